This is an optimization exercise on Yosys and OpenROAD, whose aim is small area, a short achievable clock period and few clock cycles, not a production implementation.
RTL that was checked went through simulation tests only; none was proved equivalent to the original.
The runs stand in the order in which they began. Some may have run side by side, so a run need not build on the results above it, and the first need not be the original design.
Not every run is shown, and edits may drop behaviour that the tests do not exercise.
No functional check of the RTL was part of runs 3 and 4.
Power is estimated from default activity; no workload was simulated.

### flow/run.sh
#!/bin/bash
# synth_recipe.tcl (not shown) runs the flow's synth.tcl, then flattens the netlist and writes it again
# the make line also repeats each setting of config.mk as NAME=value (left out here)
make -C /OpenROAD-flow-scripts/flow DESIGN_CONFIG=/design/flow/config.mk WORK_HOME=/design/flow/orfs CLKGATE_MAP_FILE= SYNTH_SCRIPT=/design/flow/synth_recipe.tcl finish
### flow/config.mk
export PLATFORM = sky130hd
export DESIGN_NAME = rpt_fmt
export DESIGN_NICKNAME = rpt_fmt
export VERILOG_FILES = /design/flow/design.v
export SDC_FILE = /design/flow/constraint.sdc
export NUM_CORES = 4
export LEC_CHECK = 0
export CAP_MARGIN = 20
export CORE_MARGIN = 2
export CORE_UTILIZATION = 30
export PLACE_DENSITY = 0.5
export SLEW_MARGIN = 20
### flow/constraint.sdc
create_clock -name core_clock -period 40.0 [get_ports {clk}]
set_input_delay 8.0000 -clock core_clock [delete_from_list [all_inputs] [get_ports {clk}]]
set_output_delay 8.0000 -clock core_clock [all_outputs]
set_load 0.01 [all_outputs]
### flow/design.v
module rpt_fmt (
    input  wire        clk,
    input  wire        rst,         
    input  wire        req_valid,
    output wire        req_ready,
    input  wire        req_kind,    
    input  wire [7:0]  req_t,
    input  wire [7:0]  req_h,
    input  wire [15:0] req_f,
    output wire        tx_valid,
    input  wire        tx_ready,
    output wire [7:0]  tx_data
);
    localparam [1:0] S_IDLE  = 2'd0,
                     S_BUILD = 2'd1,
                     S_SEND  = 2'd2;
    localparam [2:0] F_HEAD  = 3'd0,    
                     F_NUM1  = 3'd1,    
                     F_HSEP  = 3'd2,    
                     F_NUM2  = 3'd3,    
                     F_CKSEP = 3'd4,    
                     F_CKNUM = 3'd5,    
                     F_END   = 3'd6;    
    reg [1:0]  state;
    reg        kind;
    reg [7:0]  t_val, h_val;
    reg [15:0] f_val;
    reg [7:0]  txq [0:31];
    reg [4:0]  wr;         
    reg [4:0]  rd;         
    reg [2:0]  fld;
    reg [3:0]  k;          
    reg [7:0]  sum;
    assign req_ready = (state == S_IDLE);
    assign tx_valid  = (state == S_SEND);
    assign tx_data   = txq[rd];
    function [2:0] ndigits;
        input [15:0] v;
        begin
            if (v >= 16'd10000)     ndigits = 3'd5;
            else if (v >= 16'd1000) ndigits = 3'd4;
            else if (v >= 16'd100)  ndigits = 3'd3;
            else if (v >= 16'd10)   ndigits = 3'd2;
            else                    ndigits = 3'd1;
        end
    endfunction
    function [3:0] digit;
        input [15:0] v;
        input [2:0]  p;
        reg   [15:0] q;
        begin
            case (p)
            3'd0:    q = v % 16'd10;
            3'd1:    q = (v / 16'd10) % 16'd10;
            3'd2:    q = (v / 16'd100) % 16'd10;
            3'd3:    q = (v / 16'd1000) % 16'd10;
            default: q = v / 16'd10000;
            endcase
            digit = q[3:0];
        end
    endfunction
    reg [15:0] num;
    reg [2:0]  nd;
    reg [7:0]  b;
    reg        last;
    always @(*) begin
        case (fld)
        F_NUM1:  num = kind ? f_val : {8'd0, t_val};
        F_NUM2:  num = {8'd0, h_val};
        default: num = {8'd0, sum};
        endcase
        nd   = ndigits(num);
        b    = 8'h00;
        last = 1'b0;
        case (fld)
        F_HEAD: begin
            if (kind) begin
                case (k)
                4'd0: b = "F"; 4'd1: b = "R"; 4'd2: b = "E"; 4'd3: b = "Q";
                default: b = ":";
                endcase
                last = (k == 4'd4);
            end else begin
                b    = (k == 4'd0) ? "T" : ":";
                last = (k == 4'd1);
            end
        end
        F_HSEP: begin
            case (k)
            4'd0: b = " "; 4'd1: b = "H";
            default: b = ":";
            endcase
            last = (k == 4'd2);
        end
        F_CKSEP: begin
            case (k)
            4'd0: b = " "; 4'd1: b = "C"; 4'd2: b = "H"; 4'd3: b = "E";
            4'd4: b = "C"; 4'd5: b = "K"; 4'd6: b = "S"; 4'd7: b = "U";
            4'd8: b = "M";
            default: b = ":";
            endcase
            last = (k == 4'd9);
        end
        F_END: begin
            b    = (k == 4'd0) ? 8'h0D : 8'h0A;
            last = (k == 4'd1);
        end
        default: begin    
            b    = 8'h30 + {4'd0, digit(num, nd - 3'd1 - k[2:0])};
            last = ({1'b0, k} == {1'b0, nd} - 4'd1);
        end
        endcase
    end
    always @(posedge clk) begin
        if (state == S_BUILD)
            txq[wr] <= b;
    end
    always @(posedge clk) begin
        if (rst) begin
            state <= S_IDLE;
        end else begin
            case (state)
            S_IDLE: begin
                if (req_valid) begin
                    kind  <= req_kind;
                    t_val <= req_t;
                    h_val <= req_h;
                    f_val <= req_f;
                    wr    <= 5'd0;
                    fld   <= F_HEAD;
                    k     <= 4'd0;
                    sum   <= 8'd0;
                    state <= S_BUILD;
                end
            end
            S_BUILD: begin
                wr <= wr + 5'd1;
                if (fld < F_CKSEP)
                    sum <= sum + b;
                if (!last) begin
                    k <= k + 4'd1;
                end else begin
                    k <= 4'd0;
                    if (fld == F_END) begin
                        rd    <= 5'd0;
                        state <= S_SEND;
                    end else if (fld == F_NUM1 && kind) begin
                        fld <= F_CKSEP;    
                    end else begin
                        fld <= fld + 3'd1;
                    end
                end
            end
            S_SEND: begin
                if (tx_ready) begin
                    if (rd == wr - 5'd1)
                        state <= S_IDLE;
                    rd <= rd + 5'd1;
                end
            end
            default: state <= S_IDLE;
            endcase
        end
    end
endmodule
==> summary.txt, run 1 <==
CTS tree = built
Number of global-route vias before repair = 14700
TritonCTS buffer count = 30
Most frequent cells in the layout = 282 x edfxtp_1, 177 x nor2_1, 165 x nand2_1
Hold crit path type = reg -> reg
Starting Density = 30.3%
Number of diodes = 0
Crit path max-delay cell type = nor2_1
Row count = 94
Worst skew pair latency = 0.56 ns
Setup Viol. Count Final = 0
Post-synth EDFFs = 282
FF/Latch Area = 8760 um^2
FF+latch count, synth = 296
GRT Total Usage = 15.6%
Predominant post-synthesis flop cell = edfxtp_1
Fin. Hold Viols = 0
Largest net degree at the start of global routing = 57
Clock transition at path regs = 0.06 ns
Unrepaired setup endpoints after global routing = no
Grt ovf = 0
Minimum clock period = 34.22 ns
Vias = 14800
Placeable Area = 65600 um^2
Layout Nets = 2010
Remaining antenna violation count after routing = 0
Relative slew slack = 32.5%
First-pass GRT wire length = 84100 um
Synthesized area = 19900 um^2
Die height = 261 um
Vias/cell = 5.37
CP peak stage delay = 0.80 ns
Data arrival, critical path = 34.50 ns
Area occupied by multi-input gates = 10700 um^2
Ranking of synthesized cells by area = edfxtp_1 43%, mux4_2 8.0%, ha_1 6.9%, nor2_1 3.4%, nand2_1 3.1%
Crit. End Element = flop
Setup Skew = 0.0108 ns
F_max = 29.2 MHz
Status = no timing/DRC/antenna violations
Fin crit share = 85.5%
Post-route setup TNS = 0 ns
Startpoint types = flop
Clk sinks = 296
Die Area = 68300 um^2
Layout fillers = 6568
Number of synthesis warnings = 1
Cts hold-fix bufs = 0
Port Buf Inserts = 45
Library cells used by synthesis = 116
Register area share after synthesis = 44.0%
Cell mode on critical path = ha_1
DRC = 0
Worst Max-Slew Pin Slew = 1.01 ns
Root buffer cell = clkbuf_16
Resized Gates After CTS = 0
Initial DRC count = 1055
Asr flop ratio synth = 0%
Final HPWL DP = 39100 um
Routed wire per std cell = 19.5 um
Post-CTS setup buffers = 0
CTS Buffer Depth = 3
WL final = 53700 um
Cell count after synthesis = 1824
Area delta synth->final = 12.5%
Worst EP required = 40.29 ns
Antenna violations before repair = 0
Post-synthesis average cell area = 10.9 um^2
Slew Viols, Final = 0
H-tree depth = 1
DRT Pass-1 Iters = 5
Share of layout cells above drive strength 1 = 12.2%
Max-Cap Viols = 0
Kind of critical path = reg -> reg
Crit Path Max Fanout = 33
Die width = 261 um
Leading area contributor after synthesis = edfxtp_1
Final Wtd Congestion = 0.864
Commonest non-fill, non-tap cell in the layout = edfxtp_1
Synth Net Count = 1972
Post-synth top area share = 42.6%
IO Pins = 47
==> kinds of logic (layout without fill, tap and decap cells) <==
| kind of cell | after synthesis | in the layout | share of synthesized area [%] |
|---|---|---|---|
| xor gates and xnor gates | 83 | 83 | 3.66 |
| muxes | 133 | 133 | 11.3 |
| and+or+nand+nor | 600 | 600 | 14.6 |
| adders and majority gates | 111 | 111 | 7.06 |
| buffers and inverters | 121 | 183 | 2.45 |
| other | 1 | 1 | 0.0189 |
| AOI/OAI and AO/OA | 479 | 479 | 16.9 |
| DFF | 296 | 296 | 44.0 |
==> metal layers <==
layer	up-vias	GRT usage [%]	share of wire, %
li1	7112	-	-
met3	52	1.18	3.7
met1	7246	21.0	46
met2	348	27.6	49
met4	0	2.95	1.6
met5	-	0	0
==> final timing paths <==
kind	startpoint	slack (ns)	end	cells after the start
min	rd[3]	0.62	flop	2
min reg2reg	rd[3]	0.62	flop	2
max	fld[2]	5.78	sum[7]	135
max reg2reg	fld[2]	5.78	sum[7]	135
==> through the flow <==
stage / area, um^2 / cells / util [%] / worst slack (ns) / hold slack [ns]
after floorplan: 19900 / 1824 / - / 11.29 / 0.525
after global placement: 21300 / 2694 / 32.5 / 6.94 / 0.592
after detailed placement: 21300 / 2694 / 32.5 / 6.01 / 0.602
after CTS: 22400 / 2750 / 34.1 / 5.93 / 0.612
after global routing: 22400 / 2750 / 34.1 / 2.55 / 0.646
final: 22400 / 2750 / 34.1 / 5.78 / 0.615
==> state kept, by name (all words and copies together), names as in the netlist, named ones only <==
register,flops
state,2
wr,5
sum,8
t_val,8
h_val,8
k,4
f_val,16
fld,3
rd,5
txq,224
kind,1
==> cell usage after synthesis, types with 38 or more instances <==
cell      instances
nor3_1           47
nand2_1         165
o21ai_0         101
a21oi_1         101
nor2_1          179
inv_1            60
ha_1            109
edfxtp_1        282
mux2i_1          39
xnor2_1          52
nand3_1          38
mux4_2           71
==> worst max-delay path, delay by kind of cell, from the launching register on <==
family	cells	cell delay, ns
compound gates	58	14.75
xor+xnor	2	0.57
fa+ha+maj	17	5.52
buf+inv	6	0.87
flops	1	0.73
mux	4	1.38
simple gates	48	10.03
==> cell type report <==
type | count | share of cell area [%]
clock buffer | 37 | 3.65
sequential | 296 | 39.1
multi-input combinational | 1407 | 47.7
clock inverter | 19 | 0.940
tap | 864 | 4.83
inverter | 64 | 1.07
timing repair buffer | 63 | 2.62
Testbench counts, summed over its fixed seeds: cycles 74,970.
Power of run 1 is left out: the tool's default activity adds up to more than one toggle a clock period on the data nets, which glitch-free logic cannot reach.
==> run 2, diff against run 1 <==
==> flow/design.v (replaced) <==
module rpt_fmt (
    input  wire        clk,
    input  wire        rst,         
    input  wire        req_valid,
    output wire        req_ready,
    input  wire        req_kind,    
    input  wire [7:0]  req_t,
    input  wire [7:0]  req_h,
    input  wire [15:0] req_f,
    output wire        tx_valid,
    input  wire        tx_ready,
    output wire [7:0]  tx_data
);
    localparam [4:0] Q_HEAD = 5'd0,     
                     Q_T1   = 5'd1,     
                     Q_TN   = 5'd2,     
                     Q_H0   = 5'd3,     
                     Q_H1   = 5'd4,     
                     Q_H2   = 5'd5,     
                     Q_HN   = 5'd6,     
                     Q_F1   = 5'd7,     
                     Q_F2   = 5'd8,     
                     Q_F3   = 5'd9,     
                     Q_F4   = 5'd10,    
                     Q_FN   = 5'd11,    
                     Q_K0   = 5'd12,    
                     Q_K9   = 5'd21,
                     Q_KN   = 5'd22,    
                     Q_CR   = 5'd23,
                     Q_LF   = 5'd24;
    reg        txv;
    reg [7:0]  txd;
    reg        rfree;       
    reg        kind;
    reg [19:0] r;           
    reg [4:0]  rstep;       
    reg [9:0]  s;           
    reg [4:0]  st;
    reg [2:0]  p;           
    assign req_ready = rfree;
    assign tx_valid  = txv;
    assign tx_data   = txd;
    function [3:0] add3;
        input [3:0] x;
        add3 = (x >= 4'd5) ? x + 4'd3 : x;
    endfunction
    wire rdone = kind ? rstep[4] : rstep[3];
    wire ge2  = |rstep[4:1];
    wire ge4  = |rstep[4:2];
    wire ge6  = rstep[4] | rstep[3] | (rstep[2] & rstep[1]);
    wire ge8  = |rstep[4:3];
    wire ge12 = rstep[4] | (rstep[3] & rstep[2]);
    wire en0  = kind ? 1'b1 : ge2;
    wire en1  = kind ? ge4  : ge6;
    wire en2  = kind ? ge8  : ge2;
    wire en3  = kind ? ge12 : ge6;
    reg [19:0] ra, rn;
    always @(*) begin
        ra = r;
        if (en0) ra[3:0]   = add3(r[3:0]);
        if (en1) ra[7:4]   = add3(r[7:4]);
        if (en2) ra[11:8]  = add3(r[11:8]);
        if (en3) ra[15:12] = add3(r[15:12]);
        rn = {ra[18:0], ra[19]};
        if (!kind) begin
            rn[0]  = ra[17];
            rn[8]  = ra[19];
            rn[16] = ra[7];
            rn[18] = ra[15];
        end
    end
    wire [2:0] kidx = st - Q_K0;    
    reg  [9:0] sa, sn;
    always @(*) begin
        sa = s;
        if (kidx >= 3'd2) sa[3:0] = add3(s[3:0]);
        if (kidx >= 3'd6) sa[7:4] = add3(s[7:4]);
        sn = {sa[8:0], sa[9]};
    end
    wire [2:0] p_t = (|r[19:18]) ? 3'd2 : (|r[15:12]) ? 3'd1 : 3'd0;
    wire [2:0] p_h = (|r[17:16]) ? 3'd2 : (|r[7:4])   ? 3'd1 : 3'd0;
    wire [2:0] p_f = (|r[18:16]) ? 3'd4 : (|r[15:12]) ? 3'd3 :
                     (|r[11:8])  ? 3'd2 : (|r[7:4])   ? 3'd1 : 3'd0;
    wire [2:0] p_s = (|s[9:8])   ? 3'd2 : (|s[7:4])   ? 3'd1 : 3'd0;
    reg [3:0] dg;
    always @(*) begin
        dg = 4'd0;
        case (st)
        Q_TN: case (p[1:0])
              2'd2:    dg = {2'b00, r[19:18]};
              2'd1:    dg = r[15:12];
              default: dg = r[11:8];
              endcase
        Q_HN: case (p[1:0])
              2'd2:    dg = {2'b00, r[17:16]};
              2'd1:    dg = r[7:4];
              default: dg = r[3:0];
              endcase
        Q_KN: case (p[1:0])
              2'd2:    dg = {2'b00, s[9:8]};
              2'd1:    dg = s[7:4];
              default: dg = s[3:0];
              endcase
        default: case (p)
              3'd4:    dg = {1'b0, r[18:16]};
              3'd3:    dg = r[15:12];
              3'd2:    dg = r[11:8];
              3'd1:    dg = r[7:4];
              default: dg = r[3:0];
              endcase
        endcase
    end
    reg [7:0] nb;
    reg       have;
    reg [4:0] nst;
    always @(*) begin
        have = 1'b1;
        nst  = st + 5'd1;
        nb   = 8'h00;
        case (st)
        Q_HEAD: begin
            have = ~rfree;
            nb   = kind ? "F" : "T";
            nst  = kind ? Q_F1 : Q_T1;
        end
        Q_T1:  begin nb = ":"; have = rdone; end
        Q_TN:  begin nb = {4'h3, dg}; if (p != 3'd0) nst = st; end
        Q_H0:  nb = " ";
        Q_H1:  nb = "H";
        Q_H2:  nb = ":";
        Q_HN:  begin nb = {4'h3, dg}; nst = (p != 3'd0) ? st : Q_K0; end
        Q_F1:  nb = "R";
        Q_F2:  nb = "E";
        Q_F3:  nb = "Q";
        Q_F4:  begin nb = ":"; have = rdone; end
        Q_FN:  begin nb = {4'h3, dg}; if (p != 3'd0) nst = st; end
        5'd12: nb = " ";
        5'd13: nb = "C";
        5'd14: nb = "H";
        5'd15: nb = "E";
        5'd16: nb = "C";
        5'd17: nb = "K";
        5'd18: nb = "S";
        5'd19: nb = "U";
        5'd20: nb = "M";
        Q_K9:  nb = ":";
        Q_KN:  begin nb = {4'h3, dg}; if (p != 3'd0) nst = st; end
        Q_CR:  nb = 8'h0D;
        Q_LF:  begin nb = 8'h0A; nst = Q_HEAD; end
        default: begin have = 1'b0; nst = Q_HEAD; end
        endcase
    end
    wire slot = ~txv | tx_ready;
    wire ld   = slot & have;
    wire acc  = req_valid & rfree;
    wire body = (st != Q_HEAD) && (st < Q_K0);
    wire last_val = ((st == Q_HN) || (st == Q_FN)) && (p == 3'd0);
    always @(posedge clk) begin
        if (rst) begin
            txv   <= 1'b0;
            rfree <= 1'b1;
            st    <= Q_HEAD;
        end else begin
            if (slot) txv <= have;
            if (ld) begin
                txd <= nb;
                st  <= nst;
            end
            if (acc)
                rfree <= 1'b0;
            else if (ld && last_val)
                rfree <= 1'b1;
        end
    end
    always @(posedge clk) begin
        if (acc) begin
            kind  <= req_kind;
            r     <= req_kind ? {req_f, 4'b0000}
                              : {req_t[7:6], req_h[7:6], req_t[5:0], 2'b00,
                                 req_h[5:0], 2'b00};
            rstep <= 5'd0;
        end else if (!rfree && !rdone) begin
            r     <= rn;
            rstep <= rstep + 5'd1;
        end
    end
    always @(posedge clk) begin
        if (ld) begin
            if (st == Q_HEAD)
                s <= {nb, 2'b00};
            else if (body)
                s[9:2] <= s[9:2] + nb;
            else if (st >= Q_K0 && st < Q_K0 + 5'd8)
                s <= sn;
        end
    end
    always @(posedge clk) begin
        if (ld) begin
            case (st)
            Q_T1:    p <= p_t;
            Q_H2:    p <= p_h;
            Q_F4:    p <= p_f;
            Q_K9:    p <= p_s;
            default: p <= p - 3'd1;
            endcase
        end
    end
endmodule
==> run 2 against run 1 <==
  * Non-clock buffer count down 15
  * Flip-flop and latch count is 243 lower
  * Via count decreased by 71%
  * Register-to-register slack improved by 30 ns
  * Global-route usage rose by 0.91 points
  * Clock skew decreased by 0.0059 ns
  * Cell count fell by 73%
  * Die area down 76%
  * Critical endpoint is now r[11]
==> summary.txt, run 2 <==
Data arrival, critical path = 9.62 ns (-24.88 ns)
Worst skew pair latency = 0.30 ns (-0.26 ns)
Fin crit share = 24.2% (-61 points)
Number of global-route vias before repair = 3933 (-73%)
Post-CTS setup buffers = 0 (unchanged)
Clk pwr share = 13.8%
Port Buf Inserts = 45 (unchanged)
Cts hold-fix bufs = 0 (unchanged)
Leakage = 1.96 nW
Design area = 5320 um^2 (-76%)
Power Total = 0.377 mW
Sw Ratio = 45.1%
Final worst slack = 30.33 ns (+24.55 ns)
Kind of critical path = in -> reg
FF-to-FF setup slack = 35.49 ns (+29.71 ns)
Commonest non-fill, non-tap cell in the layout = o21ai_0
Count leader, synth = o21ai_0
Antenna violations before repair = 0 (unchanged)
Vias/cell = 5.64 (+5.1%)
Initial DRC count = 307 (-71%)
Setup Skew = 0.00489 ns (-0.00589 ns)
Minimum clock period = 9.67 ns (-24.55 ns)
Max-Cap Viols = 0 (unchanged)
GRT Total Usage = 16.5% (+0.91 points)
Ranking of synthesized cells by area = edfxtp_1 27%, ha_1 8.2%, o21ai_0 5.4%, dfxtp_1 5.3%, a21oi_1 3.8%
PD cells = 70.8 nW/um^2
Reg2reg path depth = 12 (-91%)
Switching power = 0.170 mW
WL final = 13400 um (-75%)
Area delta synth->final = 17.0%
Power Internal = 0.207 mW
Share of layout cells above drive strength 1 = 5.19% (-7.1 points)
CTS Buffer Depth = 2 (-1)
Largest register FFs = 20 (-91%)
Remaining antenna violation count after routing = 0 (unchanged)
Comb pwr share = 57.3%
Post-synth EDFFs = 41 (-85%)
FF+latch count, synth = 53 (-82%)
Status = no timing/DRC/antenna violations
Dpl cell area = 5140 um^2 (-76%)
Worst Max-Slew Pin Slew = 1.04 ns (+0.0297 ns)
Number of diodes = 0 (unchanged)
Post-synth top cells = 49 x o21ai_0, 44 x nor2_1, 41 x edfxtp_1
Crit Path Max Fanout = 31 (-6.1%)
Synth Net Count = 600 (-70%)
Die Area = 16200 um^2 (-76%)
Placeable Area = 15000 um^2 (-77%)
Post-synth top area share = 27.0% (-16 points)
Resized Gates After CTS = 0 (unchanged)
Largest net degree at the start of global routing = 35 (-39%)
Register area share after synthesis = 32.3% (-12 points)
IO Pins = 47 (unchanged)
Synthesized area = 4550 um^2 (-77%)
F_max = 103 MHz (+250%)
Relative slew slack = 30.6% (-1.9 points)
DRC = 0 (unchanged)
Asr flop ratio synth = 0% (unchanged)
Reg with most FFs = r
Slew Viols, Final = 0 (unchanged)
Unrepaired setup endpoints after global routing = no
Row count = 45 (-52%)
Clock transition at path regs = 0.07 ns (about the same)
Hold crit path type = reg -> reg
Startpoint types = input port
Die height = 127 um (-51%)
Predominant post-synthesis flop cell = edfxtp_1
Maximum VDD drop = 25.3 uV
Post-route setup TNS = 0 ns (unchanged)
Die width = 127 um (-51%)
Setup Viol. Count Final = 0 (unchanged)
Largest regs = r (20), s (10), txd (7)
Sequential power share = 28.9%
DRT Pass-1 Iters = 5 (unchanged)
TritonCTS buffer count = 5 (-83%)
Final HPWL DP = 10000 um (-74%)
Number of synthesis warnings = 1 (unchanged)
Most frequent cells in the layout = 49 x o21ai_0, 45 x clkdlybuf4s50_1, 44 x nor2_1
Post-Place Worst Slack = 29.96 ns (+23.95 ns)
Crit. End Element = flop
CTS tree = built
Clk sinks = 53 (-82%)
Starting Density = 30.3% (about the same)
Grt ovf = 0 (unchanged)
Fin. Hold Viols = 0 (unchanged)
Vias = 4214 (-71%)
Root buffer cell = clkbuf_16
Leading area contributor after synthesis = edfxtp_1
Hold depth = 2 (unchanged)
Routed wire per std cell = 17.9 um (-8.3%)
First-pass GRT wire length = 21100 um (-75%)
Cell count after synthesis = 532 (-71%)
H-tree depth = 2 (+1)
Library cells used by synthesis = 73 (-37%)
Post-synthesis average cell area = 8.56 um^2 (-22%)
Layout Nets = 626 (-69%)
Final Wtd Congestion = 0.876 (+1.5%)
Hold slack = 0.521 ns (-0.0940 ns)
Worst EP required = 39.95 ns (-0.34 ns)
## run 2: cell count changes after synthesis, moves of 28 or more
| cell | change |
|---|---|
| a21o_1 | -28 |
| a21oi_1 | -66 |
| edfxtp_1 | -241 |
| ha_1 | -79 |
| mux4_2 | -69 |
| nand2_1 | -126 |
| nor2_1 | -135 |
| nor3_1 | -35 |
| o21a_1 | -30 |
| o21ai_0 | -52 |
| xnor2_1 | -44 |
## run 2: worst max-delay path, cell delays in order
cell and delay, ns:
clkdlybuf4s50_1 0.49, nand2_1 0.06, buf_4 0.23, inv_1 0.33
or2_2 0.49
## run 2: routing by layer
metal / part of all wire [%] / GRT usage [%] / vias to the layer above
met1: 46 / 21.8 / 2004
met4: 2.5 / 5.69 / 0
met2: 46 / 27.6 / 137
met3: 5.5 / 2.68 / 22
met5: 0 / 0 / -
li1: - / - / 2051
## run 2: through the flow
stage | instances | util [%]
6_report | 747 | 35.4
2_1_floorplan | 532 | -
5_1_grt | 747 | 35.4
3_3_place_gp | 739 | 34.2
4_1_cts | 747 | 35.4
3_5_place_dp | 739 | 34.2
## run 2: final cells by class
type / count / area [um^2]
fill: 1562 / 9710
multi-input combinational: 416 / 2840
sequential: 53 / 1470
timing repair buffer: 48 / 473
tap: 188 / 235
clock buffer: 7 / 175
inverter: 34 / 128
clock inverter: 1 / 5.00
## run 2: power by group through the flow
| stage | combinational [mW] | sequential [mW] | clock, mW |
|---|---|---|---|
| 6_report | 0.216 | 0.109 | 0.0522 |
| 5_1_grt | 0.240 | 0.112 | 0.0554 |
| 4_1_cts | 0.215 | 0.109 | 0.0533 |
| 3_5_place_dp | 0.213 | 0.110 | 0 |
| 3_3_place_gp | 0.211 | 0.109 | 0 |
| 2_1_floorplan | 0.159 | 0.103 | 0 |
## run 2: path summary, 6_finish.rpt
check | start | endpoint
worst max-delay path | req_valid | r[11]
worst min-delay path | rstep[0] | rstep[0]
worst max register to register | st[3] | s[9]
worst min register to register | rstep[0] | rstep[0]
## run 2: cells by family (layout without fill, tap and decap cells)
group	after synthesis	in the layout	share of synthesized area, %
multiplexers	21	21	5.25
XOR/XNOR	12	12	2.31
adder cells (fa/ha/maj)	31	31	8.69
buffers and inverters	63	90	5.47
AND/OR/NAND/NOR	172	172	19.4
other	1	1	0.0824
flip-flops	53	53	32.3
AO/OA/AOI/OAI	179	179	26.5
Testbench counts for the RTL of run 2, summed over its fixed seeds: cycles 36,782.
==> run 3, diff against run 2 <==
==> flow/design.v (replaced) <==
module rpt_fmt (
    input  wire        clk,
    input  wire        rst,         
    input  wire        req_valid,
    output wire        req_ready,
    input  wire        req_kind,    
    input  wire [7:0]  req_t,
    input  wire [7:0]  req_h,
    input  wire [15:0] req_f,
    output wire        tx_valid,
    input  wire        tx_ready,
    output wire [7:0]  tx_data
);
    localparam [5:0] Q_HEAD = 6'd0,     
                     Q_T1   = 6'd1,     
                     Q_T2   = 6'd2,     
                     Q_T0   = 6'd4,     
                     Q_H0   = 6'd5,     
                     Q_H1   = 6'd6,     
                     Q_H2   = 6'd7,     
                     Q_HD2  = 6'd8,     
                     Q_HD0  = 6'd10,    
                     Q_F1   = 6'd11,    
                     Q_F2   = 6'd12,    
                     Q_F3   = 6'd13,    
                     Q_F4   = 6'd14,    
                     Q_FD4  = 6'd15,    
                     Q_FD0  = 6'd19,    
                     Q_K0   = 6'd20,    
                     Q_K9   = 6'd29,
                     Q_KD2  = 6'd30,    
                     Q_KD0  = 6'd32,    
                     Q_CR   = 6'd33,
                     Q_LF   = 6'd34;
    reg        txv;
    reg [7:0]  txd;
    reg        rfree;       
    reg        kind;
    reg [19:0] r;           
    reg [4:0]  rstep;       
    reg [9:0]  s;           
    reg [5:0]  st;
    assign req_ready = rfree;
    assign tx_valid  = txv;
    assign tx_data   = txd;
    function [3:0] add3;
        input [3:0] x;
        add3 = {x[3] | (x[2] & (x[1] | x[0])),
                (x[3] & x[0]) | (x[2] & ~x[1] & ~x[0]),
                (x[1] & (~x[2] | x[0])) | (x[3] & ~x[0]),
                (~x[3] & ~x[2] & x[0]) | (x[2] & x[1] & ~x[0]) | (x[3] & ~x[0])};
    endfunction
    wire rdone = kind ? rstep[4] : rstep[3];
    wire ge2  = |rstep[4:1];
    wire ge4  = |rstep[4:2];
    wire ge6  = rstep[4] | rstep[3] | (rstep[2] & rstep[1]);
    wire ge8  = |rstep[4:3];
    wire ge12 = rstep[4] | (rstep[3] & rstep[2]);
    wire en0  = kind ? 1'b1 : ge2;
    wire en1  = kind ? ge4  : ge6;
    wire en2  = kind ? ge8  : ge2;
    wire en3  = kind ? ge12 : ge6;
    reg [19:0] ra, rn;
    always @(*) begin
        ra = r;
        if (en0) ra[3:0]   = add3(r[3:0]);
        if (en1) ra[7:4]   = add3(r[7:4]);
        if (en2) ra[11:8]  = add3(r[11:8]);
        if (en3) ra[15:12] = add3(r[15:12]);
        rn = {ra[18:0], ra[19]};
        if (!kind) begin
            rn[0]  = ra[17];
            rn[8]  = ra[19];
            rn[16] = ra[7];
            rn[18] = ra[15];
        end
    end
    wire [2:0] kidx = st[2:0] - Q_K0[2:0];    
    reg  [9:0] sa, sn;
    always @(*) begin
        sa = s;
        if (kidx >= 3'd2) sa[3:0] = add3(s[3:0]);
        if (kidx >= 3'd6) sa[7:4] = add3(s[7:4]);
        sn = {sa[8:0], sa[9]};
    end
    wire [5:0] q_t = (|r[19:18]) ? Q_T2  : (|r[15:12]) ? Q_T2 + 6'd1  : Q_T0;
    wire [5:0] q_h = (|r[17:16]) ? Q_HD2 : (|r[7:4])   ? Q_HD2 + 6'd1 : Q_HD0;
    wire [5:0] q_f = (|r[18:16]) ? Q_FD4 : (|r[15:12]) ? Q_FD4 + 6'd1 :
                     (|r[11:8])  ? Q_FD4 + 6'd2 : (|r[7:4]) ? Q_FD4 + 6'd3 : Q_FD0;
    wire [5:0] q_s = (|s[9:8])   ? Q_KD2 : (|s[7:4])   ? Q_KD2 + 6'd1 : Q_KD0;
    reg [7:0] nb;
    reg [3:0] dg;
    reg       dig;
    reg       have;
    reg [5:0] nst;
    always @(*) begin
        have = 1'b1;
        nst  = st + 6'd1;
        nb   = 8'h00;
        dg   = 4'd0;
        dig  = 1'b0;
        case (st)
        Q_HEAD: begin
            have = ~rfree;
            nb   = kind ? "F" : "T";
            nst  = kind ? Q_F1 : Q_T1;
        end
        Q_T1:  begin nb = ":"; have = rdone; nst = q_t; end
        6'd2:  begin dig = 1'b1; dg = {2'b00, r[19:18]}; end
        6'd3:  begin dig = 1'b1; dg = r[15:12]; end
        6'd4:  begin dig = 1'b1; dg = r[11:8]; end
        Q_H0:  nb = " ";
        Q_H1:  nb = "H";
        Q_H2:  begin nb = ":"; nst = q_h; end
        6'd8:  begin dig = 1'b1; dg = {2'b00, r[17:16]}; end
        6'd9:  begin dig = 1'b1; dg = r[7:4]; end
        6'd10: begin dig = 1'b1; dg = r[3:0]; nst = Q_K0; end
        Q_F1:  nb = "R";
        Q_F2:  nb = "E";
        Q_F3:  nb = "Q";
        Q_F4:  begin nb = ":"; have = rdone; nst = q_f; end
        6'd15: begin dig = 1'b1; dg = {1'b0, r[18:16]}; end
        6'd16: begin dig = 1'b1; dg = r[15:12]; end
        6'd17: begin dig = 1'b1; dg = r[11:8]; end
        6'd18: begin dig = 1'b1; dg = r[7:4]; end
        6'd19: begin dig = 1'b1; dg = r[3:0]; end
        6'd20: nb = " ";
        6'd21: nb = "C";
        6'd22: nb = "H";
        6'd23: nb = "E";
        6'd24: nb = "C";
        6'd25: nb = "K";
        6'd26: nb = "S";
        6'd27: nb = "U";
        6'd28: nb = "M";
        Q_K9:  begin nb = ":"; nst = q_s; end
        6'd30: begin dig = 1'b1; dg = {2'b00, s[9:8]}; end
        6'd31: begin dig = 1'b1; dg = s[7:4]; end
        6'd32: begin dig = 1'b1; dg = s[3:0]; end
        Q_CR:  nb = 8'h0D;
        Q_LF:  begin nb = 8'h0A; nst = Q_HEAD; end
        default: begin have = 1'b0; nst = Q_HEAD; end
        endcase
        if (dig) nb = {4'h3, dg};
    end
    wire slot = ~txv | tx_ready;
    wire ld   = slot & have;
    wire body = (st != Q_HEAD) && (st < Q_K0);
    wire last_val = (st == Q_HD0) || (st == Q_FD0);
    always @(posedge clk) begin
        if (rst) begin
            txv   <= 1'b0;
            rfree <= 1'b1;
            st    <= Q_HEAD;
        end else begin
            if (slot) txv <= have;
            if (ld) begin
                txd <= nb;
                st  <= nst;
            end
            if (rfree)
                rfree <= ~req_valid;
            else if (ld && last_val)
                rfree <= 1'b1;
        end
    end
    always @(posedge clk) begin
        if (rfree) begin
            kind  <= req_kind;
            r     <= req_kind ? {req_f, 4'b0000}
                              : {req_t[7:6], req_h[7:6], req_t[5:0], 2'b00,
                                 req_h[5:0], 2'b00};
            rstep <= 5'd0;
        end else if (!rdone) begin
            r     <= rn;
            rstep <= rstep + 5'd1;
        end
    end
    always @(posedge clk) begin
        if (ld) begin
            if (st == Q_HEAD)
                s <= {nb, 2'b00};
            else if (body)
                s[9:2] <= s[9:2] + nb;
            else if (st >= Q_K0 && st < Q_K0 + 6'd8)
                s <= sn;
        end
    end
endmodule
==> run 3 against run 2 <==
  * Worst setup slack better by 0.067 ns
  * Core utilization rose by 0.31 points
  * Power fell by 14%
  * Die area is 6.9% lower
  * Cell count shrank 5.1%
  * Wire length shrank 3.2%
  * Sequential power decreased by 7%
  * Final area down 7.2%
==> summary.txt, run 3 <==
Compound-Gate Fraction of Synth Area = 27.4% (+0.83 points)
Post-synthesis average cell area = 8.41 um^2 (-1.7%)
PD cells = 66.0 nW/um^2 (-6.8%)
Synthesized area = 4230 um^2 (-7.1%)
First-pass GRT wire length = 20400 um (-3.4%)
Post-route setup TNS = 0 ns (unchanged)
Vias/cell = 5.72 (+1.4%)
Leakage = 1.76 nW (-10%)
CTS tree = built
Area delta synth->final = 16.8%
Post-synth top area share = 27.0% (-0.074 points)
Number of global-route vias before repair = 3760 (-4.4%)
Crit Path Max Fanout = 18 (-42%)
Worst skew pair latency = 0.31 ns (about the same)
Largest family of logic cells by synthesized area = compound AO/OA/AOI/OAI gates
Unrepaired setup endpoints after global routing = no
Cell count after synthesis = 503 (-5.5%)
Adder-cell share of the synthesized area = 4.02% (-4.7 points)
Minimum clock period = 9.60 ns (-0.0675 ns)
Post-CTS setup buffers = 0 (unchanged)
Post-synth EDFFs = 38 (-7.3%)
Most frequent cells in the layout = 52 x a21oi_1, 47 x nor2_1, 45 x clkdlybuf4s50_1
Root buffer cell = clkbuf_16
Clk sinks = 51 (-3.8%)
Register area share after synthesis = 33.1% (+0.80 points)
F_max = 104 MHz (+0.70%)
Maximum VDD drop = 19.6 uV (-22%)
Worst EP required = 40.04 ns (+0.09 ns)
Library cells used by synthesis = 75 (+2.7%)
Share of layout cells above drive strength 1 = 6.81% (+1.6 points)
Worst Max-Slew Pin Slew = 0.972 ns (-0.0658 ns)
Hold Crit Start = txv
Row count = 43 (-4.4%)
CTS Buffer Depth = 2 (unchanged)
Number of synthesis warnings = 1 (unchanged)
H-tree depth = 2 (unchanged)
Count leader, synth = a21oi_1
Relative slew slack = 35.2% (+4.6 points)
FF+latch count, synth = 51 (-3.8%)
Status = no timing/DRC/antenna violations
Post-synthesis mux area share = 5.15% (-0.10 points)
DRC = 0 (unchanged)
Slew Viols, Final = 0 (unchanged)
Remaining antenna violation count after routing = 0 (unchanged)
CP Launch Point = req_kind
Max-Cap Viols = 0 (unchanged)
Cts hold-fix bufs = 0 (unchanged)
Largest net degree at the start of global routing = 52 (+49%)
Setup Viol. Count Final = 0 (unchanged)
IO Pins = 47 (unchanged)
Clock transition at path regs = 0.07 ns (about the same)
DRT Pass-1 Iters = 6 (+1)
Resized Gates After CTS = 0 (unchanged)
Final HPWL DP = 9530 um (-4.9%)
WL final = 12900 um (-3.2%)
Layout fillers = 1424 (-8.8%)
Routed wire per std cell = 18.2 um (+1.9%)
Commonest non-fill, non-tap cell in the layout = a21oi_1
Fin crit share = 24.0% (-0.17 points)
Fin. Hold Viols = 0 (unchanged)
Crit. End Element = flop
TritonCTS buffer count = 5 (unchanged)
Predominant post-synthesis flop cell = edfxtp_1
Post-synth top cells = 52 x a21oi_1, 47 x nor2_1, 39 x nand2_1
Ranking of synthesized cells by area = edfxtp_1 27%, a21oi_1 6.2%, dfxtp_1 6.2%, nor2_1 4.2%, o21ai_0 3.8%
Hold slack = 0.525 ns (+0.00319 ns)
Kind of critical path = in -> reg
Port Buf Inserts = 45 (unchanged)
Post-Place Worst Slack = 30.04 ns (+0.0788 ns)
Reg2reg start = st[1]
Layout Nets = 578 (-7.7%)
Final Wtd Congestion = 0.866 (-1.1%)
Post-synthesis xor/xnor area fraction = 2.04% (-0.27 points)
Synth Net Count = 553 (-7.8%)
Antenna violations before repair = 0 (unchanged)
Data arrival, critical path = 9.64 ns (+0.02 ns)
GRT Total Usage = 17.5% (+1.0 points)
Area occupied by multi-input gates = 2610 um^2 (-8.1%)
Leading area contributor after synthesis = edfxtp_1
Setup Skew = 0.00864 ns (+0.00375 ns)
Die height = 123 um (-3.5%)
Die width = 123 um (-3.5%)
Final worst slack = 30.40 ns (+0.0675 ns)
Number of diodes = 0 (unchanged)
Starting Density = 30.6% (+0.32 points)
FF/Latch Area = 1400 um^2 (-4.8%)
Asr flop ratio synth = 0% (unchanged)
Placeable Area = 13800 um^2 (-8.0%)
Post-synthesis simple-gate area fraction = 23.0% (+3.6 points)
Die Area = 15100 um^2 (-6.9%)
Startpoint types = input port
Vias = 4054 (-3.8%)
Hold crit path type = reg -> reg
Grt ovf = 0 (unchanged)
Initial DRC count = 353 (+15%)
run 3: changes by cell type after synthesis, sizes merged, moves of 6 or more:
| cell | before | now |
|---|---|---|
| inv | 33 | 14 |
| ha | 30 | 12 |
| a21oi | 35 | 52 |
| o21ai | 50 | 34 |
| buf | 7 | 18 |
| nor2b | 16 | 7 |
| a21o | 2 | 10 |
| nor4 | 2 | 10 |
| o211ai | 9 | 2 |
| a221o | 6 | 0 |
| or2 | 2 | 8 |
run 3: critical path: stages:
cell,delay [ns]
clkdlybuf4s50_1,1.07
mux2_2,0.42
nand2_1,0.06
o21ai_0,0.08
run 3: logic make-up (layout without fill, tap and decap cells):
logic type / Yosys count / count (layout)
buffers and inverters: 49 / 75
AND/OR/NAND/NOR: 188 / 188
multiplexers: 21 / 21
flip-flops: 51 / 51
AO/OA/AOI/OAI: 171 / 171
adder cells (fa/ha/maj): 13 / 13
XOR/XNOR: 9 / 9
other: 1 / 1
run 3: area by class of cell:
cell class                 count  share of cell area (%)
multi-input combinational    403                    52.8
inverter                      14                    1.06
clock inverter                 2                   0.279
timing repair buffer          53                    10.3
tap                          180                    4.56
sequential                    51                    28.4
clock buffer                   6                    2.61
run 3: metrics by stage:
step	util [%]	power (mW)	std cells	cell area [um^2]
after floorplan	-	0.228	503	4230
after global placement	34.7	0.278	701	4800
after detailed placement	34.7	0.280	701	4800
after CTS	35.7	0.326	709	4940
after global routing	35.7	0.352	709	4940
final	35.7	0.326	709	4940
run 3: worst paths after layout:
check | endpoint | slack, ns | cells after the start
setup / recovery | flop | 30.40 | 4
hold / removal | txv | 0.52 | 2
setup reg to reg | s[9] | 35.08 | 16
hold reg to reg | txv | 0.52 | 2
run 3: layer usage:
| metal | up-vias | share of wire (%) | global-route usage [%] |
|---|---|---|---|
| met5 | - | 0 | 0 |
| met4 | 0 | 2.5 | 7.40 |
| met3 | 25 | 6.3 | 2.65 |
| met2 | 165 | 46 | 27.0 |
| met1 | 1905 | 45 | 24.4 |
| li1 | 1959 | - | - |
run 3: power breakdown:
part	switching [mW]	leakage [nW]	internal, mW
Clock	0.0212	0.0708	0.0233
Combinational	0.105	1.19	0.0762
Sequential	0.0200	0.496	0.0806
Total	0.146	1.76	0.180
==> run 4, diff against run 3 <==
==> flow/flow/run.sh (new file) <==
#!/bin/bash
# The standard layout, with the smallest buffer on the ports instead of the
# delay cell buffer_ports picks by default.
set -uo pipefail
export BUFFER_PORTS_ARGS="-buffer_cell sky130_fd_sc_hd__buf_1"
bash standard.sh > standard.log 2>&1
==> flow/standard.sh (new file) <==
#!/bin/bash
# synth_recipe.tcl (not shown) runs the flow's synth.tcl, then flattens the netlist and writes it again
# the make line also repeats each setting of config.mk as NAME=value (left out here)
make -C /OpenROAD-flow-scripts/flow DESIGN_CONFIG=/design/flow/config.mk WORK_HOME=/design/flow/orfs CLKGATE_MAP_FILE= SYNTH_SCRIPT=/design/flow/synth_recipe.tcl "${@:-finish}"
removed: flow/run.sh
==> run 4 against run 3 <==
  * Core utilization fell by 1.9 points
  * Cell count unchanged
  * Register-to-register slack worse by 0.06 ns
  * Clock skew decreased by 0.0030 ns
  * Worst setup slack better by 0.48 ns
  * Sequential power hardly changed
  * Wire length shrank 0.88%
  * Synthesized area unchanged
  * Sequential share of layout area is 1.6 points higher
  * Via count rose by 0.25%
==> summary.txt, run 4 <==
Fin crit share = 22.8% (-1.2 points)
WL met1 = 5870 um (+0.60%)
Comb pwr share = 54.4% (-1.1 points)
IO Pins = 47 (unchanged)
Area delta synth->final = 10.6%
Number of global-route vias before repair = 3757 (-0.080%)
Kind of cell adding the most delay to the critical path = buffers and inverters
Post-route setup TNS = 0 ns (unchanged)
Remaining antenna violation count after routing = 0 (unchanged)
Inst Count DP = 701 (unchanged)
Commonest non-fill, non-tap cell in the layout = a21oi_1
Reg2reg start = st[1]
Critical R2R Capture = s[9]
Die width = 123 um (unchanged)
DRT Pass-1 Iters = 7 (+1)
Leakage = 1.64 nW (-6.8%)
Post-Route Utilization = 33.8% (-1.9 points)
Hold crit path type = reg -> reg
Setup crit end = txd[5]
Most frequent cells in the layout = 52 x a21oi_1, 47 x nor2_1, 45 x buf_1
Synthesized area = 4230 um^2 (unchanged)
Clk pwr share = 14.8% (+1.1 points)
F_max = 110 MHz (+5.3%)
Dpl cell area = 4520 um^2 (-5.8%)
Leading area contributor after synthesis = edfxtp_1
Ranking of synthesized cells by area = edfxtp_1 27%, a21oi_1 6.2%, dfxtp_1 6.2%, nor2_1 4.2%, o21ai_0 3.8%
Met2 routed WL = 5840 um (-2.0%)
Status = no timing/DRC/antenna violations
Crit Path Max Fanout = 12 (-6)
Number of diodes = 0 (unchanged)
Root buffer cell = clkbuf_16
H-tree depth = 2 (unchanged)
Unrepaired setup endpoints after global routing = no
Final HPWL DP = 9350 um (-1.9%)
Share of layout cells above drive strength 1 = 6.99% (+0.19 points)
CP peak stage delay = 0.32 ns (-0.75 ns)
Startpoint types = input port
FF-to-FF setup slack = 35.02 ns (-0.06 ns)
Die height = 123 um (unchanged)
Library cells used by synthesis = 75 (unchanged)
Synth Net Count = 553 (unchanged)
Register area share after synthesis = 33.1% (unchanged)
Worst EP required = 39.96 ns (-0.08 ns)
Asr flop ratio synth = 0% (unchanged)
CTS tree = built
Worst-path cell chain = buf_1 > nand2b_1 > o31ai_1 > buf_4 > or2_2 > inv_1
Data arrival, critical path = 9.08 ns (-0.56 ns)
Hold Crit Start = txv
Post-synth top cells = 52 x a21oi_1, 47 x nor2_1, 39 x nand2_1
Vias = 4064 (+0.25%)
Post-synth EDFFs = 38 (unchanged)
Slew Viols, Final = 0 (unchanged)
Grt ovf = 0 (unchanged)
Largest net degree at the start of global routing = 52 (unchanged)
CP Depth = 6 (+2)
Cts hold-fix bufs = 0 (unchanged)
Routed wl met3 = 839 um (+2.9%)
Finished Layout Cells = 709 (unchanged)
CP Launch Point = tx_ready
Sw Ratio = 45.1% (+0.37 points)
PD cells = 69.1 nW/um^2 (+4.7%)
Die Area = 15100 um^2 (unchanged)
Highest metal used = met4
Initial DRC count = 343 (-2.8%)
Reg2reg path depth = 16 (unchanged)
Design area = 4680 um^2 (-5.3%)
Final worst slack = 30.89 ns (+0.484 ns)
Layout Nets = 578 (unchanged)
Row count = 43 (unchanged)
Minimum clock period = 9.11 ns (-0.484 ns)
Port Buf Inserts = 45 (unchanged)
Fin. Hold Viols = 0 (unchanged)
FF+latch count, synth = 51 (unchanged)
Power Total = 0.323 mW (-0.82%)
Vias/cell = 5.73 (+0.25%)
First-pass GRT wire length = 20700 um (+1.6%)
Setup Viol. Count Final = 0 (unchanged)
Max-Cap Viols = 0 (unchanged)
Clk sinks = 51 (unchanged)
Starting Density = 30.6% (unchanged)
DRC = 0 (unchanged)
TritonCTS buffer count = 5 (unchanged)
Power Internal = 0.177 mW (-1.5%)
CTS Buffer Depth = 2 (unchanged)
Maximum VDD drop = 21.6 uV (+10%)
Post-synthesis average cell area = 8.41 um^2 (unchanged)
Worst skew pair latency = 0.30 ns (about the same)
WL final = 12800 um (-0.88%)
Cell count after synthesis = 503 (unchanged)
Final Wtd Congestion = 0.864 (-0.31%)
Antenna violations before repair = 0 (unchanged)
Kind of critical path = in -> reg
Placeable Area = 13800 um^2 (unchanged)
Switching power = 0.146 mW (about the same)
Clock transition at path regs = 0.07 ns (about the same)
Number of synthesis warnings = 1 (unchanged)
Crit path buf inv count = 3 (+2)
Sequential power share = 30.7% (-0.2 points)
GRT Total Usage = 17.7% (+0.18 points)
Setup Skew = 0.00562 ns (-0.00302 ns)
Post-Place Worst Slack = 30.54 ns (+0.496 ns)
Post-CTS setup buffers = 0 (unchanged)
Hold slack = 0.503 ns (-0.0216 ns)
Routed wire per std cell = 18.1 um (-0.88%)
Count leader, synth = a21oi_1
Crit path max-delay cell type = or2_2
Relative slew slack = 32.9% (-2.3 points)
Crit. End Element = flop
Post-synth top area share = 27.0% (unchanged)
Predominant post-synthesis flop cell = edfxtp_1
Resized Gates After CTS = 0 (unchanged)
Worst Max-Slew Pin Slew = 1.01 ns (+0.0340 ns)
## run 4: logic make-up (layout without fill, tap and decap cells)
kind of cell | count (synthesis) | after routing | synth area share (%)
AO/OA/AOI/OAI | 171 | 171 | 27.4
XOR/XNOR | 9 | 9 | 2.04
adder cells (fa/ha/maj) | 13 | 13 | 4.02
buffers and inverters | 49 | 75 | 5.24
flip-flops | 51 | 51 | 33.1
multiplexers | 21 | 21 | 5.15
other | 1 | 1 | 0.0886
AND/OR/NAND/NOR | 188 | 188 | 23.0
## run 4: worst min path at each step
stage	endpoint	cells after the start	slack, ns
2_1_floorplan	rstep[0]	2	0.51
3_3_place_gp	txv	2	0.49
3_5_place_dp	txv	2	0.51
4_1_cts	txv	2	0.52
5_1_grt	txv	2	0.57
6_report	txv	2	0.50
## run 4: final cells by class
class                   instances  area, um^2
clock buffers                   7         154
clock inverters                 1        7.51
fillers                      1438        9150
inverters                      14        52.6
multi-input cells             403        2610
flip-flops and latches         51        1400
well taps                     180         225
repair buffers                 53         229
## run 4: metal layers
metal / vias up / track usage (%)
met5: - / 0
li1: 1959 / -
met1: 1930 / 25.1
met4: 0 / 5.24
met2: 158 / 27.1
met3: 17 / 3.62
## run 4: tightest hold or removal path, delay by kind of cell (launching register included)
kind	cells	cell delay [ns]
AO/OA/AOI/OAI	1	0.06
flip-flops	1	0.31
AND/OR/NAND/NOR	1	0.09
## run 4: power groups by stage
stage	Combinational, mW	Clock (mW)	Sequential [mW]
detailed placement	0.173	0	0.0999
global route	0.197	0.0509	0.101
floorplan	0.133	0	0.0949
CTS	0.175	0.0493	0.0989
global placement	0.172	0	0.0994
finish	0.176	0.0479	0.0993
==> run 5, diff against run 4 <==
--- a/flow/design.v
+++ b/flow/design.v
@@ -35,12 +35,13 @@
     reg        txv;
     reg [7:0]  txd;
     reg        rfree;       
+    reg        rrdy;        
     reg        kind;
     reg [19:0] r;           
     reg [4:0]  rstep;       
     reg [9:0]  s;           
     reg [5:0]  st;
-    assign req_ready = rfree;
+    assign req_ready = rrdy;
     assign tx_valid  = txv;
     assign tx_data   = txd;
     function [3:0] add3;
@@ -145,12 +146,14 @@
     end
     wire slot = ~txv | tx_ready;
     wire ld   = slot & have;
+    wire acc  = req_valid & rrdy;
     wire body = (st != Q_HEAD) && (st < Q_K0);
     wire last_val = (st == Q_HD0) || (st == Q_FD0);
     always @(posedge clk) begin
         if (rst) begin
             txv   <= 1'b0;
             rfree <= 1'b1;
+            rrdy  <= 1'b0;
             st    <= Q_HEAD;
         end else begin
             if (slot) txv <= have;
@@ -158,18 +161,22 @@
                 txd <= nb;
                 st  <= nst;
             end
-            if (rfree)
-                rfree <= ~req_valid;
+            if (acc)
+                rfree <= 1'b0;
             else if (ld && last_val)
                 rfree <= 1'b1;
+            rrdy <= req_valid && !acc && (rfree || (ld && last_val));
         end
     end
     always @(posedge clk) begin
+        if (rfree || (ld && last_val))
+            kind <= req_kind;
+    end
+    always @(posedge clk) begin
         if (rfree) begin
-            kind  <= req_kind;
-            r     <= req_kind ? {req_f, 4'b0000}
-                              : {req_t[7:6], req_h[7:6], req_t[5:0], 2'b00,
-                                 req_h[5:0], 2'b00};
+            r     <= kind ? {req_f, 4'b0000}
+                          : {req_t[7:6], req_h[7:6], req_t[5:0], 2'b00,
+                             req_h[5:0], 2'b00};
             rstep <= 5'd0;
         end else if (!rdone) begin
             r     <= rn;
==> run 5 against run 4 <==
  * Non-clock buffer count shrank 3
  * Power grew 16%
  * Highest routed layer unchanged
  * Largest power group unchanged
  * Die area shrank 0.59%
  * Critical endpoint is now s[9]
==> summary.txt, run 5 <==
Status = no timing/DRC/antenna violations
Post-synth top area share = 27.1% (+0.17 points)
FF+latch count, synth = 52 (+2.0%)
DRC = 0 (unchanged)
Maximum VDD drop = 25.1 uV (+16%)
Clock transition at path regs = 0.08 ns (about the same)
Synth Net Count = 556 (+0.54%)
Number of synthesis warnings = 1 (unchanged)
IO Pins = 47 (unchanged)
Post-synthesis mux area share = 5.12% (-0.027 points)
Post-synth top cells = 53 x nand2_1, 51 x a21oi_1, 47 x nor2_1
Cts hold-fix bufs = 0 (unchanged)
Starting Density = 30.5% (-0.071 points)
Setup Skew = 0.0147 ns (+0.00910 ns)
CTS tree = built
Final HPWL DP = 9520 um (+1.8%)
Layout Nets = 583 (+0.87%)
Initial DRC count = 434 (+27%)
Leakage = 1.73 nW (+5.4%)
Leading area contributor after synthesis = edfxtp_1
Startpoint types = input port
PD cells = 80.3 nW/um^2 (+16%)
Post-Route Utilization = 33.8% (about the same)
Area delta synth->final = 10.7%
Predominant post-synthesis flop cell = edfxtp_1
Kind of critical path = in -> reg
Dpl cell area = 4500 um^2 (-0.33%)
Commonest non-fill, non-tap cell in the layout = nand2_1
Worst Max-Slew Pin Slew = 0.952 ns (-0.0541 ns)
Number of global-route vias before repair = 3748 (-0.24%)
Hold slack = 0.460 ns (-0.0432 ns)
Slew Viols, Final = 0 (unchanged)
Worst skew pair latency = 0.32 ns (+0.02 ns)
Ranking of synthesized cells by area = edfxtp_1 27%, dfxtp_1 6.7%, a21oi_1 6.1%, nand2_1 4.7%, nor2_1 4.2%
Clk sinks = 52 (+2.0%)
Max-Cap Viols = 0 (unchanged)
Placeable Area = 13800 um^2 (-0.39%)
Remaining antenna violation count after routing = 0 (unchanged)
Port Buf Inserts = 45 (unchanged)
Post-synthesis simple-gate area fraction = 23.5% (+0.50 points)
Die Area = 15000 um^2 (-0.59%)
WL final = 13100 um (+2.2%)
Post-CTS setup buffers = 0 (unchanged)
Most frequent cells in the layout = 53 x nand2_1, 51 x a21oi_1, 47 x nor2_1
Largest net degree at the start of global routing = 34 (-35%)
Register area share after synthesis = 33.8% (+0.68 points)
Compound-Gate Fraction of Synth Area = 27.0% (-0.33 points)
Grt ovf = 0 (unchanged)
Resized Gates After CTS = 0 (unchanged)
Row count = 43 (unchanged)
Count leader, synth = nand2_1
Post-synthesis xor/xnor area fraction = 1.67% (-0.37 points)
Routed wire per std cell = 18.4 um (+1.5%)
CP peak stage delay = 0.66 ns (+0.34 ns)
TritonCTS buffer count = 5 (unchanged)
Setup Viol. Count Final = 0 (unchanged)
Post-synth EDFFs = 38 (unchanged)
Library cells used by synthesis = 74 (-1.3%)
Crit path max-delay cell type = a21boi_1
H-tree depth = 2 (unchanged)
Root buffer cell = clkbuf_16
Worst-path cell chain = buf_1 > nand2b_1 > a21boi_1 > nand2_1 > inv_1
Crit. End Element = flop
Largest family of logic cells by synthesized area = compound AO/OA/AOI/OAI gates
Vias/cell = 5.74 (+0.18%)
Antenna violations before repair = 0 (unchanged)
Power Total = 0.374 mW (+16%)
Design area = 4660 um^2 (-0.48%)
Fin crit share = 23.4% (+0.63 points)
Data arrival, critical path = 9.37 ns (+0.29 ns)
GRT Total Usage = 18.0% (+0.23 points)
Die width = 122 um (-0.30%)
F_max = 107 MHz (-2.7%)
DRT Pass-1 Iters = 5 (-2)
Adder-cell share of the synthesized area = 4.29% (+0.26 points)
Share of layout cells above drive strength 1 = 5.24% (-1.8 points)
Layout fillers = 1516 (+5.4%)
Post-synthesis average cell area = 8.31 um^2 (-1.2%)
Asr flop ratio synth = 0% (unchanged)
Vias = 4100 (+0.89%)
Synthesized area = 4200 um^2 (-0.62%)
Cell count after synthesis = 506 (+0.60%)
First-pass GRT wire length = 20800 um (+0.24%)
Minimum clock period = 9.37 ns (+0.252 ns)
Crit Path Max Fanout = 12 (unchanged)
Hold crit path type = reg -> reg
Post-route setup TNS = 0 ns (unchanged)
Final Wtd Congestion = 0.942 (+9.1%)
Fin. Hold Viols = 0 (unchanged)
Number of diodes = 0 (unchanged)
CTS Buffer Depth = 2 (unchanged)
Die height = 122 um (-0.30%)
Worst EP required = 40.01 ns (+0.05 ns)
Relative slew slack = 36.5% (+3.6 points)
Unrepaired setup endpoints after global routing = no
==> run 5: changes by cell type in the layout (fill, tap and decap cells not counted), sizes merged, moves of 4 or more <==
cell	before	now
a31oi	3	11
inv	14	18
mux2	6	0
nand2	40	54
nor2b	7	12
nor4	10	6
o211ai	2	6
o31ai	5	1
==> run 5: cell type report <==
class | count | area (um^2) | share of cell area [%]
Sequential cell | 52 | 1420 | 30.5
Clock buffer | 5 | 125 | 2.69
Timing Repair Buffer | 50 | 206 | 4.43
Inverter | 15 | 56.3 | 1.21
Clock inverter | 3 | 28.8 | 0.618
Tap cell | 180 | 225 | 4.84
Multi-Input combinational cell | 409 | 2590 | 55.7
==> run 5: cells by family (layout without fill, tap and decap cells) <==
kind of cell	count (synthesis)	in the layout
fa+ha+maj	14	14
other cells	1	1
xor+xnor	8	8
simple gates	193	193
buf+inv	45	73
flops	52	52
compound gates	174	174
mux	19	19
==> run 5: worst paths after layout <==
kind | start | endpoint | slack (ns) | cells after the start
worst min-delay path | rrdy | rrdy | 0.46 | 1
worst max-delay path | tx_ready | s[9] | 30.63 | 5
worst min register to register | rrdy | rrdy | 0.46 | 1
worst max register to register | st[1] | s[8] | 35.08 | 16
==> run 5: routing by layer <==
metal  track usage [%]  wire length (um)  up-vias
li1                  -                 -     1971
met1              24.3              5920     1953
met2              29.2              6110      151
met3              3.21               768       25
met4              5.32               305        0
met5                 0                 0        -
==> run 5: through the flow <==
step           cells  setup WS, ns
3_3_place_gp     706         30.28
2_1_floorplan    506         30.97
6_report         714         30.63
4_1_cts          714         30.61
5_1_grt          714         30.40
3_5_place_dp     706         30.27
==> run 5: power by group <==
part           internal [mW]  switching, mW
combinational         0.0854          0.133
sequential            0.0842         0.0235
clock                 0.0242         0.0234
total                  0.194          0.180
==> run 5: worst max-delay path: cells and delay by family <==
kind,cells,cell delay (ns)
AO/OA/AOI/OAI,1,0.66
buffers and inverters,2,0.32
AND/OR/NAND/NOR,2,0.40
Testbench counts for the RTL of run 5, summed over its fixed seeds: cycles 36,790.
==> run 6, diff against run 5 <==
--- a/flow/config.mk
+++ b/flow/config.mk
@@ -8,5 +8,6 @@
 export CAP_MARGIN = 20
 export CORE_MARGIN = 2
 export CORE_UTILIZATION = 30
+export CTS_BUF_LIST = sky130_fd_sc_hd__clkbuf_8
 export PLACE_DENSITY = 0.5
 export SLEW_MARGIN = 20
==> run 6 against run 5 <==
  * Synthesized area is the same
  * Maximum frequency up 0.44%
  * Synthesized cell count stayed put
  * Combinational power barely moved
  * Global-route usage about the same
  * Critical path depth unchanged
  * Power shrank 3.5%
  * Critical endpoint is now txd[6]
==> summary.txt, run 6 <==
Status = no timing/DRC/antenna violations
Critical R2R Capture = s[8]
Data arrival, critical path = 9.33 ns (-0.04 ns)
IO Pins = 47 (unchanged)
DRC = 0 (unchanged)
Area delta synth->final = 9.40%
Startpoint types = input port
Most frequent cells in the layout = 53 x nand2_1, 51 x a21oi_1, 47 x nor2_1
Layout fillers = 1522 (+0.40%)
Vias = 4086 (-0.34%)
Area occupied by multi-input gates = 2590 um^2 (unchanged)
FF/Latch Area = 1420 um^2 (unchanged)
Final Wtd Congestion = 0.942 (unchanged)
Ranking of synthesized cells by area = edfxtp_1 27%, dfxtp_1 6.7%, a21oi_1 6.1%, nand2_1 4.7%, nor2_1 4.2%
Number of synthesis warnings = 1 (unchanged)
Final HPWL DP = 9520 um (unchanged)
Setup Skew = 0.0228 ns (+0.00806 ns)
Unrepaired setup endpoints after global routing = no
Crit. End Element = flop
Relative slew slack = 35.4% (-1.1 points)
Number of global-route vias before repair = 3749 (+0.027%)
Post-CTS setup buffers = 0 (unchanged)
Asr flop ratio synth = 0% (unchanged)
DRT Pass-1 Iters = 5 (unchanged)
Initial DRC count = 350 (-19%)
Post-synth top area share = 27.1% (unchanged)
Setup Viol. Count Final = 0 (unchanged)
Placeable Area = 13800 um^2 (unchanged)
Commonest non-fill, non-tap cell in the layout = nand2_1
Cell count after synthesis = 506 (unchanged)
Final worst slack = 30.67 ns (+0.0409 ns)
TritonCTS buffer count = 5 (unchanged)
Row count = 43 (unchanged)
Slew Viols, Final = 0 (unchanged)
Worst Max-Slew Pin Slew = 0.960 ns (+0.00756 ns)
Hold slack = 0.464 ns (+0.00474 ns)
Port Buf Inserts = 45 (unchanged)
Post-Place Worst Slack = 30.27 ns (unchanged)
Register area share after synthesis = 33.8% (unchanged)
Predominant post-synthesis flop cell = edfxtp_1
Grt ovf = 0 (unchanged)
Worst EP required = 40.01 ns (about the same)
Kind of critical path = in -> reg
Remaining antenna violation count after routing = 0 (unchanged)
Minimum clock period = 9.33 ns (-0.0409 ns)
GRT Total Usage = 18.0% (+0.020 points)
FF-to-FF setup slack = 35.10 ns (+0.02 ns)
Fin. Hold Viols = 0 (unchanged)
Setup crit end = txd[6]
CTS tree = built
Post-synthesis average cell area = 8.31 um^2 (unchanged)
Leakage = 1.70 nW (-1.5%)
Die Area = 15000 um^2 (unchanged)
Clk sinks = 52 (unchanged)
Worst skew pair latency = 0.35 ns (+0.03 ns)
Share of layout cells above drive strength 1 = 5.24% (unchanged)
Crit Path Max Fanout = 12 (unchanged)
Number of diodes = 0 (unchanged)
Post-synth EDFFs = 38 (unchanged)
PD cells = 78.5 nW/um^2 (-2.3%)
Synthesized area = 4200 um^2 (unchanged)
Library cells used by synthesis = 74 (unchanged)
Routed wire per std cell = 18.3 um (-0.15%)
Fin crit share = 23.3% (-0.10 points)
Post-route setup TNS = 0 ns (unchanged)
Count leader, synth = nand2_1
Reg2reg path depth = 16 (unchanged)
H-tree depth = 2 (unchanged)
Vias/cell = 5.72 (-0.34%)
Root buffer cell = clkbuf_8
Reg2reg start = st[0]
Synth Net Count = 556 (unchanged)
Hold crit path type = reg -> reg
Die height = 122 um (unchanged)
Starting Density = 30.5% (unchanged)
CP Launch Point = tx_ready
First-pass GRT wire length = 20800 um (unchanged)
Resized Gates After CTS = 0 (unchanged)
Layout Nets = 583 (unchanged)
WL final = 13100 um (-0.15%)
Antenna violations before repair = 0 (unchanged)
Clock transition at path regs = 0.11 ns (+0.03 ns)
Post-synth top cells = 53 x nand2_1, 51 x a21oi_1, 47 x nor2_1
Die width = 122 um (unchanged)
Cts hold-fix bufs = 0 (unchanged)
FF+latch count, synth = 52 (unchanged)
Max-Cap Viols = 0 (unchanged)
CTS Buffer Depth = 2 (unchanged)
Leading area contributor after synthesis = edfxtp_1
Largest net degree at the start of global routing = 34 (unchanged)
Maximum VDD drop = 24.8 uV (-1.1%)
F_max = 107 MHz (+0.44%)
Power Total = 0.361 mW (-3.5%)
run 6: critical path: stages:
cell      delay, ns
buf_1          0.06
nand2b_1       0.13
a21boi_1       0.65
nand2b_1       0.17
inv_1          0.32
run 6: report_power, final:
part	switching, mW	internal, mW
registers	0.0234	0.0842
clock network	0.0222	0.0133
logic	0.133	0.0854
total	0.178	0.183
run 6: worst min path at each step:
| stage | to | slack (ns) | startpoint | cells after the start |
|---|---|---|---|---|
| 2_1_floorplan | rrdy | 0.49 | rrdy | 1 |
| 4_1_cts | rrdy | 0.47 | rrdy | 1 |
| 5_1_grt | rrdy | 0.49 | rrdy | 1 |
| 3_3_place_gp | rrdy | 0.45 | rrdy | 1 |
| 3_5_place_dp | rrdy | 0.45 | rrdy | 1 |
| 6_report | rrdy | 0.46 | rrdy | 1 |
run 6: final cells by class:
type	count	area share (%)
inverter	15	1.22
tap	180	4.90
multi-input combinational	409	56.4
timing repair buffer	50	4.49
clock inverter	3	0.626
sequential	52	30.9
clock buffer	5	1.50
run 6: per-stage QoR:
stage	area, um^2	std cells	utilization, %
detailed placement	4500	706	32.7
floorplan	4200	506	-
global placement	4500	706	32.7
CTS	4600	714	33.4
global route	4600	714	33.4
finish	4600	714	33.4
run 6: cell families (layout without fill, tap and decap cells):
kind of cell	after synthesis	in the layout	share of synthesized area (%)
other	1	1	0.0892
adder cells (fa/ha/maj)	14	14	4.29
buffers and inverters	45	73	4.52
XOR/XNOR	8	8	1.67
multiplexers	19	19	5.12
AND/OR/NAND/NOR	193	193	23.5
flip-flops	52	52	33.8
AO/OA/AOI/OAI	174	174	27.0
run 6: metal layers:
layer  part of all wire (%)  GRT usage [%]  vias to the layer above
met5                      0              0                        -
met4                    2.6           5.89                        0
met3                    5.8           3.11                       31
met2                     46           28.9                      155
met1                     45           24.4                     1931
li1                       -              -                     1969
==> run 7, diff against run 6 <==
==> flow/flow/run.sh (replaced) <==
#!/bin/bash
# The standard layout, with the smallest buffer on the ports instead of the
# delay cell buffer_ports picks by default, and timing repair asked to aim
# for a slack margin so that it works on the port paths too.
set -uo pipefail
export BUFFER_PORTS_ARGS="-buffer_cell sky130_fd_sc_hd__buf_1"
export SETUP_SLACK_MARGIN=31.5
bash standard.sh > standard.log 2>&1
--- a/flow/config.mk
+++ b/flow/config.mk
@@ -8,6 +8,5 @@
 export CAP_MARGIN = 20
 export CORE_MARGIN = 2
 export CORE_UTILIZATION = 30
-export CTS_BUF_LIST = sky130_fd_sc_hd__clkbuf_8
 export PLACE_DENSITY = 0.5
 export SLEW_MARGIN = 20
==> run 7 against run 6 <==
  * Still clean on timing, DRC and antenna
  * First-iteration DRC count grew 15%
  * Worst hold slack lost 0.020 ns
  * Global-route usage grew 0.32 points
  * Combinational power grew 22%
  * Critical path type is now reg -> out
  * Highest routed layer unchanged
==> summary.txt, run 7 <==
CTS tree = built
Routed wire per std cell = 18.4 um (+0.11%)
Post-route setup TNS = 0 ns (unchanged)
CP peak stage delay = 0.37 ns (-0.28 ns)
Cell count after synthesis = 506 (unchanged)
Asr flop ratio synth = 0% (unchanged)
Hold slack = 0.444 ns (-0.0205 ns)
Register area share after synthesis = 33.8% (unchanged)
Placeable Area = 13800 um^2 (unchanged)
GRT Total Usage = 18.3% (+0.32 points)
Area delta synth->final = 18.1%
Predominant post-synthesis flop cell = edfxtp_1
Root buffer cell = clkbuf_16
Crit path buf inv count = 1 (-1)
Most frequent cells in the layout = 51 x nand2_1, 49 x a21oi_1, 45 x nor2_1
Post-synthesis average cell area = 8.31 um^2 (unchanged)
Largest net degree at the start of global routing = 34 (unchanged)
Cts hold-fix bufs = 0 (unchanged)
Power Internal = 0.221 mW (+21%)
Worst EP required = 32.00 ns (-8.01 ns)
Remaining antenna violation count after routing = 0 (unchanged)
Grt ovf = 0 (unchanged)
Worst skew pair latency = 0.32 ns (-0.03 ns)
Die Area = 15000 um^2 (unchanged)
Share of layout cells above drive strength 1 = 13.2% (+7.9 points)
Number of diodes = 0 (unchanged)
Count leader, synth = nand2_1
Relative slew slack = 25.6% (-9.8 points)
Port Buf Inserts = 45 (unchanged)
TritonCTS buffer count = 5 (unchanged)
Switching power = 0.199 mW (+12%)
F_max = 113 MHz (+5.8%)
Number of global-route vias before repair = 4076 (+8.7%)
Setup Viol. Count Final = 0 (unchanged)
Data arrival, critical path = 0.81 ns (-8.52 ns)
Kind of critical path = reg -> out
Clk sinks = 52 (unchanged)
Final HPWL DP = 9480 um (-0.45%)
Synth Net Count = 556 (unchanged)
Ranking of synthesized cells by area = edfxtp_1 27%, dfxtp_1 6.7%, a21oi_1 6.1%, nand2_1 4.7%, nor2_1 4.2%
Fin. Hold Viols = 0 (unchanged)
Vias = 4207 (+3.0%)
Layout fillers = 1451 (-4.7%)
Sequential power share = 25.6% (-4.2 points)
Sw Ratio = 47.5% (-1.9 points)
Number of synthesis warnings = 1 (unchanged)
Leakage = 1.86 nW (+9.2%)
DRT Pass-1 Iters = 5 (unchanged)
Die width = 122 um (unchanged)
Row count = 43 (unchanged)
Commonest non-fill, non-tap cell in the layout = nand2_1
Worst-path cell chain = clkbuf_2
Worst Max-Slew Pin Slew = 1.11 ns (+0.148 ns)
IO Pins = 47 (unchanged)
Fin crit share = 22.0% (-1.3 points)
Clock transition at path regs = 0.07 ns (-0.04 ns)
Clk pwr share = 10.9% (+1.1 points)
Antenna violations before repair = 0 (unchanged)
Crit Path Max Fanout = 1 (-11)
CTS Buffer Depth = 2 (unchanged)
Post-synth EDFFs = 38 (unchanged)
Comb pwr share = 63.4% (+3.0 points)
Synthesized area = 4200 um^2 (unchanged)
PD cells = 84.7 nW/um^2 (+7.9%)
Library cells used by synthesis = 74 (unchanged)
Setup Skew = 0.0144 ns (-0.00835 ns)
Crit path max-delay cell type = edfxtp_1
Kind of cell adding the most delay to the critical path = flip-flops
WL final = 13300 um (+1.8%)
Die height = 122 um (unchanged)
Layout Nets = 595 (+2.1%)
Leading area contributor after synthesis = edfxtp_1
FF-to-FF setup slack = 34.93 ns (-0.17 ns)
Minimum clock period = 8.81 ns (-0.515 ns)
H-tree depth = 2 (unchanged)
Post-synth top cells = 53 x nand2_1, 51 x a21oi_1, 47 x nor2_1
DRC = 0 (unchanged)
Vias/cell = 5.79 (+1.3%)
First-pass GRT wire length = 21300 um (+2.6%)
Hold crit path type = reg -> reg
Final Wtd Congestion = 0.891 (-5.4%)
Startpoint types = flop
Starting Density = 30.5% (unchanged)
Max-Cap Viols = 0 (unchanged)
Post-synth top area share = 27.1% (unchanged)
Initial DRC count = 404 (+15%)
Slew Viols, Final = 0 (unchanged)
Status = no timing/DRC/antenna violations
Maximum VDD drop = 22.6 uV (-9.0%)
FF+latch count, synth = 52 (unchanged)
Crit. End Element = output port
Unrepaired setup endpoints after global routing = yes
## run 7: cell counts after synthesis
No cell type changed its count.
## run 7: cell families after synthesis
kind of cell	count (synthesis)	synth area share (%)
AND/OR/NAND/NOR	193	23.5
buffers and inverters	45	4.52
adder cells (fa/ha/maj)	14	4.29
XOR/XNOR	8	1.67
flip-flops	52	33.8
AO/OA/AOI/OAI	174	27.0
other	1	0.0892
multiplexers	19	5.12
## run 7: repair_timing
action                     in CTS  in global routing
gates resized for setup        17                 28
pin swaps                       5                  4
setup endpoints to repair      33                 35
setup buffers                   5                  6
## run 7: routing by layer
metal  track usage, %  wire length, um  vias up  part of all wire, %
met3             3.95              919       42                  6.9
met2             28.6             6050      199                   45
met4             9.05              580        0                  4.4
li1                 -                -     1996                    -
met5                0                0        -                    0
met1             23.8             5770     1970                   43
## run 7: final cells by class
type	count	area, um^2	share of cell area, %
sequential	52	1420	28.7
clock buffer	5	125	2.52
timing repair buffer	62	348	7.01
clock inverter	3	25.0	0.504
multi-input combinational	409	2750	55.4
inverter	15	66.3	1.34
tap	180	225	4.54
## run 7: final timing paths
check / cells after the start / to / from
setup / recovery: 1 / tx_data[0] / txd[0]
hold reg to reg: 1 / rrdy / rrdy
setup reg to reg: 16 / s[8] / st[1]
hold / removal: 1 / rrdy / rrdy
## run 7: worst register-to-register path: stages (launching register included)
cell and delay [ns]:
dfxtp_1 0.53, ha_1 0.57, nand3b_1 0.30, a211oi_2 0.70, a211o_1 0.21, a211o_1 0.21, a31oi_1 0.08, a2111o_1 0.43
ha_1 0.24, fa_1 0.41, a21oi_1 0.16, nor2_1 0.05, nor2_1 0.19, o21bai_1 0.11, a2111o_1 0.40, o21ai_0 0.11
o21ai_0 0.12
## run 7: power by group through the flow
| stage | clock (mW) | sequential [mW] | combinational, mW |
|---|---|---|---|
| floorplan | 0 | 0.0981 | 0.176 |
| global placement | 0 | 0.107 | 0.220 |
| detailed placement | 0 | 0.107 | 0.221 |
| CTS | 0.0482 | 0.106 | 0.237 |
| global route | 0.0496 | 0.110 | 0.291 |
| finish | 0.0460 | 0.108 | 0.267 |
## run 7: stage by stage
| stage | std cells | area (um^2) | util, % | power, mW | worst slack [ns] |
|---|---|---|---|---|---|
| final | 726 | 4960 | 36.0 | 0.420 | 31.19 |
| after CTS | 720 | 4800 | 34.9 | 0.391 | 31.16 |
| after global placement | 707 | 4550 | 33.0 | 0.327 | 30.80 |
| after floorplan | 506 | 4250 | - | 0.274 | 31.07 |
| after detailed placement | 707 | 4550 | 33.0 | 0.328 | 30.78 |
| after global routing | 726 | 4960 | 36.0 | 0.451 | 31.16 |
==> run 8, diff against run 7 <==
--- a/flow/flow/run.sh
+++ b/flow/flow/run.sh
@@ -4,5 +4,5 @@
 # for a slack margin so that it works on the port paths too.
 set -uo pipefail
 export BUFFER_PORTS_ARGS="-buffer_cell sky130_fd_sc_hd__buf_1"
-export SETUP_SLACK_MARGIN=31.5
+export SETUP_SLACK_MARGIN=31.1
 bash standard.sh > standard.log 2>&1
==> run 8 against run 7 <==
  * Clock skew is essentially flat
  * Maximum frequency shrank 0.33%
  * Sequential share of layout area grew 1.5 points
  * Critical endpoint is now tx_valid
  * Die area is the same
  * Worst setup slack lost 0.029 ns
  * Global-route usage shrank 0.27 points
  * Cell count shrank 1.4%
  * Core utilization shrank 1.9 points
==> summary.txt, run 8 <==
Number of synthesis warnings = 1 (unchanged)
Vias/cell = 5.74 (-0.92%)
Kind of critical path = reg -> out
Die height = 122 um (unchanged)
Root buffer cell = clkbuf_16
Layout Nets = 585 (-1.7%)
Post-synth top area share = 27.1% (unchanged)
Inst Count DP = 706 (-0.14%)
F_max = 113 MHz (-0.33%)
DRT Pass-1 Iters = 6 (+1)
Routed wire per std cell = 18.4 um (about the same)
Setup Viol. Count Final = 0 (unchanged)
Initial DRC count = 290 (-28%)
CP peak stage delay = 0.37 ns (about the same)
H-tree depth = 2 (unchanged)
Leakage = 1.74 nW (-6.2%)
Asr flop ratio synth = 0% (unchanged)
Crit path buf inv count = 1 (unchanged)
Worst EP required = 32.00 ns (about the same)
Leading area contributor after synthesis = edfxtp_1
CTS tree = built
CTS Buffer Depth = 2 (unchanged)
Starting Density = 30.5% (unchanged)
Commonest non-fill, non-tap cell in the layout = nand2_1
Crit. End Element = output port
Clk sinks = 52 (unchanged)
Register area share after synthesis = 33.8% (unchanged)
Share of layout cells above drive strength 1 = 6.90% (-6.3 points)
Antenna violations before repair = 0 (unchanged)
PD cells = 81.6 nW/um^2 (-3.6%)
Setup Skew = 0.0141 ns (-0.000348 ns)
Fin. Hold Viols = 0 (unchanged)
DRC = 0 (unchanged)
Predominant post-synthesis flop cell = edfxtp_1
Grt ovf = 0 (unchanged)
Die Area = 15000 um^2 (unchanged)
Count leader, synth = nand2_1
GRT Total Usage = 18.0% (-0.27 points)
Placeable Area = 13800 um^2 (unchanged)
Final Wtd Congestion = 0.909 (+2.0%)
Area delta synth->final = 11.9%
Number of global-route vias before repair = 3881 (-4.8%)
Post-route setup TNS = 0 ns (unchanged)
Cell count after synthesis = 506 (unchanged)
Post-synth EDFFs = 38 (unchanged)
Number of diodes = 0 (unchanged)
Kind of cell adding the most delay to the critical path = flip-flops
Relative slew slack = 38.7% (+13 points)
Port Buf Inserts = 45 (unchanged)
Startpoint types = flop
Crit path max-delay cell type = dfxtp_1
Fin crit share = 22.1% (+0.073 points)
Vias = 4111 (-2.3%)
Slew Viols, Final = 0 (unchanged)
Crit Path Max Fanout = 2 (+1)
First-pass GRT wire length = 21000 um (-1.3%)
Row count = 43 (unchanged)
Worst-path cell chain = buf_1
Library cells used by synthesis = 74 (unchanged)
Minimum clock period = 8.84 ns (+0.0292 ns)
Data arrival, critical path = 0.84 ns (+0.03 ns)
Post-synth top cells = 53 x nand2_1, 51 x a21oi_1, 47 x nor2_1
Unrepaired setup endpoints after global routing = no
IO Pins = 47 (unchanged)
Largest net degree at the start of global routing = 34 (unchanged)
Max-Cap Viols = 0 (unchanged)
Hold crit path type = reg -> reg
Remaining antenna violation count after routing = 0 (unchanged)
Synth Net Count = 556 (unchanged)
Maximum VDD drop = 25.5 uV (+13%)
Finished Layout Cells = 716 (-1.4%)
Worst skew pair latency = 0.31 ns (about the same)
Cts hold-fix bufs = 0 (unchanged)
Post-synthesis average cell area = 8.31 um^2 (unchanged)
Final HPWL DP = 9600 um (+1.3%)
Ranking of synthesized cells by area = edfxtp_1 27%, dfxtp_1 6.7%, a21oi_1 6.1%, nand2_1 4.7%, nor2_1 4.2%
Die width = 122 um (unchanged)
Clock transition at path regs = 0.08 ns (about the same)
FF+latch count, synth = 52 (unchanged)
Post-Route Utilization = 34.2% (-1.9 points)
WL final = 13100 um (-1.4%)
Most frequent cells in the layout = 52 x nand2_1, 50 x a21oi_1, 47 x nor2_1
Synthesized area = 4200 um^2 (unchanged)
TritonCTS buffer count = 5 (unchanged)
Status = no timing/DRC/antenna violations
Worst Max-Slew Pin Slew = 0.914 ns (-0.194 ns)
[run 8: kinds of logic (layout without fill, tap and decap cells)]
logic type / after synthesis / count (layout) / synth area share [%]
buf+inv: 45 / 75 / 4.52
compound gates: 174 / 174 / 27.0
xor+xnor: 8 / 8 / 1.67
mux: 19 / 19 / 5.12
fa+ha+maj: 14 / 14 / 4.29
other cells: 1 / 1 / 0.0892
simple gates: 193 / 193 / 23.5
flops: 52 / 52 / 33.8
[run 8: worst paths after layout]
kind,slack [ns],cells past startpoint,endpoint,start
setup reg to reg,35.06,16,s[8],st[1]
setup / recovery,31.16,1,tx_valid,txv
hold / removal,0.46,1,rrdy,rrdy
hold reg to reg,0.46,1,rrdy,rrdy
[run 8: repair_timing]
item	in CTS	in global routing
setup endpoints to repair	7	7
setup buffers	2	0
gates cloned	0	0
resized for setup	1	1
hold endpoints to repair	0	0
[run 8: through the flow]
stage	hold WS (ns)	instance area, um^2	total power, mW	worst slack, ns
4_1_cts	0.467	4700	0.382	31.14
3_3_place_gp	0.444	4530	0.326	30.68
3_5_place_dp	0.448	4530	0.329	30.64
5_1_grt	0.494	4710	0.416	31.11
6_report	0.463	4710	0.384	31.16
2_1_floorplan	0.495	4240	0.272	31.07
[run 8: layout make-up]
type	count	area (um^2)
clock buffer	5	125
clock inverter	3	28.8
fill	1494	9070
inverter	15	60.1
multi-input combinational	409	2620
sequential	52	1420
tap	180	225
timing repair buffer	52	223
[run 8: layer usage]
layer  global-route usage, %  vias to the layer above  wire (um)
met2                    29.3                      162       6240
li1                        -                     1978          -
met5                       0                        -          0
met4                    5.82                        0        303
met1                    24.0                     1948       5720
met3                    3.53                       23        876
[run 8: power breakdown]
group	internal, mW	switching (mW)
Sequential	0.0842	0.0234
Clock	0.0242	0.0234
Combinational	0.0904	0.138
Total	0.199	0.185
==> run 9, diff against run 8 <==
==> flow/flow/run.sh (replaced) <==
#!/bin/bash
# The standard layout, with the smallest buffer on the ports instead of the
# delay cell buffer_ports picks by default.
set -uo pipefail
export BUFFER_PORTS_ARGS="-buffer_cell sky130_fd_sc_hd__buf_1"
bash standard.sh > standard.log 2>&1
--- a/flow/config.mk
+++ b/flow/config.mk
@@ -7,6 +7,8 @@
 export LEC_CHECK = 0
 export CAP_MARGIN = 20
 export CORE_MARGIN = 2
-export CORE_UTILIZATION = 30
-export PLACE_DENSITY = 0.5
+export CORE_UTILIZATION = 50
+export CTS_BUF_LIST = sky130_fd_sc_hd__clkbuf_8
+export CTS_CLUSTER_SIZE = 10
+export PLACE_DENSITY = 0.65
 export SLEW_MARGIN = 20
==> run 9 against run 8 <==
  * Power shrank 7.5%
  * Wire length shrank 7.4%
  * Largest cell class unchanged
  * Clock-buffer cell count is the same
  * Die area shrank 39%
  * Cell count shrank 11%
  * Highest routed layer unchanged
  * Critical endpoint is now txd[2]
  * Still clean on timing, DRC and antenna
  * Flip-flop and latch count is the same
  * Register-to-register slack gained 0.04 ns
  * Critical path depth grew 4
==> summary.txt, run 9 <==
Status = no timing/DRC/antenna violations
CTS tree = built
Setup Skew = 0.00626 ns (-0.00783 ns)
Worst EP required = 40.00 ns (+8.00 ns)
Vias/cell = 6.55 (+14%)
Layout Nets = 582 (-0.51%)
Max-Cap Viols = 0 (unchanged)
Grt ovf = 0 (unchanged)
Synthesized area = 4200 um^2 (unchanged)
Predominant post-synthesis flop cell = edfxtp_1
Fin. Hold Viols = 0 (unchanged)
Startpoint types = input port
Row count = 33 (-23%)
Post-synth top cells = 53 x nand2_1, 51 x a21oi_1, 47 x nor2_1
Antenna violations before repair = 0 (unchanged)
Clock transition at path regs = 0.10 ns (+0.02 ns)
Leading area contributor after synthesis = edfxtp_1
Largest family of logic cells by synthesized area = compound AO/OA/AOI/OAI gates
Slew Viols, Final = 0 (unchanged)
Port Buf Inserts = 45 (unchanged)
WL final = 12200 um (-7.4%)
Register area share after synthesis = 33.8% (unchanged)
FF/Latch Area = 1420 um^2 (unchanged)
Maximum VDD drop = 25.6 uV (+0.26%)
Root buffer cell = clkbuf_8
Crit. End Element = flop
Post-synth top area share = 27.1% (unchanged)
Count leader, synth = nand2_1
Post-synthesis mux area share = 5.12% (unchanged)
Cts hold-fix bufs = 0 (unchanged)
Final HPWL DP = 8940 um (-6.9%)
Commonest non-fill, non-tap cell in the layout = nand2_1
Area delta synth->final = 6.73%
Number of global-route vias before repair = 3801 (-2.1%)
DRC = 0 (unchanged)
Most frequent cells in the layout = 53 x nand2_1, 51 x a21oi_1, 47 x nor2_1
Post-synthesis average cell area = 8.31 um^2 (unchanged)
Cell count after synthesis = 506 (unchanged)
Remaining antenna violation count after routing = 0 (unchanged)
Ranking of synthesized cells by area = edfxtp_1 27%, dfxtp_1 6.7%, a21oi_1 6.1%, nand2_1 4.7%, nor2_1 4.2%
Resized Gates After CTS = 0 (-1)
Starting Density = 51.4% (+21 points)
Final worst slack = 30.60 ns (-0.556 ns)
Adder-cell share of the synthesized area = 4.29% (unchanged)
Post-Route Utilization = 54.9% (+21 points)
Crit Path Max Fanout = 12 (+10)
Minimum clock period = 9.40 ns (+0.556 ns)
Placeable Area = 8180 um^2 (-41%)
Kind of critical path = in -> reg
Synth Net Count = 556 (unchanged)
Post-route setup TNS = 0 ns (unchanged)
Die Area = 9160 um^2 (-39%)
Post-synth EDFFs = 38 (unchanged)
Routed wire per std cell = 19.1 um (+4.0%)
CTS Buffer Depth = 2 (unchanged)
Worst skew pair latency = 0.31 ns (about the same)
Compound-Gate Fraction of Synth Area = 27.0% (unchanged)
Die height = 95.7 um (-22%)
PD cells = 79.2 nW/um^2 (-3.0%)
Final Wtd Congestion = 0.944 (+3.8%)
Vias = 4181 (+1.7%)
H-tree depth = 2 (unchanged)
Die width = 95.7 um (-22%)
Area occupied by multi-input gates = 2590 um^2 (-1.1%)
Post-CTS setup buffers = 0 (-2)
Post-synthesis simple-gate area fraction = 23.5% (unchanged)
FF+latch count, synth = 52 (unchanged)
Leakage = 1.69 nW (-3.1%)
Layout fillers = 778 (-48%)
Asr flop ratio synth = 0% (unchanged)
Number of diodes = 0 (unchanged)
Share of layout cells above drive strength 1 = 4.88% (-2.0 points)
Largest net degree at the start of global routing = 34 (unchanged)
Fin crit share = 23.5% (+1.4 points)
Hold crit path type = reg -> reg
Data arrival, critical path = 9.40 ns (+8.56 ns)
Post-Place Worst Slack = 30.30 ns (-0.339 ns)
IO Pins = 47 (unchanged)
Setup Viol. Count Final = 0 (unchanged)
Library cells used by synthesis = 74 (unchanged)
Relative slew slack = 24.5% (-14 points)
Initial DRC count = 451 (+56%)
Post-synthesis xor/xnor area fraction = 1.67% (unchanged)
Worst Max-Slew Pin Slew = 1.12 ns (+0.209 ns)
Clk sinks = 52 (unchanged)
Number of synthesis warnings = 1 (unchanged)
First-pass GRT wire length = 19600 um (-6.8%)
GRT Total Usage = 27.5% (+9.5 points)
Unrepaired setup endpoints after global routing = no
F_max = 106 MHz (-5.9%)
DRT Pass-1 Iters = 6 (unchanged)
TritonCTS buffer count = 5 (unchanged)
FF-to-FF setup slack = 35.10 ns (+0.04 ns)
## run 9: layout make-up
type | instances | share of cell area [%]
Multi-Input combinational cell | 409 | 57.8
Clock inverter | 3 | 0.390
Sequential cell | 52 | 31.7
Tap cell | 105 | 2.93
Clock buffer | 5 | 1.53
Timing Repair Buffer | 49 | 4.43
Inverter | 15 | 1.25
## run 9: final timing paths
check	start	depth (start not counted)	to
setup reg to reg	st[0]	16	s[8]
hold / removal	rrdy	1	rrdy
setup / recovery	tx_ready	5	txd[2]
hold reg to reg	rrdy	1	rrdy
## run 9: cells by family (layout without fill, tap and decap cells)
kind of cell	Yosys count	after routing
DFF	52	52
buffers and inverters	45	72
AOI/OAI and AO/OA	174	174
other	1	1
and+or+nand+nor	193	193
xor gates and xnor gates	8	8
muxes	19	19
adders and majority gates	14	14
## run 9: worst max-delay path, stage by stage
cell      delay [ns]
buf_1           0.07
nand2b_1        0.14
a21boi_1        0.64
nand2b_1        0.25
inv_1           0.29
## run 9: layer usage
layer  up-vias  global-route usage, %  routed length, um
li1       1969                      -                  -
met1      1947                   37.6               5040
met2       235                   45.2               5800
met3        30                   3.99               1080
met4         0                   7.98                251
met5         -                      0                  0
## run 9: where the power goes
group | internal [mW] | leakage (nW) | total, mW | switching [mW]
Combinational | 0.0852 | 1.14 | 0.217 | 0.131
Clock | 0.0123 | 0.0460 | 0.0315 | 0.0192
Sequential | 0.0842 | 0.504 | 0.107 | 0.0230
Total | 0.182 | 1.69 | 0.355 | 0.174
## run 9: metrics by stage
step | cells | hold WS, ns | cell area [um^2] | power, mW
final | 638 | 0.472 | 4490 | 0.355
after global routing | 638 | 0.513 | 4490 | 0.383
after CTS | 638 | 0.480 | 4490 | 0.351
after detailed placement | 630 | 0.468 | 4400 | 0.319
after global placement | 630 | 0.442 | 4400 | 0.317
after floorplan | 506 | 0.495 | 4200 | 0.267
==> run 10, diff against run 9 <==
==> flow/flow/run.sh (replaced) <==
#!/bin/bash
# The standard layout, with the smallest buffer on the ports instead of the
# delay cell buffer_ports picks by default, and timing repair asked to aim
# for a slack margin so that it works on the port paths too.
set -uo pipefail
export BUFFER_PORTS_ARGS="-buffer_cell sky130_fd_sc_hd__buf_1"
export SETUP_SLACK_MARGIN=31.1
bash standard.sh > standard.log 2>&1
==> run 10 against run 9 <==
  * Sequential share of layout area fell by 0.38 points
  * Final area rose by 1.2%
  * Cell count grew 0.31%
  * Non-clock buffer count increased by 2
  * Register-to-register slack lost 0.03 ns
  * Clock-buffer cell count stayed put
  * Synthesized area unchanged
  * Global-route usage fell by 0.33 points
  * Critical path type is now reg -> out
  * Still clean on timing, DRC and antenna
  * Core utilization grew 0.66 points
  * Synthesized cell count stayed put
  * Power is 3.5% higher
  * Flip-flop and latch count unchanged
==> summary.txt, run 10 <==
Status = no timing/DRC/antenna violations
Die height = 95.7 um (unchanged)
Most frequent cells in the layout = 52 x nand2_1, 50 x a21oi_1, 47 x nor2_1
Share of layout cells above drive strength 1 = 6.73% (+1.9 points)
Worst skew pair latency = 0.33 ns (+0.02 ns)
Area occupied by multi-input gates = 2620 um^2 (+1.2%)
Data arrival, critical path = 0.86 ns (-8.54 ns)
Grt ovf = 0 (unchanged)
Max-Cap Viols = 0 (unchanged)
Starting Density = 51.4% (unchanged)
Die Area = 9160 um^2 (unchanged)
Minimum clock period = 8.86 ns (-0.535 ns)
Crit. End Element = output port
GRT Total Usage = 27.1% (-0.33 points)
CP peak stage delay = 0.38 ns (-0.26 ns)
Slew Viols, Final = 0 (unchanged)
Cell count after synthesis = 506 (unchanged)
Antenna violations before repair = 0 (unchanged)
Synthesized area = 4200 um^2 (unchanged)
Unrepaired setup endpoints after global routing = yes
Hold crit path type = reg -> reg
Maximum VDD drop = 26.0 uV (+1.7%)
Number of global-route vias before repair = 3769 (-0.84%)
Cts hold-fix bufs = 0 (unchanged)
Predominant post-synthesis flop cell = edfxtp_1
Leading area contributor after synthesis = edfxtp_1
Post-Place Worst Slack = 30.68 ns (+0.380 ns)
Synth Net Count = 556 (unchanged)
CTS Buffer Depth = 2 (unchanged)
Largest net degree at the start of global routing = 34 (unchanged)
Kind of critical path = reg -> out
Clk sinks = 52 (unchanged)
First-pass GRT wire length = 19200 um (-2.0%)
TritonCTS buffer count = 5 (unchanged)
Register area share after synthesis = 33.8% (unchanged)
Clock transition at path regs = 0.09 ns (about the same)
Library cells used by synthesis = 74 (unchanged)
Area delta synth->final = 8.01%
Post-synth top cells = 53 x nand2_1, 51 x a21oi_1, 47 x nor2_1
IO Pins = 47 (unchanged)
Commonest non-fill, non-tap cell in the layout = nand2_1
Crit path max-delay cell type = dfxtp_1
Asr flop ratio synth = 0% (unchanged)
PD cells = 81.0 nW/um^2 (+2.2%)
FF+latch count, synth = 52 (unchanged)
Layout Nets = 584 (+0.34%)
Remaining antenna violation count after routing = 0 (unchanged)
Die width = 95.7 um (unchanged)
Inst Count DP = 628 (-0.32%)
Leakage = 1.71 nW (+1.4%)
Worst EP required = 32.00 ns (-8.00 ns)
Port Buf Inserts = 45 (unchanged)
Vias = 4130 (-1.2%)
F_max = 113 MHz (+6.0%)
Placeable Area = 8180 um^2 (unchanged)
Startpoint types = flop
Final Wtd Congestion = 0.914 (-3.2%)
Finished Layout Cells = 640 (+0.31%)
Post-Route Utilization = 55.5% (+0.66 points)
H-tree depth = 2 (unchanged)
Initial DRC count = 391 (-13%)
Post-synth EDFFs = 38 (unchanged)
Hold slack = 0.463 ns (-0.00870 ns)
Crit Path Max Fanout = 2 (-10)
Root buffer cell = clkbuf_8
Setup Viol. Count Final = 0 (unchanged)
Fin crit share = 22.2% (-1.3 points)
Worst-path cell chain = buf_1
Layout fillers = 773 (-0.64%)
Final worst slack = 31.14 ns (+0.535 ns)
CTS tree = built
Setup Skew = 0.0200 ns (+0.0137 ns)
Count leader, synth = nand2_1
Number of synthesis warnings = 1 (unchanged)
Final HPWL DP = 8790 um (-1.7%)
DRT Pass-1 Iters = 5 (-1)
Routed wire per std cell = 18.9 um (-1.1%)
Post-route setup TNS = 0 ns (unchanged)
Worst Max-Slew Pin Slew = 0.965 ns (-0.157 ns)
Fin. Hold Viols = 0 (unchanged)
Post-synth top area share = 27.1% (unchanged)
WL final = 12100 um (-0.79%)
Crit path buf inv count = 1 (-1)
DRC = 0 (unchanged)
Post-synthesis average cell area = 8.31 um^2 (unchanged)
Relative slew slack = 35.6% (+11 points)
Number of diodes = 0 (unchanged)
Ranking of synthesized cells by area = edfxtp_1 27%, dfxtp_1 6.7%, a21oi_1 6.1%, nand2_1 4.7%, nor2_1 4.2%
Row count = 33 (unchanged)
FF/Latch Area = 1420 um^2 (unchanged)
Kind of cell adding the most delay to the critical path = flip-flops
Vias/cell = 6.45 (-1.5%)
run 10: per-layer routing:
layer  track usage (%)  up-vias  part of all wire [%]
li1                  -     1979                     -
met1              36.4     1919                    42
met2              44.8      200                    47
met3              4.31       32                   7.5
met4              9.05        0                   2.9
met5                 0        -                     0
run 10: report_power, final:
group,switching [mW],internal (mW),total [mW]
sequential,0.0234,0.0841,0.108
combinational,0.134,0.0932,0.227
clock,0.0202,0.0128,0.0330
total,0.177,0.190,0.368
run 10: logic make-up after synthesis:
family,Yosys count,synth area share [%]
compound gates,174,27.0
xor+xnor,8,1.67
fa+ha+maj,14,4.29
buf+inv,45,4.52
flops,52,33.8
mux,19,5.12
other cells,1,0.0892
simple gates,193,23.5
run 10: timing repair:
item,in CTS,in global routing
setup buffers,0,4
hold endpoints to repair,0,0
setup endpoints to repair,7,8
resized for setup,1,1
run 10: final timing paths:
| check | start | cells after the start | end | slack [ns] |
|---|---|---|---|---|
| setup reg to reg | st[0] | 16 | s[8] | 35.07 |
| hold reg to reg | rrdy | 1 | rrdy | 0.46 |
| setup / recovery | txv | 1 | tx_valid | 31.14 |
| hold / removal | rrdy | 1 | rrdy | 0.46 |
run 10: cell type report:
cell class / count / area share (%)
flip-flops and latches: 52 / 31.3
clock inverters: 3 / 0.551
well taps: 105 / 2.89
repair buffers: 51 / 4.74
clock buffers: 5 / 1.52
multi-input cells: 409 / 57.8
inverters: 15 / 1.24
run 10: stage by stage:
step / power [mW] / area (um^2)
after floorplan: 0.272 / 4240
final: 0.368 / 4540
after CTS: 0.356 / 4510
after detailed placement: 0.322 / 4420
after global placement: 0.318 / 4420
after global routing: 0.397 / 4540
==> run 11, diff against run 10 <==
--- a/flow/config.mk
+++ b/flow/config.mk
@@ -8,7 +8,8 @@
 export CAP_MARGIN = 20
 export CORE_MARGIN = 2
 export CORE_UTILIZATION = 50
-export CTS_BUF_LIST = sky130_fd_sc_hd__clkbuf_8
-export CTS_CLUSTER_SIZE = 10
+export CTS_BUF_LIST = sky130_fd_sc_hd__clkbuf_16
+export CTS_CLUSTER_DIAMETER = 500
+export CTS_CLUSTER_SIZE = 60
 export PLACE_DENSITY = 0.65
 export SLEW_MARGIN = 20
==> run 11 against run 10 <==
  * Still clean on timing, DRC and antenna
  * Maximum frequency is 0.39% higher
  * Worst hold slack worse by 0.0014 ns
  * Sequential share of layout area is 0.27 points lower
  * Global-route usage shrank 0.083 points
  * Die area did not move
  * Synthesized cell count did not move
  * Clock power up 36%
  * Non-clock buffer count decreased by 2
  * Core utilization increased by 0.49 points
  * Clock skew decreased by 0.011 ns
  * Critical path type unchanged
  * Largest cell class unchanged
==> summary.txt, run 11 <==
Die width = 95.7 um (unchanged)
Unrepaired setup endpoints after global routing = no
Post-synth EDFFs = 38 (unchanged)
Asr flop ratio synth = 0% (unchanged)
Antenna violations before repair = 0 (unchanged)
Worst Max-Slew Pin Slew = 0.985 ns (+0.0201 ns)
Setup Viol. Count Final = 0 (unchanged)
Vias = 4130 (unchanged)
Routed wire per std cell = 19.0 um (+0.83%)
Kind of critical path = reg -> out
Power Total = 0.377 mW (+2.6%)
WL final = 12100 um (+0.51%)
Worst-path cell chain = buf_1
Crit. End Element = output port
Fin. Hold Viols = 0 (unchanged)
DRC = 0 (unchanged)
First-pass GRT wire length = 19200 um (+0.15%)
IO Pins = 47 (unchanged)
FF/Latch Area = 1420 um^2 (unchanged)
Status = no timing/DRC/antenna violations
Starting Density = 51.4% (unchanged)
Initial DRC count = 474 (+21%)
Synth Net Count = 556 (unchanged)
Max-Cap Viols = 0 (unchanged)
Remaining antenna violation count after routing = 0 (unchanged)
Worst EP required = 32.00 ns (about the same)
Dpl cell area = 4420 um^2 (unchanged)
DRT Pass-1 Iters = 5 (unchanged)
Setup crit end = tx_valid
F_max = 113 MHz (+0.39%)
Predominant post-synthesis flop cell = edfxtp_1
Grt ovf = 0 (unchanged)
Port Buf Inserts = 45 (unchanged)
Row count = 33 (unchanged)
Crit path buf inv count = 1 (unchanged)
Most frequent cells in the layout = 52 x nand2_1, 50 x a21oi_1, 47 x nor2_1
Layout fillers = 766 (-0.91%)
Worst skew pair latency = 0.29 ns (-0.04 ns)
Largest net degree at the start of global routing = 34 (unchanged)
Data arrival, critical path = 0.83 ns (-0.03 ns)
PD cells = 82.3 nW/um^2 (+1.7%)
TritonCTS buffer count = 5 (unchanged)
Post-Place Worst Slack = 30.68 ns (unchanged)
Vias/cell = 6.47 (+0.31%)
Hold crit path type = reg -> reg
Critical R2R Capture = s[8]
Post-route setup TNS = 0 ns (unchanged)
GRT Total Usage = 27.1% (-0.083 points)
Share of layout cells above drive strength 1 = 6.19% (-0.54 points)
Count leader, synth = nand2_1
Leakage = 1.72 nW (+0.73%)
Leading area contributor after synthesis = edfxtp_1
CTS Buffer Depth = 2 (unchanged)
Setup Skew = 0.00874 ns (-0.0112 ns)
CP Launch Point = txv
Area occupied by multi-input gates = 2620 um^2 (unchanged)
Post-synthesis average cell area = 8.31 um^2 (unchanged)
Clk sinks = 52 (unchanged)
H-tree depth = 2 (unchanged)
Crit path max-delay cell type = dfxtp_1
Design area = 4580 um^2 (+0.88%)
Slew Viols, Final = 0 (unchanged)
Number of synthesis warnings = 1 (unchanged)
Cell count after synthesis = 506 (unchanged)
Reg2reg start = st[1]
Commonest non-fill, non-tap cell in the layout = nand2_1
Startpoint types = flop
Ranking of synthesized cells by area = edfxtp_1 27%, dfxtp_1 6.7%, a21oi_1 6.1%, nand2_1 4.7%, nor2_1 4.2%
CTS tree = built
Minimum clock period = 8.83 ns (-0.0348 ns)
Register area share after synthesis = 33.8% (unchanged)
Layout Nets = 582 (-0.34%)
Final worst slack = 31.17 ns (+0.0348 ns)
Reg2reg path depth = 16 (unchanged)
Root buffer cell = clkbuf_16
Clock transition at path regs = 0.07 ns (-0.02 ns)
Final Wtd Congestion = 0.914 (unchanged)
FF+latch count, synth = 52 (unchanged)
Library cells used by synthesis = 74 (unchanged)
Synthesized area = 4200 um^2 (unchanged)
Post-Route Utilization = 56.0% (+0.49 points)
Kind of cell adding the most delay to the critical path = flip-flops
Number of global-route vias before repair = 3776 (+0.19%)
Die height = 95.7 um (unchanged)
FF-to-FF setup slack = 35.04 ns (-0.03 ns)
Die Area = 9160 um^2 (unchanged)
CP Depth = 1 (unchanged)
Number of diodes = 0 (unchanged)
Maximum VDD drop = 30.4 uV (+17%)
Crit Path Max Fanout = 2 (unchanged)
Final HPWL DP = 8790 um (unchanged)
Placeable Area = 8180 um^2 (unchanged)
Area delta synth->final = 8.96%
Post-synth top cells = 53 x nand2_1, 51 x a21oi_1, 47 x nor2_1
Post-synth top area share = 27.1% (unchanged)
CP peak stage delay = 0.37 ns (about the same)
Fin crit share = 22.1% (-0.087 points)
Relative slew slack = 34.2% (-1.3 points)
run 11: cell count changes in the layout (fill, tap and decap cells not counted):
cell / delta
clkbuf_16: +5
clkbuf_8: -5
buf_1: +1
buf_4: -2
clkbuf_2: -1
run 11: per-stage QoR:
step,std cells,hold slack [ns]
global route,638,0.492
finish,638,0.462
global placement,628,0.442
detailed placement,628,0.458
CTS,636,0.465
floorplan,506,0.495
run 11: report_power, final:
| group | switching, mW | internal, mW | total (mW) |
|---|---|---|---|
| logic | 0.134 | 0.0903 | 0.224 |
| registers | 0.0235 | 0.0842 | 0.108 |
| clock network | 0.0213 | 0.0237 | 0.0450 |
| total | 0.179 | 0.198 | 0.377 |
run 11: how the worst min path moves through the flow:
stage / start / endpoint / cells after the start
3_3_place_gp: rrdy / rrdy / 1
2_1_floorplan: rrdy / rrdy / 1
5_1_grt: rrdy / rrdy / 1
4_1_cts: rrdy / rrdy / 1
3_5_place_dp: rrdy / rrdy / 1
6_report: rrdy / rrdy / 1
run 11: area by class of cell:
cell class                      count  share of cell area (%)
Timing Repair Buffer               49                    4.34
Clock inverter                      3                   0.546
Inverter                           15                    1.23
Multi-Input combinational cell    409                    57.3
Tap cell                          105                    2.87
Sequential cell                    52                    31.0
Clock buffer                        5                    2.73
run 11: kinds of logic after synthesis:
group | share of synthesized area [%]
other | 0.0892
XOR/XNOR | 1.67
flip-flops | 33.8
adder cells (fa/ha/maj) | 4.29
buffers and inverters | 4.52
AO/OA/AOI/OAI | 27.0
multiplexers | 5.12
AND/OR/NAND/NOR | 23.5
run 11: what timing repair did:
item,in CTS,in global routing
setup buffers,0,2
resized for setup,1,0
hold buffers,0,0
endpoints found under the setup margin,7,8
pin swaps,0,0
run 11: layer usage:
metal	track usage, %	share of wire, %	wire (um)
met3	3.99	7.0	852
met5	0	0	0
met2	44.8	48	5860
met1	36.5	42	5100
met4	8.69	2.7	332
==> run 12, diff against run 11 <==
--- a/flow/design.v
+++ b/flow/design.v
@@ -147,7 +147,6 @@
     wire slot = ~txv | tx_ready;
     wire ld   = slot & have;
     wire acc  = req_valid & rrdy;
-    wire body = (st != Q_HEAD) && (st < Q_K0);
     wire last_val = (st == Q_HD0) || (st == Q_FD0);
     always @(posedge clk) begin
         if (rst) begin
@@ -185,11 +184,10 @@
     end
     always @(posedge clk) begin
         if (ld) begin
-            if (st == Q_HEAD)
-                s <= {nb, 2'b00};
-            else if (body)
-                s[9:2] <= s[9:2] + nb;
-            else if (st >= Q_K0 && st < Q_K0 + 6'd8)
+            if (st < Q_K0)
+                s <= {((st == Q_HEAD) ? 8'd0 : s[9:2]) + nb,
+                      (st == Q_HEAD) ? 2'b00 : s[1:0]};
+            else if (st < Q_K0 + 6'd8)
                 s <= sn;
         end
     end
--- a/flow/config.mk
+++ b/flow/config.mk
@@ -8,8 +8,7 @@
 export CAP_MARGIN = 20
 export CORE_MARGIN = 2
 export CORE_UTILIZATION = 50
-export CTS_BUF_LIST = sky130_fd_sc_hd__clkbuf_16
-export CTS_CLUSTER_DIAMETER = 500
-export CTS_CLUSTER_SIZE = 60
+export CTS_BUF_LIST = sky130_fd_sc_hd__clkbuf_8
+export CTS_CLUSTER_SIZE = 10
 export PLACE_DENSITY = 0.65
 export SLEW_MARGIN = 20
==> run 12 against run 11 <==
  * Still clean on timing, DRC and antenna
  * Worst hold slack worse by 0.0085 ns
  * Global-route usage shrank 1.6 points
  * Critical path depth grew 3
  * Maximum frequency shrank 0.89%
  * Worst setup slack worse by 0.079 ns
  * Die area rose by 4.6%
  * Critical endpoint is now txd[6]
  * Highest routed layer unchanged
==> summary.txt, run 12 <==
GRT Total Usage = 25.4% (-1.6 points)
TritonCTS buffer count = 5 (unchanged)
DRC = 0 (unchanged)
Asr flop ratio synth = 0% (unchanged)
Share of layout cells above drive strength 1 = 8.68% (+2.5 points)
PD cells = 58.7 nW/um^2 (-29%)
Ranking of synthesized cells by area = edfxtp_1 26%, dfxtp_1 6.4%, nor2_1 5.1%, nand2_1 4.3%, a21oi_1 4.0%
WL final = 12100 um (-0.17%)
Clock transition at path regs = 0.10 ns (+0.03 ns)
Number of diodes = 0 (unchanged)
H-tree depth = 2 (unchanged)
Count leader, synth = nor2_1
Layout Nets = 602 (+3.4%)
Inst Count DP = 651 (+3.7%)
Fin crit share = 22.3% (+0.20 points)
F_max = 112 MHz (-0.89%)
Root buffer cell = clkbuf_8
CTS tree = built
Final Wtd Congestion = 0.900 (-1.5%)
Startpoint types = input port
FF+latch count, synth = 52 (unchanged)
Max-Cap Viols = 0 (unchanged)
Maximum VDD drop = 21.2 uV (-30%)
IO Pins = 47 (unchanged)
Slew Viols, Final = 0 (unchanged)
Hold depth = 1 (unchanged)
Remaining antenna violation count after routing = 0 (unchanged)
Die height = 97.9 um (+2.3%)
Vias/cell = 6.42 (-0.82%)
Grt ovf = 0 (unchanged)
Area delta synth->final = 6.67%
Placeable Area = 8640 um^2 (+5.6%)
Dpl cell area = 4600 um^2 (+4.1%)
DRT Pass-1 Iters = 5 (unchanged)
Worst EP required = 39.98 ns (+7.98 ns)
Routed wire per std cell = 18.3 um (-3.6%)
Design area = 4700 um^2 (+2.6%)
Port Buf Inserts = 45 (unchanged)
Initial DRC count = 535 (+13%)
Largest net degree at the start of global routing = 48 (+41%)
Unrepaired setup endpoints after global routing = yes
Vias = 4244 (+2.8%)
Final worst slack = 31.09 ns (-0.0790 ns)
FF-to-FF setup slack = 35.22 ns (+0.18 ns)
Synth Net Count = 577 (+3.8%)
Die width = 97.9 um (+2.3%)
Cts hold-fix bufs = 0 (unchanged)
Row count = 34 (+3.0%)
CTS Buffer Depth = 2 (unchanged)
Leading area contributor after synthesis = edfxtp_1
Library cells used by synthesis = 80 (+8.1%)
Post-Route Utilization = 54.4% (-1.6 points)
Register area share after synthesis = 32.3% (-1.5 points)
Hold crit path type = reg -> reg
First-pass GRT wire length = 20000 um (+3.7%)
Starting Density = 51.0% (-0.41 points)
Post-synthesis average cell area = 8.36 um^2 (+0.62%)
Finished Layout Cells = 661 (+3.6%)
Hold slack = 0.453 ns (-0.00847 ns)
Clk sinks = 52 (unchanged)
Commonest non-fill, non-tap cell in the layout = nor2_1
Crit Path Max Fanout = 11 (+9)
Setup Viol. Count Final = 0 (unchanged)
Cell count after synthesis = 527 (+4.2%)
Power Total = 0.276 mW (-27%)
Status = no timing/DRC/antenna violations
Post-route setup TNS = 0 ns (unchanged)
Data arrival, critical path = 8.89 ns (+8.06 ns)
Relative slew slack = 41.3% (+7.1 points)
Post-Place Worst Slack = 30.65 ns (-0.0289 ns)
Number of synthesis warnings = 1 (unchanged)
Post-synth top area share = 25.9% (-1.2 points)
Predominant post-synthesis flop cell = edfxtp_1
Post-synth EDFFs = 38 (unchanged)
Synthesized area = 4410 um^2 (+4.8%)
Leakage = 1.69 nW (-2.1%)
Setup Skew = 0.00615 ns (-0.00259 ns)
Number of global-route vias before repair = 3877 (+2.7%)
Crit. End Element = flop
Post-synth top cells = 60 x nor2_1, 51 x nand2_1, 38 x edfxtp_1
Worst Max-Slew Pin Slew = 0.872 ns (-0.113 ns)
Most frequent cells in the layout = 59 x nor2_1, 51 x nand2_1, 45 x buf_1
Minimum clock period = 8.91 ns (+0.0790 ns)
Final HPWL DP = 8680 um (-1.2%)
Die Area = 9580 um^2 (+4.6%)
Worst skew pair latency = 0.31 ns (+0.02 ns)
Fin. Hold Viols = 0 (unchanged)
Reg2reg path depth = 15 (-1)
Kind of critical path = in -> reg
Antenna violations before repair = 0 (unchanged)
## run 12: critical path, stage by stage
cell and delay [ns]:
buf_1 0.15, nor2b_4 0.08, a21o_2 0.31, nor2_2 0.34
## run 12: kinds of logic (layout without fill, tap and decap cells)
kind of cell | count (synthesis) | in the layout | share of synthesized area, %
compound gates | 165 | 165 | 26.4
fa+ha+maj | 13 | 13 | 3.86
other cells | 1 | 1 | 0.0851
mux | 19 | 19 | 5.00
xor+xnor | 5 | 5 | 0.994
flops | 52 | 52 | 32.3
simple gates | 225 | 225 | 26.2
buf+inv | 47 | 73 | 5.23
## run 12: routing by layer
metal  vias up  track usage (%)  part of all wire, %
met2       202             38.8                   46
li1       2040                -                    -
met5         -                0                    0
met3        30             4.01                  6.8
met4         0             9.40                  2.8
met1      1972             36.5                   44
## run 12: layout make-up
type                            instances  area, um^2
Fill cell                             824        3940
Multi-Input combinational cell        428        2780
Sequential cell                        52        1420
Timing Repair Buffer                   53         229
Tap cell                              108         135
Clock buffer                            5        68.8
Inverter                               12        45.0
Clock inverter                          3        16.3
## run 12: where the power goes
| part | internal, mW | switching [mW] | total (mW) |
|---|---|---|---|
| clock | 0.0121 | 0.0189 | 0.0309 |
| combinational | 0.0594 | 0.0881 | 0.148 |
| sequential | 0.0798 | 0.0176 | 0.0974 |
| total | 0.151 | 0.125 | 0.276 |
## run 12: path summary, 6_finish.rpt
path	from	to
worst max-delay path	tx_ready	txd[6]
worst min register to register	rrdy	rrdy
worst min-delay path	rrdy	rrdy
worst max register to register	st[1]	s[9]
## run 12: timing repair
item | CTS | global route
resized for setup | 2 | 0
pin swaps | 1 | 0
setup buffers | 2 | 0
setup endpoints to repair | 15 | 8
Testbench counts for the RTL of run 12, summed over its fixed seeds: cycles 36,790.
==> run 13, diff against run 12 <==
--- a/flow/flow/run.sh
+++ b/flow/flow/run.sh
@@ -4,5 +4,5 @@
 # for a slack margin so that it works on the port paths too.
 set -uo pipefail
 export BUFFER_PORTS_ARGS="-buffer_cell sky130_fd_sc_hd__buf_1"
-export SETUP_SLACK_MARGIN=31.1
+export SETUP_SLACK_MARGIN=31.3
 bash standard.sh > standard.log 2>&1
==> run 13 against run 12 <==
  * Combinational power about the same
  * Power rose by 1.6%
  * Non-clock buffer count increased by 4
  * Register-to-register slack is essentially flat
  * Cell count up 0.61%
  * Global-route usage grew 1.2 points
  * First-iteration DRC count down 15%
  * Maximum frequency grew 0.73%
  * Worst setup slack improved by 0.065 ns
  * Still clean on timing, DRC and antenna
  * Sequential power increased by 0.8%
  * Synthesized area unchanged
  * Critical endpoint is now tx_data[0]
==> summary.txt, run 13 <==
Status = no timing/DRC/antenna violations
Leading area contributor after synthesis = edfxtp_1
Kind of critical path = reg -> out
Post-synthesis average cell area = 8.36 um^2 (unchanged)
Setup Viol. Count Final = 0 (unchanged)
Worst skew pair latency = 0.32 ns (about the same)
Layout fillers = 850 (+3.2%)
Die Area = 9580 um^2 (unchanged)
Leakage = 1.75 nW (+3.8%)
Synthesized area = 4410 um^2 (unchanged)
Post-synth EDFFs = 38 (unchanged)
Area delta synth->final = 8.80%
Startpoint types = flop
Remaining antenna violation count after routing = 0 (unchanged)
Maximum VDD drop = 21.4 uV (+1.2%)
Max-Cap Viols = 0 (unchanged)
Area occupied by multi-input gates = 2810 um^2 (+0.99%)
CP peak stage delay = 0.39 ns (+0.05 ns)
Crit Path Max Fanout = 1 (-10)
TritonCTS buffer count = 5 (unchanged)
Post-route setup TNS = 0 ns (unchanged)
Antenna violations before repair = 0 (unchanged)
Share of layout cells above drive strength 1 = 11.8% (+3.2 points)
PD cells = 58.5 nW/um^2 (-0.35%)
Fin. Hold Viols = 0 (unchanged)
Register area share after synthesis = 32.3% (unchanged)
WL final = 12500 um (+2.8%)
CTS tree = built
Layout Nets = 606 (+0.66%)
Port Buf Inserts = 45 (unchanged)
Post-synth top cells = 60 x nor2_1, 51 x nand2_1, 38 x edfxtp_1
Kind of cell adding the most delay to the critical path = flip-flops
Clk sinks = 52 (unchanged)
Die width = 97.9 um (unchanged)
Crit. End Element = output port
Root buffer cell = clkbuf_8
Crit path max-delay cell type = edfxtp_1
Post-synth top area share = 25.9% (unchanged)
Hold slack = 0.527 ns (+0.0741 ns)
Predominant post-synthesis flop cell = edfxtp_1
Die height = 97.9 um (unchanged)
Synth Net Count = 577 (unchanged)
Unrepaired setup endpoints after global routing = yes
Data arrival, critical path = 0.84 ns (-8.05 ns)
Initial DRC count = 455 (-15%)
Worst-path cell chain = clkbuf_2
Ranking of synthesized cells by area = edfxtp_1 26%, dfxtp_1 6.4%, nor2_1 5.1%, nand2_1 4.3%, a21oi_1 4.0%
Number of diodes = 0 (unchanged)
Relative slew slack = 32.6% (-8.7 points)
Minimum clock period = 8.84 ns (-0.0649 ns)
F_max = 113 MHz (+0.73%)
Routed wire per std cell = 18.7 um (+2.1%)
First-pass GRT wire length = 21000 um (+5.0%)
IO Pins = 47 (unchanged)
CTS Buffer Depth = 2 (unchanged)
Commonest non-fill, non-tap cell in the layout = nor2_1
Cts hold-fix bufs = 0 (unchanged)
Largest net degree at the start of global routing = 48 (unchanged)
Count leader, synth = nor2_1
FF+latch count, synth = 52 (unchanged)
Asr flop ratio synth = 0% (unchanged)
Final HPWL DP = 8820 um (+1.6%)
Clock transition at path regs = 0.11 ns (about the same)
Number of global-route vias before repair = 4005 (+3.3%)
Final Wtd Congestion = 0.906 (+0.70%)
Starting Density = 51.0% (unchanged)
Cell count after synthesis = 527 (unchanged)
Crit path buf inv count = 1 (unchanged)
Fin crit share = 22.1% (-0.16 points)
Post-Place Worst Slack = 30.64 ns (-0.00970 ns)
GRT Total Usage = 26.6% (+1.2 points)
Vias/cell = 6.50 (+1.2%)
Most frequent cells in the layout = 59 x nor2_1, 51 x nand2_1, 38 x edfxtp_1
Setup Skew = 0.0116 ns (+0.00542 ns)
Slew Viols, Final = 0 (unchanged)
Row count = 34 (unchanged)
Worst Max-Slew Pin Slew = 1.01 ns (+0.137 ns)
Placeable Area = 8640 um^2 (unchanged)
Hold crit path type = reg -> reg
Final worst slack = 31.16 ns (+0.0649 ns)
Worst EP required = 32.00 ns (-7.98 ns)
DRC = 0 (unchanged)
Number of synthesis warnings = 1 (unchanged)
Library cells used by synthesis = 80 (unchanged)
FF/Latch Area = 1420 um^2 (about the same)
Grt ovf = 0 (unchanged)
H-tree depth = 2 (unchanged)
DRT Pass-1 Iters = 5 (unchanged)
Vias = 4322 (+1.8%)
[run 13: cells by family (layout without fill, tap and decap cells)]
group | count (synthesis) | in the layout | share of synthesized area, %
flops | 52 | 52 | 32.3
xor+xnor | 5 | 5 | 0.994
simple gates | 225 | 225 | 26.2
mux | 19 | 19 | 5.00
other cells | 1 | 1 | 0.0851
fa+ha+maj | 13 | 13 | 3.86
compound gates | 165 | 165 | 26.4
buf+inv | 47 | 77 | 5.23
[run 13: worst paths after layout]
path	startpoint	to	slack [ns]	cells after the start
setup / recovery	txd[0]	tx_data[0]	31.16	1
hold / removal	rrdy	rrdy	0.53	2
setup reg to reg	st[1]	s[9]	35.21	15
hold reg to reg	rrdy	rrdy	0.53	2
[run 13: layer usage]
layer	wire length, um	share of wire [%]	GRT usage (%)	vias to the layer above
met5	0	0	0	-
met2	5940	48	43.7	209
met4	213	1.7	7.59	0
li1	-	-	-	2048
met3	876	7.0	3.08	22
met1	5420	44	37.3	2043
[run 13: power breakdown]
group | internal [mW] | switching [mW]
sequential | 0.0799 | 0.0184
clock | 0.0121 | 0.0190
combinational | 0.0618 | 0.0893
[run 13: timing repair]
action | in CTS | in global routing
cloned | 0 | 0
setup endpoints to repair | 32 | 26
resized for setup | 11 | 10
setup buffers | 3 | 3
pin swaps | 1 | 1
[run 13: cell type report]
type                       count  share of cell area (%)
clock inverter                 3                   0.339
timing repair buffer          57                    6.13
inverter                      12                   0.940
clock buffer                   5                    1.44
tap                          108                    2.82
sequential                    52                    29.7
multi-input combinational    428                    58.6
[run 13: per-stage QoR]
stage / cells / util [%] / cell area (um^2) / power [mW]
final: 665 / 55.5 / 4790 / 0.280
after global routing: 665 / 55.5 / 4790 / 0.303
after CTS: 662 / 55.0 / 4750 / 0.277
after detailed placement: 651 / 53.4 / 4610 / 0.241
after global placement: 651 / 53.4 / 4610 / 0.238
after floorplan: 527 / - / 4450 / 0.206
==> run 14, diff against run 13 <==
--- a/flow/design.v
+++ b/flow/design.v
@@ -147,6 +147,7 @@
     wire slot = ~txv | tx_ready;
     wire ld   = slot & have;
     wire acc  = req_valid & rrdy;
+    wire body = (st != Q_HEAD) && (st < Q_K0);
     wire last_val = (st == Q_HD0) || (st == Q_FD0);
     always @(posedge clk) begin
         if (rst) begin
@@ -184,10 +185,11 @@
     end
     always @(posedge clk) begin
         if (ld) begin
-            if (st < Q_K0)
-                s <= {((st == Q_HEAD) ? 8'd0 : s[9:2]) + nb,
-                      (st == Q_HEAD) ? 2'b00 : s[1:0]};
-            else if (st < Q_K0 + 6'd8)
+            if (st == Q_HEAD)
+                s <= {nb, 2'b00};
+            else if (body)
+                s[9:2] <= s[9:2] + nb;
+            else if (st >= Q_K0 && st < Q_K0 + 6'd8)
                 s <= sn;
         end
     end
--- a/flow/flow/run.sh
+++ b/flow/flow/run.sh
@@ -4,5 +4,6 @@
 # for a slack margin so that it works on the port paths too.
 set -uo pipefail
 export BUFFER_PORTS_ARGS="-buffer_cell sky130_fd_sc_hd__buf_1"
-export SETUP_SLACK_MARGIN=31.3
+export SETUP_SLACK_MARGIN=31.1
+export CTS_ARGS="-buf_list sky130_fd_sc_hd__clkbuf_16 -root_buf sky130_fd_sc_hd__clkbuf_16 -repair_clock_nets"
 bash standard.sh > standard.log 2>&1
==> run 14 against run 13 <==
  * Final area decreased by 4.4%
  * Sequential share of layout area increased by 1.3 points
  * Still clean on timing, DRC and antenna
  * Critical path depth unchanged
  * Power increased by 34%
  * Global-route usage increased by 0.42 points
  * Clock-buffer cell count unchanged
  * Register-to-register slack got worse by 0.17 ns
  * Worst setup slack improved by 0.014 ns
  * Synthesized cell count decreased by 4.0%
==> summary.txt, run 14 <==
Crit path buf inv count = 1 (unchanged)
Post-synth EDFFs = 38 (unchanged)
Kind of critical path = reg -> out
Remaining antenna violation count after routing = 0 (unchanged)
Status = no timing/DRC/antenna violations
Hold crit path type = reg -> reg
Final HPWL DP = 8790 um (-0.38%)
Finished Layout Cells = 638 (-4.1%)
Vias/cell = 6.47 (-0.40%)
CP peak stage delay = 0.37 ns (-0.02 ns)
Switching power = 0.179 mW (+41%)
Clk sinks = 52 (unchanged)
DRT Pass-1 Iters = 5 (unchanged)
Critical R2R Capture = s[8]
Port Buf Inserts = 45 (unchanged)
Startpoint types = flop
Ranking of synthesized cells by area = edfxtp_1 27%, dfxtp_1 6.7%, a21oi_1 6.1%, nand2_1 4.7%, nor2_1 4.2%
Reg2reg path depth = 16 (+1)
Number of diodes = 0 (unchanged)
Clk pwr share = 11.9% (+0.8 points)
Worst EP required = 32.00 ns (about the same)
Maximum VDD drop = 30.4 uV (+42%)
GRT Total Usage = 27.1% (+0.42 points)
Minimum clock period = 8.83 ns (-0.0141 ns)
CTS Buffer Depth = 2 (unchanged)
Hold Crit Start = rrdy
Area delta synth->final = 8.96%
Worst Max-Slew Pin Slew = 0.985 ns (-0.0238 ns)
FF+latch count, synth = 52 (unchanged)
Crit. End Element = output port
Hold slack = 0.462 ns (-0.0656 ns)
FF-to-FF setup slack = 35.04 ns (-0.17 ns)
Worst skew pair latency = 0.29 ns (-0.03 ns)
Row count = 33 (-2.9%)
Slew Viols, Final = 0 (unchanged)
Cts hold-fix bufs = 0 (unchanged)
CTS tree = built
Most frequent cells in the layout = 52 x nand2_1, 50 x a21oi_1, 47 x nor2_1
Area occupied by multi-input gates = 2620 um^2 (-6.7%)
Final Wtd Congestion = 0.914 (+0.83%)
Largest net degree at the start of global routing = 34 (-29%)
Fin. Hold Viols = 0 (unchanged)
Die Area = 9160 um^2 (-4.4%)
Asr flop ratio synth = 0% (unchanged)
Crit path max-delay cell type = dfxtp_1
Sw Ratio = 47.4% (+2.3 points)
Crit Path Max Fanout = 2 (+1)
Worst-path cell chain = buf_1
Post-route setup TNS = 0 ns (unchanged)
First-pass GRT wire length = 19200 um (-8.2%)
Layout fillers = 766 (-9.9%)
Library cells used by synthesis = 74 (-7.5%)
F_max = 113 MHz (+0.16%)
Synthesized area = 4200 um^2 (-4.6%)
Hold EP = rrdy
Post-Route Utilization = 56.0% (+0.52 points)
Die height = 95.7 um (-2.2%)
Root buffer cell = clkbuf_16
Max-Cap Viols = 0 (unchanged)
Register area share after synthesis = 33.8% (+1.5 points)
Leakage = 1.72 nW (-1.7%)
Layout Nets = 582 (-4.0%)
Hold depth = 1 (-1)
Setup Viol. Count Final = 0 (unchanged)
DRC = 0 (unchanged)
Unrepaired setup endpoints after global routing = no
Count leader, synth = nand2_1
PD cells = 82.3 nW/um^2 (+41%)
Initial DRC count = 474 (+4.2%)
Commonest non-fill, non-tap cell in the layout = nand2_1
Placeable Area = 8180 um^2 (-5.3%)
Starting Density = 51.4% (+0.41 points)
WL final = 12100 um (-2.5%)
Post-synthesis average cell area = 8.31 um^2 (-0.61%)
Sequential power share = 28.5% (-6.5 points)
Grt ovf = 0 (unchanged)
Power Total = 0.377 mW (+34%)
Inst Count DP = 628 (-3.5%)
Predominant post-synthesis flop cell = edfxtp_1
Comb pwr share = 59.5% (+5.6 points)
Number of synthesis warnings = 1 (unchanged)
Setup Skew = 0.00874 ns (-0.00283 ns)
Fin crit share = 22.1% (-0.035 points)
Antenna violations before repair = 0 (unchanged)
Power Internal = 0.198 mW (+29%)
Relative slew slack = 34.2% (+1.6 points)
Post-synth top cells = 53 x nand2_1, 51 x a21oi_1, 47 x nor2_1
Routed wire per std cell = 19.0 um (+1.6%)
Leading area contributor after synthesis = edfxtp_1
H-tree depth = 2 (unchanged)
Die width = 95.7 um (-2.2%)
Data arrival, critical path = 0.83 ns (about the same)
FF/Latch Area = 1420 um^2 (-0.18%)
Clock transition at path regs = 0.07 ns (-0.04 ns)
Kind of cell adding the most delay to the critical path = flip-flops
IO Pins = 47 (unchanged)
Number of global-route vias before repair = 3776 (-5.7%)
CP Launch Point = txv
TritonCTS buffer count = 5 (unchanged)
Post-synth top area share = 27.1% (+1.2 points)
Reg2reg start = st[1]
Vias = 4130 (-4.4%)
Share of layout cells above drive strength 1 = 6.19% (-5.7 points)
Cell count after synthesis = 506 (-4.0%)
Synth Net Count = 556 (-3.6%)
==> run 14: cell count changes after synthesis, moves of 6 or more <==
cell      before  now
a21oi_1       35   51
nor2_1        60   47
nand2b_1      16    6
a31oi_1        5   11
a32oi_1        7    1
and2_1        12    6
nor3_1        17   11
==> run 14: per-layer routing <==
metal / global-route usage (%) / wire (um) / vias to the layer above
met3: 3.99 / 852 / 26
li1: - / - / 1968
met1: 36.5 / 5100 / 1936
met5: 0 / 0 / -
met2: 44.8 / 5860 / 200
met4: 8.69 / 332 / 0
==> run 14: cells by family after synthesis <==
family,count (synthesis),share of synthesized area [%]
buffers and inverters,45,4.52
muxes,19,5.12
xor gates and xnor gates,8,1.67
adders and majority gates,14,4.29
DFF,52,33.8
other,1,0.0892
AOI/OAI and AO/OA,174,27.0
and+or+nand+nor,193,23.5
==> run 14: power groups by stage <==
stage / registers, mW / logic, mW / clock network, mW
after detailed placement: 0.108 / 0.215 / 0
after floorplan: 0.0981 / 0.173 / 0
after CTS: 0.107 / 0.217 / 0.0452
final: 0.108 / 0.224 / 0.0450
after global routing: 0.109 / 0.249 / 0.0473
after global placement: 0.107 / 0.210 / 0
==> run 14: what timing repair did <==
item	in CTS	in global routing
gates resized for setup	1	0
setup endpoints to repair	7	8
setup buffers	0	2
==> run 14: how the worst max path moves through the flow <==
| stage | end | slack [ns] | depth (start not counted) |
|---|---|---|---|
| 5_1_grt | tx_valid | 31.14 | 1 |
| 4_1_cts | txd[0] | 31.11 | 5 |
| 3_3_place_gp | txd[0] | 30.69 | 5 |
| 2_1_floorplan | flop | 31.07 | 5 |
| 6_report | tx_valid | 31.17 | 1 |
| 3_5_place_dp | txd[0] | 30.68 | 5 |
==> run 14: area by class of cell <==
| class | instances | area share (%) |
|---|---|---|
| inverter | 15 | 1.23 |
| multi-input combinational | 409 | 57.3 |
| tap | 105 | 2.87 |
| sequential | 52 | 31.0 |
| clock inverter | 3 | 0.546 |
| timing repair buffer | 49 | 4.34 |
| clock buffer | 5 | 2.73 |
==> run 14: stage by stage <==
stage / area, um^2 / worst slack [ns]
detailed placement: 4420 / 30.68
CTS: 4570 / 31.11
global route: 4580 / 31.14
floorplan: 4240 / 31.07
global placement: 4420 / 30.69
finish: 4580 / 31.17
Testbench counts for the RTL of run 14, summed over its fixed seeds: cycles 36,790.
==> run 15, diff against run 14 <==
==> flow/flow/run.sh (replaced) <==
#!/bin/bash
# The standard layout, with the smallest buffer on the ports instead of the
# delay cell buffer_ports picks by default, timing repair asked to aim for a
# slack margin so that it works on the port paths too, and no dummy loads in
# the clock tree.
set -uo pipefail
export BUFFER_PORTS_ARGS="-buffer_cell sky130_fd_sc_hd__buf_1"
export SETUP_SLACK_MARGIN=31.1
export CTS_ARGS="-sink_clustering_enable -repair_clock_nets -sink_clustering_size 10 -buf_list sky130_fd_sc_hd__clkbuf_8 -dont_use_dummy_load"
bash standard.sh > standard.log 2>&1
==> run 15 against run 14 <==
  * Combinational power about the same
  * Die area is the same
  * Clock power shrank 39%
  * Global-route usage is 0.067 points higher
==> summary.txt, run 15 <==
PD cells = 80.0 nW/um^2 (-2.8%)
Adder-cell share of the synthesized area = 4.29% (unchanged)
Post-route setup TNS = 0 ns (unchanged)
Data arrival, critical path = 0.85 ns (+0.02 ns)
Startpoint types = flop
Grt ovf = 0 (unchanged)
Worst-path cell chain = clkbuf_2
Number of diodes = 0 (unchanged)
Leakage = 1.70 nW (-1.3%)
Fin. Hold Viols = 0 (unchanged)
Number of synthesis warnings = 1 (unchanged)
Crit path max-delay cell type = edfxtp_1
Fin crit share = 22.1% (+0.051 points)
Layout fillers = 775 (+1.2%)
Post-Route Utilization = 55.2% (-0.80 points)
Max-Cap Viols = 0 (unchanged)
Hold slack = 0.460 ns (-0.00200 ns)
Synth Net Count = 556 (unchanged)
Post-synthesis mux area share = 5.12% (unchanged)
Post-synthesis xor/xnor area fraction = 1.67% (unchanged)
Row count = 33 (unchanged)
CP peak stage delay = 0.39 ns (+0.02 ns)
CTS Buffer Depth = 2 (unchanged)
Relative slew slack = 34.6% (+0.35 points)
Kind of cell adding the most delay to the critical path = flip-flops
Status = no timing/DRC/antenna violations
Inst Count DP = 628 (unchanged)
GRT Total Usage = 27.1% (+0.067 points)
Remaining antenna violation count after routing = 0 (unchanged)
Final Wtd Congestion = 0.914 (unchanged)
Area delta synth->final = 7.41%
Slew Viols, Final = 0 (unchanged)
Antenna violations before repair = 0 (unchanged)
Power Internal = 0.189 mW (-4.8%)
Compound-Gate Fraction of Synth Area = 27.0% (unchanged)
Layout Nets = 584 (+0.34%)
Setup Viol. Count Final = 0 (unchanged)
Placeable Area = 8180 um^2 (unchanged)
Die height = 95.7 um (unchanged)
Starting Density = 51.4% (unchanged)
Vias = 4124 (-0.15%)
Maximum VDD drop = 25.1 uV (-17%)
Routed wire per std cell = 18.8 um (-1.2%)
First-pass GRT wire length = 19200 um (-0.11%)
Kind of critical path = reg -> out
H-tree depth = 2 (unchanged)
TritonCTS buffer count = 5 (unchanged)
Synthesized area = 4200 um^2 (unchanged)
Number of global-route vias before repair = 3760 (-0.42%)
Ranking of synthesized cells by area = edfxtp_1 27%, dfxtp_1 6.7%, a21oi_1 6.1%, nand2_1 4.7%, nor2_1 4.2%
Comb pwr share = 62.7% (+3.2 points)
Post-synthesis simple-gate area fraction = 23.5% (unchanged)
Share of layout cells above drive strength 1 = 6.20% (+0.012 points)
Asr flop ratio synth = 0% (unchanged)
Clk sinks = 52 (unchanged)
Post-synthesis average cell area = 8.31 um^2 (unchanged)
DRC = 0 (unchanged)
Hold crit path type = reg -> reg
DRT Pass-1 Iters = 5 (unchanged)
Worst Max-Slew Pin Slew = 0.980 ns (-0.00523 ns)
IO Pins = 47 (unchanged)
Worst skew pair latency = 0.32 ns (+0.03 ns)
Clk pwr share = 7.6% (-4.3 points)
WL final = 12000 um (-1.4%)
Die Area = 9160 um^2 (unchanged)
Root buffer cell = clkbuf_8
Post-synth EDFFs = 38 (unchanged)
Clock transition at path regs = 0.11 ns (+0.04 ns)
Crit. End Element = output port
Library cells used by synthesis = 74 (unchanged)
Crit Path Max Fanout = 1 (-1)
Leading area contributor after synthesis = edfxtp_1
Finished Layout Cells = 637 (-0.16%)
Dpl cell area = 4420 um^2 (unchanged)
Commonest non-fill, non-tap cell in the layout = nand2_1
Setup Skew = 0.0369 ns (+0.0281 ns)
Final HPWL DP = 8790 um (unchanged)
Switching power = 0.173 mW (-3.4%)
Cell count after synthesis = 506 (unchanged)
Predominant post-synthesis flop cell = edfxtp_1
FF+latch count, synth = 52 (unchanged)
Initial DRC count = 357 (-25%)
Design area = 4520 um^2 (-1.4%)
F_max = 113 MHz (-0.23%)
Port Buf Inserts = 45 (unchanged)
Unrepaired setup endpoints after global routing = no
Crit path buf inv count = 1 (unchanged)
Count leader, synth = nand2_1
Register area share after synthesis = 33.8% (unchanged)
Die width = 95.7 um (unchanged)
Sw Ratio = 47.8% (+0.36 points)
Largest net degree at the start of global routing = 34 (unchanged)
Post-synth top area share = 27.1% (unchanged)
Vias/cell = 6.47 (about the same)
Largest family of logic cells by synthesized area = compound AO/OA/AOI/OAI gates
Most frequent cells in the layout = 52 x nand2_1, 50 x a21oi_1, 47 x nor2_1
Post-synth top cells = 53 x nand2_1, 51 x a21oi_1, 47 x nor2_1
Minimum clock period = 8.85 ns (+0.0205 ns)
Sequential power share = 29.7% (+1.2 points)
Worst EP required = 32.00 ns (about the same)
CTS tree = built
-- run 15: cell counts after synthesis --
Identical to the previous run, type by type.
-- run 15: kinds of logic (layout without fill, tap and decap cells) --
family                   after synthesis  in the layout
adder cells (fa/ha/maj)               14             14
multiplexers                          19             19
buffers and inverters                 45             71
other                                  1              1
AO/OA/AOI/OAI                        174            174
AND/OR/NAND/NOR                      193            193
XOR/XNOR                               8              8
flip-flops                            52             52
-- run 15: per-layer routing --
layer	vias up	global-route usage (%)	wire length, um	part of all wire (%)
met5	-	0	0	0
met3	26	4.31	872	7.3
met4	0	8.33	329	2.7
li1	1966	-	-	-
met2	208	44.6	5820	49
met1	1924	36.8	4950	41
-- run 15: per-stage QoR --
| step | setup slack, ns | power [mW] |
|---|---|---|
| after floorplan | 31.07 | 0.272 |
| after global placement | 30.69 | 0.318 |
| after detailed placement | 30.68 | 0.322 |
| after CTS | 31.14 | 0.351 |
| after global routing | 31.10 | 0.392 |
| final | 31.15 | 0.361 |
-- run 15: area by class of cell --
cell class / count / area [um^2] / area share [%]
Multi-Input combinational cell: 409 / 2620 / 58.1
Tap cell: 105 / 131 / 2.91
Clock buffer: 5 / 68.8 / 1.52
Timing Repair Buffer: 51 / 215 / 4.77
Sequential cell: 52 / 1420 / 31.5
Inverter: 15 / 56.3 / 1.25
-- run 15: worst paths after layout --
| path | start | end | slack, ns | cells past startpoint |
|---|---|---|---|---|
| setup reg to reg | st[0] | s[8] | 35.11 | 16 |
| setup / recovery | txd[0] | tx_data[0] | 31.15 | 1 |
| hold / removal | rrdy | rrdy | 0.46 | 1 |
| hold reg to reg | rrdy | rrdy | 0.46 | 1 |
-- run 15: power by group through the flow --
stage	sequential, mW	clock, mW	combinational [mW]
after floorplan	0.0981	0	0.173
after global placement	0.107	0	0.210
after detailed placement	0.108	0	0.215
after CTS	0.106	0.0286	0.216
after global routing	0.109	0.0311	0.252
final	0.107	0.0276	0.226
-- run 15: repair_timing --
item                                   CTS  global route
hold buffers                             0             0
setup buffers                            0             4
endpoints found under the hold margin    0             0
gates cloned                             0             0
resized for setup                        1             1
setup endpoints to repair                7             8
==> run 16, diff against run 15 <==
--- a/flow/design.v
+++ b/flow/design.v
@@ -38,7 +38,7 @@
     reg        rrdy;        
     reg        kind;
     reg [19:0] r;           
-    reg [4:0]  rstep;       
+    reg [3:0]  rstep;       
     reg [9:0]  s;           
     reg [5:0]  st;
     assign req_ready = rrdy;
@@ -51,20 +51,18 @@
                 (x[1] & (~x[2] | x[0])) | (x[3] & ~x[0]),
                 (~x[3] & ~x[2] & x[0]) | (x[2] & x[1] & ~x[0]) | (x[3] & ~x[0])};
     endfunction
-    wire rdone = kind ? rstep[4] : rstep[3];
-    wire ge2  = |rstep[4:1];
-    wire ge4  = |rstep[4:2];
-    wire ge6  = rstep[4] | rstep[3] | (rstep[2] & rstep[1]);
-    wire ge8  = |rstep[4:3];
-    wire ge12 = rstep[4] | (rstep[3] & rstep[2]);
-    wire en0  = kind ? 1'b1 : ge2;
-    wire en1  = kind ? ge4  : ge6;
-    wire en2  = kind ? ge8  : ge2;
-    wire en3  = kind ? ge12 : ge6;
+    wire rdone = kind ? (rstep == 4'd13) : (rstep == 4'd5);
+    wire ge1  = |rstep;
+    wire ge3  = |rstep[3:2] | (rstep[1] & rstep[0]);
+    wire ge5  = rstep[3] | (rstep[2] & (rstep[1] | rstep[0]));
+    wire ge9  = rstep[3] & (|rstep[2:0]);
+    wire en1  = kind ? ge1 : ge3;
+    wire en2  = kind ? ge5 : 1'b1;
+    wire en3  = kind ? ge9 : ge3;
     reg [19:0] ra, rn;
     always @(*) begin
         ra = r;
-        if (en0) ra[3:0]   = add3(r[3:0]);
+        ra[3:0] = add3(r[3:0]);
         if (en1) ra[7:4]   = add3(r[7:4]);
         if (en2) ra[11:8]  = add3(r[11:8]);
         if (en3) ra[15:12] = add3(r[15:12]);
@@ -76,12 +74,13 @@
             rn[18] = ra[15];
         end
     end
+    wire [7:0] ssum = {s[2:0], s[9:5]};
     wire [2:0] kidx = st[2:0] - Q_K0[2:0];    
     reg  [9:0] sa, sn;
     always @(*) begin
         sa = s;
-        if (kidx >= 3'd2) sa[3:0] = add3(s[3:0]);
-        if (kidx >= 3'd6) sa[7:4] = add3(s[7:4]);
+        sa[3:0] = add3(s[3:0]);
+        if (kidx >= 3'd3) sa[7:4] = add3(s[7:4]);
         sn = {sa[8:0], sa[9]};
     end
     wire [5:0] q_t = (|r[19:18]) ? Q_T2  : (|r[15:12]) ? Q_T2 + 6'd1  : Q_T0;
@@ -174,22 +173,22 @@
     end
     always @(posedge clk) begin
         if (rfree) begin
-            r     <= kind ? {req_f, 4'b0000}
-                          : {req_t[7:6], req_h[7:6], req_t[5:0], 2'b00,
-                             req_h[5:0], 2'b00};
-            rstep <= 5'd0;
+            r     <= kind ? {req_f[12:0], 4'b0000, req_f[15:13]}
+                          : {req_t[4:3], req_h[4:3], req_t[2:0], 2'b00,
+                             req_t[7:5], req_h[2:0], 2'b00, req_h[7:5]};
+            rstep <= 4'd0;
         end else if (!rdone) begin
             r     <= rn;
-            rstep <= rstep + 5'd1;
+            rstep <= rstep + 4'd1;
         end
     end
     always @(posedge clk) begin
         if (ld) begin
             if (st == Q_HEAD)
-                s <= {nb, 2'b00};
+                s <= {nb[4:0], 2'b00, nb[7:5]};
             else if (body)
-                s[9:2] <= s[9:2] + nb;
-            else if (st >= Q_K0 && st < Q_K0 + 6'd8)
+                {s[2:0], s[9:5]} <= ssum + nb;
+            else if (st >= Q_K0 && st < Q_K0 + 6'd5)
                 s <= sn;
         end
     end
==> run 16 against run 15 <==
  * Global-route usage is 0.69 points lower
  * Worst setup slack better by 0.0049 ns
  * Via count is 3.3% lower
  * Flip-flop and latch count is 1 lower
  * Clock skew is 0.022 ns lower
==> summary.txt, run 16 <==
Status = no timing/DRC/antenna violations
DRC = 0 (unchanged)
Unrepaired setup endpoints after global routing = no
Synth Net Count = 547 (-1.6%)
Library cells used by synthesis = 74 (unchanged)
Routed wire per std cell = 18.7 um (-0.28%)
Antenna violations before repair = 0 (unchanged)
Relative slew slack = 31.1% (-3.4 points)
Hold crit path type = reg -> reg
Kind of critical path = reg -> out
Final Wtd Congestion = 0.941 (+3.1%)
Minimum clock period = 8.84 ns (-0.00490 ns)
Initial DRC count = 394 (+10%)
Reg with most FFs = r
Ranking of synthesized cells by area = edfxtp_1 27%, a21oi_1 6.1%, dfxtp_1 6.1%, ha_1 4.7%, nor2_1 4.1%
CTS tree = built
Vias/cell = 6.45 (-0.35%)
Cell count after synthesis = 493 (-2.6%)
Synthesized area = 4240 um^2 (+0.77%)
Crit Path Max Fanout = 2 (+1)
FF+latch count, synth = 51 (-1.9%)
GRT Total Usage = 26.4% (-0.69 points)
Largest net degree at the start of global routing = 44 (+29%)
Largest register FFs = 17
Power Total = 0.349 mW (-3.5%)
Leading area contributor after synthesis = edfxtp_1
Slew Viols, Final = 0 (unchanged)
Setup Viol. Count Final = 0 (unchanged)
Post-synthesis average cell area = 8.59 um^2 (+3.4%)
Crit path max-delay cell type = dfxtp_1
Post-route setup TNS = 0 ns (unchanged)
Predominant post-synthesis flop cell = edfxtp_1
Die Area = 9230 um^2 (+0.74%)
Placeable Area = 8220 um^2 (+0.51%)
Layout Nets = 569 (-2.6%)
Worst-path cell chain = buf_1
Startpoint types = flop
Post-synth EDFFs = 38 (unchanged)
Resized Gates After CTS = 0 (-1)
Fin crit share = 22.1% (about the same)
WL final = 11600 um (-3.2%)
Row count = 33 (unchanged)
F_max = 113 MHz (about the same)
Post-synth top cells = 52 x a21oi_1, 46 x nor2_1, 38 x edfxtp_1
CTS Buffer Depth = 2 (unchanged)
DRT Pass-1 Iters = 5 (unchanged)
PD cells = 77.4 nW/um^2 (-3.3%)
Root buffer cell = clkbuf_8
CP peak stage delay = 0.38 ns (about the same)
H-tree depth = 2 (unchanged)
Clock transition at path regs = 0.09 ns (-0.02 ns)
Worst skew pair latency = 0.31 ns (about the same)
Max-Cap Viols = 0 (unchanged)
Register area share after synthesis = 33.1% (-0.73 points)
Number of synthesis warnings = 1 (unchanged)
Largest regs = r (17), s (9), txd (7)
Number of global-route vias before repair = 3564 (-5.2%)
Data arrival, critical path = 0.84 ns (about the same)
Area delta synth->final = 6.32%
Post-synth top area share = 26.9% (-0.21 points)
Post-CTS setup buffers = 0 (unchanged)
Crit. End Element = output port
Starting Density = 51.6% (+0.14 points)
Hold slack = 0.457 ns (-0.00237 ns)
Count leader, synth = a21oi_1
Setup Skew = 0.0148 ns (-0.0220 ns)
Die height = 96.1 um (+0.37%)
Share of layout cells above drive strength 1 = 6.24% (+0.035 points)
Clk sinks = 51 (-1.9%)
Most frequent cells in the layout = 51 x a21oi_1, 45 x nor2_1, 45 x buf_1
Crit path buf inv count = 1 (unchanged)
TritonCTS buffer count = 5 (unchanged)
Kind of cell adding the most delay to the critical path = flip-flops
Worst Max-Slew Pin Slew = 1.03 ns (+0.0516 ns)
Leakage = 1.63 nW (-4.4%)
Remaining antenna violation count after routing = 0 (unchanged)
Fin. Hold Viols = 0 (unchanged)
Worst EP required = 32.00 ns (about the same)
Post-Route Utilization = 54.8% (-0.41 points)
First-pass GRT wire length = 18800 um (-2.4%)
Final HPWL DP = 8440 um (-3.9%)
Cts hold-fix bufs = 0 (unchanged)
IO Pins = 47 (unchanged)
Die width = 96.1 um (+0.37%)
Grt ovf = 0 (unchanged)
Asr flop ratio synth = 0% (unchanged)
Port Buf Inserts = 45 (unchanged)
Commonest non-fill, non-tap cell in the layout = a21oi_1
Maximum VDD drop = 25.1 uV (-0.24%)
Vias = 3987 (-3.3%)
Number of diodes = 0 (unchanged)
run 16: logic make-up (layout without fill, tap and decap cells):
| logic type | count (synthesis) | count (layout) | synth area share, % |
|---|---|---|---|
| AOI/OAI and AO/OA | 163 | 163 | 26.0 |
| xor gates and xnor gates | 11 | 11 | 2.27 |
| adders and majority gates | 17 | 17 | 5.20 |
| buffers and inverters | 50 | 70 | 5.14 |
| DFF | 51 | 51 | 33.1 |
| muxes | 17 | 17 | 5.26 |
| other | 1 | 1 | 0.0885 |
| and+or+nand+nor | 183 | 183 | 23.0 |
run 16: per-stage QoR:
stage | instance area [um^2] | worst slack [ns] | std cells
floorplan | 4260 | 31.10 | 493
global placement | 4430 | 30.95 | 612
detailed placement | 4430 | 30.91 | 612
CTS | 4500 | 31.15 | 617
global route | 4500 | 31.11 | 618
finish | 4500 | 31.16 | 618
run 16: per-layer routing:
metal | track usage [%] | vias to the layer above | part of all wire [%]
met3 | 3.84 | 30 | 7.1
met4 | 8.10 | 0 | 2.4
met1 | 36.8 | 1857 | 45
met2 | 42.6 | 188 | 46
met5 | 0 | - | 0
li1 | - | 1912 | -
run 16: path summary, 6_finish.rpt:
path | from | end | slack, ns | cells after the start
setup reg to reg | st[0] | s[1] | 35.33 | 15
setup / recovery | txv | tx_valid | 31.16 | 1
hold reg to reg | rrdy | rrdy | 0.46 | 1
hold / removal | rrdy | rrdy | 0.46 | 1
run 16: cell type report:
cell class | count | area, um^2
clock buffer | 5 | 68.8
sequential | 51 | 1400
multi-input combinational | 392 | 2640
inverter | 16 | 60.1
timing repair buffer | 49 | 199
fill | 804 | 3710
tap | 105 | 131
run 16: where the power goes:
| part | total, mW | leakage (nW) | switching [mW] | internal, mW |
|---|---|---|---|---|
| combinational | 0.213 | 1.09 | 0.125 | 0.0878 |
| sequential | 0.108 | 0.497 | 0.0241 | 0.0835 |
| clock | 0.0279 | 0.0359 | 0.0166 | 0.0114 |
| total | 0.349 | 1.63 | 0.166 | 0.183 |
Testbench counts for the RTL of run 16, summed over its fixed seeds: cycles 36,766.
==> run 17, diff against run 16 <==
==> flow/config.mk (replaced) <==
export PLATFORM = sky130hd
export DESIGN_NAME = rpt_fmt
export DESIGN_NICKNAME = rpt_fmt
export VERILOG_FILES = /design/flow/design.v
export SDC_FILE = /design/flow/constraint.sdc
export NUM_CORES = 4
export LEC_CHECK = 0
export CAP_MARGIN = 20
export CORE_MARGIN = 2
export CORE_UTILIZATION = 65
export PLACE_DENSITY = 0.8
export SLEW_MARGIN = 20
==> run 17 against run 16 <==
  * Non-clock buffer count fell by 1
  * Flip-flop and latch count is the same
  * Critical path depth unchanged
  * Worst hold slack got worse by 0.0098 ns
  * Worst setup slack lost 0.0066 ns
  * Still clean on timing, DRC and antenna
  * Clock power about the same
  * Sequential power about the same
  * First-iteration DRC count increased by 73%
  * Largest cell class unchanged
  * Via count is 2.6% higher
  * Core utilization is 16 points higher
  * Power hardly changed
  * Sequential share of layout area is 0.30 points higher
  * Highest routed layer unchanged
==> summary.txt, run 17 <==
Status = no timing/DRC/antenna violations
Ranking of synthesized cells by area = edfxtp_1 27%, a21oi_1 6.1%, dfxtp_1 6.1%, ha_1 4.7%, nor2_1 4.1%
Register area share after synthesis = 33.1% (unchanged)
Library cells used by synthesis = 74 (unchanged)
Predominant post-synthesis flop cell = edfxtp_1
Initial DRC count = 680 (+73%)
Post-synthesis average cell area = 8.59 um^2 (unchanged)
Synthesized area = 4240 um^2 (unchanged)
CTS Buffer Depth = 2 (unchanged)
Final worst slack = 31.15 ns (-0.00660 ns)
CTS tree = built
Worst EP required = 32.00 ns (about the same)
Die Area = 7180 um^2 (-22%)
F_max = 113 MHz (about the same)
Unrepaired setup endpoints after global routing = no
Minimum clock period = 8.85 ns (+0.00660 ns)
Leading area contributor after synthesis = edfxtp_1
Port Buf Inserts = 45 (unchanged)
FF-to-FF setup slack = 35.30 ns (-0.03 ns)
Post-synth EDFFs = 38 (unchanged)
Fin crit share = 22.1% (about the same)
Clk sinks = 51 (unchanged)
Hold depth = 1 (unchanged)
Crit Path Max Fanout = 1 (-1)
Number of global-route vias before repair = 3715 (+4.2%)
Largest register FFs = 17 (unchanged)
Commonest non-fill, non-tap cell in the layout = a21oi_1
Largest net degree at the start of global routing = 43 (-2.3%)
Critical R2R Capture = s[1]
Dpl cell area = 4390 um^2 (-0.79%)
First-pass GRT wire length = 18700 um (-0.55%)
Kind of cell adding the most delay to the critical path = flip-flops
Worst skew pair latency = 0.31 ns (about the same)
Leakage = 1.62 nW (-0.29%)
Cts hold-fix bufs = 0 (unchanged)
Area delta synth->final = 5.32%
Hold Crit Start = rrdy
Reg2reg path depth = 13 (-2)
Post-Route Utilization = 70.7% (+16 points)
Final HPWL DP = 8040 um (-4.8%)
Most frequent cells in the layout = 51 x a21oi_1, 45 x nor2_1, 45 x buf_1
Cell count after synthesis = 493 (unchanged)
Worst Max-Slew Pin Slew = 1.05 ns (+0.0136 ns)
Resized Gates After CTS = 0 (unchanged)
Post-CTS setup buffers = 0 (unchanged)
Clock transition at path regs = 0.10 ns (about the same)
CP peak stage delay = 0.39 ns (about the same)
Max-Cap Viols = 0 (unchanged)
Kind of critical path = reg -> out
Comb pwr share = 61.4% (+0.3 points)
Crit path buf inv count = 1 (unchanged)
Placeable Area = 6310 um^2 (-23%)
Antenna violations before repair = 0 (unchanged)
Number of diodes = 0 (unchanged)
GRT Total Usage = 32.0% (+5.6 points)
Layout Nets = 568 (-0.18%)
Sequential power share = 30.6% (-0.3 points)
Routed wire per std cell = 18.9 um (+0.91%)
H-tree depth = 2 (unchanged)
Startpoint types = flop
Asr flop ratio synth = 0% (unchanged)
Switching power = 0.167 mW (+0.51%)
Post-Place Worst Slack = 30.95 ns (+0.0353 ns)
Number of synthesis warnings = 1 (unchanged)
Maximum VDD drop = 58.7 uV (+130%)
Setup Skew = 0.0248 ns (+0.00993 ns)
Hold slack = 0.447 ns (-0.00976 ns)
Remaining antenna violation count after routing = 0 (unchanged)
Design area = 4460 um^2 (-0.94%)
Reg2reg start = st[3]
Share of layout cells above drive strength 1 = 6.05% (-0.18 points)
Row count = 29 (-12%)
TritonCTS buffer count = 5 (unchanged)
Post-synth top area share = 26.9% (unchanged)
DRT Pass-1 Iters = 6 (+1)
Grt ovf = 0 (unchanged)
Synth Net Count = 547 (unchanged)
Sw Ratio = 47.8% (+0.23 points)
DRC = 0 (unchanged)
Inst Count DP = 584 (-4.6%)
WL final = 11100 um (-3.8%)
Starting Density = 67.1% (+16 points)
Power Internal = 0.182 mW (-0.41%)
Hold EP = rrdy
Worst-path cell chain = buf_1
Count leader, synth = a21oi_1
Finished Layout Cells = 589 (-4.7%)
Reg with most FFs = r
Post-route setup TNS = 0 ns (unchanged)
IO Pins = 47 (unchanged)
Largest regs = r (17), s (9), txd (7)
Fin. Hold Viols = 0 (unchanged)
FF+latch count, synth = 51 (unchanged)
Crit path max-delay cell type = edfxtp_1
Slew Viols, Final = 0 (unchanged)
Relative slew slack = 30.1% (-1.0 points)
Die width = 84.7 um (-12%)
Final Wtd Congestion = 0.968 (+2.8%)
Hold crit path type = reg -> reg
Setup Viol. Count Final = 0 (unchanged)
Clk pwr share = 8.0% (about the same)
Power Total = 0.349 mW (about the same)
Data arrival, critical path = 0.85 ns (about the same)
Vias = 4089 (+2.6%)
Post-synth top cells = 52 x a21oi_1, 46 x nor2_1, 38 x edfxtp_1
Die height = 84.7 um (-12%)
Crit. End Element = output port
PD cells = 78.2 nW/um^2 (+0.98%)
Root buffer cell = clkbuf_8
Vias/cell = 6.94 (+7.6%)
==> run 17: cell type report <==
cell class | count | area [um^2]
sequential | 51 | 1400
inverter | 16 | 60.1
tap | 77 | 96.3
multi-input combinational | 392 | 2640
clock buffer | 5 | 68.8
timing repair buffer | 48 | 191
fill | 493 | 1850
==> run 17: power by group through the flow <==
stage	clock [mW]	sequential, mW	combinational [mW]
finish	0.0278	0.107	0.214
global route	0.0303	0.109	0.234
CTS	0.0284	0.106	0.210
detailed placement	0	0.107	0.209
global placement	0	0.106	0.200
floorplan	0	0.0988	0.169
==> run 17: kinds of logic (layout without fill, tap and decap cells) <==
| family | after synthesis | count (layout) | share of synthesized area (%) |
|---|---|---|---|
| DFF | 51 | 51 | 33.1 |
| and+or+nand+nor | 183 | 183 | 23.0 |
| xor gates and xnor gates | 11 | 11 | 2.27 |
| AOI/OAI and AO/OA | 163 | 163 | 26.0 |
| other | 1 | 1 | 0.0885 |
| muxes | 17 | 17 | 5.26 |
| buffers and inverters | 50 | 69 | 5.14 |
| adders and majority gates | 17 | 17 | 5.20 |
==> run 17: worst max-delay path by stage <==
stage                         from    endpoint  slack [ns]  depth (start not counted)
after floorplan           tx_ready        s[0]       31.10                          4
after global placement    tx_ready        s[8]       30.98                          4
after detailed placement  tx_ready        s[0]       30.95                          4
after CTS                   txd[3]  tx_data[3]       31.13                          1
after global routing        txd[3]  tx_data[3]       31.12                          1
final                       txd[3]  tx_data[3]       31.15                          1
==> run 17: per-layer routing <==
layer,GRT usage [%],share of wire [%],wire [um],vias to the layer above
met1,43.2,40,4400,1863
li1,-,-,-,1914
met3,6.98,9.8,1100,55
met2,49.2,46,5170,257
met4,15.0,4.2,471,0
met5,0,0,0,-
==> run 18, diff against run 17 <==
--- a/flow/config.mk
+++ b/flow/config.mk
@@ -7,6 +7,6 @@
 export LEC_CHECK = 0
 export CAP_MARGIN = 20
 export CORE_MARGIN = 2
-export CORE_UTILIZATION = 65
-export PLACE_DENSITY = 0.8
+export CORE_UTILIZATION = 40
+export PLACE_DENSITY = 0.6
 export SLEW_MARGIN = 20
==> run 18 against run 17 <==
  * First-iteration DRC count fell by 56%
  * Cell count rose by 9.8%
  * Core utilization fell by 27 points
  * Critical endpoint is now tx_valid
==> summary.txt, run 18 <==
Vias/cell = 6.10 (-12%)
Final worst slack = 31.14 ns (-0.00800 ns)
DRC = 0 (unchanged)
DRT Pass-1 Iters = 6 (unchanged)
Leakage = 1.62 nW (-0.30%)
Finished Layout Cells = 647 (+9.8%)
Row count = 37 (+28%)
Register area share after synthesis = 33.1% (unchanged)
Resized Gates After CTS = 0 (unchanged)
Number of diodes = 0 (unchanged)
Number of global-route vias before repair = 3614 (-2.7%)
Asr flop ratio synth = 0% (unchanged)
Die Area = 11400 um^2 (+59%)
Synth Net Count = 547 (unchanged)
Setup Viol. Count Final = 0 (unchanged)
Predominant post-synthesis flop cell = edfxtp_1
Clock transition at path regs = 0.09 ns (about the same)
Root buffer cell = clkbuf_8
Post-CTS setup buffers = 0 (unchanged)
Clk sinks = 51 (unchanged)
Die width = 107 um (+26%)
F_max = 113 MHz (about the same)
Maximum VDD drop = 32.0 uV (-45%)
Reg with most FFs = r
Count leader, synth = a21oi_1
Crit Path Max Fanout = 2 (+1)
CP peak stage delay = 0.39 ns (about the same)
First-pass GRT wire length = 19300 um (+3.2%)
Minimum clock period = 8.86 ns (+0.00800 ns)
Post-synth top area share = 26.9% (unchanged)
Starting Density = 41.0% (-26 points)
Cts hold-fix bufs = 0 (unchanged)
Share of layout cells above drive strength 1 = 6.07% (+0.012 points)
Commonest non-fill, non-tap cell in the layout = a21oi_1
Worst EP required = 32.00 ns (about the same)
Ranking of synthesized cells by area = edfxtp_1 27%, a21oi_1 6.1%, dfxtp_1 6.1%, ha_1 4.7%, nor2_1 4.1%
Routed wire per std cell = 18.1 um (-4.1%)
Most frequent cells in the layout = 51 x a21oi_1, 45 x nor2_1, 45 x buf_1
Layout fillers = 1019 (+110%)
Grt ovf = 0 (unchanged)
Initial DRC count = 298 (-56%)
Library cells used by synthesis = 74 (unchanged)
Max-Cap Viols = 0 (unchanged)
Worst-path cell chain = buf_1
Post-synth EDFFs = 38 (unchanged)
Kind of cell adding the most delay to the critical path = flip-flops
Worst Max-Slew Pin Slew = 1.11 ns (+0.0597 ns)
Number of synthesis warnings = 1 (unchanged)
Area delta synth->final = 6.91%
Fin crit share = 22.1% (about the same)
Relative slew slack = 26.1% (-4.0 points)
Data arrival, critical path = 0.86 ns (about the same)
Dpl cell area = 4460 um^2 (+1.5%)
WL final = 11700 um (+5.3%)
Antenna violations before repair = 0 (unchanged)
Crit path max-delay cell type = dfxtp_1
GRT Total Usage = 20.9% (-11 points)
Status = no timing/DRC/antenna violations
Startpoint types = flop
Final HPWL DP = 8530 um (+6.2%)
Layout Nets = 567 (-0.18%)
TritonCTS buffer count = 5 (unchanged)
Worst skew pair latency = 0.31 ns (about the same)
Die height = 107 um (+26%)
Post-synth top cells = 52 x a21oi_1, 46 x nor2_1, 38 x edfxtp_1
CTS Buffer Depth = 2 (unchanged)
Largest regs = r (17), s (9), txd (7)
Setup Skew = 0.0135 ns (-0.0113 ns)
Port Buf Inserts = 45 (unchanged)
PD cells = 76.8 nW/um^2 (-1.7%)
Hold crit path type = reg -> reg
H-tree depth = 2 (unchanged)
Cell count after synthesis = 493 (unchanged)
Inst Count DP = 642 (+9.9%)
Synthesized area = 4240 um^2 (unchanged)
FF+latch count, synth = 51 (unchanged)
Kind of critical path = reg -> out
Slew Viols, Final = 0 (unchanged)
CTS tree = built
Fin. Hold Viols = 0 (unchanged)
Post-synthesis average cell area = 8.59 um^2 (unchanged)
Vias = 3945 (-3.5%)
Largest register FFs = 17 (unchanged)
Placeable Area = 10300 um^2 (+64%)
Unrepaired setup endpoints after global routing = no
IO Pins = 47 (unchanged)
Post-Route Utilization = 43.9% (-27 points)
Post-route setup TNS = 0 ns (unchanged)
Crit. End Element = output port
Largest net degree at the start of global routing = 44 (+2.3%)
Remaining antenna violation count after routing = 0 (unchanged)
Leading area contributor after synthesis = edfxtp_1
Design area = 4530 um^2 (+1.5%)
Crit path buf inv count = 1 (unchanged)
Final Wtd Congestion = 0.860 (-11%)
Post-Place Worst Slack = 30.92 ns (-0.0297 ns)
[run 18: cell counts after synthesis]
No cell type changed its count.
[run 18: logic make-up after synthesis]
kind of cell             Yosys count  share of synthesized area [%]
buffers and inverters             50                           5.14
AO/OA/AOI/OAI                    163                           26.0
multiplexers                      17                           5.26
XOR/XNOR                          11                           2.27
adder cells (fa/ha/maj)           17                           5.20
other                              1                         0.0885
AND/OR/NAND/NOR                  183                           23.0
flip-flops                        51                           33.1
[run 18: routing by layer]
| metal | vias to the layer above | track usage [%] | wire length, um | share of wire, % |
|---|---|---|---|---|
| li1 | 1906 | - | - | - |
| met1 | 1836 | 30.0 | 5280 | 45 |
| met2 | 184 | 32.7 | 5440 | 46 |
| met3 | 19 | 2.31 | 795 | 6.8 |
| met4 | 0 | 7.14 | 213 | 1.8 |
| met5 | - | 0 | 0 | 0 |
[run 18: final cells by class]
cell class / count / area [um^2] / area share [%]
Multi-Input combinational cell: 392 / 2640 / 58.4
Sequential cell: 51 / 1400 / 31.0
Timing Repair Buffer: 47 / 184 / 4.06
Tap cell: 136 / 170 / 3.76
Clock buffer: 5 / 68.8 / 1.52
Inverter: 16 / 60.1 / 1.33
[run 18: worst paths after layout]
check / start / to / slack [ns] / cells after the start
hold / removal: rrdy / rrdy / 0.47 / 1
hold reg to reg: rrdy / rrdy / 0.47 / 1
setup / recovery: txv / tx_valid / 31.14 / 1
setup reg to reg: st[3] / s[1] / 35.32 / 13
[run 18: power breakdown]
part           internal, mW  total, mW  switching, mW
combinational        0.0866      0.210          0.124
sequential           0.0837      0.110         0.0260
clock                0.0114     0.0279         0.0165
[run 18: through the flow]
step	total power, mW	hold slack, ns
global route	0.375	0.484
detailed placement	0.318	0.446
finish	0.348	0.465
CTS	0.346	0.459
global placement	0.311	0.439
floorplan	0.268	0.462

what the ideal ports hide:
No port has a modelled driver above. Below, the same layouts with a new extraction and two added sets of constraints. Step 1: set_driving_cell puts a clkbuf_16 on clk and a buf_2 on each other input, an assumption about the parent block. Step 2 moves the port delays by t, midway between the first and last clock arrival at a register: inputs arrive t later, outputs are due t later. That takes back most of the time a late clock gives input paths. Slacks: ideal / step 1 / step 2; pairs: ideal / step 1.
| run | t (ns) | setup WS [ns] | worst setup path after step 2 |
|---|---|---|---|
| run 1 | 0.607 | 5.784 / 5.784 / 5.784 | register to register |
| run 2 | 0.342 | 30.334 / 30.348 / 30.007 | input to register |
| run 3 | 0.345 | 30.401 / 30.406 / 30.062 | input to register |
| run 4 | 0.337 | 30.885 / 30.899 / 30.562 | input to register |
| run 5 | 0.351 | 30.633 / 30.652 / 30.300 | input to register |
| run 6 | 0.379 | 30.674 / 30.689 / 30.310 | input to register |
| run 7 | 0.351 | 31.189 / 31.148 / 30.911 | input to register |
| run 8 | 0.348 | 31.160 / 31.119 / 30.908 | input to register |
| run 9 | 0.340 | 30.603 / 30.611 / 30.271 | input to register |
| run 10 | 0.354 | 31.139 / 31.106 / 30.908 | input to register |
| run 11 | 0.327 | 31.174 / 31.136 / 30.889 | input to register |
| run 12 | 0.339 | 31.095 / 31.104 / 30.766 | input to register |
| run 13 | 0.340 | 31.160 / 31.130 / 30.969 | input to register |
| run 14 | 0.327 | 31.174 / 31.136 / 30.889 | input to register |
| run 15 | 0.337 | 31.153 / 31.119 / 30.903 | input to register |
| run 16 | 0.334 | 31.158 / 31.124 / 30.868 | input to register |
| run 17 | 0.332 | 31.151 / 31.121 / 30.943 | input to register |
| run 18 | 0.329 | 31.143 / 31.113 / 30.921 | input to register |
After both steps setup and hold are still met in every run listed. The setup slack of run 6, which loses most, moves by +0.015 ns with the drivers and by -0.364 ns with both steps.
